This design comes from an exercise in tuning for small area, a short achievable clock period and few clock cycles on the open sky130 flow, not from production work.
RTL that was checked went through simulation tests only; none was proved equivalent to the original.
The runs stand in the order in which they began. Some may have run side by side, so a run need not build on the results above it, and the first need not be the original design.
Some runs may be left out. An edit can pass the tests and still lose a function that they never use.
For runs 5, 6 and 9 to 11, only the layout was checked, not whether the RTL still works.

`flow/design.v`:
```
module rlec (
    input  wire        clk,
    input  wire        rst_n,
    input  wire [3:0]  reg_addr,
    input  wire        reg_we,
    input  wire [31:0] reg_wdata,
    output reg  [31:0] reg_rdata,
    output wire        busy,
    output wire        ibuf_req,
    output wire [15:0] ibuf_addr,
    input  wire        ibuf_gnt,
    input  wire [7:0]  ibuf_rdata,
    output wire        obuf_req,
    output wire [15:0] obuf_addr,
    output wire [7:0]  obuf_wdata,
    input  wire        obuf_gnt
);
    localparam [31:0] IBUF_SIZE = 32'h0001_0000;
    localparam [31:0] OBUF_SIZE = 32'h0001_0000;
    localparam [31:0] ID_VALUE  = 32'h524C_4543;
    localparam [3:0] R_CMD = 4'd0, R_STATUS = 4'd1, R_WIDTH = 4'd2, R_HEIGHT = 4'd3,
                     R_ATHR = 4'd4, R_MODE = 4'd5, R_INLEN = 4'd6, R_OUTCAP = 4'd7,
                     R_OUTLEN = 4'd8, R_INPOS = 4'd9, R_ID = 4'd10;
    localparam [2:0] E_NONE = 3'd0, E_PARAM = 3'd1, E_TRUNC = 3'd2, E_OVERRUN = 3'd3,
                     E_RUNLEN = 3'd4, E_MALFORMED = 3'd5, E_OVERFLOW = 3'd6, E_ILLEGAL = 3'd7;
    localparam [1:0] F_A = 2'd1, F_B = 2'd2, F_C = 2'd3;
    localparam [3:0] S_IDLE    = 4'd0,
                     S_E_FETCH = 4'd1,   
                     S_E_DATA  = 4'd2,   
                     S_E_PIX   = 4'd3,   
                     S_E_FLUSH = 4'd4,   
                     S_D_REC   = 4'd5,   
                     S_D_FETCH = 4'd6,   
                     S_D_DATA  = 4'd7,   
                     S_D_EVAL  = 4'd8,   
                     S_D_PUT   = 4'd9;   
    reg [15:0] width, height;
    reg [8:0]  a_thresh;
    reg [1:0]  mode;             
    reg [31:0] in_len, out_cap;
    reg [31:0] out_len, in_pos;
    reg        st_busy, st_done;
    reg [2:0]  st_err;
    reg [3:0]  state;
    reg [1:0]  job_fmt;
    reg [31:0] npix;
    reg [7:0]  acc_val;
    reg [31:0] acc_len;
    reg [7:0]  pix;
    reg        fl_final;         
    reg        fl_newrun;        
    reg [7:0]  q_new;
    reg [2:0]  fl_idx;           
    reg [7:0]  rec0, rec1, rec2, rec3, rec4;
    reg [2:0]  rd_cnt;           
    reg [2:0]  rec_k;            
    reg [31:0] put_cnt;
    reg [7:0]  put_val;
    assign busy = st_busy;
    wire        cmd_wr    = reg_we && (reg_addr == R_CMD) && !st_busy && (reg_wdata != 32'd0);
    wire        cmd_legal = (reg_wdata == 32'h01) || (reg_wdata == 32'h02) || (reg_wdata == 32'h03) ||
                            (reg_wdata == 32'h11) || (reg_wdata == 32'h12) || (reg_wdata == 32'h13);
    wire        cmd_dec   = reg_wdata[4];
    wire [31:0] npix_w    = width * height;
    wire        zero_dim  = (width == 16'd0) || (height == 16'd0);
    reg [7:0] q;                 
    always @(*) begin
        case (job_fmt)
            F_A:     q = ({1'b0, pix} >= a_thresh) ? 8'd1 : 8'd0;
            F_B:     q = {1'b0, pix[7:1]};
            default: q = {4'd0, pix[7:4]};
        endcase
    end
    wire q_match = (q == acc_val);
    wire        c_extreme = (acc_val[3:0] == 4'd0) || (acc_val[3:0] == 4'd15);
    wire [31:0] c_n       = c_extreme ? ((acc_len > 32'd4095) ? 32'd4095 : acc_len)
                                      : ((acc_len > 32'd15)   ? 32'd15   : acc_len);
    reg  [7:0]  e_byte;
    reg         e_last;          
    reg  [2:0]  b_k;             
    always @(*) begin
        if (acc_len == 32'd1)           b_k = 3'd1;
        else if (acc_len <= 32'h7F)     b_k = 3'd2;
        else if (acc_len <= 32'h3FFF)   b_k = 3'd3;
        else if (acc_len <= 32'h1FFFFF) b_k = 3'd4;
        else                            b_k = 3'd5;
        e_byte = 8'd0;
        e_last = 1'b1;
        case (job_fmt)
            F_A: begin
                e_byte = {acc_val[0], acc_len[6:0]};
                e_last = 1'b1;
            end
            F_B: begin
                e_last = (fl_idx == b_k - 3'd1);
                if (fl_idx == 3'd0)
                    e_byte = {(b_k != 3'd1), acc_val[6:0]};
                else begin
                    case (b_k)
                        3'd2: e_byte = acc_len[7:0];
                        3'd3: case (fl_idx)
                                  3'd1:    e_byte = {2'b10, acc_len[13:8]};
                                  default: e_byte = acc_len[7:0];
                              endcase
                        3'd4: case (fl_idx)
                                  3'd1:    e_byte = {3'b110, acc_len[20:16]};
                                  3'd2:    e_byte = acc_len[15:8];
                                  default: e_byte = acc_len[7:0];
                              endcase
                        default: case (fl_idx)
                                  3'd1:    e_byte = {4'b1110, acc_len[27:24]};
                                  3'd2:    e_byte = acc_len[23:16];
                                  3'd3:    e_byte = acc_len[15:8];
                                  default: e_byte = acc_len[7:0];
                              endcase
                    endcase
                end
            end
            default: begin
                if (c_extreme) begin
                    e_last = (fl_idx == 3'd1);
                    e_byte = (fl_idx == 3'd0) ? {acc_val[3:0], c_n[11:8]} : c_n[7:0];
                end else begin
                    e_last = 1'b1;
                    e_byte = {acc_val[3:0], c_n[3:0]};
                end
            end
        endcase
    end
    wire out_full = (out_len >= out_cap);
    wire [32:0] rd_pos   = {1'b0, in_pos} + {30'd0, rd_cnt};
    wire        rd_trunc = (rd_pos >= {1'b0, in_len});
    reg        d_more;           
    reg        d_resv;           
    reg [2:0]  d_k;
    reg [31:0] d_n;
    reg [31:0] d_nmin;           
    reg [7:0]  d_val;
    always @(*) begin
        d_more = 1'b0;
        d_resv = 1'b0;
        d_k    = 3'd1;
        d_n    = 32'd0;
        d_nmin = 32'd1;
        d_val  = 8'd0;
        case (job_fmt)
            F_A: begin
                d_k    = 3'd1;
                d_n    = {25'd0, rec0[6:0]};
                d_val  = rec0[7] ? 8'hFF : 8'h00;
            end
            F_B: begin
                d_val = {rec0[6:0], 1'b0};
                if (!rec0[7]) begin
                    d_k = 3'd1; d_n = 32'd1; d_nmin = 32'd1;
                end else if (rd_cnt < 3'd2) begin
                    d_k = 3'd2; d_more = 1'b1;
                end else if (!rec1[7]) begin
                    d_k = 3'd2; d_n = {25'd0, rec1[6:0]}; d_nmin = 32'd2;
                end else if (rec1[7:6] == 2'b10) begin
                    d_k = 3'd3; d_n = {18'd0, rec1[5:0], rec2}; d_nmin = 32'h80;
                end else if (rec1[7:5] == 3'b110) begin
                    d_k = 3'd4; d_n = {11'd0, rec1[4:0], rec2, rec3}; d_nmin = 32'h4000;
                end else if (rec1[7:4] == 4'b1110) begin
                    d_k = 3'd5; d_n = {4'd0, rec1[3:0], rec2, rec3, rec4}; d_nmin = 32'h200000;
                end else begin
                    d_resv = 1'b1;
                end
                if (rd_cnt < d_k) d_more = 1'b1;
            end
            default: begin
                d_val = {rec0[7:4], 4'd0};
                if (rec0[7:4] == 4'h0 || rec0[7:4] == 4'hF) begin
                    d_k = 3'd2; d_n = {20'd0, rec0[3:0], rec1};
                end else begin
                    d_k = 3'd1; d_n = {28'd0, rec0[3:0]};
                end
                d_nmin = 32'd1;
                if (rd_cnt < d_k) d_more = 1'b1;
            end
        endcase
    end
    wire d_strict_bad = mode[0] && ((job_fmt == F_A) ? ((d_n == 32'd0) || (d_n > 32'd125))
                                                     : (d_n < d_nmin));
    wire d_overrun    = ({1'b0, out_len} + {1'b0, d_n}) > {1'b0, npix};
    assign ibuf_req   = ((state == S_E_FETCH) && (in_pos < npix)) ||
                        ((state == S_D_FETCH) && !rd_trunc);
    assign ibuf_addr  = (state == S_D_FETCH) ? rd_pos[15:0] : in_pos[15:0];
    assign obuf_req   = ((state == S_E_FLUSH) && (acc_len != 32'd0) && !out_full) ||
                        ((state == S_D_PUT) && (put_cnt != 32'd0));
    assign obuf_addr  = out_len[15:0];
    assign obuf_wdata = (state == S_D_PUT) ? put_val : e_byte;
    always @(*) begin
        case (reg_addr)
            R_STATUS: reg_rdata = {25'd0, st_err, 2'b00, st_done, st_busy};
            R_WIDTH:  reg_rdata = {16'd0, width};
            R_HEIGHT: reg_rdata = {16'd0, height};
            R_ATHR:   reg_rdata = {23'd0, a_thresh};
            R_MODE:   reg_rdata = {30'd0, mode};
            R_INLEN:  reg_rdata = in_len;
            R_OUTCAP: reg_rdata = out_cap;
            R_OUTLEN: reg_rdata = out_len;
            R_INPOS:  reg_rdata = in_pos;
            R_ID:     reg_rdata = ID_VALUE;
            default:  reg_rdata = 32'd0;
        endcase
    end
    always @(posedge clk) begin
        if (!rst_n) begin
            width    <= 16'd0;
            height   <= 16'd0;
            a_thresh <= 9'h0FF;
            mode     <= 2'd0;
            in_len   <= 32'd0;
            out_cap  <= OBUF_SIZE;
            out_len  <= 32'd0;
            in_pos   <= 32'd0;
            st_busy  <= 1'b0;
            st_done  <= 1'b0;
            st_err   <= E_NONE;
            state    <= S_IDLE;
            job_fmt  <= F_A;
            npix     <= 32'd0;
            acc_val  <= 8'd0;
            acc_len  <= 32'd0;
            pix      <= 8'd0;
            fl_final <= 1'b0;
            fl_newrun <= 1'b0;
            q_new    <= 8'd0;
            fl_idx   <= 3'd0;
            rec0 <= 8'd0; rec1 <= 8'd0; rec2 <= 8'd0; rec3 <= 8'd0; rec4 <= 8'd0;
            rd_cnt   <= 3'd0;
            rec_k    <= 3'd1;
            put_cnt  <= 32'd0;
            put_val  <= 8'd0;
        end else begin
            if (reg_we && !st_busy) begin
                case (reg_addr)
                    R_WIDTH:  width    <= reg_wdata[15:0];
                    R_HEIGHT: height   <= reg_wdata[15:0];
                    R_ATHR:   a_thresh <= reg_wdata[8:0];
                    R_MODE:   mode     <= reg_wdata[1:0];
                    R_INLEN:  in_len   <= reg_wdata;
                    R_OUTCAP: out_cap  <= reg_wdata;
                    default: ;
                endcase
            end
            if (cmd_wr) begin
                st_done  <= 1'b0;
                st_err   <= E_NONE;
                out_len  <= 32'd0;
                in_pos   <= 32'd0;
                acc_val  <= 8'd0;
                acc_len  <= 32'd0;
                fl_idx   <= 3'd0;
                fl_final <= 1'b0;
                if (!cmd_legal) begin
                    st_done <= 1'b1;
                    st_err  <= E_ILLEGAL;
                end else begin
                    job_fmt <= reg_wdata[1:0];
                    npix    <= npix_w;
                    if (out_cap > OBUF_SIZE) begin
                        st_done <= 1'b1;
                        st_err  <= E_PARAM;
                    end else if (zero_dim) begin
                        st_done <= 1'b1;
                        st_err  <= mode[1] ? E_NONE : E_PARAM;
                    end else if (!cmd_dec) begin
                        if (npix_w > IBUF_SIZE) begin
                            st_done <= 1'b1;
                            st_err  <= E_PARAM;
                        end else begin
                            st_busy <= 1'b1;
                            state   <= S_E_FETCH;
                        end
                    end else begin
                        if (in_len > IBUF_SIZE || npix_w > out_cap) begin
                            st_done <= 1'b1;
                            st_err  <= E_PARAM;
                        end else begin
                            st_busy <= 1'b1;
                            state   <= S_D_REC;
                        end
                    end
                end
            end
            case (state)
                S_IDLE: ;
                S_E_FETCH: begin
                    if (in_pos < npix) begin
                        if (ibuf_gnt) state <= S_E_DATA;
                    end else begin
                        fl_final <= 1'b1;
                        state    <= S_E_FLUSH;
                    end
                end
                S_E_DATA: begin
                    pix   <= ibuf_rdata;
                    state <= S_E_PIX;
                end
                S_E_PIX: begin
                    if (q_match) begin
                        if (job_fmt == F_A && acc_len == 32'd124) begin
                            acc_len   <= 32'd125;
                            fl_newrun <= 1'b0;
                            state     <= S_E_FLUSH;
                        end else if (job_fmt == F_B && acc_len == 32'h0FFF_FFFF) begin
                            st_busy <= 1'b0;
                            st_done <= 1'b1;
                            st_err  <= E_RUNLEN;
                            state   <= S_IDLE;
                        end else begin
                            acc_len <= acc_len + 32'd1;
                            in_pos  <= in_pos + 32'd1;
                            state   <= S_E_FETCH;
                        end
                    end else begin
                        fl_newrun <= 1'b1;
                        q_new     <= q;
                        state     <= S_E_FLUSH;
                    end
                end
                S_E_FLUSH: begin
                    if (acc_len == 32'd0) begin
                        if (fl_final) begin
                            st_busy <= 1'b0;
                            st_done <= 1'b1;
                            state   <= S_IDLE;
                        end else begin
                            if (fl_newrun) begin
                                acc_val <= q_new;
                                acc_len <= 32'd1;
                            end
                            in_pos <= in_pos + 32'd1;
                            state  <= S_E_FETCH;
                        end
                    end else if (out_full) begin
                        st_busy <= 1'b0;
                        st_done <= 1'b1;
                        st_err  <= E_OVERFLOW;
                        state   <= S_IDLE;
                    end else if (obuf_gnt) begin
                        out_len <= out_len + 32'd1;
                        if (e_last) begin
                            fl_idx <= 3'd0;
                            if (job_fmt == F_C)
                                acc_len <= acc_len - c_n;
                            else
                                acc_len <= 32'd0;
                        end else begin
                            fl_idx <= fl_idx + 3'd1;
                        end
                    end
                end
                S_D_REC: begin
                    if (out_len >= npix) begin
                        st_busy <= 1'b0;
                        st_done <= 1'b1;
                        state   <= S_IDLE;
                    end else begin
                        rd_cnt <= 3'd0;
                        state  <= S_D_FETCH;
                    end
                end
                S_D_FETCH: begin
                    if (rd_trunc) begin
                        st_busy <= 1'b0;
                        st_done <= 1'b1;
                        st_err  <= E_TRUNC;
                        state   <= S_IDLE;
                    end else if (ibuf_gnt) begin
                        state <= S_D_DATA;
                    end
                end
                S_D_DATA: begin
                    case (rd_cnt)
                        3'd0:    rec0 <= ibuf_rdata;
                        3'd1:    rec1 <= ibuf_rdata;
                        3'd2:    rec2 <= ibuf_rdata;
                        3'd3:    rec3 <= ibuf_rdata;
                        default: rec4 <= ibuf_rdata;
                    endcase
                    rd_cnt <= rd_cnt + 3'd1;
                    state  <= S_D_EVAL;
                end
                S_D_EVAL: begin
                    if (d_resv) begin
                        st_busy <= 1'b0;
                        st_done <= 1'b1;
                        st_err  <= E_MALFORMED;
                        state   <= S_IDLE;
                    end else if (d_more) begin
                        state <= S_D_FETCH;
                    end else if (d_strict_bad) begin
                        st_busy <= 1'b0;
                        st_done <= 1'b1;
                        st_err  <= E_MALFORMED;
                        state   <= S_IDLE;
                    end else if (d_overrun) begin
                        st_busy <= 1'b0;
                        st_done <= 1'b1;
                        st_err  <= E_OVERRUN;
                        state   <= S_IDLE;
                    end else begin
                        put_cnt <= d_n;
                        put_val <= d_val;
                        rec_k   <= d_k;
                        state   <= S_D_PUT;
                    end
                end
                S_D_PUT: begin
                    if (put_cnt == 32'd0) begin
                        in_pos <= in_pos + {29'd0, rec_k};
                        state  <= S_D_REC;
                    end else if (obuf_gnt) begin
                        out_len <= out_len + 32'd1;
                        put_cnt <= put_cnt - 32'd1;
                    end
                end
                default: state <= S_IDLE;
            endcase
        end
    end
endmodule
```
`flow/constraint.sdc`:
```
create_clock -name core_clock -period 10.0 [get_ports {clk}]
set_input_delay 2.0000 -clock core_clock [delete_from_list [all_inputs] [get_ports {clk}]]
set_output_delay 2.0000 -clock core_clock [all_outputs]
set_load 0.01 [all_outputs]
```
`flow/run.sh`:
```
#!/bin/bash
# synth_recipe.tcl (not shown) runs the flow's synth.tcl, then flattens the netlist and writes it again
# the make line also repeats each setting of config.mk as NAME=value (left out here)
make -C /OpenROAD-flow-scripts/flow DESIGN_CONFIG=/design/flow/config.mk WORK_HOME=/design/flow/orfs CLKGATE_MAP_FILE= SYNTH_SCRIPT=/design/flow/synth_recipe.tcl finish
```
`flow/config.mk`:
```
export PLATFORM = sky130hd
export DESIGN_NAME = rlec
export DESIGN_NICKNAME = rlec
export VERILOG_FILES = /design/flow/design.v
export SDC_FILE = /design/flow/constraint.sdc
export NUM_CORES = 4
export LEC_CHECK = 0
export CAP_MARGIN = 20
export CORE_MARGIN = 2
export CORE_UTILIZATION = 40
export PLACE_DENSITY = 0.6
export SLEW_MARGIN = 20
```
==> out/metrics.yaml, run 1 <==
yosys:
  synth.ff_latch_count: 360
  postSynth.asyncResetShare: 0
  synthesis.area_um2: 39900
  syn_inst: 5484
  synth_sequential_area_ratio: 0.181
  number_of_enable_flip_flop_cells_after_synthesis: 0
  yosys_warnings: 1
  syn_avg_cell_area_um2: 7.28
  synth_cell_type_count: 109
  synth_ff_type: "dfxtp_1"
sta:
  unrepaired_setup_endpoints_after_global_routing: "no"
  final_period_minus_worst_setup_slack_ns: 8.99
  max_freq_ghz: 0.111
  finalHoldViolations: 0
  worst_pin_slew_ns: 1.11
  timing.max_slew.rel_slack: 0.259
  setup_tns_ns: 0
  final_min_period_over_clock_period: 0.899
  final.setup_skew_ns: 0.0340
  slew_violations: 0
  timing.final.setup_violations: 0
clocking:
  cts.sinks: 360
  post_cts_resize_count: 0
  tritoncts: "done"
  cts-hold-fix-buffers: 0
  cts_root_buf: "clkbuf_16"
  ctsHtreeMaxLevel: 2
  cts_buffer_depth: 3
  post_cts_buffers: 0
  tritoncts.num_buffers: 44
  clk_pin_slew_worst_paths_ns: 0.06
  worst_skew_pair.late_latency_ns: 0.63
global_route:
  grt_max_degree: 178
  grt_pass1_wl_mm: 256
  antenna_found_initial: 10
  grt_use_total: 0.327
  global_route_congestion_overflow_total: 0
  first_global_vias: 39200
setup_path:
  critPathCaptureType: "flip-flop"
  most_frequent_cell_on_the_critical_path: "fa_1"
  critical_path_class: "reg -> reg"
  cp_max_fo: 19
  critical_path_required_ns: 10.52
  critPathSlowestCell: "dfxtp_1"
  startpoint_type: "flip-flop"
  timing.critical_path.arrival_ns: 9.50
  worst_path_largest_cell_delay_ns: 0.90
final_layout:
  syn_to_final_growth_pct: 9.72
  final_util: 0.444
  ff_latch_area_um2: 7210
  nFillCells: 10100
  drive_gt1_frac: 0.0515
  nNetsFinal: 6070
  multi_input_area_um2: 29900
placement:
  dp_hpwl_mm: 130
  portBuffers: 123
  final_gp_congestion: 1.01
die:
  core-area_um2: 98700
  fp.dieW_um: 320
  io_pins: 124
  initial_utilization: 0.404
  placementRows: 115
  fp.dieArea_um2: 102000
  chipHeight_um: 320
drt:
  final_antenna_net_count: 0
  routed_via_density: 6.23
  post_drt_wl_per_cell_um: 25.4
  detail_route.first_pass.iterations: 7
  postRouteWirelength_mm: 171
  dr_drc_count: 0
  drt_iter0_drc: 5593
  routed-via-count: 42100
worst_hold_path:
  hold_path_class: "reg -> reg"
outcome:
  status: "finished clean"
run:
  drv.max_cap_violation_count: 0
==> Yosys cell counts (all sizes together), types with 18 or more instances <==
master	number	area, um2
or3	33	206
nand4	74	463
a221oi	31	272
clkbuf	292	1100
o211ai	50	375
and3	48	300
o22ai	36	231
nand3	174	881
a21o	62	465
o21a	37	278
a21oi	534	2680
and2	157	982
o21ai	299	1510
nand2	829	3120
o31ai	30	225
dfxtp	360	7210
a2111oi	18	178
xnor2	93	815
nand2b	56	350
nor2	406	1530
nor3	130	672
a31oi	72	457
a22oi	74	556
xor2	50	438
nor4	67	477
nor2b	43	269
or2	25	156
a211oi	54	415
buf	63	353
mux2i	22	220
fa	198	3960
ha	398	4980
inv	420	1580
==> worst paths after layout <==
kind                            startpoint    endpoint  slack, ns  depth (start not counted)
worst min-delay path              q_new[1]  acc_val[1]       0.45                          2
worst min register to register    q_new[1]  acc_val[1]       0.45                          2
worst max-delay path             height[3]    state[0]       1.01                         29
worst max register to register   height[3]    state[0]       1.01                         29
==> final cells by class <==
| cell class | instances | share of cell area |
|---|---|---|
| Multi-Input combinational cell | 4367 | 0.682 |
| Sequential cell | 360 | 0.165 |
| Timing Repair Buffer | 232 | 0.0471 |
| Tap cell | 1287 | 0.0368 |
| Inverter | 420 | 0.0362 |
| Clock buffer | 59 | 0.0285 |
| Clock inverter | 21 | 0.00520 |
| Antenna cell | 1 | 0.0000571 |
==> layer usage <==
| layer | part of all wire | track usage | vias up |
|---|---|---|---|
| li1 | - | - | 19100 |
| met3 | 0.11 | 0.0581 | 484 |
| met1 | 0.42 | 0.455 | 20000 |
| met4 | 0.053 | 0.145 | 10 |
| met2 | 0.42 | 0.494 | 2476 |
| met5 | 0.00043 | 0 | - |
==> registers in the layout, summed over array words and instances (netlist names), 32 cells and up <==
register  flops
in_pos       32
put_cnt      32
out_len      32
npix         32
out_cap      32
in_len       32
acc_len      32
==> layout by cell type (no fill, tap or decap), types with 33 or more instances in the layout <==
master / count
nand2_1: 826
a21o_1: 61
nor2b_1: 43
a22oi_1: 74
and3_1: 48
a211oi_1: 52
o21a_1: 37
xnor2_1: 93
o211ai_1: 50
nor4_1: 62
buf_4: 107
nor3_1: 117
dfxtp_1: 360
clkbuf_16: 44
fa_1: 198
and2_1: 150
inv_1: 417
nand4_1: 74
o21ai_0: 281
or3_1: 33
nand3_1: 171
nand2b_1: 56
o22ai_1: 35
ha_1: 398
a31oi_1: 70
clkdlybuf4s50_1: 122
nor2_1: 399
xor2_1: 50
a21oi_1: 531
==> cells by family after synthesis <==
kind of cell / count (synthesis) / synth area share
AOI/OAI and AO/OA: 1468 / 0.231
xor gates and xnor gates: 143 / 0.0314
adders and majority gates: 596 / 0.224
buffers and inverters: 775 / 0.0758
DFF: 360 / 0.181
muxes: 25 / 0.00636
other: 1 / 0.0000939
and+or+nand+nor: 2116 / 0.251
==> critical path, delay by kind of cell, from the launching register on <==
| family | cells | cell delay (ns) |
|---|---|---|
| fa+ha+maj | 8 | 3.77 |
| flops | 1 | 0.90 |
| compound gates | 7 | 1.75 |
| buf+inv | 4 | 0.22 |
| xor+xnor | 1 | 0.26 |
| simple gates | 9 | 1.95 |
==> metrics by stage <==
| stage | setup WS (ns) | cell area, um2 | std cells | hold slack, ns |
|---|---|---|---|---|
| CTS | 1.17 | 43800 | 6746 | 0.455 |
| floorplan | 1.92 | 40000 | 5502 | 0.427 |
| global route | 0.514 | 43800 | 6746 | 0.474 |
| finish | 1.01 | 43800 | 6747 | 0.454 |
| detailed placement | 1.20 | 42300 | 6666 | 0.443 |
| global placement | 1.31 | 42300 | 6662 | 0.441 |
Testbench counts, summed over its fixed seeds: cycles 885,847.
Power of run 1 is not shown: the default activity estimate is doubtful for this run.
==> run 2, diff against run 1 <==
==> flow/design.v (replaced) <==
module rlec (
    input  wire        clk,
    input  wire        rst_n,
    input  wire [3:0]  reg_addr,
    input  wire        reg_we,
    input  wire [31:0] reg_wdata,
    output reg  [31:0] reg_rdata,
    output wire        busy,
    output wire        ibuf_req,
    output wire [15:0] ibuf_addr,
    input  wire        ibuf_gnt,
    input  wire [7:0]  ibuf_rdata,
    output wire        obuf_req,
    output wire [15:0] obuf_addr,
    output wire [7:0]  obuf_wdata,
    input  wire        obuf_gnt
);
    localparam [31:0] ID_VALUE  = 32'h524C_4543;
    localparam [3:0] R_CMD = 4'd0, R_STATUS = 4'd1, R_WIDTH = 4'd2, R_HEIGHT = 4'd3,
                     R_ATHR = 4'd4, R_MODE = 4'd5, R_INLEN = 4'd6, R_OUTCAP = 4'd7,
                     R_OUTLEN = 4'd8, R_INPOS = 4'd9, R_ID = 4'd10;
    localparam [2:0] E_NONE = 3'd0, E_PARAM = 3'd1, E_TRUNC = 3'd2, E_OVERRUN = 3'd3,
                     E_MALFORMED = 3'd5, E_OVERFLOW = 3'd6, E_ILLEGAL = 3'd7;
    localparam [1:0] F_A = 2'd1, F_B = 2'd2, F_C = 2'd3;
    localparam [1:0] S_IDLE = 2'd0, S_START = 2'd1, S_RUN = 2'd2;
    reg [15:0] width, height;
    reg [8:0]  a_thresh;
    reg [1:0]  mode;             
    reg [31:0] in_len, out_cap;
    reg [16:0] out_len, in_pos;  
    reg        st_busy, st_done;
    reg [2:0]  st_err;
    reg [1:0]  state;
    reg [1:0]  fmt;              
    reg        dec;
    reg [4:0]  mcnt;             
    reg [16:0] npix;
    reg        big;              
    reg [15:0] fa;               
    reg        dv;               
    reg [7:0]  qd;               
    reg        qv;
    reg [16:0] pidx;             
    reg [6:0]  acc_val;
    reg [16:0] acc_len;
    reg        p_done;           
    reg        rdy;              
    reg [2:0]  aerr;             
    reg [1:0]  bi;               
    reg [1:0]  brem;             
    reg        sml;              
    reg        ov;               
    reg [2:0]  perr;             
    reg        e_act;
    reg [6:0]  ev;
    reg [16:0] el;
    reg [1:0]  ei;               
    reg        oreq;
    reg [7:0]  owd;
    assign busy       = st_busy;
    assign ibuf_req   = st_busy;
    assign ibuf_addr  = fa;
    assign obuf_req   = oreq;
    assign obuf_addr  = out_len[15:0];
    assign obuf_wdata = owd;
    wire run = (state == S_RUN);
    wire cfg_we  = reg_we && !st_busy;
    wire cmd_wr  = cfg_we && (reg_addr == R_CMD) && (reg_wdata != 32'd0);
    wire cmd_legal = (reg_wdata[31:5] == 27'd0) && (reg_wdata[3:2] == 2'd0) && (reg_wdata[1:0] != 2'd0);
    wire dim_we  = cfg_we && ((reg_addr == R_WIDTH) || (reg_addr == R_HEIGHT));
    wire        m_bit = height[mcnt[3:0]];
    wire [17:0] m_sum = {npix, 1'b0} + {2'd0, m_bit ? width : 16'd0};
    wire        m_big = m_sum[17] || (m_sum[16] && (m_sum[15:0] != 16'd0));
    wire        o_wr     = oreq && obuf_gnt;
    wire        out_free = !oreq || obuf_gnt;
    wire [16:0] out_len1 = out_len + 17'd1;
    wire        cap_eq0  = (out_len  == out_cap[16:0]);
    wire        cap_eq1  = (out_len1 == out_cap[16:0]);
    wire        e_ovf    = !dec && (o_wr ? cap_eq1 : cap_eq0);
    reg  [7:0]  e_byte;
    reg         e_rlast;         
    reg         e_last;          
    reg  [16:0] e_dec;           
    reg  [1:0]  b_k;
    wire        c_ext = (ev[3:0] == 4'd0) || (ev[3:0] == 4'd15);
    wire        c_gt  = c_ext ? (el > 17'd4095) : (el > 17'd15);
    wire [11:0] c_n   = c_gt ? (c_ext ? 12'd4095 : 12'd15) : el[11:0];
    always @(*) begin
        if (el == 17'd1)               b_k = 2'd0;
        else if (el[16:7] == 10'd0)    b_k = 2'd1;
        else if (el[16:14] == 3'd0)    b_k = 2'd2;
        else                           b_k = 2'd3;
        e_byte  = 8'd0;
        e_rlast = 1'b1;
        e_last  = 1'b1;
        e_dec   = 17'd1;
        if (dec) begin
            case (fmt)
                F_A:     e_byte = {8{ev[0]}};
                F_B:     e_byte = {ev[6:0], 1'b0};
                default: e_byte = {ev[3:0], 4'd0};
            endcase
            e_last = (el == 17'd1);
        end else begin
            case (fmt)
                F_A: e_byte = {ev[0], el[6:0]};
                F_B: begin
                    e_last  = (ei == b_k);
                    e_rlast = e_last;
                    if (ei == 2'd0)
                        e_byte = {(b_k != 2'd0), ev[6:0]};
                    else begin
                        case (b_k)
                            2'd1: e_byte = el[7:0];
                            2'd2: e_byte = (ei == 2'd1) ? {2'b10, el[13:8]} : el[7:0];
                            default: case (ei)
                                    2'd1:    e_byte = {3'b110, 4'd0, el[16]};
                                    2'd2:    e_byte = el[15:8];
                                    default: e_byte = el[7:0];
                                endcase
                        endcase
                    end
                end
                default: begin
                    e_dec = {5'd0, c_n};
                    if (c_ext) begin
                        e_rlast = (ei == 2'd1);
                        e_byte  = (ei == 2'd0) ? {ev[3:0], c_n[11:8]} : c_n[7:0];
                    end else begin
                        e_rlast = 1'b1;
                        e_byte  = {ev[3:0], c_n[3:0]};
                    end
                    e_last = e_rlast && !c_gt;
                end
            endcase
        end
    end
    wire e_go    = run && e_act && out_free;              
    wire em_free = !e_act || (out_free && e_last && !e_ovf);
    wire [16:0] pidx1    = pidx + 17'd1;
    wire        acc_nz   = (acc_len != 17'd0);
    wire        e_mism   = acc_nz && (qd[6:0] != acc_val);
    wire        e_cap    = (fmt == F_A) && (acc_len == 17'd124) && !e_mism;
    wire        e_need   = e_mism || e_cap;
    wire        enc_take = run && !dec && !p_done && qv && (!e_need || em_free);
    wire        enc_fin  = run && !dec && p_done && acc_nz && em_free;
    wire [17:0] r_diff  = {1'b0, npix} - {1'b0, acc_len};
    wire        d_over  = ov || r_diff[17];
    wire        d_bad   = (aerr != E_NONE) || (mode[0] && sml) || d_over;
    wire        d_chk   = run && dec && rdy && !p_done;
    wire        d_hand  = d_chk && !d_bad && (!acc_nz || em_free);
    wire        d_free  = !rdy || d_hand;
    wire        d_go    = run && dec && !p_done && d_free;
    wire        d_trunc = (pidx >= in_len[16:0]);
    wire        dec_take = d_go && !d_trunc && qv;
    reg  [6:0]  a_val;
    reg  [16:0] a_len;
    reg  [1:0]  a_bi, a_brem;
    reg         a_sml, a_ov, a_done;
    reg  [2:0]  a_err;
    always @(*) begin
        a_val  = acc_val;
        a_len  = acc_len;
        a_bi   = bi;
        a_brem = brem;
        a_sml  = sml;
        a_ov   = ov;
        a_done = 1'b0;
        a_err  = E_NONE;
        case (fmt)
            F_A: begin
                a_val  = {6'd0, qd[7]};
                a_len  = {10'd0, qd[6:0]};
                a_sml  = (qd[6:0] == 7'd0) || (qd[6:0] > 7'd125);
                a_ov   = 1'b0;
                a_done = 1'b1;
            end
            F_B: begin
                if (bi == 2'd0) begin
                    a_val = qd[6:0];
                    a_len = 17'd1;
                    a_sml = 1'b0;
                    a_ov  = 1'b0;
                    if (!qd[7]) a_done = 1'b1;
                    else        a_bi   = 2'd1;
                end else if (bi == 2'd1) begin
                    a_bi = 2'd2;
                    if (!qd[7]) begin
                        a_len  = {10'd0, qd[6:0]};
                        a_sml  = (qd[6:1] == 6'd0);
                        a_done = 1'b1;
                    end else if (!qd[6]) begin
                        a_len  = {11'd0, qd[5:0]};
                        a_brem = 2'd1;
                    end else if (!qd[5]) begin
                        a_len  = {12'd0, qd[4:0]};
                        a_brem = 2'd2;
                    end else if (!qd[4]) begin
                        a_len  = {13'd0, qd[3:0]};
                        a_brem = 2'd3;
                    end else begin
                        a_err  = E_MALFORMED;
                        a_done = 1'b1;
                    end
                end else begin
                    a_len  = {acc_len[8:0], qd};
                    a_ov   = ov || (acc_len[16:9] != 9'd0);
                    a_bi   = 2'd3;
                    a_brem = brem - 2'd1;
                    if (bi == 2'd2) begin
                        case (brem)
                            2'd1:    a_sml = (acc_len == 17'd0) && !qd[7];
                            2'd2:    a_sml = (acc_len == 17'd0) && (qd[7:6] == 2'd0);
                            default: a_sml = (acc_len == 17'd0) && (qd[7:5] == 3'd0);
                        endcase
                    end
                    if (brem == 2'd1) a_done = 1'b1;
                end
            end
            default: begin
                a_ov = 1'b0;
                if (bi == 2'd0) begin
                    a_val = {3'd0, qd[7:4]};
                    a_len = {13'd0, qd[3:0]};
                    a_sml = (qd[3:0] == 4'd0);
                    if (qd[7:4] == 4'h0 || qd[7:4] == 4'hF) a_bi = 2'd1;
                    else a_done = 1'b1;
                end else begin
                    a_len  = {5'd0, acc_len[3:0], qd};
                    a_sml  = ({acc_len[3:0], qd} == 12'd0);
                    a_done = 1'b1;
                end
            end
        endcase
        if (a_done) a_bi = 2'd0;
    end
    wire take = enc_take || dec_take;
    wire hold = qv && !take;
    reg [7:0] qin;
    always @(*) begin
        if (dec) qin = ibuf_rdata;
        else case (fmt)
            F_A:     qin = {7'd0, ({1'b0, ibuf_rdata} >= a_thresh)};
            F_B:     qin = {1'b0, ibuf_rdata[7:1]};
            default: qin = {4'd0, ibuf_rdata[7:4]};
        endcase
    end
    always @(*) begin
        case (reg_addr)
            R_STATUS: reg_rdata = {25'd0, st_err, 2'b00, st_done, st_busy};
            R_WIDTH:  reg_rdata = {16'd0, width};
            R_HEIGHT: reg_rdata = {16'd0, height};
            R_ATHR:   reg_rdata = {23'd0, a_thresh};
            R_MODE:   reg_rdata = {30'd0, mode};
            R_INLEN:  reg_rdata = in_len;
            R_OUTCAP: reg_rdata = out_cap;
            R_OUTLEN: reg_rdata = {15'd0, out_len};
            R_INPOS:  reg_rdata = {15'd0, in_pos};
            R_ID:     reg_rdata = ID_VALUE;
            default:  reg_rdata = 32'd0;
        endcase
    end
    always @(posedge clk) begin
        if (!rst_n) begin
            width    <= 16'd0;
            height   <= 16'd0;
            a_thresh <= 9'h0FF;
            mode     <= 2'd0;
            in_len   <= 32'd0;
            out_cap  <= 32'h0001_0000;
            out_len  <= 17'd0;
            in_pos   <= 17'd0;
            st_busy  <= 1'b0;
            st_done  <= 1'b0;
            st_err   <= E_NONE;
            state    <= S_IDLE;
            fmt      <= 2'd0;
            dec      <= 1'b0;
            mcnt     <= 5'd0;
            npix     <= 17'd0;
            big      <= 1'b0;
            fa       <= 16'd0;
            dv       <= 1'b0;
            qd       <= 8'd0;
            qv       <= 1'b0;
            pidx     <= 17'd0;
            acc_val  <= 7'd0;
            acc_len  <= 17'd0;
            p_done   <= 1'b0;
            rdy      <= 1'b0;
            aerr     <= E_NONE;
            bi       <= 2'd0;
            brem     <= 2'd0;
            sml      <= 1'b0;
            ov       <= 1'b0;
            perr     <= E_NONE;
            e_act    <= 1'b0;
            ev       <= 7'd0;
            el       <= 17'd0;
            ei       <= 2'd0;
            oreq     <= 1'b0;
            owd      <= 8'd0;
        end else begin
            if (cfg_we) begin
                case (reg_addr)
                    R_WIDTH:  width    <= reg_wdata[15:0];
                    R_HEIGHT: height   <= reg_wdata[15:0];
                    R_ATHR:   a_thresh <= reg_wdata[8:0];
                    R_MODE:   mode     <= reg_wdata[1:0];
                    R_INLEN:  in_len   <= reg_wdata;
                    R_OUTCAP: out_cap  <= reg_wdata;
                    default: ;
                endcase
            end
            if (mcnt[4]) begin
                npix <= m_sum[16:0];
                big  <= big || m_big;
                mcnt <= mcnt - 5'd1;
            end
            if (dim_we) begin
                npix <= 17'd0;
                big  <= 1'b0;
                mcnt <= 5'h1F;
            end
            if (cmd_wr) begin
                st_busy <= 1'b1;
                st_done <= 1'b0;
                st_err  <= E_NONE;
                out_len <= 17'd0;
                in_pos  <= 17'd0;
                fmt     <= cmd_legal ? reg_wdata[1:0] : 2'd0;
                dec     <= reg_wdata[4];
                state   <= S_START;
            end
            case (state)
                S_START: begin
                    fa      <= 16'd0;
                    dv      <= 1'b0;
                    qv      <= 1'b0;
                    pidx    <= 17'd0;
                    acc_len <= 17'd0;
                    p_done  <= 1'b0;
                    rdy     <= 1'b0;
                    bi      <= 2'd0;
                    perr    <= E_NONE;
                    e_act   <= 1'b0;
                    oreq    <= 1'b0;
                    if (fmt == 2'd0) begin
                        st_busy <= 1'b0;
                        st_done <= 1'b1;
                        st_err  <= E_ILLEGAL;
                        state   <= S_IDLE;
                    end else if (!mcnt[4]) begin
                        if (out_cap[31:17] != 15'd0 || (out_cap[16] && out_cap[15:0] != 16'd0)) begin
                            st_busy <= 1'b0;
                            st_done <= 1'b1;
                            st_err  <= E_PARAM;
                            state   <= S_IDLE;
                        end else if (width == 16'd0 || height == 16'd0) begin
                            st_busy <= 1'b0;
                            st_done <= 1'b1;
                            st_err  <= mode[1] ? E_NONE : E_PARAM;
                            state   <= S_IDLE;
                        end else if (big || (dec && ((in_len[31:17] != 15'd0) ||
                                                     (in_len[16] && in_len[15:0] != 16'd0) ||
                                                     (npix > out_cap[16:0])))) begin
                            st_busy <= 1'b0;
                            st_done <= 1'b1;
                            st_err  <= E_PARAM;
                            state   <= S_IDLE;
                        end else begin
                            state <= S_RUN;
                        end
                    end
                end
                S_RUN: begin
                    if (hold) begin
                        dv <= 1'b0;
                        fa <= pidx1[15:0];
                    end else begin
                        qv <= dv;
                        qd <= qin;
                        dv <= ibuf_gnt;
                        if (ibuf_gnt) fa <= fa + 16'd1;
                    end
                    if (take) pidx <= pidx1;
                    if (o_wr) out_len <= out_len1;
                    if (out_free) oreq <= 1'b0;
                    if (e_go && !e_ovf) begin
                        oreq <= 1'b1;
                        owd  <= e_byte;
                        if (e_last) e_act <= 1'b0;
                        if (e_rlast) begin
                            ei <= 2'd0;
                            el <= el - e_dec;
                        end else begin
                            ei <= ei + 2'd1;
                        end
                    end
                    if (!dec) begin
                        if (enc_take) begin
                            if (e_need) begin
                                e_act <= 1'b1;
                                ev    <= acc_val;
                                el    <= e_cap ? 17'd125 : acc_len;
                                ei    <= 2'd0;
                                in_pos <= pidx;
                            end
                            acc_val <= qd[6:0];
                            acc_len <= e_cap ? 17'd0 : (e_mism ? 17'd1 : acc_len + 17'd1);
                            if (pidx1 == npix) p_done <= 1'b1;
                        end
                        if (enc_fin) begin
                            e_act   <= 1'b1;
                            ev      <= acc_val;
                            el      <= acc_len;
                            ei      <= 2'd0;
                            in_pos  <= pidx;
                            acc_len <= 17'd0;
                        end
                        if (e_go && e_ovf) begin
                            st_busy <= 1'b0;
                            st_done <= 1'b1;
                            st_err  <= E_OVERFLOW;
                            state   <= S_IDLE;
                            oreq    <= 1'b0;
                        end else if (p_done && !acc_nz && !e_act && out_free) begin
                            st_busy <= 1'b0;
                            st_done <= 1'b1;
                            in_pos  <= pidx;
                            state   <= S_IDLE;
                        end
                    end else begin
                        if (d_chk) begin
                            if (aerr != E_NONE) begin
                                perr   <= aerr;
                                p_done <= 1'b1;
                            end else if (mode[0] && sml) begin
                                perr   <= E_MALFORMED;
                                p_done <= 1'b1;
                            end else if (d_over) begin
                                perr   <= E_OVERRUN;
                                p_done <= 1'b1;
                            end
                        end
                        if (d_hand) begin
                            rdy    <= 1'b0;
                            in_pos <= pidx;
                            if (acc_nz) begin
                                e_act <= 1'b1;
                                ev    <= acc_val;
                                el    <= acc_len;
                                npix  <= r_diff[16:0];
                                if (r_diff[16:0] == 17'd0) p_done <= 1'b1;
                            end
                        end
                        if (d_go) begin
                            if (d_trunc) begin
                                rdy  <= 1'b1;
                                aerr <= E_TRUNC;
                            end else if (qv) begin
                                acc_val <= a_val;
                                acc_len <= a_len;
                                bi      <= a_bi;
                                brem    <= a_brem;
                                sml     <= a_sml;
                                ov      <= a_ov;
                                aerr    <= a_err;
                                if (a_done) rdy <= 1'b1;
                            end
                        end
                        if (p_done && !e_act && out_free) begin
                            st_busy <= 1'b0;
                            st_done <= 1'b1;
                            st_err  <= perr;
                            state   <= S_IDLE;
                            npix    <= 17'd0;
                            big     <= 1'b0;
                            mcnt    <= 5'h1F;
                        end
                    end
                end
                default: ;
            endcase
        end
    end
endmodule
==> run 2 against run 1 <==
Effect of this change: still clean on timing, DRC and antenna; worst setup slack improved by 1.3 ns; final cell count decreased by 48%; register-to-register slack better by 3.8 ns; sequential share of layout area grew 8.4 points; clock-buffer cell count shrank 9; clock skew shrank 0.015 ns; non-clock buffer count down 83; critical path depth is 22 lower; worst hold slack improved by 0.00094 ns.
==> out/metrics.yaml, run 2 <==
global_route:
  grt_use_total: 0.305
  grt_max_degree: 85
  grt_use_met1: 0.424
  global_route_congestion_overflow_total: 0
  use_met2: 0.470
  grt_most_used_layer: "met2"
  globalRouteMet3Util: 0.0529
  first_global_vias: 20500
  antenna_found_initial: 1
  grt_pass1_wl_mm: 127
setup_path:
  cp-startpoint: "reg_addr[2]"
  critPathCaptureType: "output port"
  timing.critical_path.cells: "clkdlybuf4s50_1, nor2b_1, and3_1, a22o_1, a221oi_1, o311ai_0, clkdlybuf4s50_1"
  worst_r2r_startpoint: "fmt[0]"
  startpoint_type: "input port"
  worst_path_largest_cell_delay_ns: 0.99
  critical_path_class: "in -> out"
  critical_path_required_ns: 8.00
  timing.critical_path.arrival_ns: 5.64
  critPathSlowestCell: "and3_1"
  cp_max_fo: 23
  most_frequent_cell_on_the_critical_path: "clkdlybuf4s50_1"
clocking:
  tritoncts: "done"
  tritoncts.num_buffers: 37
  cts_buffer_depth: 3
  cts-hold-fix-buffers: 0
  worst_skew_pair.late_latency_ns: 0.57
  post_cts_buffers: 0
  clk_pin_slew_worst_paths_ns: 0.06
  ctsHtreeMaxLevel: 2
  post_cts_resize_count: 0
  cts_root_buf: "clkbuf_16"
  cts.sinks: 290
yosys:
  postSynth.asyncResetShare: 0
  syn_avg_cell_area_um2: 7.40
  syn_inst: 2801
  synth_ff_type: "dfxtp_1"
  synth.ff_latch_count: 290
  synth_cell_type_count: 94
  number_of_enable_flip_flop_cells_after_synthesis: 0
  synthesis.area_um2: 20700
  yosys_warnings: 1
  synth_sequential_area_ratio: 0.280
  biggest_area_consumer_among_synthesized_cells: "dfxtp_1"
  synth.cells.most_frequent: "385 x nand2_1, 296 x a21oi_1, 290 x dfxtp_1, 200 x nor2_1, 153 x clkbuf_1"
  post-synth-top-area-fraction: 0.280
  synth.most_common_cell: "nand2_1"
  synth_top_cells_by_area: "dfxtp_1 28%, a21oi_1 7.1%, nand2_1 7.0%"
sta:
  worst_hold_slack_ns: 0.455
  unrepaired_setup_endpoints_after_global_routing: "no"
  final_min_period_over_clock_period: 0.764
  max_freq_ghz: 0.131
  timing.max_slew.rel_slack: 0.236
  timing.final.setup_violations: 0
  final.setup_skew_ns: 0.0188
  worst_pin_slew_ns: 1.15
  final_period_minus_worst_setup_slack_ns: 7.64
  finalHoldViolations: 0
  slew_violations: 0
  setup_tns_ns: 0
final_layout:
  most-common-layout-cells: "384 x nand2_1, 295 x a21oi_1, 289 x dfxtp_1"
  stdcell_count: 3494
  final_util: 0.456
  drive_gt1_frac: 0.0561
  n_antenna_cell: 0
  top_regs: "in_len (32), out_cap (32)"
  syn_to_final_growth_pct: 12.7
  nNetsFinal: 2947
  layout_commonest_cell: "nand2_1"
placement:
  dp_hpwl_mm: 61.6
  final_gp_congestion: 0.985
  portBuffers: 123
  dp_cells: 3431
drt:
  routed_via_density: 6.28
  drt_iter0_drc: 2246
  final_antenna_net_count: 0
  detail_route.first_pass.iterations: 6
  post_drt_wl_per_cell_um: 23.9
  routed-via-count: 21900
  dr_drc_count: 0
  postRouteWirelength_mm: 83.4
die:
  fp.dieArea_um2: 53700
  initial_utilization: 0.404
  io_pins: 124
  placementRows: 83
  core-area_um2: 51300
  chipHeight_um: 232
  fp.dieW_um: 232
outcome:
  status: "finished clean"
worst_hold_path:
  timing.hold.worst.start: "owd[0]"
  hold_path_class: "reg -> reg"
run:
  drv.max_cap_violation_count: 0
run 2: through the flow:
step / cell area [um2] / setup slack, ns
after global placement: 22200 / 2.50
final: 23400 / 2.36
after CTS: 23400 / 2.43
after detailed placement: 22200 / 2.44
after floorplan: 20700 / 4.70
after global routing: 23400 / 2.13
run 2: cell type report:
cell class                      instances  area, um2
Sequential cell                       290       5810
Multi-Input combinational cell       2181      13600
Clock inverter                         13        138
Tap cell                              680        851
Timing Repair Buffer                  149       1420
Clock buffer                           50       1060
Inverter                              131        497
Fill cell                            5179      27900
run 2: per-layer routing:
| layer | up-vias | wire length [um] |
|---|---|---|
| li1 | 10100 | - |
| met4 | 2 | 3190 |
| met5 | - | 10 |
| met3 | 188 | 7560 |
| met2 | 1033 | 36200 |
| met1 | 10600 | 36400 |
run 2: logic make-up after synthesis:
kind of cell / after synthesis / synth area share
adder cells (fa/ha/maj): 108 / 0.0663
multiplexers: 76 / 0.0402
flip-flops: 290 / 0.280
XOR/XNOR: 99 / 0.0425
AO/OA/AOI/OAI: 834 / 0.262
AND/OR/NAND/NOR: 1064 / 0.243
buffers and inverters: 330 / 0.0659
run 2: worst paths after layout:
check	endpoint	slack (ns)	cells after the start
worst max register to register	acc_len[0]	4.78	12
worst min-delay path	owd[0]	0.45	2
worst max-delay path	reg_rdata[8]	2.36	7
worst min register to register	owd[0]	0.45	2
run 2: worst max-delay path: cells and delay by family:
family	cells	cell delay, ns
compound gates	3	0.58
simple gates	2	1.78
buf+inv	2	1.28
Testbench counts for the RTL of run 2, summed over its fixed seeds: cycles 399,155.
Power of run 2 is not shown: the default activity estimate is doubtful for this run.
==> run 3, diff against run 2 <==
--- a/flow/config.mk
+++ b/flow/config.mk
@@ -5,8 +5,10 @@
 export SDC_FILE = /design/flow/constraint.sdc
 export NUM_CORES = 4
 export LEC_CHECK = 0
+export ABC_CLOCK_PERIOD_IN_PS = 5000
 export CAP_MARGIN = 20
 export CORE_MARGIN = 2
 export CORE_UTILIZATION = 40
 export PLACE_DENSITY = 0.6
+export SETUP_SLACK_MARGIN = 4.5
 export SLEW_MARGIN = 20
==> run 3 against run 2 <==
Effect of this change: sequential cell count did not move; first-iteration DRC count rose by 9.0%; synthesized cell count is the same; clock skew fell by 0.0034 ns; non-clock buffer count is 37 higher; sequential share of layout area is 0.51 points lower; critical path depth fell by 1; highest routed layer unchanged; critical endpoint is now reg_rdata[31]; fmax up 39%; synthesized area is the same; still clean on timing, DRC and antenna.
==> out/metrics.yaml, run 3 <==
outcome:
  status: "finished clean"
die:
  core-area_um2: 51300
  fp.dieW_um: 232
  placementRows: 83
  initial_utilization: 0.404
  chipHeight_um: 232
  fp.dieArea_um2: 53700
  io_pins: 124
placement:
  final_gp_congestion: 0.985
  dp_hpwl_mm: 61.6
  portBuffers: 123
setup_path:
  startpoint_type: "input port"
  timing.critical_path.arrival_ns: 3.49
  critPathCaptureType: "output port"
  critical_path_class: "in -> out"
  cp_max_fo: 8
  critical_path_required_ns: 8.00
drt:
  postRouteWirelength_mm: 84.8
  routed-via-count: 22200
  detail_route.first_pass.iterations: 7
  drt_iter0_drc: 2448
  final_antenna_net_count: 0
  routed_via_density: 6.27
  dr_drc_count: 0
  post_drt_wl_per_cell_um: 24.0
sta:
  max_freq_ghz: 0.182
  unrepaired_setup_endpoints_after_global_routing: "yes"
  finalHoldViolations: 0
  final.setup_skew_ns: 0.0155
  worst_pin_slew_ns: 1.04
  slew_violations: 0
  final_min_period_over_clock_period: 0.549
  final_period_minus_worst_setup_slack_ns: 5.49
  timing.max_slew.rel_slack: 0.306
  setup_tns_ns: 0
  timing.final.setup_violations: 0
global_route:
  grt_max_degree: 85
  globalRouteMet3Util: 0.0560
  grt_use_met1: 0.423
  use_met2: 0.473
  antenna_found_initial: 1
  global_route_congestion_overflow_total: 0
  grt_pass1_wl_mm: 128
  grt_most_used_layer: "met2"
  first_global_vias: 20700
  grt_use_total: 0.307
final_layout:
  final_util: 0.465
  drive_gt1_frac: 0.0816
  top_regs: "in_len (32), out_cap (32)"
  most-common-layout-cells: "382 x nand2_1, 295 x a21oi_1, 289 x dfxtp_1"
  n_antenna_cell: 0
  nNetsFinal: 2987
  syn_to_final_growth_pct: 15.1
  layout_commonest_cell: "nand2_1"
yosys:
  synth_ff_type: "dfxtp_1"
  synthesis.area_um2: 20700
  synth.cells.most_frequent: "385 x nand2_1, 296 x a21oi_1, 290 x dfxtp_1, 200 x nor2_1, 153 x clkbuf_1"
  syn_avg_cell_area_um2: 7.40
  yosys_warnings: 1
  syn_inst: 2801
  synth.most_common_cell: "nand2_1"
  biggest_area_consumer_among_synthesized_cells: "dfxtp_1"
  synth_sequential_area_ratio: 0.280
  postSynth.asyncResetShare: 0
  synth_cell_type_count: 94
  synth_top_cells_by_area: "dfxtp_1 28%, a21oi_1 7.1%, nand2_1 7.0%"
  number_of_enable_flip_flop_cells_after_synthesis: 0
  synth.ff_latch_count: 290
  post-synth-top-area-fraction: 0.280
clocking:
  worst_skew_pair.late_latency_ns: 0.57
  clk_pin_slew_worst_paths_ns: 0.06
  cts.sinks: 290
  tritoncts.num_buffers: 37
  tritoncts: "done"
  cts_buffer_depth: 3
  cts-hold-fix-buffers: 0
  cts_root_buf: "clkbuf_16"
  ctsHtreeMaxLevel: 2
worst_hold_path:
  hold_path_class: "reg -> reg"
run:
  drv.max_cap_violation_count: 0
==> run 3: cell counts after synthesis <==
No cell type changed its count.
==> run 3: cells by family after synthesis <==
kind of cell / count (synthesis) / synth area share
AO/OA/AOI/OAI: 834 / 0.262
XOR/XNOR: 99 / 0.0425
adder cells (fa/ha/maj): 108 / 0.0663
buffers and inverters: 330 / 0.0659
flip-flops: 290 / 0.280
multiplexers: 76 / 0.0402
AND/OR/NAND/NOR: 1064 / 0.243
==> run 3: critical path, stage by stage <==
cell             delay [ns]
buf_4                  0.16
nor2b_4                0.24
buf_6                  0.16
and3_2                 0.25
a22o_1                 0.15
clkdlybuf4s50_1        0.53
==> run 3: metal layers <==
layer,wire [um],vias up
met5,10,-
met4,3420,2
met3,7640,189
met2,36800,1103
met1,37000,10700
li1,-,10200
==> run 3: path summary, 6_finish.rpt <==
check / start / to / slack, ns / cells after the start
min reg2reg: owd[0] / owd[0] / 0.45 / 2
max: reg_addr[2] / reg_rdata[31] / 4.51 / 6
min: owd[0] / owd[0] / 0.45 / 2
max reg2reg: fmt[0] / acc_len[0] / 5.18 / 12
==> run 3: final cells by class <==
class,instances,area (um2)
sequential,290,5810
timing repair buffer,186,1710
multi-input combinational,2184,13800
clock buffer,50,1060
inverter,131,500
fill,5153,27400
tap,680,851
clock inverter,13,138
==> run 3: timing repair <==
item                                    CTS  global route
setup buffers                            26            10
gates cloned                              1             3
pin swaps                                10            15
resized for setup                        97            28
endpoints found under the setup margin  114            88
==> run 3: metrics by stage <==
| step | worst slack [ns] | hold WS, ns | std cells | area, um2 |
|---|---|---|---|---|
| 2_1_floorplan | 4.70 | 0.442 | 2801 | 20700 |
| 3_3_place_gp | 2.50 | 0.437 | 3431 | 22200 |
| 3_5_place_dp | 2.44 | 0.451 | 3431 | 22200 |
| 4_1_cts | 4.37 | 0.461 | 3521 | 23700 |
| 5_1_grt | 4.46 | 0.480 | 3534 | 23900 |
| 6_report | 4.51 | 0.455 | 3534 | 23900 |
Power of run 3 is not shown: the default activity estimate is doubtful for this run.
==> run 4, diff against run 3 <==
==> flow/config.mk (replaced) <==
export PLATFORM = sky130hd
export DESIGN_NAME = rlec
export DESIGN_NICKNAME = rlec
export VERILOG_FILES = /design/flow/design.v
export SDC_FILE = /design/flow/constraint.sdc
export NUM_CORES = 4
export LEC_CHECK = 0
export CAP_MARGIN = 20
export CORE_MARGIN = 2
export CORE_UTILIZATION = 40
export PLACE_DENSITY = 0.6
export SETUP_SLACK_MARGIN = 3
export SLEW_MARGIN = 20
==> run 4 against run 3 <==
Effect of this change: critical path type unchanged; register-to-register slack worse by 0.38 ns; sequential cell count unchanged; worst hold slack barely moved; synthesized cell count unchanged; worst setup slack got worse by 1.4 ns; critical endpoint is now reg_rdata[8]; clock skew up 0.00077 ns; wire length down 1.5%; synthesized area stayed put; global-route usage shrank 0.19 points; first-iteration DRC count down 9.1%; fmax fell by 20%; highest routed layer unchanged.
==> out/metrics.yaml, run 4 <==
yosys:
  biggest_area_consumer_among_synthesized_cells: "dfxtp_1"
  synth.cells.most_frequent: "385 x nand2_1, 296 x a21oi_1, 290 x dfxtp_1, 200 x nor2_1, 153 x clkbuf_1"
  number_of_enable_flip_flop_cells_after_synthesis: 0
  yosys_warnings: 1
  post-synth-top-area-fraction: 0.280
  synthesis.area_um2: 20700
  postSynth.asyncResetShare: 0
  synth_ff_type: "dfxtp_1"
  synth_cell_type_count: 94
  syn_avg_cell_area_um2: 7.40
  synth_sequential_area_ratio: 0.280
  synth.most_common_cell: "nand2_1"
  synth_top_cells_by_area: "dfxtp_1 28%, a21oi_1 7.1%, nand2_1 7.0%"
  syn_inst: 2801
  synth.ff_latch_count: 290
global_route:
  grt_max_degree: 85
  first_global_vias: 20500
  grt_pass1_wl_mm: 127
  global_route_congestion_overflow_total: 0
  grt_use_total: 0.305
  antenna_found_initial: 1
sta:
  setup_slack_ns: 3.14
  final_period_minus_worst_setup_slack_ns: 6.86
  setup_tns_ns: 0
  max_freq_ghz: 0.146
  worst_pin_slew_ns: 1.13
  unrepaired_setup_endpoints_after_global_routing: "no"
  timing.final.setup_violations: 0
  finalHoldViolations: 0
  slew_violations: 0
  final.setup_skew_ns: 0.0162
  final_min_period_over_clock_period: 0.686
  timing.max_slew.rel_slack: 0.244
setup_path:
  worst_r2r_path_depth: 12
  critPathCaptureType: "output port"
  reg2reg_slack_ns: 4.80
  timing.critical_path.arrival_ns: 4.86
  startpoint_type: "input port"
  critical_path_required_ns: 8.00
  critical_path_class: "in -> out"
  cp_max_fo: 23
die:
  fp.dieArea_um2: 53700
  initial_utilization: 0.404
  fp.dieW_um: 232
  core-area_um2: 51300
  io_pins: 124
  chipHeight_um: 232
  placementRows: 83
clocking:
  cts_root_buf: "clkbuf_16"
  ctsHtreeMaxLevel: 2
  post_cts_buffers: 0
  tritoncts.num_buffers: 37
  cts.sinks: 290
  worst_skew_pair.late_latency_ns: 0.57
  cts-hold-fix-buffers: 0
  cts_buffer_depth: 3
  clk_pin_slew_worst_paths_ns: 0.06
  tritoncts: "done"
drt:
  routed_via_density: 6.30
  drt_iter0_drc: 2226
  dr_drc_count: 0
  detail_route.first_pass.iterations: 9
  post_drt_wl_per_cell_um: 23.9
  final_antenna_net_count: 0
  postRouteWirelength_mm: 83.6
  routed-via-count: 22000
run:
  drv.max_cap_violation_count: 0
placement:
  dp_hpwl_mm: 61.6
  place_area_um2: 22200
  portBuffers: 123
  final_gp_congestion: 0.985
  pre_cts_ws_ns: 2.44
final_layout:
  syn_to_final_growth_pct: 12.8
  drive_gt1_frac: 0.0583
  top_regs: "in_len (32), out_cap (32)"
  layout_commonest_cell: "nand2_1"
  n_antenna_cell: 0
  final_design_area_no_fill_um2: 23400
  nNetsFinal: 2947
  final_util: 0.456
  most-common-layout-cells: "384 x nand2_1, 295 x a21oi_1, 289 x dfxtp_1"
  nFillCells: 5176
worst_hold_path:
  worstHoldPathCells: 2
  hold_path_class: "reg -> reg"
outcome:
  status: "finished clean"
[run 4: cell type report]
type	instances	area, um2	share of cell area
multi-input combinational	2181	13600	0.582
sequential	290	5810	0.248
timing repair buffer	149	1420	0.0606
clock buffer	50	1060	0.0455
tap	680	851	0.0364
inverter	131	497	0.0212
clock inverter	13	138	0.00588
[run 4: kinds of logic (layout without fill, tap and decap cells)]
kind of cell	count (synthesis)	in the layout	synth area share
simple gates	1064	1064	0.243
buf+inv	330	343	0.0659
xor+xnor	99	99	0.0425
fa+ha+maj	108	108	0.0663
flops	290	290	0.280
mux	76	76	0.0402
compound gates	834	834	0.262
[run 4: worst paths after layout]
check / startpoint / end
max: reg_addr[2] / reg_rdata[8]
min: owd[0] / owd[0]
max reg2reg: fmt[0] / acc_len[0]
min reg2reg: owd[0] / owd[0]
[run 4: timing repair]
| item | CTS | global route |
|---|---|---|
| pin swaps | 0 | 0 |
| resized for setup | 7 | 5 |
| setup endpoints to repair | 25 | 9 |
[run 4: routing by layer]
| metal | track usage | share of wire | vias to the layer above |
|---|---|---|---|
| met1 | 0.424 | 0.44 | 10600 |
| met3 | 0.0529 | 0.091 | 170 |
| met5 | 0 | 0.00012 | - |
| met2 | 0.470 | 0.44 | 1069 |
| li1 | - | - | 10100 |
| met4 | 0.114 | 0.037 | 2 |
[run 4: critical path, cell delays in order]
cell	delay, ns
clkdlybuf4s50_1	0.63
nor2b_2	0.56
and3_4	0.51
a22o_1	0.23
a221oi_1	0.06
o311ai_0	0.22
clkdlybuf4s50_1	0.65
[run 4: per-stage QoR]
stage,cells,hold WS [ns]
2_1_floorplan,2801,0.442
5_1_grt,3494,0.480
3_5_place_dp,3431,0.451
4_1_cts,3494,0.461
6_report,3494,0.455
3_3_place_gp,3431,0.437
Power of run 4 is not shown: the default activity estimate is doubtful for this run.
==> run 5, diff against run 4 <==
==> flow/design.v (replaced) <==
module rlec (
    input  wire        clk,
    input  wire        rst_n,
    input  wire [3:0]  reg_addr,
    input  wire        reg_we,
    input  wire [31:0] reg_wdata,
    output reg  [31:0] reg_rdata,
    output wire        busy,
    output wire        ibuf_req,
    output wire [15:0] ibuf_addr,
    input  wire        ibuf_gnt,
    input  wire [7:0]  ibuf_rdata,
    output wire        obuf_req,
    output wire [15:0] obuf_addr,
    output wire [7:0]  obuf_wdata,
    input  wire        obuf_gnt
);
    localparam [31:0] ID_VALUE  = 32'h524C_4543;
    localparam [3:0] R_CMD = 4'd0, R_STATUS = 4'd1, R_WIDTH = 4'd2, R_HEIGHT = 4'd3,
                     R_ATHR = 4'd4, R_MODE = 4'd5, R_INLEN = 4'd6, R_OUTCAP = 4'd7,
                     R_OUTLEN = 4'd8, R_INPOS = 4'd9, R_ID = 4'd10;
    localparam [2:0] E_NONE = 3'd0, E_PARAM = 3'd1, E_TRUNC = 3'd2, E_OVERRUN = 3'd3,
                     E_MALFORMED = 3'd5, E_OVERFLOW = 3'd6, E_ILLEGAL = 3'd7;
    localparam [1:0] F_A = 2'd1, F_B = 2'd2, F_C = 2'd3;
    localparam [1:0] S_IDLE = 2'd0, S_START = 2'd1, S_RUN = 2'd2;
    reg [15:0] width, height;
    reg [8:0]  a_thresh;
    reg [1:0]  mode;             
    reg [31:0] in_len, out_cap;
    reg [16:0] out_len, in_pos;  
    reg        st_busy, st_done;
    reg [2:0]  st_err;
    reg [1:0]  state;
    reg [1:0]  fmt;              
    reg        dec;
    reg [4:0]  mcnt;             
    reg [16:0] npix;
    reg        big;              
    reg        dv;               
    reg [7:0]  qd;               
    reg        qv;
    reg [16:0] pidx;             
    reg [6:0]  acc_val;
    reg [16:0] acc_len;
    reg        p_done;           
    reg        rdy;              
    reg [2:0]  aerr;             
    reg [1:0]  bi;               
    reg [1:0]  brem;             
    reg        sml;              
    reg        ov;               
    reg [2:0]  perr;             
    reg        e_act;
    reg [6:0]  ev;
    reg [16:0] el;
    reg [1:0]  ei;               
    reg        oreq;
    reg [7:0]  owd;
    wire run   = (state == S_RUN);
    wire start = (state == S_START);
    wire cfg_we    = reg_we && !st_busy;
    wire cmd_wr    = cfg_we && (reg_addr == R_CMD) && (reg_wdata != 32'd0);
    wire cmd_legal = (reg_wdata[31:5] == 27'd0) && (reg_wdata[3:2] == 2'd0) && (reg_wdata[1:0] != 2'd0);
    wire dim_we    = cfg_we && ((reg_addr == R_WIDTH) || (reg_addr == R_HEIGHT));
    wire        m_bit = height[mcnt[3:0]];
    wire [17:0] m_sum = {npix, 1'b0} + {2'd0, m_bit ? width : 16'd0};
    wire        m_big = m_sum[17] || (m_sum[16] && (m_sum[15:0] != 16'd0));
    wire        o_wr     = oreq && obuf_gnt;
    wire        out_free = !oreq || obuf_gnt;
    wire [16:0] out_len1 = out_len + 17'd1;
    wire        cap_eq0  = (out_len  == out_cap[16:0]);
    wire        cap_eq1  = (out_len1 == out_cap[16:0]);
    wire        e_ovf    = !dec && (o_wr ? cap_eq1 : cap_eq0);
    reg  [7:0]  e_byte;
    reg         e_rlast;         
    reg         e_last;          
    reg  [11:0] e_dec;           
    reg  [1:0]  b_k;
    wire        c_ext = (ev[3:0] == 4'd0) || (ev[3:0] == 4'd15);
    wire        c_gt  = c_ext ? (el[16:12] != 5'd0) : (el[16:4] != 13'd0);
    wire [11:0] c_n   = c_gt ? (c_ext ? 12'd4095 : 12'd15) : el[11:0];
    wire        el_one = (el == 17'd1);
    always @(*) begin
        if (el_one)                    b_k = 2'd0;
        else if (el[16:7] == 10'd0)    b_k = 2'd1;
        else if (el[16:14] == 3'd0)    b_k = 2'd2;
        else                           b_k = 2'd3;
        e_byte  = 8'd0;
        e_rlast = 1'b1;
        e_last  = 1'b1;
        e_dec   = 12'd1;
        if (dec) begin
            case (fmt)
                F_A:     e_byte = {8{ev[0]}};
                F_B:     e_byte = {ev[6:0], 1'b0};
                default: e_byte = {ev[3:0], 4'd0};
            endcase
            e_last = el_one;
        end else begin
            case (fmt)
                F_A: e_byte = {ev[0], el[6:0]};
                F_B: begin
                    e_last  = (ei == b_k);
                    e_rlast = e_last;
                    if (ei == 2'd0)
                        e_byte = {(b_k != 2'd0), ev[6:0]};
                    else begin
                        case (b_k)
                            2'd1: e_byte = el[7:0];
                            2'd2: e_byte = (ei == 2'd1) ? {2'b10, el[13:8]} : el[7:0];
                            default: case (ei)
                                    2'd1:    e_byte = {3'b110, 4'd0, el[16]};
                                    2'd2:    e_byte = el[15:8];
                                    default: e_byte = el[7:0];
                                endcase
                        endcase
                    end
                end
                default: begin
                    e_dec = c_n;
                    if (c_ext) begin
                        e_rlast = (ei == 2'd1);
                        e_byte  = (ei == 2'd0) ? {ev[3:0], c_n[11:8]} : c_n[7:0];
                    end else begin
                        e_rlast = 1'b1;
                        e_byte  = {ev[3:0], c_n[3:0]};
                    end
                    e_last = e_rlast && !c_gt;
                end
            endcase
        end
    end
    wire e_go    = run && e_act && out_free;              
    wire e_step  = e_go && !e_ovf;                        
    wire em_free = !e_act || (out_free && e_last && !e_ovf);
    wire [16:0] pidx1    = pidx + 17'd1;
    wire [16:0] acc_inc  = acc_len + 17'd1;
    wire        acc_nz   = (acc_len != 17'd0);
    wire        e_mism   = acc_nz && (qd[6:0] != acc_val);
    wire        e_cap    = (fmt == F_A) && (acc_len == 17'd124) && !e_mism;
    wire        e_need   = e_mism || e_cap;
    wire        enc_take = run && !dec && !p_done && qv && (!e_need || em_free);
    wire        enc_fin  = run && !dec && p_done && acc_nz && em_free;
    wire        enc_ovf  = run && !dec && e_go && e_ovf;
    wire        enc_end  = run && !dec && p_done && !acc_nz && !e_act && out_free;
    wire [17:0] r_diff  = {1'b0, npix} - {1'b0, acc_len};
    wire        d_over  = ov || r_diff[17];
    wire        d_bad   = (aerr != E_NONE) || (mode[0] && sml) || d_over;
    wire        d_chk   = run && dec && rdy && !p_done;
    wire        d_hand  = d_chk && !d_bad && (!acc_nz || em_free);
    wire        d_go    = run && dec && !p_done && (!rdy || d_hand);
    wire        d_trunc = (pidx >= in_len[16:0]);
    wire        dec_take = d_go && !d_trunc && qv;
    wire        dec_end = run && dec && p_done && !e_act && out_free;
    reg  [6:0]  a_val;
    reg  [16:0] a_len;
    reg  [1:0]  a_bi, a_brem;
    reg         a_sml, a_ov, a_done;
    reg  [2:0]  a_err;
    always @(*) begin
        a_val  = acc_val;
        a_len  = acc_len;
        a_bi   = bi;
        a_brem = brem;
        a_sml  = sml;
        a_ov   = ov;
        a_done = 1'b0;
        a_err  = E_NONE;
        case (fmt)
            F_A: begin
                a_val  = {6'd0, qd[7]};
                a_len  = {10'd0, qd[6:0]};
                a_sml  = (qd[6:0] == 7'd0) || (qd[6:0] > 7'd125);
                a_ov   = 1'b0;
                a_done = 1'b1;
            end
            F_B: begin
                if (bi == 2'd0) begin
                    a_val = qd[6:0];
                    a_len = 17'd1;
                    a_sml = 1'b0;
                    a_ov  = 1'b0;
                    if (!qd[7]) a_done = 1'b1;
                    else        a_bi   = 2'd1;
                end else if (bi == 2'd1) begin
                    a_bi = 2'd2;
                    if (!qd[7]) begin
                        a_len  = {10'd0, qd[6:0]};
                        a_sml  = (qd[6:1] == 6'd0);
                        a_done = 1'b1;
                    end else if (!qd[6]) begin
                        a_len  = {11'd0, qd[5:0]};
                        a_brem = 2'd1;
                    end else if (!qd[5]) begin
                        a_len  = {12'd0, qd[4:0]};
                        a_brem = 2'd2;
                    end else if (!qd[4]) begin
                        a_len  = {13'd0, qd[3:0]};
                        a_brem = 2'd3;
                    end else begin
                        a_err  = E_MALFORMED;
                        a_done = 1'b1;
                    end
                end else begin
                    a_len  = {acc_len[8:0], qd};
                    a_ov   = ov || (acc_len[16:9] != 8'd0);
                    a_bi   = 2'd3;
                    a_brem = brem - 2'd1;
                    if (bi == 2'd2) begin
                        case (brem)
                            2'd1:    a_sml = (acc_len == 17'd0) && !qd[7];
                            2'd2:    a_sml = (acc_len == 17'd0) && (qd[7:6] == 2'd0);
                            default: a_sml = (acc_len == 17'd0) && (qd[7:5] == 3'd0);
                        endcase
                    end
                    if (brem == 2'd1) a_done = 1'b1;
                end
            end
            default: begin
                a_ov = 1'b0;
                if (bi == 2'd0) begin
                    a_val = {3'd0, qd[7:4]};
                    a_len = {13'd0, qd[3:0]};
                    a_sml = (qd[3:0] == 4'd0);
                    if (qd[7:4] == 4'h0 || qd[7:4] == 4'hF) a_bi = 2'd1;
                    else a_done = 1'b1;
                end else begin
                    a_len  = {5'd0, acc_len[3:0], qd};
                    a_sml  = ({acc_len[3:0], qd} == 12'd0);
                    a_done = 1'b1;
                end
            end
        endcase
        if (a_done) a_bi = 2'd0;
    end
    wire take = enc_take || dec_take;
    wire hold = qv && !take;
    reg [7:0] qin;
    always @(*) begin
        if (dec) qin = ibuf_rdata;
        else case (fmt)
            F_A:     qin = {7'd0, ({1'b0, ibuf_rdata} >= a_thresh)};
            F_B:     qin = {1'b0, ibuf_rdata[7:1]};
            default: qin = {4'd0, ibuf_rdata[7:4]};
        endcase
    end
    wire [15:0] pidx2 = {pidx[15:1] + 15'd1, pidx[0]};
    assign ibuf_addr  = (qv && dv) ? pidx2 : ((qv || dv) ? pidx1[15:0] : pidx[15:0]);
    assign busy       = st_busy;
    assign ibuf_req   = st_busy;
    assign obuf_req   = oreq;
    assign obuf_addr  = out_len[15:0];
    assign obuf_wdata = owd;
    always @(*) begin
        case (reg_addr)
            R_STATUS: reg_rdata = {25'd0, st_err, 2'b00, st_done, st_busy};
            R_WIDTH:  reg_rdata = {16'd0, width};
            R_HEIGHT: reg_rdata = {16'd0, height};
            R_ATHR:   reg_rdata = {23'd0, a_thresh};
            R_MODE:   reg_rdata = {30'd0, mode};
            R_INLEN:  reg_rdata = in_len;
            R_OUTCAP: reg_rdata = out_cap;
            R_OUTLEN: reg_rdata = {15'd0, out_len};
            R_INPOS:  reg_rdata = {15'd0, in_pos};
            R_ID:     reg_rdata = ID_VALUE;
            default:  reg_rdata = 32'd0;
        endcase
    end
    wire bad_cap  = (out_cap[31:17] != 15'd0) || (out_cap[16] && out_cap[15:0] != 16'd0);
    wire bad_len  = (in_len[31:17] != 15'd0) || (in_len[16] && in_len[15:0] != 16'd0);
    wire zero_dim = (width == 16'd0) || (height == 16'd0);
    wire s_ok     = start && !mcnt[4] && (fmt != 2'd0) && !bad_cap && !zero_dim && !big &&
                    !(dec && (bad_len || (npix > out_cap[16:0])));
    wire s_end    = start && ((fmt == 2'd0) || (!mcnt[4] && !s_ok));
    reg  [2:0] s_err;
    always @(*) begin
        if (fmt == 2'd0)   s_err = E_ILLEGAL;
        else if (bad_cap)  s_err = E_PARAM;
        else if (zero_dim) s_err = mode[1] ? E_NONE : E_PARAM;
        else               s_err = E_PARAM;
    end
    wire       fin     = s_end || enc_ovf || enc_end || dec_end;
    wire [2:0] fin_err = s_end ? s_err : (enc_ovf ? E_OVERFLOW : (dec ? perr : E_NONE));
    wire e_load  = (enc_take && e_need) || enc_fin || (d_hand && acc_nz);
    wire ip_load = (enc_take && e_need) || enc_fin || enc_end || d_hand;
    always @(posedge clk) begin
        if (!rst_n) begin
            width    <= 16'd0;
            height   <= 16'd0;
            a_thresh <= 9'h0FF;
            mode     <= 2'd0;
            in_len   <= 32'd0;
            out_cap  <= 32'h0001_0000;
            out_len  <= 17'd0;
            in_pos   <= 17'd0;
            st_busy  <= 1'b0;
            st_done  <= 1'b0;
            st_err   <= E_NONE;
            state    <= S_IDLE;
            oreq     <= 1'b0;
        end else begin
            if (cfg_we) begin
                case (reg_addr)
                    R_WIDTH:  width    <= reg_wdata[15:0];
                    R_HEIGHT: height   <= reg_wdata[15:0];
                    R_ATHR:   a_thresh <= reg_wdata[8:0];
                    R_MODE:   mode     <= reg_wdata[1:0];
                    R_INLEN:  in_len   <= reg_wdata;
                    R_OUTCAP: out_cap  <= reg_wdata;
                    default: ;
                endcase
            end
            if (cmd_wr)    out_len <= 17'd0;
            else if (o_wr) out_len <= out_len1;
            if (cmd_wr)       in_pos <= 17'd0;
            else if (ip_load) in_pos <= pidx;
            if (cmd_wr) begin
                st_busy <= 1'b1;
                st_done <= 1'b0;
                st_err  <= E_NONE;
                state   <= S_START;
            end else if (fin) begin
                st_busy <= 1'b0;
                st_done <= 1'b1;
                st_err  <= fin_err;
                state   <= S_IDLE;
            end else if (s_ok) begin
                state   <= S_RUN;
            end
            if (e_step)                     oreq <= 1'b1;
            else if (out_free)              oreq <= 1'b0;
        end
    end
    always @(posedge clk) begin
        if (cmd_wr) begin
            fmt <= cmd_legal ? reg_wdata[1:0] : 2'd0;
            dec <= reg_wdata[4];
        end
        if (dim_we || dec_end) begin
            npix <= 17'd0;
            big  <= 1'b0;
            mcnt <= 5'h1F;
        end else if (mcnt[4]) begin
            npix <= m_sum[16:0];
            big  <= big || m_big;
            mcnt <= mcnt - 5'd1;
        end else if (d_hand && acc_nz) begin
            npix <= r_diff[16:0];
        end
        if (start) begin
            dv   <= 1'b0;
            qv   <= 1'b0;
            pidx <= 17'd0;
        end else begin
            dv <= ibuf_gnt && !hold;
            qv <= hold || dv;
            if (!hold) qd <= qin;
            if (take) pidx <= pidx1;
        end
        if (start || enc_fin || (enc_take && e_cap))
            acc_len <= 17'd0;
        else if (enc_take)
            acc_len <= e_mism ? 17'd1 : acc_inc;
        else if (dec_take)
            acc_len <= a_len;
        if (enc_take)      acc_val <= qd[6:0];
        else if (dec_take) acc_val <= a_val;
        if (start)
            p_done <= 1'b0;
        else if ((enc_take && pidx1 == npix) || (d_chk && (d_bad || (acc_nz && em_free && r_diff[16:0] == 17'd0))))
            p_done <= 1'b1;
        if (start || d_hand) rdy <= 1'b0;
        if (d_go && (d_trunc || (qv && a_done))) rdy <= 1'b1;
        if (d_go) begin
            if (d_trunc) aerr <= E_TRUNC;
            else if (qv) aerr <= a_err;
        end
        if (start) bi <= 2'd0;
        else if (dec_take) bi <= a_bi;
        if (dec_take) begin
            brem <= a_brem;
            sml  <= a_sml;
            ov   <= a_ov;
        end
        if (d_chk && d_bad) begin
            if (aerr != E_NONE)        perr <= aerr;
            else if (mode[0] && sml)   perr <= E_MALFORMED;
            else                       perr <= E_OVERRUN;
        end else if (start)
            perr <= E_NONE;
        if (start)
            e_act <= 1'b0;
        else if (e_load)
            e_act <= 1'b1;
        else if (e_step && e_last)
            e_act <= 1'b0;
        if (e_load) begin
            ev <= acc_val;
            el <= (enc_take && e_cap) ? 17'd125 : acc_len;
            ei <= 2'd0;
        end else if (e_step) begin
            if (e_rlast) begin
                ei <= 2'd0;
                el <= el - {5'd0, e_dec};
            end else
                ei <= ei + 2'd1;
        end
        if (e_step) owd <= e_byte;
    end
endmodule
--- a/flow/config.mk
+++ b/flow/config.mk
@@ -5,9 +5,10 @@
 export SDC_FILE = /design/flow/constraint.sdc
 export NUM_CORES = 4
 export LEC_CHECK = 0
+export ABC_CLOCK_PERIOD_IN_PS = 5000
 export CAP_MARGIN = 20
 export CORE_MARGIN = 2
 export CORE_UTILIZATION = 40
 export PLACE_DENSITY = 0.6
-export SETUP_SLACK_MARGIN = 3
+export SETUP_SLACK_MARGIN = 4.5
 export SLEW_MARGIN = 20
==> run 5 against run 4 <==
Effect of this change: still clean on timing, DRC and antenna; synthesized area shrank 6.8%; critical path depth grew 1; register-to-register slack better by 0.51 ns; clock-buffer cell count decreased by 7; via count shrank 12%; synthesized cell count down 14%; largest cell class unchanged.
==> out/metrics.yaml, run 5 <==
sta:
  finalHoldViolations: 0
  final_period_minus_worst_setup_slack_ns: 5.59
  max_freq_ghz: 0.179
  final.setup_skew_ns: 0.0203
  final_min_period_over_clock_period: 0.559
  worst_pin_slew_ns: 1.12
  timing.final.setup_violations: 0
  unrepaired_setup_endpoints_after_global_routing: "yes"
  setup_tns_ns: 0
  timing.max_slew.rel_slack: 0.249
  slew_violations: 0
clocking:
  ctsHtreeMaxLevel: 2
  worst_skew_pair.late_latency_ns: 0.56
  cts_buffer_depth: 3
  cts.sinks: 274
  clk_pin_slew_worst_paths_ns: 0.05
  tritoncts: "done"
  cts_root_buf: "clkbuf_16"
  tritoncts.num_buffers: 35
  cts-hold-fix-buffers: 0
yosys:
  postSynth.asyncResetShare: 0
  syn_avg_cell_area_um2: 8.00
  yosys_warnings: 1
  syn_inst: 2415
  synthesis.area_um2: 19300
  synth.cells.most_frequent: "369 x nand2_1, 215 x dfxtp_1, 135 x a21oi_1, 132 x clkbuf_1, 129 x nor2_1"
  synth_top_cells_by_area: "dfxtp_1 22%, edfxtp_1 9.2%, nand2_1 7.2%"
  synth_ff_type: "dfxtp_1"
  synth.ff_latch_count: 274
  synth.most_common_cell: "nand2_1"
  number_of_enable_flip_flop_cells_after_synthesis: 59
  post-synth-top-area-fraction: 0.223
  synth_cell_type_count: 85
  biggest_area_consumer_among_synthesized_cells: "dfxtp_1"
  synth_sequential_area_ratio: 0.315
die:
  fp.dieArea_um2: 50100
  placementRows: 80
  core-area_um2: 47700
  chipHeight_um: 224
  io_pins: 124
  initial_utilization: 0.405
  fp.dieW_um: 224
setup_path:
  critPathCaptureType: "output port"
  reg2reg_slack_ns: 5.31
  critical_path_required_ns: 8.00
  timing.critical_path.arrival_ns: 3.59
  cp_max_fo: 15
  critical_path_class: "in -> out"
  startpoint_type: "input port"
drt:
  detail_route.first_pass.iterations: 10
  routed_via_density: 6.22
  final_antenna_net_count: 0
  dr_drc_count: 0
  post_drt_wl_per_cell_um: 23.8
  drt_iter0_drc: 2335
  routed-via-count: 19300
  postRouteWirelength_mm: 73.8
placement:
  place_area_um2: 20900
  portBuffers: 123
  dp_hpwl_mm: 55.2
  final_gp_congestion: 0.995
global_route:
  grt_max_degree: 112
  grt_use_total: 0.289
  first_global_vias: 18200
  antenna_found_initial: 0
  global_route_congestion_overflow_total: 0
  grt_pass1_wl_mm: 112
final_layout:
  syn_to_final_growth_pct: 16.7
  drive_gt1_frac: 0.0778
  final_design_area_no_fill_um2: 22500
  most-common-layout-cells: "367 x nand2_1, 215 x dfxtp_1, 131 x a21oi_1"
  multi_input_area_um2: 12500
  ff_latch_area_um2: 6080
  layout_commonest_cell: "nand2_1"
  top_regs: "in_len (32), out_cap (32)"
  nNetsFinal: 2621
  n_antenna_cell: 0
  final_util: 0.472
  nFillCells: 4713
worst_hold_path:
  hold_path_class: "reg -> reg"
run:
  drv.max_cap_violation_count: 0
outcome:
  status: "finished clean"
run 5: cell count changes after synthesis, moves of 21 or more:
cell | previous run | this run
inv_1 | 129 | 107
edfxtp_1 | 0 | 59
clkbuf_1 | 153 | 132
dfxtp_1 | 290 | 215
a21boi_0 | 7 | 103
o21ai_0 | 130 | 109
xnor2_1 | 61 | 82
a21oi_1 | 296 | 135
a31oi_1 | 47 | 13
nor2_1 | 200 | 129
nor3_1 | 94 | 44
run 5: per-layer routing:
metal,GRT usage,vias to the layer above,wire [um]
li1,-,8931,-
met1,0.380,9127,30600
met2,0.457,1030,32500
met3,0.0637,230,6860
met4,0.123,0,3770
met5,0,-,0
run 5: logic make-up after synthesis:
kind of cell	share of synthesized area
AND/OR/NAND/NOR	0.222
AO/OA/AOI/OAI	0.244
flip-flops	0.315
buffers and inverters	0.0567
XOR/XNOR	0.0584
adder cells (fa/ha/maj)	0.0703
multiplexers	0.0340
run 5: metrics by stage:
stage / std cells / setup WS, ns / hold WS (ns)
2_1_floorplan: 2415 / 4.64 / 0.427
3_3_place_gp: 3018 / 3.10 / 0.461
3_5_place_dp: 3018 / 3.03 / 0.464
4_1_cts: 3099 / 4.34 / 0.476
5_1_grt: 3107 / 4.27 / 0.495
6_report: 3107 / 4.41 / 0.473
run 5: area by class of cell:
| type | instances | area share |
|---|---|---|
| Sequential cell | 274 | 0.270 |
| Timing Repair Buffer | 176 | 0.0734 |
| Clock buffer | 43 | 0.0430 |
| Inverter | 109 | 0.0181 |
| Tap cell | 615 | 0.0341 |
| Multi-Input combinational cell | 1870 | 0.553 |
| Clock inverter | 20 | 0.00916 |
run 5: worst max-delay path: stages:
cell	delay [ns]
clkdlybuf4s15_2	0.23
nand2b_4	0.18
buf_6	0.17
nor2_4	0.05
buf_12	0.16
a222oi_1	0.33
nand3_1	0.15
dlygate4sd2_1	0.31
run 5: path summary, 6_finish.rpt:
kind,from,depth (start not counted),end
worst max-delay path,reg_addr[3],8,reg_rdata[3]
worst min-delay path,acc_val[0],0,ev[0]
worst max register to register,el[15],14,el[16]
worst min register to register,acc_val[0],0,ev[0]
run 5: repair_timing:
item | CTS | global route
gates cloned | 1 | 0
setup endpoints to repair | 158 | 112
setup buffers | 17 | 8
pin swaps | 13 | 10
resized for setup | 93 | 24
Power of run 5 is not shown: the default activity estimate is doubtful for this run.
==> run 6, diff against run 5 <==
--- a/flow/config.mk
+++ b/flow/config.mk
@@ -10,5 +10,5 @@
 export CORE_MARGIN = 2
 export CORE_UTILIZATION = 40
 export PLACE_DENSITY = 0.6
-export SETUP_SLACK_MARGIN = 4.5
+export SETUP_SLACK_MARGIN = 5
 export SLEW_MARGIN = 20
==> run 6 against run 5 <==
Effect of this change: wire length increased by 4.5%; final cell count increased by 2.5%; synthesized cell count unchanged; cell area increased by 4.4%; via count increased by 3.9%; critical path type unchanged; critical endpoint is now reg_rdata[0].
==> out/metrics.yaml, run 6 <==
placement:
  dp_cells: 3018
  dp_hpwl_mm: 55.4
  portBuffers: 123
  final_gp_congestion: 0.950
clocking:
  tritoncts: "done"
  cts_root_buf: "clkbuf_16"
  worst_skew_pair.late_latency_ns: 0.57
  cts_buffer_depth: 3
  clk_pin_slew_worst_paths_ns: 0.05
  tritoncts.num_buffers: 35
  ctsHtreeMaxLevel: 2
  cts.sinks: 274
final_layout:
  layout_commonest_cell: "nand2_1"
  drive_gt1_frac: 0.127
  stdcell_count: 3184
  top_regs: "in_len (32), out_cap (32)"
  syn_to_final_growth_pct: 21.8
  n_antenna_cell: 0
  most-common-layout-cells: "366 x nand2_1, 210 x dfxtp_1, 130 x a21oi_1"
  nNetsFinal: 2697
  final_util: 0.493
yosys:
  synth.most_common_cell: "nand2_1"
  synth.ff_latch_count: 274
  postSynth.asyncResetShare: 0
  synth.cells.most_frequent: "369 x nand2_1, 215 x dfxtp_1, 135 x a21oi_1, 132 x clkbuf_1, 129 x nor2_1"
  number_of_enable_flip_flop_cells_after_synthesis: 59
  syn_avg_cell_area_um2: 8.00
  synth_ff_type: "dfxtp_1"
  synth_top_cells_by_area: "dfxtp_1 22%, edfxtp_1 9.2%, nand2_1 7.2%"
  synth_sequential_area_ratio: 0.315
  synthesis.area_um2: 19300
  biggest_area_consumer_among_synthesized_cells: "dfxtp_1"
  post-synth-top-area-fraction: 0.223
  yosys_warnings: 1
  syn_inst: 2415
  synth_cell_type_count: 85
setup_path:
  worst_r2r_startpoint: "mcnt[0]"
  cp_max_fo: 3
  critPathCaptureType: "output port"
  startpoint_type: "input port"
  critPathSlowestCell: "a222oi_1"
  r2r_end: "npix[16]"
  timing.critical_path.arrival_ns: 3.37
  cp-startpoint: "reg_addr[3]"
  worst_r2r_path_depth: 16
  critical_path_required_ns: 8.00
  timing.critical_path.cells: "buf_8, buf_6, or2_4, nor2_4, buf_4, a222oi_1, nand3_1, buf_2"
  critical_path_class: "in -> out"
  worst_path_largest_cell_delay_ns: 0.44
  critPathCapture: "reg_rdata[0]"
  reg2reg_slack_ns: 5.34
sta:
  timing.max_slew.rel_slack: 0.349
  final.setup_skew_ns: 0.0308
  worst_pin_slew_ns: 0.977
  setup_tns_ns: 0
  final_period_minus_worst_setup_slack_ns: 5.37
  finalHoldViolations: 0
  final_min_period_over_clock_period: 0.537
  max_freq_ghz: 0.186
  slew_violations: 0
  timing.final.setup_violations: 0
  unrepaired_setup_endpoints_after_global_routing: "yes"
drt:
  post_drt_wl_per_cell_um: 24.2
  top_layer_used: "met4"
  routed_wire_length_on_met3_mm: 6.49
  wl_met2_mm: 34.3
  final_antenna_net_count: 0
  detail_route.first_pass.iterations: 7
  drt_iter0_drc: 2255
  dr_drc_count: 0
  routedLengthMet1_mm: 31.7
  routed_via_density: 6.31
  postRouteWirelength_mm: 77.1
  routed-via-count: 20100
die:
  core-area_um2: 47700
  fp.dieArea_um2: 50100
  io_pins: 124
  initial_utilization: 0.405
  chipHeight_um: 224
  placementRows: 80
  fp.dieW_um: 224
global_route:
  antenna_found_initial: 0
  grt_use_total: 0.299
  first_global_vias: 18800
  grt_pass1_wl_mm: 116
  global_route_congestion_overflow_total: 0
  grt_max_degree: 111
worst_hold_path:
  hold_path_class: "reg -> reg"
run:
  drv.max_cap_violation_count: 0
outcome:
  status: "finished clean"
==> run 6: cell type report <==
| cell class | instances | area (um2) |
|---|---|---|
| Clock buffer | 44 | 981 |
| Clock inverter | 20 | 290 |
| Fill cell | 4527 | 24200 |
| Inverter | 109 | 413 |
| Multi-Input combinational cell | 1875 | 12700 |
| Sequential cell | 274 | 6080 |
| Tap cell | 615 | 769 |
| Timing Repair Buffer | 247 | 2330 |
==> run 6: what timing repair did <==
| action | CTS | global route |
|---|---|---|
| setup buffers | 83 | 10 |
| cloned | 8 | 1 |
| pin swaps | 54 | 21 |
| hold buffers | 0 | 0 |
| resized for setup | 260 | 20 |
| endpoints found under the setup margin | 202 | 136 |
==> run 6: how the worst min path moves through the flow <==
stage | startpoint | endpoint | slack (ns) | cells past startpoint
floorplan | big | big | 0.43 | 2
global placement | acc_val[0] | ev[0] | 0.46 | 0
detailed placement | acc_val[6] | ev[6] | 0.46 | 0
CTS | acc_val[6] | ev[6] | 0.47 | 0
global route | acc_val[6] | ev[6] | 0.49 | 0
finish | acc_val[6] | ev[6] | 0.47 | 0
==> run 6: worst max-delay path, delay by kind of cell <==
kind / cells / cell delay [ns]
AO/OA/AOI/OAI: 1 / 0.44
buffers and inverters: 4 / 0.50
AND/OR/NAND/NOR: 3 / 0.42
==> run 6: per-stage QoR <==
step / cell area, um2 / worst slack, ns / hold slack (ns)
floorplan: 19400 / 4.95 / 0.427
global placement: 20900 / 2.95 / 0.461
detailed placement: 20900 / 3.22 / 0.460
CTS: 23300 / 4.71 / 0.473
global route: 23500 / 4.65 / 0.486
finish: 23500 / 4.63 / 0.474
==> run 6: metal layers <==
layer,track usage,up-vias
met5,0,-
met4,0.160,0
met3,0.0468,272
met2,0.472,1144
met1,0.394,9593
li1,-,9071
==> run 6: logic make-up (layout without fill, tap and decap cells) <==
group	Yosys count	after routing	share of synthesized area
AND/OR/NAND/NOR	893	898	0.222
AO/OA/AOI/OAI	685	686	0.244
flip-flops	274	274	0.315
buffers and inverters	272	420	0.0567
XOR/XNOR	124	124	0.0584
adder cells (fa/ha/maj)	107	107	0.0703
multiplexers	60	60	0.0340
Power of run 6 is not shown: the default activity estimate is doubtful for this run.
==> run 7, diff against run 6 <==
--- a/flow/design.v
+++ b/flow/design.v
@@ -149,7 +149,7 @@
     wire        d_chk   = run && dec && rdy && !p_done;
     wire        d_hand  = d_chk && !d_bad && (!acc_nz || em_free);
     wire        d_go    = run && dec && !p_done && (!rdy || d_hand);
-    wire        d_trunc = (pidx >= in_len[16:0]);
+    wire        d_trunc = (pidx == in_len[16:0]);    
     wire        dec_take = d_go && !d_trunc && qv;
     wire        dec_end = run && dec && p_done && !e_act && out_free;
     reg  [6:0]  a_val;
==> flow/config.mk (replaced) <==
export PLATFORM = sky130hd
export DESIGN_NAME = rlec
export DESIGN_NICKNAME = rlec
export VERILOG_FILES = /design/flow/design.v
export SDC_FILE = /design/flow/constraint.sdc
export NUM_CORES = 4
export LEC_CHECK = 0
export CAP_MARGIN = 20
export CORE_MARGIN = 2
export CORE_UTILIZATION = 65
export PLACE_DENSITY = 0.75
export SETUP_SLACK_MARGIN = 5
export SLEW_MARGIN = 20
==> run 7 against run 6 <==
Effect of this change: worst setup slack got worse by 0.0096 ns; still clean; non-clock buffer count down 12; worst hold slack gained 0.018 ns; fmax fell by 0.18%; core utilization up 29 points; critical endpoint is now reg_rdata[7]; register-to-register slack got worse by 0.28 ns; clock-buffer cell count increased by 8.
==> out/metrics.yaml, run 7 <==
outcome:
  status: "finished clean"
final_layout:
  nNetsFinal: 2537
  drive_gt1_frac: 0.122
  layout_commonest_cell: "nand2_1"
  syn_to_final_growth_pct: 18.5
  most-common-layout-cells: "342 x nand2_1, 211 x dfxtp_1, 141 x nor2_1"
  top_regs: "in_len (32), out_cap (32)"
  final_design_area_no_fill_um2: 22000
yosys:
  syn_avg_cell_area_um2: 8.11
  synth_top_cells_by_area: "dfxtp_1 23%, edfxtp_1 9.5%, nand2_1 7.0%"
  synth.cells.most_frequent: "345 x nand2_1, 215 x dfxtp_1, 146 x nor2_1, 120 x clkbuf_1, 117 x a21oi_1"
  yosys_warnings: 1
  syn_inst: 2292
  synth_sequential_area_ratio: 0.327
  synth_cell_type_count: 82
  synth.ff_latch_count: 274
  synth_ff_type: "dfxtp_1"
  synth_fa_ha_area_frac: 0.0611
  biggest_area_consumer_among_synthesized_cells: "dfxtp_1"
  postSynth.asyncResetShare: 0
  synth_compound_gate_area_share: 0.223
  synth.most_common_cell: "nand2_1"
  number_of_enable_flip_flop_cells_after_synthesis: 59
  synth-xor-area-share: 0.0733
  yosys.area_share.simple: 0.227
  synthesis.area_um2: 18600
  synth.mux.area_fraction: 0.0324
  post-synth-top-area-fraction: 0.231
  synth_comb_area_leader: "simple AND/OR/NAND/NOR gates"
setup_path:
  r2r_end: "big"
  critPathCaptureType: "output port"
  startpoint_type: "input port"
  critical_path_class: "in -> out"
  critical_path_required_ns: 8.00
  worst_r2r_path_depth: 15
  most_frequent_cell_on_the_critical_path: "buf_6"
  timing.critical_path.cells: "buf_12, nand2b_4, buf_6, nor3_4, buf_6, a222oi_1, nand3_1, buf_2"
  critPathSlowestCell: "nor3_4"
  cp_top_family: "simple AND/OR/NAND/NOR gates"
  number_of_buffer_and_inverter_instances_along_the_worst_setup_path: 4
  cp_max_fo: 5
  worst_path_largest_cell_delay_ns: 0.32
  worst_r2r_startpoint: "mcnt[0]"
  timing.critical_path.arrival_ns: 3.38
  reg2reg_slack_ns: 5.06
placement:
  portBuffers: 123
  dp_hpwl_mm: 45.6
  final_gp_congestion: 0.986
  place_area_um2: 19900
clocking:
  worst_skew_pair.late_latency_ns: 0.61
  cts_root_buf: "clkbuf_16"
  ctsHtreeMaxLevel: 1
  tritoncts.num_buffers: 30
  cts.sinks: 274
  tritoncts: "done"
  cts_buffer_depth: 3
  clk_pin_slew_worst_paths_ns: 0.06
sta:
  worst_pin_slew_ns: 1.08
  unrepaired_setup_endpoints_after_global_routing: "yes"
  slew_violations: 0
  final_period_minus_worst_setup_slack_ns: 5.38
  setup_tns_ns: 0
  timing.final.setup_violations: 0
  timing.max_slew.rel_slack: 0.271
  final.setup_skew_ns: 0.0573
  worst_hold_slack_ns: 0.493
  finalHoldViolations: 0
  final_min_period_over_clock_period: 0.538
  max_freq_ghz: 0.186
drt:
  detail_route.first_pass.iterations: 9
  routed-via-count: 19700
  post_drt_wl_per_cell_um: 24.6
  routed_via_density: 7.03
  postRouteWirelength_mm: 68.9
  final_antenna_net_count: 0
  drt_iter0_drc: 3501
  dr_drc_count: 0
run:
  drv.max_cap_violation_count: 0
die:
  io_pins: 124
  chipHeight_um: 173
  fp.dieW_um: 173
  placementRows: 61
  core-area_um2: 28000
  initial_utilization: 0.664
  fp.dieArea_um2: 30000
global_route:
  antenna_found_initial: 4
  grt_use_total: 0.427
  grt_pass1_wl_mm: 103
  global_route_congestion_overflow_total: 0
  first_global_vias: 18300
  grt_max_degree: 112
worst_hold_path:
  timing.hold.worst.start: "acc_val[6]"
  hold_path_end: "ev[6]"
  hold_path_class: "reg -> reg"
  worstHoldPathCells: 0
[run 7: changes by cell type after synthesis, sizes merged, moves of 13 or more]
cell,previous run,this run
nand2,370,345
o21ai,120,89
or3,11,24
nor2,129,146
nand3,88,74
ha,103,86
nor3,47,66
a211oi,15,39
a22oi,61,46
xnor2,82,97
a21oi,135,118
inv,108,85
buf,31,44
[run 7: what timing repair did]
| action | CTS | global route |
|---|---|---|
| setup endpoints to repair | 183 | 162 |
| cloned | 7 | 2 |
| resized for setup | 222 | 37 |
| hold buffers | 0 | 0 |
| setup buffers | 51 | 36 |
| pin swaps | 42 | 38 |
[run 7: worst max path at each step]
stage,startpoint,slack [ns],depth (start not counted),end
detailed placement,obuf_gnt,2.81,12,dv
finish,reg_addr[3],4.62,8,reg_rdata[7]
floorplan,reg_addr[0],4.93,5,reg_rdata[6]
CTS,reg_addr[0],4.80,7,reg_rdata[7]
global placement,obuf_gnt,3.00,12,dv
global route,reg_addr[2],4.61,8,reg_rdata[14]
[run 7: area by class of cell]
| cell class | count | area, um2 |
|---|---|---|
| inverter | 86 | 323 |
| clock buffer | 52 | 903 |
| tap | 378 | 473 |
| timing repair buffer | 235 | 2260 |
| antenna | 4 | 10.0 |
| multi-input combinational | 1772 | 12000 |
| clock inverter | 2 | 35.0 |
| fill | 1901 | 5960 |
| sequential | 274 | 6090 |
[run 7: per-stage QoR]
| step | instances | setup slack, ns | utilization |
|---|---|---|---|
| floorplan | 2292 | 4.93 | - |
| global placement | 2649 | 3.00 | 0.709 |
| detailed placement | 2649 | 2.81 | 0.709 |
| CTS | 2761 | 4.80 | 0.771 |
| global route | 2800 | 4.61 | 0.787 |
| finish | 2803 | 4.62 | 0.787 |
[run 7: kinds of logic after synthesis]
| logic type | after synthesis |
|---|---|
| xor gates and xnor gates | 151 |
| buffers and inverters | 251 |
| adders and majority gates | 89 |
| AOI/OAI and AO/OA | 595 |
| muxes | 53 |
| and+or+nand+nor | 879 |
| DFF | 274 |
[run 7: per-layer routing]
layer,wire (um),share of wire,up-vias,track usage
li1,-,-,8504,-
met4,5260,0.076,2,0.226
met2,29600,0.43,1573,0.661
met1,24400,0.35,9180,0.547
met3,9680,0.14,458,0.110
met5,13,0.00019,-,0
Testbench counts for the RTL of run 7, summed over its fixed seeds: cycles 399,155.
Power of run 7 is not shown: the default activity estimate is doubtful for this run.
==> run 8, diff against run 7 <==
--- a/flow/config.mk
+++ b/flow/config.mk
@@ -5,9 +5,10 @@
 export SDC_FILE = /design/flow/constraint.sdc
 export NUM_CORES = 4
 export LEC_CHECK = 0
+export ABC_CLOCK_PERIOD_IN_PS = 5000
 export CAP_MARGIN = 20
 export CORE_MARGIN = 2
 export CORE_UTILIZATION = 65
 export PLACE_DENSITY = 0.75
-export SETUP_SLACK_MARGIN = 5
+export SETUP_SLACK_MARGIN = 4.7
 export SLEW_MARGIN = 20
==> run 8 against run 7 <==
Effect of this change: sequential cell count unchanged; clock-buffer cell count fell by 3; largest cell class unchanged; fmax fell by 0.50%; synthesized cell count is the same; clock skew down 0.041 ns; register-to-register slack got worse by 0.06 ns; first-iteration DRC count shrank 22%; global-route usage decreased by 1.8 points; via count decreased by 3.9%; critical path type unchanged; still clean; worst hold slack worse by 0.023 ns; cell area decreased by 1.9%.
==> out/metrics.yaml, run 8 <==
setup_path:
  reg2reg_slack_ns: 5.00
  worst_r2r_startpoint: "fmt[0]"
  critPathCapture: "reg_rdata[7]"
  timing.critical_path.arrival_ns: 3.41
  critical_path_class: "in -> out"
  cp_max_fo: 11
  critical_path_required_ns: 8.00
  worst_r2r_path_depth: 13
  cp-startpoint: "reg_addr[3]"
  startpoint_type: "input port"
  r2r_end: "acc_val[6]"
  critPathCaptureType: "output port"
sta:
  slew_violations: 0
  timing.max_slew.rel_slack: 0.266
  finalHoldViolations: 0
  final.setup_skew_ns: 0.0162
  worst_pin_slew_ns: 1.09
  max_freq_ghz: 0.185
  unrepaired_setup_endpoints_after_global_routing: "yes"
  timing.final.setup_violations: 0
  final_min_period_over_clock_period: 0.541
  setup_tns_ns: 0
  final_period_minus_worst_setup_slack_ns: 5.41
yosys:
  synth_comb_area_leader: "simple AND/OR/NAND/NOR gates"
  synth_top_cells_by_area: "dfxtp_1 23%, edfxtp_1 9.5%, nand2_1 7.0%"
  synth-xor-area-share: 0.0733
  synth.mux.area_fraction: 0.0324
  synth_ff_type: "dfxtp_1"
  synth_sequential_area_ratio: 0.327
  yosys.area_share.simple: 0.227
  post-synth-top-area-fraction: 0.231
  synth.cells.most_frequent: "345 x nand2_1, 215 x dfxtp_1, 146 x nor2_1, 120 x clkbuf_1, 117 x a21oi_1"
  synth.most_common_cell: "nand2_1"
  synth_compound_gate_area_share: 0.223
  synth_fa_ha_area_frac: 0.0611
  number_of_enable_flip_flop_cells_after_synthesis: 59
  synthesis.area_um2: 18600
  yosys_warnings: 1
  postSynth.asyncResetShare: 0
  syn_avg_cell_area_um2: 8.11
  biggest_area_consumer_among_synthesized_cells: "dfxtp_1"
  syn_inst: 2292
  synth_cell_type_count: 82
  synth.ff_latch_count: 274
clocking:
  ctsHtreeMaxLevel: 2
  clk_pin_slew_worst_paths_ns: 0.06
  cts-hold-fix-buffers: 0
  tritoncts.num_buffers: 34
  cts_buffer_depth: 3
  tritoncts: "done"
  cts.sinks: 274
  cts_root_buf: "clkbuf_16"
  worst_skew_pair.late_latency_ns: 0.53
die:
  fp.dieArea_um2: 30000
  chipHeight_um: 173
  placementRows: 61
  fp.dieW_um: 173
  io_pins: 124
  initial_utilization: 0.664
  core-area_um2: 28000
final_layout:
  most-common-layout-cells: "342 x nand2_1, 212 x dfxtp_1, 141 x nor2_1"
  ff_latch_area_um2: 6080
  syn_to_final_growth_pct: 16.3
  multi_input_area_um2: 11800
  nNetsFinal: 2496
  n_antenna_cell: 0
  drive_gt1_frac: 0.0936
  layout_commonest_cell: "nand2_1"
  top_regs: "in_len (32), out_cap (32)"
  nFillCells: 2043
drt:
  final_antenna_net_count: 0
  postRouteWirelength_mm: 64.6
  post_drt_wl_per_cell_um: 23.4
  routed_via_density: 6.86
  routed-via-count: 18900
  dr_drc_count: 0
  drt_iter0_drc: 2748
  detail_route.first_pass.iterations: 14
placement:
  portBuffers: 123
  final_gp_congestion: 1.01
  dp_hpwl_mm: 44.9
global_route:
  grt_use_total: 0.408
  grt_pass1_wl_mm: 98.0
  grt_max_degree: 113
  global_route_congestion_overflow_total: 0
  antenna_found_initial: 0
  first_global_vias: 17500
run:
  drv.max_cap_violation_count: 0
worst_hold_path:
  hold_path_class: "reg -> reg"
outcome:
  status: "finished clean"
run 8: cell counts after synthesis:
No cell type changed its count.
run 8: how the worst min path moves through the flow:
stage,endpoint,slack [ns],startpoint,cells past startpoint
after floorplan,st_done,0.44,st_done,1
after CTS,ev[2],0.47,acc_val[2],0
after detailed placement,ev[2],0.46,acc_val[2],0
final,ev[2],0.47,acc_val[2],0
after global routing,ev[6],0.49,acc_val[6],0
after global placement,ev[1],0.45,acc_val[1],0
run 8: per-stage QoR:
stage | setup slack, ns | utilization | hold slack, ns | std cells | area [um2]
5_1_grt | 4.59 | 0.772 | 0.489 | 2760 | 21600
6_report | 4.59 | 0.772 | 0.469 | 2760 | 21600
3_5_place_dp | 2.72 | 0.708 | 0.458 | 2654 | 19800
2_1_floorplan | 4.70 | - | 0.440 | 2292 | 18600
4_1_cts | 4.53 | 0.764 | 0.474 | 2740 | 21400
3_3_place_gp | 2.83 | 0.708 | 0.452 | 2654 | 19800
run 8: critical path: stages:
cell and delay [ns]:
buf_12 0.12, nand2b_4 0.18, nor2_4 0.06, buf_6 0.13
buf_16 0.13, a222oi_1 0.41, nand3_1 0.18, buf_2 0.18
run 8: layout make-up:
cell class | instances | area share
flip-flops and latches | 274 | 0.281
inverters | 86 | 0.0149
multi-input cells | 1769 | 0.544
well taps | 378 | 0.0219
repair buffers | 193 | 0.0847
clock inverters | 11 | 0.00619
clock buffers | 49 | 0.0468
run 8: routing by layer:
metal  vias up  wire length [um]  track usage
met4         0              3590        0.168
met2      1375             28300        0.643
met5         -                 0            0
met3       296              8180       0.0787
li1       8435                 -            -
met1      8834             24500        0.552
run 8: kinds of logic after synthesis:
kind of cell	count (synthesis)
flops	274
mux	53
buf+inv	251
compound gates	595
xor+xnor	151
fa+ha+maj	89
simple gates	879
run 8: timing repair:
item                                    4_1_cts  5_1_grt
endpoints found under the setup margin      170       90
resized for setup                           129       43
pin swaps                                    20       14
cloned                                        4        0
hold endpoints to repair                      0        0
setup buffers                                22       20
Power of run 8 is not shown: the default activity estimate is doubtful for this run.
==> run 9, diff against run 8 <==
--- a/flow/design.v
+++ b/flow/design.v
@@ -251,20 +251,18 @@
     assign obuf_req   = oreq;
     assign obuf_addr  = out_len[15:0];
     assign obuf_wdata = owd;
+    wire [15:0] rsel = 16'd1 << reg_addr;
     always @(*) begin
-        case (reg_addr)
-            R_STATUS: reg_rdata = {25'd0, st_err, 2'b00, st_done, st_busy};
-            R_WIDTH:  reg_rdata = {16'd0, width};
-            R_HEIGHT: reg_rdata = {16'd0, height};
-            R_ATHR:   reg_rdata = {23'd0, a_thresh};
-            R_MODE:   reg_rdata = {30'd0, mode};
-            R_INLEN:  reg_rdata = in_len;
-            R_OUTCAP: reg_rdata = out_cap;
-            R_OUTLEN: reg_rdata = {15'd0, out_len};
-            R_INPOS:  reg_rdata = {15'd0, in_pos};
-            R_ID:     reg_rdata = ID_VALUE;
-            default:  reg_rdata = 32'd0;
-        endcase
+        reg_rdata = ({32{rsel[R_STATUS]}} & {25'd0, st_err, 2'b00, st_done, st_busy})
+                  | ({32{rsel[R_WIDTH]}}  & {16'd0, width})
+                  | ({32{rsel[R_HEIGHT]}} & {16'd0, height})
+                  | ({32{rsel[R_ATHR]}}   & {23'd0, a_thresh})
+                  | ({32{rsel[R_MODE]}}   & {30'd0, mode})
+                  | ({32{rsel[R_INLEN]}}  & in_len)
+                  | ({32{rsel[R_OUTCAP]}} & out_cap)
+                  | ({32{rsel[R_OUTLEN]}} & {15'd0, out_len})
+                  | ({32{rsel[R_INPOS]}}  & {15'd0, in_pos})
+                  | ({32{rsel[R_ID]}}     & ID_VALUE);
     end
     wire bad_cap  = (out_cap[31:17] != 15'd0) || (out_cap[16] && out_cap[15:0] != 16'd0);
     wire bad_len  = (in_len[31:17] != 15'd0) || (in_len[16] && in_len[15:0] != 16'd0);
==> run 9 against run 8 <==
Effect of this change: register-to-register slack improved by 0.29 ns; still clean on timing, DRC and antenna; non-clock buffer count increased by 1; clock-buffer cell count decreased by 12; highest routed layer unchanged; fmax increased by 0.84%; cell area increased by 1.0%.
==> out/metrics.yaml, run 9 <==
clocking:
  cts-hold-fix-buffers: 0
  cts_buffer_depth: 3
  clk_pin_slew_worst_paths_ns: 0.06
  cts.sinks: 274
  worst_skew_pair.late_latency_ns: 0.58
  tritoncts: "done"
  tritoncts.num_buffers: 30
  ctsHtreeMaxLevel: 1
  cts_root_buf: "clkbuf_16"
global_route:
  first_global_vias: 17900
  grt_most_used_layer: "met2"
  grt_use_met1: 0.549
  grt_use_total: 0.414
  use_met2: 0.648
  grt_pass1_wl_mm: 100
  grt_max_degree: 113
  antenna_found_initial: 0
  global_route_congestion_overflow_total: 0
  globalRouteMet3Util: 0.0779
setup_path:
  startpoint_type: "input port"
  worst_r2r_path_depth: 15
  critical_path_required_ns: 8.00
  critical_path_class: "in -> out"
  critPathCaptureType: "output port"
  cp_max_fo: 5
  timing.critical_path.arrival_ns: 3.36
drt:
  detail_route.first_pass.iterations: 7
  dr_drc_count: 0
  routed-via-count: 19200
  post_drt_wl_per_cell_um: 23.3
  postRouteWirelength_mm: 65.9
  drt_iter0_drc: 2579
  final_antenna_net_count: 0
  routed_via_density: 6.79
yosys:
  postSynth.asyncResetShare: 0
  number_of_enable_flip_flop_cells_after_synthesis: 59
  synth_cell_type_count: 101
  synth_top_cells_by_area: "dfxtp_1 23%, edfxtp_1 9.4%, nand2_1 7.1%"
  syn_inst: 2367
  post-synth-top-area-fraction: 0.227
  synth.ff_latch_count: 274
  synthesis.area_um2: 18900
  synth_sequential_area_ratio: 0.321
  biggest_area_consumer_among_synthesized_cells: "dfxtp_1"
  yosys_warnings: 1
  syn_avg_cell_area_um2: 8.00
  synth.most_common_cell: "nand2_1"
  synth.cells.most_frequent: "358 x nand2_1, 215 x dfxtp_1, 136 x a21oi_1, 127 x clkbuf_1, 117 x o21ai_0"
  synth_ff_type: "dfxtp_1"
final_layout:
  ff_latch_area_um2: 6080
  nNetsFinal: 2561
  top_regs: "in_len (32), out_cap (32)"
  syn_to_final_growth_pct: 15.3
  layout_commonest_cell: "nand2_1"
  final_design_area_no_fill_um2: 21800
  nFillCells: 2154
  n_antenna_cell: 0
  most-common-layout-cells: "357 x nand2_1, 213 x dfxtp_1, 135 x a21oi_1"
  multi_input_area_um2: 12000
  drive_gt1_frac: 0.0879
die:
  core-area_um2: 28700
  fp.dieArea_um2: 30500
  placementRows: 62
  io_pins: 124
  chipHeight_um: 175
  initial_utilization: 0.660
  fp.dieW_um: 175
sta:
  timing.max_slew.rel_slack: 0.331
  worst_pin_slew_ns: 1.00
  unrepaired_setup_endpoints_after_global_routing: "yes"
  setup_slack_ns: 4.64
  timing.final.setup_violations: 0
  max_freq_ghz: 0.187
  final_period_minus_worst_setup_slack_ns: 5.36
  slew_violations: 0
  finalHoldViolations: 0
  final.setup_skew_ns: 0.0299
  worst_hold_slack_ns: 0.494
  final_min_period_over_clock_period: 0.536
  setup_tns_ns: 0
placement:
  place_area_um2: 20100
  dp_hpwl_mm: 47.7
  pre_cts_ws_ns: 2.58
  final_gp_congestion: 1.05
  portBuffers: 123
run:
  drv.max_cap_violation_count: 0
worst_hold_path:
  worstHoldPathCells: 0
  hold_path_class: "reg -> reg"
outcome:
  status: "finished clean"
-- run 9: area by class of cell --
class / instances / area share
clock buffer: 37 / 0.0369
clock inverter: 19 / 0.0104
inverter: 99 / 0.0170
multi-input combinational: 1824 / 0.548
sequential: 274 / 0.278
tap: 384 / 0.0220
timing repair buffer: 194 / 0.0868
-- run 9: critical path, stage by stage --
cell      delay, ns
buf_16         0.11
clkbuf_2       0.16
buf_4          0.16
nand2b_1       0.05
o21ai_0        0.14
a222oi_1       0.37
nand3_1        0.18
buf_2          0.18
-- run 9: metrics by stage --
step | utilization | cells
final | 0.761 | 2831
after CTS | 0.749 | 2809
after global routing | 0.761 | 2831
after floorplan | - | 2367
after detailed placement | 0.699 | 2726
after global placement | 0.699 | 2726
-- run 9: worst paths after layout --
kind	startpoint	end	slack, ns
worst max register to register	mcnt[0]	big	5.29
worst min-delay path	acc_val[2]	ev[2]	0.49
worst min register to register	acc_val[2]	ev[2]	0.49
worst max-delay path	reg_addr[3]	reg_rdata[8]	4.64
-- run 9: logic make-up (layout without fill, tap and decap cells) --
family,Yosys count,in the layout,synth area share
compound gates,648,648,0.233
xor+xnor,154,154,0.0719
fa+ha+maj,89,89,0.0600
buf+inv,269,349,0.0601
flops,274,274,0.321
mux,43,43,0.0264
simple gates,890,890,0.228
-- run 9: metal layers --
metal	wire (um)	vias to the layer above
met5	0	-
met4	3980	0
met3	7980	280
met2	28700	1353
met1	25200	8960
li1	-	8623
-- run 9: repair_timing --
item	CTS	global route
pin swaps	17	12
endpoints found under the setup margin	130	125
gates cloned	0	2
resized for setup	121	46
setup buffers	27	20
Power of run 9 is not shown: the default activity estimate is doubtful for this run.
==> run 10, diff against run 9 <==
--- a/flow/design.v
+++ b/flow/design.v
@@ -68,9 +68,8 @@
     wire        o_wr     = oreq && obuf_gnt;
     wire        out_free = !oreq || obuf_gnt;
     wire [16:0] out_len1 = out_len + 17'd1;
-    wire        cap_eq0  = (out_len  == out_cap[16:0]);
-    wire        cap_eq1  = (out_len1 == out_cap[16:0]);
-    wire        e_ovf    = !dec && (o_wr ? cap_eq1 : cap_eq0);
+    wire [16:0] out_nxt  = oreq ? out_len1 : out_len;
+    wire        e_ovf    = !dec && (out_nxt == out_cap[16:0]);
     reg  [7:0]  e_byte;
     reg         e_rlast;         
     reg         e_last;          
--- a/flow/config.mk
+++ b/flow/config.mk
@@ -8,7 +8,7 @@
 export ABC_CLOCK_PERIOD_IN_PS = 5000
 export CAP_MARGIN = 20
 export CORE_MARGIN = 2
-export CORE_UTILIZATION = 65
-export PLACE_DENSITY = 0.75
+export CORE_UTILIZATION = 75
+export PLACE_DENSITY = 0.8
 export SETUP_SLACK_MARGIN = 4.7
 export SLEW_MARGIN = 20
==> run 10 against run 9 <==
Effect of this change: die area shrank 13%; sequential cell count is the same; worst hold slack lost 0.0096 ns; final cell count fell by 1.8%; wire length grew 8.4%; worst setup slack got worse by 0.062 ns; highest routed layer is now met5.
==> out/metrics.yaml, run 10 <==
clocking:
  cts-hold-fix-buffers: 0
  cts.sinks: 274
  cts_root_buf: "clkbuf_16"
  tritoncts.num_buffers: 30
  tritoncts: "done"
  cts_buffer_depth: 3
  worst_skew_pair.late_latency_ns: 0.59
  clk_pin_slew_worst_paths_ns: 0.07
  ctsHtreeMaxLevel: 1
final_layout:
  syn_to_final_growth_pct: 14.6
  drive_gt1_frac: 0.0890
  n_antenna_cell: 0
  multi_input_area_um2: 12000
  nFillCells: 1336
  ff_latch_area_um2: 6090
  most-common-layout-cells: "381 x nand2_1, 210 x dfxtp_1, 154 x nor2_1"
  layout_commonest_cell: "nand2_1"
  top_regs: "in_len (32), out_cap (32)"
  final_design_area_no_fill_um2: 21700
  nNetsFinal: 2564
worst_hold_path:
  hold_path_end: "ev[4]"
  timing.hold.worst.start: "acc_val[4]"
  worstHoldPathCells: 0
  hold_path_class: "reg -> reg"
die:
  io_pins: 124
  fp.dieArea_um2: 26500
  fp.dieW_um: 163
  chipHeight_um: 163
  placementRows: 58
  initial_utilization: 0.758
  core-area_um2: 25000
placement:
  portBuffers: 123
  dp_hpwl_mm: 47.5
  pre_cts_ws_ns: 2.57
  final_gp_congestion: 1.08
  place_area_um2: 20000
yosys:
  yosys_warnings: 1
  synth.most_common_cell: "nand2_1"
  post-synth-top-area-fraction: 0.228
  syn_avg_cell_area_um2: 7.97
  biggest_area_consumer_among_synthesized_cells: "dfxtp_1"
  number_of_enable_flip_flop_cells_after_synthesis: 59
  postSynth.asyncResetShare: 0
  synth_sequential_area_ratio: 0.321
  synth.ff_latch_count: 274
  synth_top_cells_by_area: "dfxtp_1 23%, edfxtp_1 9.4%, nand2_1 7.6%"
  synth_cell_type_count: 95
  synth.cells.most_frequent: "382 x nand2_1, 215 x dfxtp_1, 158 x nor2_1, 122 x clkbuf_1, 114 x a21oi_1"
  synth_ff_type: "dfxtp_1"
  syn_inst: 2373
  synthesis.area_um2: 18900
sta:
  max_freq_ghz: 0.184
  timing.final.setup_violations: 0
  setup_slack_ns: 4.58
  final_period_minus_worst_setup_slack_ns: 5.42
  final_min_period_over_clock_period: 0.542
  slew_violations: 0
  setup_tns_ns: 0
  timing.max_slew.rel_slack: 0.212
  finalHoldViolations: 0
  unrepaired_setup_endpoints_after_global_routing: "yes"
  worst_hold_slack_ns: 0.484
  final.setup_skew_ns: 0.0170
  worst_pin_slew_ns: 1.18
global_route:
  grt_use_total: 0.517
  grt_max_degree: 113
  global_route_congestion_overflow_total: 0
  antenna_found_initial: 0
  first_global_vias: 19000
  grt_pass1_wl_mm: 107
outcome:
  status: "finished clean"
drt:
  post_drt_wl_per_cell_um: 25.7
  routed-via-count: 20400
  drt_iter0_drc: 3885
  postRouteWirelength_mm: 71.4
  detail_route.first_pass.iterations: 12
  routed_via_density: 7.34
  final_antenna_net_count: 0
  dr_drc_count: 0
setup_path:
  cp_max_fo: 10
  r2r_end: "acc_len[12]"
  reg2reg_slack_ns: 4.85
  startpoint_type: "input port"
  critical_path_required_ns: 8.00
  worst_r2r_startpoint: "out_len[0]"
  worst_r2r_path_depth: 12
  critPathCaptureType: "output port"
  timing.critical_path.arrival_ns: 3.42
  critical_path_class: "in -> out"
run:
  drv.max_cap_violation_count: 0
[run 10: cell types whose count changed after synthesis, sizes merged, moves of 12 or more]
cell    previous run  this run
xnor2             97       109
and3              31        16
o211ai            14        26
nand2            359       383
nand3             95        79
o21ai            121       108
nor2             112       159
a21oi            138       115
a22oi             53        23
a211oi            17        44
[run 10: worst max-delay path by stage]
stage                      startpoint       endpoint  slack, ns  depth (start not counted)
final                     reg_addr[3]  reg_rdata[17]       4.58                          6
after global routing      reg_addr[3]  reg_rdata[17]       4.55                          6
after detailed placement  reg_addr[1]   reg_rdata[0]       2.57                          7
after global placement    reg_addr[1]   reg_rdata[0]       2.55                          7
after floorplan           reg_addr[0]   reg_rdata[8]       4.67                          6
after CTS                 reg_addr[3]  reg_rdata[23]       4.58                          6
[run 10: repair_timing]
item / in CTS / in global routing
pin swaps: 11 / 19
setup buffers: 22 / 16
resized for setup: 122 / 55
setup endpoints to repair: 36 / 34
gates cloned: 6 / 3
[run 10: cell type report]
cell class | instances | area share
clock inverter | 15 | 0.00785
inverter | 91 | 0.0158
sequential | 274 | 0.281
tap | 330 | 0.0191
timing repair buffer | 187 | 0.0835
multi-input combinational | 1842 | 0.554
clock buffer | 41 | 0.0394
[run 10: through the flow]
step / std cells / util
floorplan: 2373 / -
global placement: 2676 / 0.800
detailed placement: 2676 / 0.800
CTS: 2760 / 0.856
global route: 2780 / 0.868
finish: 2780 / 0.868
[run 10: critical path, cell delays in order]
cell and delay, ns:
buf_12 0.12, nand2b_4 0.16, nor3b_4 0.24, buf_6 0.18, a22o_1 0.17, clkdlybuf4s50_1 0.54
[run 10: cells by family (layout without fill, tap and decap cells)]
group                    Yosys count  in the layout  synth area share
adder cells (fa/ha/maj)           89             89            0.0601
AND/OR/NAND/NOR                  919            924             0.229
multiplexers                      42             42            0.0258
flip-flops                       274            274             0.321
XOR/XNOR                         174            174            0.0806
buffers and inverters            262            334            0.0584
AO/OA/AOI/OAI                    613            613             0.224
[run 10: metal layers]
layer / routed length, um / global-route usage / part of all wire / vias up
li1: - / - / - / 8588
met1: 24100 / 0.631 / 0.34 / 9247
met2: 30000 / 0.769 / 0.42 / 1988
met3: 10800 / 0.170 / 0.15 / 572
met4: 6360 / 0.363 / 0.089 / 2
met5: 69 / 0.0208 / 0.00097 / -
Power of run 10 is not shown: the default activity estimate is doubtful for this run.
==> run 11, diff against run 10 <==
--- a/flow/design.v
+++ b/flow/design.v
@@ -54,8 +54,6 @@
     reg [6:0]  ev;
     reg [16:0] el;
     reg [1:0]  ei;               
-    reg        oreq;
-    reg [7:0]  owd;
     wire run   = (state == S_RUN);
     wire start = (state == S_START);
     wire cfg_we    = reg_we && !st_busy;
@@ -65,11 +63,8 @@
     wire        m_bit = height[mcnt[3:0]];
     wire [17:0] m_sum = {npix, 1'b0} + {2'd0, m_bit ? width : 16'd0};
     wire        m_big = m_sum[17] || (m_sum[16] && (m_sum[15:0] != 16'd0));
-    wire        o_wr     = oreq && obuf_gnt;
-    wire        out_free = !oreq || obuf_gnt;
     wire [16:0] out_len1 = out_len + 17'd1;
-    wire [16:0] out_nxt  = oreq ? out_len1 : out_len;
-    wire        e_ovf    = !dec && (out_nxt == out_cap[16:0]);
+    wire        e_ovf    = !dec && (out_len == out_cap[16:0]);
     reg  [7:0]  e_byte;
     reg         e_rlast;         
     reg         e_last;          
@@ -129,9 +124,9 @@
             endcase
         end
     end
-    wire e_go    = run && e_act && out_free;              
-    wire e_step  = e_go && !e_ovf;                        
-    wire em_free = !e_act || (out_free && e_last && !e_ovf);
+    wire e_req   = run && e_act && !e_ovf;                
+    wire e_step  = e_req && obuf_gnt;                     
+    wire em_free = !e_act || (obuf_gnt && e_last && !e_ovf);
     wire [16:0] pidx1    = pidx + 17'd1;
     wire [16:0] acc_inc  = acc_len + 17'd1;
     wire        acc_nz   = (acc_len != 17'd0);
@@ -140,8 +135,8 @@
     wire        e_need   = e_mism || e_cap;
     wire        enc_take = run && !dec && !p_done && qv && (!e_need || em_free);
     wire        enc_fin  = run && !dec && p_done && acc_nz && em_free;
-    wire        enc_ovf  = run && !dec && e_go && e_ovf;
-    wire        enc_end  = run && !dec && p_done && !acc_nz && !e_act && out_free;
+    wire        enc_ovf  = run && !dec && e_act && e_ovf;
+    wire        enc_end  = run && !dec && p_done && !acc_nz && !e_act;
     wire [17:0] r_diff  = {1'b0, npix} - {1'b0, acc_len};
     wire        d_over  = ov || r_diff[17];
     wire        d_bad   = (aerr != E_NONE) || (mode[0] && sml) || d_over;
@@ -150,7 +145,7 @@
     wire        d_go    = run && dec && !p_done && (!rdy || d_hand);
     wire        d_trunc = (pidx == in_len[16:0]);    
     wire        dec_take = d_go && !d_trunc && qv;
-    wire        dec_end = run && dec && p_done && !e_act && out_free;
+    wire        dec_end = run && dec && p_done && !e_act;
     reg  [6:0]  a_val;
     reg  [16:0] a_len;
     reg  [1:0]  a_bi, a_brem;
@@ -247,9 +242,9 @@
     assign ibuf_addr  = (qv && dv) ? pidx2 : ((qv || dv) ? pidx1[15:0] : pidx[15:0]);
     assign busy       = st_busy;
     assign ibuf_req   = st_busy;
-    assign obuf_req   = oreq;
+    assign obuf_req   = e_req;
     assign obuf_addr  = out_len[15:0];
-    assign obuf_wdata = owd;
+    assign obuf_wdata = e_byte;
     wire [15:0] rsel = 16'd1 << reg_addr;
     always @(*) begin
         reg_rdata = ({32{rsel[R_STATUS]}} & {25'd0, st_err, 2'b00, st_done, st_busy})
@@ -294,7 +289,6 @@
             st_done  <= 1'b0;
             st_err   <= E_NONE;
             state    <= S_IDLE;
-            oreq     <= 1'b0;
         end else begin
             if (cfg_we) begin
                 case (reg_addr)
@@ -308,7 +302,7 @@
                 endcase
             end
             if (cmd_wr)    out_len <= 17'd0;
-            else if (o_wr) out_len <= out_len1;
+            else if (e_step) out_len <= out_len1;
             if (cmd_wr)       in_pos <= 17'd0;
             else if (ip_load) in_pos <= pidx;
             if (cmd_wr) begin
@@ -324,8 +318,6 @@
             end else if (s_ok) begin
                 state   <= S_RUN;
             end
-            if (e_step)                     oreq <= 1'b1;
-            else if (out_free)              oreq <= 1'b0;
         end
     end
     always @(posedge clk) begin
@@ -402,6 +394,5 @@
             end else
                 ei <= ei + 2'd1;
         end
-        if (e_step) owd <= e_byte;
     end
 endmodule
--- a/flow/config.mk
+++ b/flow/config.mk
@@ -8,7 +8,7 @@
 export ABC_CLOCK_PERIOD_IN_PS = 5000
 export CAP_MARGIN = 20
 export CORE_MARGIN = 2
-export CORE_UTILIZATION = 75
-export PLACE_DENSITY = 0.8
+export CORE_UTILIZATION = 65
+export PLACE_DENSITY = 0.75
 export SETUP_SLACK_MARGIN = 4.7
 export SLEW_MARGIN = 20
==> run 11 against run 10 <==
Effect of this change: register-to-register slack improved by 0.16 ns; clock skew is 0.0040 ns lower; first-iteration DRC count is 21% lower; non-clock buffer count grew 38; wire length is 7.3% lower; die area rose by 12%; cell area about the same; fmax is 6.9% lower; synthesized cell count fell by 1.5%; still clean; worst setup slack got worse by 0.40 ns.
==> out/metrics.yaml, run 11 <==
outcome:
  status: "finished clean"
die:
  fp.dieW_um: 172
  io_pins: 124
  chipHeight_um: 172
  fp.dieArea_um2: 29800
  core-area_um2: 27900
  placementRows: 61
  initial_utilization: 0.662
yosys:
  synth.most_common_cell: "nand2_1"
  yosys.area_share.simple: 0.236
  syn_inst: 2338
  biggest_area_consumer_among_synthesized_cells: "dfxtp_1"
  yosys_warnings: 1
  postSynth.asyncResetShare: 0
  synth.cells.most_frequent: "395 x nand2_1, 214 x dfxtp_1, 156 x nor2_1, 123 x clkbuf_1"
  synth_compound_gate_area_share: 0.232
  synth_comb_area_leader: "simple AND/OR/NAND/NOR gates"
  post-synth-top-area-fraction: 0.232
  synth_top_cells_by_area: "dfxtp_1 23%, edfxtp_1 8.3%, nand2_1 8.0%"
  syn_avg_cell_area_um2: 7.89
  synth_sequential_area_ratio: 0.315
  number_of_enable_flip_flop_cells_after_synthesis: 51
  synth_ff_type: "dfxtp_1"
  synth_cell_type_count: 92
  synth-xor-area-share: 0.0769
  synth.mux.area_fraction: 0.0219
  synth.ff_latch_count: 265
  synthesis.area_um2: 18500
  synth_fa_ha_area_frac: 0.0616
placement:
  dp_hpwl_mm: 46.5
  portBuffers: 123
  final_gp_congestion: 1.03
final_layout:
  layout_commonest_cell: "nand2_1"
  n_antenna_cell: 0
  drive_gt1_frac: 0.118
  nFillCells: 2022
  top_regs: "in_len (32), out_cap (32)"
  nNetsFinal: 2572
  syn_to_final_growth_pct: 17.5
  most-common-layout-cells: "391 x nand2_1, 212 x dfxtp_1, 153 x nor2_1"
setup_path:
  critPathSlowestCell: "edfxtp_1"
  critPathCaptureType: "output port"
  startpoint_type: "flip-flop"
  worst_r2r_path_depth: 17
  cp_max_fo: 5
  critical_path_class: "reg -> out"
  worst_path_largest_cell_delay_ns: 0.48
  critical_path_required_ns: 8.00
  timing.critical_path.cells: "or3_4, nor4_4, inv_2, o21a_1, buf_4, ha_4, o31a_1, buf_6, a22oi_1, o21ai_0, a221oi_1, o31ai_1, buf_2"
  timing.critical_path.arrival_ns: 3.83
drt:
  postRouteWirelength_mm: 66.2
  detail_route.first_pass.iterations: 14
  routed-via-count: 19300
  dr_drc_count: 0
  post_drt_wl_per_cell_um: 23.3
  final_antenna_net_count: 0
  routed_via_density: 6.82
  drt_iter0_drc: 3074
sta:
  worst_pin_slew_ns: 1.10
  setup_tns_ns: 0
  final.setup_skew_ns: 0.0129
  finalHoldViolations: 0
  unrepaired_setup_endpoints_after_global_routing: "yes"
  timing.max_slew.rel_slack: 0.262
  max_freq_ghz: 0.172
  final_min_period_over_clock_period: 0.583
  timing.final.setup_violations: 0
  slew_violations: 0
  final_period_minus_worst_setup_slack_ns: 5.83
clocking:
  tritoncts.num_buffers: 30
  clk_pin_slew_worst_paths_ns: 0.06
  worst_skew_pair.late_latency_ns: 0.57
  cts.sinks: 265
  cts_root_buf: "clkbuf_16"
  tritoncts: "done"
  cts_buffer_depth: 3
  ctsHtreeMaxLevel: 1
global_route:
  global_route_congestion_overflow_total: 0
  first_global_vias: 17500
  antenna_found_initial: 0
  grt_use_total: 0.431
  grt_pass1_wl_mm: 99.2
  grt_max_degree: 112
worst_hold_path:
  worstHoldPathCells: 0
  hold_path_class: "reg -> reg"
run:
  drv.max_cap_violation_count: 0
-- run 11: cell types whose count changed in the layout (fill, tap and decap cells not counted), sizes merged, moves of 8 or more --
cell	delta
a21oi	-11
o31ai	-10
o21ai	+19
and2	+10
clkdlybuf4s50	-18
inv	-10
xnor2	-16
nand2	+14
edfxtp	-8
nor2b	-19
a311oi	+12
buf	+53
-- run 11: worst paths after layout --
path                                  from  slack [ns]             to
worst max-delay path                el[16]        4.17  obuf_wdata[4]
worst min-delay path            acc_val[5]        0.47          ev[5]
worst max register to register     mcnt[1]        5.01            big
worst min register to register  acc_val[5]        0.47          ev[5]
-- run 11: worst max-delay path: cells and delay by family, from the launching register on --
family	cells	cell delay, ns
AO/OA/AOI/OAI	6	1.28
AND/OR/NAND/NOR	2	0.72
buffers and inverters	4	0.54
flip-flops	1	0.48
adder cells (fa/ha/maj)	1	0.23
-- run 11: final cells by class --
type,count,area [um2],area share
timing repair buffer,225,2060,0.0950
clock buffer,46,923,0.0426
clock inverter,9,149,0.00686
multi-input combinational,1830,11900,0.551
inverter,82,322,0.0148
tap,378,473,0.0218
sequential,265,5820,0.268
-- run 11: per-stage QoR --
stage	util	setup WS (ns)	hold WS (ns)	instances	cell area (um2)
5_1_grt	0.779	4.02	0.495	2835	21700
6_report	0.779	4.17	0.473	2835	21700
4_1_cts	0.767	4.30	0.473	2812	21400
3_3_place_gp	0.706	2.79	0.452	2703	19700
3_5_place_dp	0.706	2.77	0.456	2703	19700
2_1_floorplan	-	4.68	0.428	2338	18500
-- run 11: metal layers --
layer / GRT usage / routed length [um] / vias to the layer above
met4: 0.278 / 5270 / 0
met5: 0 / 0 / -
met2: 0.672 / 28700 / 1380
met3: 0.101 / 8210 / 383
li1: - / - / 8578
met1: 0.536 / 24000 / 8997
-- run 11: what timing repair did --
item / CTS / global route
hold buffers: 0 / 0
setup buffers: 47 / 22
pin swaps: 41 / 25
endpoints found under the setup margin: 63 / 53
gates cloned: 7 / 1
gates resized for setup: 202 / 49
-- run 11: cells by family (layout without fill, tap and decap cells) --
group	Yosys count	in the layout
adders and majority gates	89	89
buffers and inverters	246	362
muxes	35	35
AOI/OAI and AO/OA	610	610
DFF	265	265
xor gates and xnor gates	162	162
and+or+nand+nor	931	934
Power of run 11 is not shown: the default activity estimate is doubtful for this run.
==> run 12, diff against run 11 <==
--- a/flow/design.v
+++ b/flow/design.v
@@ -64,20 +64,21 @@
     wire [17:0] m_sum = {npix, 1'b0} + {2'd0, m_bit ? width : 16'd0};
     wire        m_big = m_sum[17] || (m_sum[16] && (m_sum[15:0] != 16'd0));
     wire [16:0] out_len1 = out_len + 17'd1;
-    wire        e_ovf    = !dec && (out_len == out_cap[16:0]);
+    reg         cap_full;        
+    wire        e_ovf    = !dec && cap_full;
     reg  [7:0]  e_byte;
     reg         e_rlast;         
     reg         e_last;          
     reg  [11:0] e_dec;           
     reg  [1:0]  b_k;
     wire        c_ext = (ev[3:0] == 4'd0) || (ev[3:0] == 4'd15);
-    wire        c_gt  = c_ext ? (el[16:12] != 5'd0) : (el[16:4] != 13'd0);
+    reg         el_one, el_lt128, el_lt16k, el_lt4k, el_lt16;
+    wire        c_gt  = c_ext ? !el_lt4k : !el_lt16;
     wire [11:0] c_n   = c_gt ? (c_ext ? 12'd4095 : 12'd15) : el[11:0];
-    wire        el_one = (el == 17'd1);
     always @(*) begin
         if (el_one)                    b_k = 2'd0;
-        else if (el[16:7] == 10'd0)    b_k = 2'd1;
-        else if (el[16:14] == 3'd0)    b_k = 2'd2;
+        else if (el_lt128)             b_k = 2'd1;
+        else if (el_lt16k)             b_k = 2'd2;
         else                           b_k = 2'd3;
         e_byte  = 8'd0;
         e_rlast = 1'b1;
@@ -274,6 +275,7 @@
     wire       fin     = s_end || enc_ovf || enc_end || dec_end;
     wire [2:0] fin_err = s_end ? s_err : (enc_ovf ? E_OVERFLOW : (dec ? perr : E_NONE));
     wire e_load  = (enc_take && e_need) || enc_fin || (d_hand && acc_nz);
+    wire [16:0] el_nx = e_load ? ((enc_take && e_cap) ? 17'd125 : acc_len) : (el - {5'd0, e_dec});
     wire ip_load = (enc_take && e_need) || enc_fin || enc_end || d_hand;
     always @(posedge clk) begin
         if (!rst_n) begin
@@ -289,6 +291,7 @@
             st_done  <= 1'b0;
             st_err   <= E_NONE;
             state    <= S_IDLE;
+            cap_full <= 1'b0;
         end else begin
             if (cfg_we) begin
                 case (reg_addr)
@@ -303,6 +306,8 @@
             end
             if (cmd_wr)    out_len <= 17'd0;
             else if (e_step) out_len <= out_len1;
+            if (cmd_wr)      cap_full <= (out_cap[16:0] == 17'd0);
+            else if (e_step) cap_full <= (out_len1 == out_cap[16:0]);
             if (cmd_wr)       in_pos <= 17'd0;
             else if (ip_load) in_pos <= pidx;
             if (cmd_wr) begin
@@ -328,14 +333,18 @@
         if (dim_we || dec_end) begin
             npix <= 17'd0;
             big  <= 1'b0;
-            mcnt <= 5'h1F;
         end else if (mcnt[4]) begin
             npix <= m_sum[16:0];
             big  <= big || m_big;
-            mcnt <= mcnt - 5'd1;
         end else if (d_hand && acc_nz) begin
             npix <= r_diff[16:0];
         end
+        if (!rst_n)
+            mcnt <= 5'd0;
+        else if (dim_we || dec_end)
+            mcnt <= 5'h1F;
+        else if (mcnt[4])
+            mcnt <= mcnt - 5'd1;
         if (start) begin
             dv   <= 1'b0;
             qv   <= 1'b0;
@@ -385,14 +394,18 @@
             e_act <= 1'b0;
         if (e_load) begin
             ev <= acc_val;
-            el <= (enc_take && e_cap) ? 17'd125 : acc_len;
             ei <= 2'd0;
         end else if (e_step) begin
-            if (e_rlast) begin
-                ei <= 2'd0;
-                el <= el - {5'd0, e_dec};
-            end else
-                ei <= ei + 2'd1;
+            if (e_rlast) ei <= 2'd0;
+            else         ei <= ei + 2'd1;
+        end
+        if (e_load || (e_step && e_rlast)) begin
+            el       <= el_nx;
+            el_one   <= (el_nx == 17'd1);
+            el_lt128 <= (el_nx[16:7] == 10'd0);
+            el_lt16k <= (el_nx[16:14] == 3'd0);
+            el_lt4k  <= (el_nx[16:12] == 5'd0);
+            el_lt16  <= (el_nx[16:4] == 13'd0);
         end
     end
 endmodule
==> run 12 against run 11 <==
Effect of this change: still clean; clock-buffer cell count shrank 8; final cell count shrank 0.95%; sequential cell count grew 6; largest cell class unchanged; highest routed layer is now met5.
==> out/metrics.yaml, run 12 <==
outcome:
  status: "finished clean"
die:
  fp.dieW_um: 174
  core-area_um2: 28500
  chipHeight_um: 174
  fp.dieArea_um2: 30200
  io_pins: 124
  initial_utilization: 0.657
  placementRows: 62
sta:
  finalHoldViolations: 0
  final_min_period_over_clock_period: 0.535
  timing.final.setup_violations: 0
  final_period_minus_worst_setup_slack_ns: 5.35
  slew_violations: 0
  final.setup_skew_ns: 0.0132
  worst_pin_slew_ns: 1.09
  max_freq_ghz: 0.187
  setup_tns_ns: 0
  timing.max_slew.rel_slack: 0.265
  unrepaired_setup_endpoints_after_global_routing: "yes"
  setup_slack_ns: 4.65
clocking:
  cts-hold-fix-buffers: 0
  tritoncts: "done"
  cts_root_buf: "clkbuf_16"
  cts_buffer_depth: 3
  worst_skew_pair.late_latency_ns: 0.57
  clk_pin_slew_worst_paths_ns: 0.06
  cts.sinks: 271
  ctsHtreeMaxLevel: 1
  tritoncts.num_buffers: 29
worst_hold_path:
  timing.hold.worst.start: "acc_val[2]"
  hold_path_class: "reg -> reg"
setup_path:
  r2r_end: "big"
  startpoint_type: "input port"
  critPathCapture: "reg_rdata[1]"
  worst_r2r_startpoint: "mcnt[0]"
  worst_r2r_path_depth: 15
  critical_path_required_ns: 8.00
  reg2reg_slack_ns: 5.11
  cp_max_fo: 6
  timing.critical_path.cells: "buf_12, nor2b_4, buf_6, and3_4, a32o_1, a221oi_2, o211ai_1, buf_2"
  timing.critical_path.arrival_ns: 3.35
  critPathSlowestCell: "and3_4"
  worst_path_largest_cell_delay_ns: 0.22
  critPathCaptureType: "output port"
  cp-startpoint: "reg_addr[2]"
  critical_path_class: "in -> out"
final_layout:
  drive_gt1_frac: 0.0895
  most-common-layout-cells: "357 x nand2_1, 210 x dfxtp_1, 199 x nor2_1"
  n_antenna_cell: 0
  nFillCells: 2129
  multi_input_area_um2: 12000
  nNetsFinal: 2538
  final_util: 0.753
  syn_to_final_growth_pct: 14.5
  layout_commonest_cell: "nand2_1"
  stdcell_count: 2808
  top_regs: "in_len (32), out_cap (32)"
  ff_latch_area_um2: 5990
drt:
  post_drt_wl_per_cell_um: 24.3
  routed-via-count: 19300
  postRouteWirelength_mm: 68.3
  routed_via_density: 6.87
  final_antenna_net_count: 0
  detail_route.first_pass.iterations: 6
  dr_drc_count: 0
  drt_iter0_drc: 2216
global_route:
  antenna_found_initial: 1
  grt_use_total: 0.436
  grt_max_degree: 60
  grt_pass1_wl_mm: 104
  first_global_vias: 18500
  global_route_congestion_overflow_total: 0
yosys:
  synth.ff_latch_count: 271
  number_of_enable_flip_flop_cells_after_synthesis: 56
  synth.cells.most_frequent: "358 x nand2_1, 215 x dfxtp_1, 207 x nor2_1, 120 x a21oi_1, 111 x clkbuf_1"
  synth_ff_type: "dfxtp_1"
  synth.most_common_cell: "nand2_1"
  synth_sequential_area_ratio: 0.319
  syn_avg_cell_area_um2: 8.01
  post-synth-top-area-fraction: 0.229
  postSynth.asyncResetShare: 0
  synth_top_cells_by_area: "dfxtp_1 23%, edfxtp_1 9.0%, nand2_1 7.2%"
  yosys_warnings: 1
  synth_cell_type_count: 98
  synthesis.area_um2: 18800
  syn_inst: 2343
  biggest_area_consumer_among_synthesized_cells: "dfxtp_1"
run:
  drv.max_cap_violation_count: 0
placement:
  dp_hpwl_mm: 48.4
  dp_cells: 2711
  pre_cts_ws_ns: 2.43
  portBuffers: 123
  final_gp_congestion: 1.04
-- run 12: cell type report --
type	instances	area share
clock buffer	38	0.0377
inverter	97	0.0177
timing repair inverter	1	0.000233
tap	384	0.0224
multi-input combinational	1824	0.558
timing repair buffer	178	0.0767
sequential	271	0.279
clock inverter	15	0.00827
-- run 12: repair_timing --
item                                    CTS  global route
gates cloned                             10             0
pin swaps                                14             7
resized for setup                       133            30
endpoints found under the setup margin   61            31
setup buffers                            20            14
-- run 12: critical path, delay by kind of cell --
kind                   cells  cell delay (ns)
AND/OR/NAND/NOR            2             0.36
buffers and inverters      3             0.42
AO/OA/AOI/OAI              3             0.57
-- run 12: cells by family after synthesis --
family / Yosys count / synth area share
AOI/OAI and AO/OA: 631 / 0.239
xor gates and xnor gates: 167 / 0.0779
buffers and inverters: 255 / 0.0585
adders and majority gates: 87 / 0.0592
DFF: 271 / 0.319
muxes: 47 / 0.0279
and+or+nand+nor: 885 / 0.219
-- run 12: layer usage --
layer,vias up,wire [um],global-route usage
li1,8508,-,-
met1,9039,24900,0.527
met2,1351,30500,0.704
met3,399,7520,0.0976
met4,2,5400,0.283
met5,-,13,0
-- run 12: how the worst min path moves through the flow --
stage,to,slack (ns),cells past startpoint
finish,ev[2],0.47,0
global route,ev[5],0.49,0
CTS,ev[2],0.47,0
detailed placement,ev[2],0.46,0
global placement,ev[6],0.45,0
floorplan,st_done,0.44,2
-- run 12: through the flow --
step | hold WS [ns] | instance area [um2]
final | 0.472 | 21500
after global routing | 0.488 | 21500
after CTS | 0.473 | 21300
after detailed placement | 0.459 | 19900
after global placement | 0.448 | 19900
after floorplan | 0.440 | 18800
Testbench counts for the RTL of run 12, summed over its fixed seeds: cycles 399,155.
Power of run 12 is not shown: the default activity estimate is doubtful for this run.
==> run 13, diff against run 12 <==
--- a/flow/config.mk
+++ b/flow/config.mk
@@ -9,6 +9,9 @@
 export CAP_MARGIN = 20
 export CORE_MARGIN = 2
 export CORE_UTILIZATION = 65
+export CTS_BUF_LIST = sky130_fd_sc_hd__clkbuf_8
+export CTS_CLUSTER_DIAMETER = 60
+export CTS_CLUSTER_SIZE = 14
 export PLACE_DENSITY = 0.75
 export SETUP_SLACK_MARGIN = 4.7
 export SLEW_MARGIN = 20
==> run 13 against run 12 <==
Effect of this change: still clean on timing, DRC and antenna; via count shrank 0.16%; core utilization shrank 0.82 points; clock-buffer cell count shrank 8; sequential cell count is the same; global-route usage shrank 0.37 points; synthesized cell count is the same; worst hold slack gained 0.0067 ns; cell area shrank 1.1%; critical path type unchanged.
==> out/metrics.yaml, run 13 <==
outcome:
  status: "finished clean"
yosys:
  post-synth-top-area-fraction: 0.229
  synth_top_cells_by_area: "dfxtp_1 23%, edfxtp_1 9.0%, nand2_1 7.2%"
  biggest_area_consumer_among_synthesized_cells: "dfxtp_1"
  syn_avg_cell_area_um2: 8.01
  number_of_enable_flip_flop_cells_after_synthesis: 56
  postSynth.asyncResetShare: 0
  synth.most_common_cell: "nand2_1"
  synth.cells.most_frequent: "358 x nand2_1, 215 x dfxtp_1, 207 x nor2_1, 120 x a21oi_1, 111 x clkbuf_1"
  syn_inst: 2343
  synthesis.area_um2: 18800
  synth_cell_type_count: 98
  yosys_warnings: 1
  synth_ff_type: "dfxtp_1"
  synth_sequential_area_ratio: 0.319
  synth.ff_latch_count: 271
final_layout:
  top_regs: "in_len (32), out_cap (32)"
  most-common-layout-cells: "357 x nand2_1, 210 x dfxtp_1, 199 x nor2_1"
  nNetsFinal: 2555
  layout_commonest_cell: "nand2_1"
  syn_to_final_growth_pct: 13.2
  stdcell_count: 2818
  n_antenna_cell: 0
  drive_gt1_frac: 0.0982
  final_util: 0.744
  nFillCells: 2186
sta:
  unrepaired_setup_endpoints_after_global_routing: "yes"
  finalHoldViolations: 0
  setup_tns_ns: 0
  worst_pin_slew_ns: 1.02
  final_period_minus_worst_setup_slack_ns: 5.37
  final_min_period_over_clock_period: 0.537
  final.setup_skew_ns: 0.0351
  slew_violations: 0
  max_freq_ghz: 0.186
  timing.final.setup_violations: 0
  timing.max_slew.rel_slack: 0.319
die:
  fp.dieArea_um2: 30200
  fp.dieW_um: 174
  io_pins: 124
  placementRows: 62
  core-area_um2: 28500
  initial_utilization: 0.657
  chipHeight_um: 174
clocking:
  cts_root_buf: "clkbuf_8"
  cts-hold-fix-buffers: 0
  ctsHtreeMaxLevel: 1
  clk_pin_slew_worst_paths_ns: 0.09
  tritoncts: "done"
  cts_buffer_depth: 3
  cts.sinks: 271
  tritoncts.num_buffers: 28
  worst_skew_pair.late_latency_ns: 0.64
placement:
  portBuffers: 123
  dp_hpwl_mm: 48.4
  final_gp_congestion: 1.04
  dp_cells: 2711
drt:
  postRouteWirelength_mm: 67.3
  routed-via-count: 19300
  routed_via_density: 6.84
  final_antenna_net_count: 0
  dr_drc_count: 0
  detail_route.first_pass.iterations: 7
  post_drt_wl_per_cell_um: 23.9
  drt_iter0_drc: 2420
global_route:
  grt_most_used_layer: "met2"
  globalRouteMet3Util: 0.0857
  use_met2: 0.697
  grt_use_met1: 0.530
  grt_pass1_wl_mm: 103
  global_route_congestion_overflow_total: 0
  grt_max_degree: 60
  first_global_vias: 18500
  grt_use_total: 0.433
  antenna_found_initial: 1
setup_path:
  critical_path_required_ns: 8.00
  startpoint_type: "input port"
  critPathCaptureType: "output port"
  cp_max_fo: 7
  timing.critical_path.arrival_ns: 3.37
  critical_path_class: "in -> out"
run:
  drv.max_cap_violation_count: 0
worst_hold_path:
  hold_path_class: "reg -> reg"
-- run 13: critical path: stages --
cell and delay [ns]:
buf_12 0.11, nor2b_4 0.14, buf_6 0.13, and3_4 0.21
a32o_1 0.23, a221oi_2 0.17, o211ai_1 0.18, buf_2 0.19
-- run 13: area by class of cell --
cell class	instances	area (um2)	area share
sequential	271	5990	0.282
clock buffer	30	413	0.0194
multi-input combinational	1824	12000	0.565
clock inverter	15	139	0.00654
inverter	97	380	0.0179
timing repair inverter	1	5.00	0.000236
timing repair buffer	196	1830	0.0859
tap	384	480	0.0226
-- run 13: worst paths after layout --
kind | startpoint | end | slack (ns) | cells after the start
setup / recovery | reg_addr[2] | reg_rdata[1] | 4.63 | 8
hold / removal | acc_val[2] | ev[2] | 0.48 | 0
setup reg to reg | mcnt[0] | big | 5.11 | 15
hold reg to reg | acc_val[2] | ev[2] | 0.48 | 0
-- run 13: timing repair --
item,in CTS,in global routing
setup buffers,34,18
pin swaps,16,11
hold endpoints to repair,0,0
cloned,10,0
gates resized for setup,152,33
endpoints found under the setup margin,47,29
-- run 13: cell families after synthesis --
logic type	share of synthesized area
compound gates	0.239
buf+inv	0.0585
flops	0.319
fa+ha+maj	0.0592
xor+xnor	0.0779
mux	0.0279
simple gates	0.219
-- run 13: through the flow --
stage	cell area [um2]	worst slack (ns)	hold slack, ns
after floorplan	18800	4.71	0.440
after global placement	19900	2.41	0.448
after detailed placement	19900	2.43	0.459
after CTS	21000	4.58	0.480
after global routing	21300	4.60	0.497
final	21300	4.63	0.478
-- run 13: metal layers --
metal	vias up	wire length (um)	share of wire
li1	8515	-	-
met1	9000	24400	0.36
met2	1329	30000	0.44
met3	422	7390	0.11
met4	2	5610	0.083
met5	-	11	0.00016
Power of run 13 is not shown: the default activity estimate is doubtful for this run.
==> run 14, diff against run 13 <==
--- a/flow/config.mk
+++ b/flow/config.mk
@@ -12,6 +12,7 @@
 export CTS_BUF_LIST = sky130_fd_sc_hd__clkbuf_8
 export CTS_CLUSTER_DIAMETER = 60
 export CTS_CLUSTER_SIZE = 14
+export GPL_TIMING_DRIVEN = 0
 export PLACE_DENSITY = 0.75
-export SETUP_SLACK_MARGIN = 4.7
+export SETUP_SLACK_MARGIN = 4.5
 export SLEW_MARGIN = 20
==> run 14 against run 13 <==
Effect of this change: still clean on timing, DRC and antenna; fmax is 5.4% lower; clock-buffer cell count is 1 higher; critical path depth is 1 higher; critical endpoint is now reg_rdata[10].
==> out/metrics.yaml, run 14 <==
global_route:
  grt_use_total: 0.438
  grt_pass1_wl_mm: 104
  grt_max_degree: 25
  global_route_congestion_overflow_total: 0
  antenna_found_initial: 0
  first_global_vias: 18600
yosys:
  yosys_warnings: 1
  synth.cells.most_frequent: "358 x nand2_1, 215 x dfxtp_1, 207 x nor2_1, 120 x a21oi_1, 111 x clkbuf_1"
  synth_comb_area_leader: "compound AO/OA/AOI/OAI gates"
  synth.mux.area_fraction: 0.0279
  synth_sequential_area_ratio: 0.319
  synthesis.area_um2: 18800
  syn_inst: 2343
  synth_compound_gate_area_share: 0.239
  synth_ff_type: "dfxtp_1"
  synth_cell_type_count: 98
  biggest_area_consumer_among_synthesized_cells: "dfxtp_1"
  synth_top_cells_by_area: "dfxtp_1 23%, edfxtp_1 9.0%, nand2_1 7.2%"
  synth.most_common_cell: "nand2_1"
  post-synth-top-area-fraction: 0.229
  syn_avg_cell_area_um2: 8.01
  yosys.area_share.simple: 0.219
  synth_fa_ha_area_frac: 0.0592
  synth.ff_latch_count: 271
  number_of_enable_flip_flop_cells_after_synthesis: 56
  postSynth.asyncResetShare: 0
  synth-xor-area-share: 0.0779
die:
  placementRows: 62
  fp.dieW_um: 174
  chipHeight_um: 174
  initial_utilization: 0.657
  core-area_um2: 28500
  fp.dieArea_um2: 30200
  io_pins: 124
sta:
  max_freq_ghz: 0.176
  setup_tns_ns: 0
  finalHoldViolations: 0
  worst_hold_slack_ns: 0.481
  final.setup_skew_ns: 0.0481
  worst_pin_slew_ns: 1.04
  final_min_period_over_clock_period: 0.567
  final_period_minus_worst_setup_slack_ns: 5.67
  timing.final.setup_violations: 0
  unrepaired_setup_endpoints_after_global_routing: "yes"
  timing.max_slew.rel_slack: 0.301
  slew_violations: 0
setup_path:
  startpoint_type: "input port"
  worst_path_largest_cell_delay_ns: 0.46
  timing.critical_path.cells: "clkbuf_16, nor2b_4, buf_8, and2_4, buf_8, clkbuf_16, a222oi_1, o211ai_1, buf_2"
  critPathSlowestCell: "a222oi_1"
  critical_path_class: "in -> out"
  critPathCaptureType: "output port"
  cp_max_fo: 6
  critical_path_required_ns: 8.00
  timing.critical_path.arrival_ns: 3.67
clocking:
  cts.sinks: 271
  ctsHtreeMaxLevel: 1
  cts-hold-fix-buffers: 0
  clk_pin_slew_worst_paths_ns: 0.07
  cts_buffer_depth: 3
  worst_skew_pair.late_latency_ns: 0.65
  tritoncts.num_buffers: 30
  cts_root_buf: "clkbuf_8"
  tritoncts: "done"
placement:
  portBuffers: 118
  final_gp_congestion: 1.04
  dp_hpwl_mm: 51.8
drt:
  routed_via_density: 6.72
  drt_iter0_drc: 2337
  detail_route.first_pass.iterations: 8
  routed-via-count: 19700
  dr_drc_count: 0
  final_antenna_net_count: 0
  post_drt_wl_per_cell_um: 23.3
  postRouteWirelength_mm: 68.2
outcome:
  status: "finished clean"
final_layout:
  multi_input_area_um2: 11800
  n_antenna_cell: 0
  ff_latch_area_um2: 5990
  nFillCells: 2230
  top_regs: "in_len (32), out_cap (32)"
  syn_to_final_growth_pct: 14.8
  layout_commonest_cell: "nand2_1"
  drive_gt1_frac: 0.0965
  most-common-layout-cells: "357 x nand2_1, 213 x dfxtp_1, 201 x nor2_1"
  nNetsFinal: 2656
worst_hold_path:
  hold_path_class: "reg -> reg"
run:
  drv.max_cap_violation_count: 0
## run 14: cell counts after synthesis
No cell type changed its count.
## run 14: cell families (layout without fill, tap and decap cells)
logic type	Yosys count	after routing
adders and majority gates	87	87
DFF	271	271
buffers and inverters	255	451
AOI/OAI and AO/OA	631	631
muxes	47	47
xor gates and xnor gates	167	167
and+or+nand+nor	885	885
## run 14: area by class of cell
cell class              count  share of cell area
plain buffers             158              0.0443
clock buffers              31              0.0198
clock inverters            20             0.00674
inverters                  97              0.0173
multi-input cells        1817               0.549
flip-flops and latches    271               0.278
well taps                 384              0.0223
repair buffers            145              0.0622
## run 14: final timing paths
path | startpoint | endpoint | slack (ns) | depth (start not counted)
hold / removal | acc_val[3] | ev[3] | 0.48 | 0
hold reg to reg | acc_val[3] | ev[3] | 0.48 | 0
setup / recovery | reg_addr[2] | reg_rdata[10] | 4.33 | 9
setup reg to reg | mcnt[2] | big | 5.08 | 17
## run 14: worst max-delay path: cells and delay by family
family | cells | cell delay (ns)
compound gates | 2 | 0.69
buf+inv | 5 | 0.73
simple gates | 2 | 0.26
## run 14: metrics by stage
step,cell area (um2),cells,util,setup slack (ns)
floorplan,18800,2343,-,4.54
global placement,20400,2845,0.716,2.82
detailed placement,20400,2845,0.716,2.82
CTS,21400,2913,0.749,4.37
global route,21500,2923,0.755,4.37
finish,21500,2923,0.755,4.33
## run 14: routing by layer
metal | vias to the layer above | share of wire | track usage
met3 | 387 | 0.11 | 0.0833
met2 | 1377 | 0.45 | 0.712
li1 | 8720 | - | -
met1 | 9170 | 0.36 | 0.540
met5 | - | 0 | 0
met4 | 0 | 0.076 | 0.264
## run 14: what timing repair did
| action | in CTS | in global routing |
|---|---|---|
| setup endpoints to repair | 39 | 36 |
| endpoints found under the hold margin | 0 | 0 |
| gates resized for setup | 155 | 52 |
| pin swaps | 16 | 11 |
| cloned | 1 | 0 |
| setup buffers | 16 | 10 |
Power of run 14 is not shown: the default activity estimate is doubtful for this run.
==> run 15, diff against run 14 <==
--- a/flow/config.mk
+++ b/flow/config.mk
@@ -10,9 +10,8 @@
 export CORE_MARGIN = 2
 export CORE_UTILIZATION = 65
 export CTS_BUF_LIST = sky130_fd_sc_hd__clkbuf_8
-export CTS_CLUSTER_DIAMETER = 60
-export CTS_CLUSTER_SIZE = 14
-export GPL_TIMING_DRIVEN = 0
+export CTS_CLUSTER_DIAMETER = 50
+export CTS_CLUSTER_SIZE = 10
 export PLACE_DENSITY = 0.75
-export SETUP_SLACK_MARGIN = 4.5
+export SETUP_SLACK_MARGIN = 4.7
 export SLEW_MARGIN = 20
==> run 15 against run 14 <==
Effect of this change: still clean; core utilization fell by 0.84 points; worst hold slack got worse by 0.0058 ns; die area stayed put; fmax increased by 6.0%; global-route usage fell by 0.095 points; non-clock buffer count down 121; synthesized cell count unchanged; clock skew down 0.023 ns; sequential share of layout area grew 0.33 points; sequential cell count unchanged; register-to-register slack better by 0.05 ns; worst setup slack improved by 0.32 ns; critical path type unchanged.
==> out/metrics.yaml, run 15 <==
yosys:
  synthesis.area_um2: 18800
  post-synth-top-area-fraction: 0.229
  number_of_enable_flip_flop_cells_after_synthesis: 56
  synth_sequential_area_ratio: 0.319
  synth.ff_latch_count: 271
  yosys_warnings: 1
  biggest_area_consumer_among_synthesized_cells: "dfxtp_1"
  syn_inst: 2343
  syn_avg_cell_area_um2: 8.01
  synth.most_common_cell: "nand2_1"
  synth.cells.most_frequent: "358 x nand2_1, 215 x dfxtp_1, 207 x nor2_1, 120 x a21oi_1, 111 x clkbuf_1"
  synth_top_cells_by_area: "dfxtp_1 23%, edfxtp_1 9.0%, nand2_1 7.2%"
  postSynth.asyncResetShare: 0
  synth_cell_type_count: 98
  synth_ff_type: "dfxtp_1"
setup_path:
  critPathSlowestCell: "and3_4"
  timing.critical_path.arrival_ns: 3.35
  cp-startpoint: "reg_addr[2]"
  cp_top_family: "compound AO/OA/AOI/OAI gates"
  cp_max_fo: 6
  number_of_buffer_and_inverter_instances_along_the_worst_setup_path: 3
  critical_path_required_ns: 8.00
  startpoint_type: "input port"
  critical_path_class: "in -> out"
  timing.critical_path.cells: "buf_12, nor2b_4, buf_6, and3_4, a32o_1, a221oi_2, o211ai_1, buf_2"
  critPathCaptureType: "output port"
  worst_r2r_startpoint: "mcnt[0]"
  worst_path_largest_cell_delay_ns: 0.22
sta:
  worst_hold_slack_ns: 0.475
  final.setup_skew_ns: 0.0247
  unrepaired_setup_endpoints_after_global_routing: "yes"
  timing.max_slew.rel_slack: 0.302
  timing.final.setup_violations: 0
  slew_violations: 0
  final_period_minus_worst_setup_slack_ns: 5.35
  finalHoldViolations: 0
  worst_pin_slew_ns: 1.04
  setup_tns_ns: 0
  final_min_period_over_clock_period: 0.535
  setup_slack_ns: 4.65
  max_freq_ghz: 0.187
run:
  drv.max_cap_violation_count: 0
final_layout:
  final_util: 0.746
  n_antenna_cell: 0
  layout_commonest_cell: "nand2_1"
  nNetsFinal: 2551
  most-common-layout-cells: "357 x nand2_1, 210 x dfxtp_1, 200 x nor2_1"
  top_regs: "in_len (32), out_cap (32)"
  syn_to_final_growth_pct: 13.5
  drive_gt1_frac: 0.0956
drt:
  routed-via-count: 19300
  wl_met2_mm: 29.9
  routed_via_density: 6.86
  top_layer_used: "met5"
  final_antenna_net_count: 0
  routed_wire_length_on_met3_mm: 7.78
  drt_iter0_drc: 2300
  postRouteWirelength_mm: 67.5
  detail_route.first_pass.iterations: 6
  dr_drc_count: 0
  routedLengthMet1_mm: 24.2
  post_drt_wl_per_cell_um: 23.9
clocking:
  cts.sinks: 271
  cts_root_buf: "clkbuf_8"
  cts-hold-fix-buffers: 0
  tritoncts.num_buffers: 38
  cts_buffer_depth: 3
  tritoncts: "done"
  clk_pin_slew_worst_paths_ns: 0.07
  ctsHtreeMaxLevel: 2
  worst_skew_pair.late_latency_ns: 0.59
die:
  initial_utilization: 0.657
  core-area_um2: 28500
  fp.dieW_um: 174
  chipHeight_um: 174
  placementRows: 62
  io_pins: 124
  fp.dieArea_um2: 30200
global_route:
  grt_pass1_wl_mm: 104
  grt_max_degree: 60
  antenna_found_initial: 1
  grt_use_total: 0.437
  global_route_congestion_overflow_total: 0
  first_global_vias: 18500
placement:
  pre_cts_ws_ns: 2.43
  dp_hpwl_mm: 48.4
  portBuffers: 123
  final_gp_congestion: 1.04
worst_hold_path:
  timing.hold.worst.start: "acc_val[2]"
  hold_path_class: "reg -> reg"
outcome:
  status: "finished clean"
## run 15: cell counts after synthesis
Identical to the previous run, type by type.
## run 15: routing by layer
layer | global-route usage | vias to the layer above
li1 | - | 8528
met1 | 0.529 | 9017
met2 | 0.692 | 1395
met3 | 0.104 | 405
met4 | 0.294 | 2
met5 | 0 | -
## run 15: final cells by class
cell class	instances	area (um2)
multi-input cells	1824	12000
clock inverters	18	150
repair buffers	182	1680
repair inverters	1	5.00
well taps	384	480
fillers	2171	7250
clock buffers	45	619
inverters	97	380
flip-flops and latches	271	5990
## run 15: worst register-to-register path: stages, from the launching register on
cell,delay (ns)
dfxtp_1,0.56
mux4_2,0.57
mux2i_1,0.13
mux2_2,0.40
nor2_1,0.10
ha_1,0.22
fa_1,0.44
a211oi_1,0.42
o21ai_0,0.23
a221oi_1,0.53
a21oi_1,0.13
a21oi_1,0.27
nor2b_1,0.08
o21ai_0,0.28
xor2_1,0.12
a311oi_1,0.28
## run 15: stage by stage
stage	area, um2	std cells
floorplan	18800	2343
global placement	19900	2710
detailed placement	19900	2711
CTS	21100	2804
global route	21300	2822
finish	21300	2822
## run 15: final timing paths
kind             endpoint  slack (ns)  cells past startpoint
max          reg_rdata[1]        4.65                      8
min                 ev[2]        0.47                      0
max reg2reg           big        5.13                     15
min reg2reg         ev[2]        0.47                      0
## run 15: kinds of logic (layout without fill, tap and decap cells)
| family | count (synthesis) | count (layout) | share of synthesized area |
|---|---|---|---|
| AND/OR/NAND/NOR | 885 | 892 | 0.219 |
| buffers and inverters | 255 | 343 | 0.0585 |
| AO/OA/AOI/OAI | 631 | 631 | 0.239 |
| multiplexers | 47 | 47 | 0.0279 |
| adder cells (fa/ha/maj) | 87 | 87 | 0.0592 |
| flip-flops | 271 | 271 | 0.319 |
| XOR/XNOR | 167 | 167 | 0.0779 |
## run 15: repair_timing
| action | in CTS | in global routing |
|---|---|---|
| gates cloned | 10 | 0 |
| pin swaps | 14 | 6 |
| setup buffers | 20 | 18 |
| setup endpoints to repair | 57 | 32 |
| resized for setup | 135 | 30 |
Power of run 15 is not shown: the default activity estimate is doubtful for this run.
==> run 16, diff against run 15 <==
--- a/flow/config.mk
+++ b/flow/config.mk
@@ -13,5 +13,5 @@
 export CTS_CLUSTER_DIAMETER = 50
 export CTS_CLUSTER_SIZE = 10
 export PLACE_DENSITY = 0.75
-export SETUP_SLACK_MARGIN = 4.7
+export SETUP_SLACK_MARGIN = 5
 export SLEW_MARGIN = 20
==> run 16 against run 15 <==
Effect of this change: core utilization increased by 2.9 points; synthesized area unchanged; synthesized cell count unchanged; worst hold slack improved by 0.0050 ns; fmax decreased by 0.40%; first-iteration DRC count decreased by 3.2%; via count increased by 0.66%; register-to-register slack improved by 0.19 ns; die area unchanged; critical endpoint is now reg_rdata[3]; largest cell class unchanged.
==> out/metrics.yaml, run 16 <==
outcome:
  status: "finished clean"
run:
  drv.max_cap_violation_count: 0
setup_path:
  cp-startpoint: "reg_addr[2]"
  critical_path_class: "in -> out"
  cp_max_fo: 4
  timing.critical_path.arrival_ns: 3.37
  startpoint_type: "input port"
  critPathCaptureType: "output port"
  critical_path_required_ns: 8.00
  worst_r2r_startpoint: "ev[3]"
  reg2reg_slack_ns: 5.32
sta:
  final.setup_skew_ns: 0.0350
  timing.final.setup_violations: 0
  final_min_period_over_clock_period: 0.537
  finalHoldViolations: 0
  unrepaired_setup_endpoints_after_global_routing: "yes"
  timing.max_slew.rel_slack: 0.158
  final_period_minus_worst_setup_slack_ns: 5.37
  max_freq_ghz: 0.186
  worst_pin_slew_ns: 1.25
  setup_tns_ns: 0
  slew_violations: 0
final_layout:
  top_regs: "in_len (32), out_cap (32)"
  nNetsFinal: 2607
  final_design_area_no_fill_um2: 22100
  layout_commonest_cell: "nand2_1"
  most-common-layout-cells: "356 x nand2_1, 203 x dfxtp_1, 196 x nor2_1"
  nFillCells: 2115
  syn_to_final_growth_pct: 17.9
  drive_gt1_frac: 0.145
yosys:
  post-synth-top-area-fraction: 0.229
  synth_ff_type: "dfxtp_1"
  synth.cells.most_frequent: "358 x nand2_1, 215 x dfxtp_1, 207 x nor2_1, 120 x a21oi_1, 111 x clkbuf_1"
  synth_cell_type_count: 98
  syn_inst: 2343
  synth_top_cells_by_area: "dfxtp_1 23%, edfxtp_1 9.0%, nand2_1 7.2%"
  postSynth.asyncResetShare: 0
  syn_avg_cell_area_um2: 8.01
  biggest_area_consumer_among_synthesized_cells: "dfxtp_1"
  synth_sequential_area_ratio: 0.319
  number_of_enable_flip_flop_cells_after_synthesis: 56
  synth.ff_latch_count: 271
  synthesis.area_um2: 18800
  synth.most_common_cell: "nand2_1"
  yosys_warnings: 1
drt:
  drt_iter0_drc: 2226
  routed-via-count: 19500
  final_antenna_net_count: 0
  routed_via_density: 6.77
  detail_route.first_pass.iterations: 6
  dr_drc_count: 0
  postRouteWirelength_mm: 69.2
  post_drt_wl_per_cell_um: 24.0
die:
  placementRows: 62
  core-area_um2: 28500
  chipHeight_um: 174
  io_pins: 124
  fp.dieW_um: 174
  initial_utilization: 0.657
  fp.dieArea_um2: 30200
placement:
  dp_hpwl_mm: 48.9
  portBuffers: 123
  final_gp_congestion: 1.03
  place_area_um2: 20000
clocking:
  cts_buffer_depth: 3
  tritoncts: "done"
  cts_root_buf: "clkbuf_8"
  clk_pin_slew_worst_paths_ns: 0.07
  tritoncts.num_buffers: 39
  cts.sinks: 271
  ctsHtreeMaxLevel: 2
  worst_skew_pair.late_latency_ns: 0.57
global_route:
  global_route_congestion_overflow_total: 0
  grt_max_degree: 117
  first_global_vias: 18500
  grt_use_total: 0.439
  antenna_found_initial: 0
  grt_pass1_wl_mm: 104
worst_hold_path:
  timing.hold.worst.start: "acc_val[0]"
  hold_path_class: "reg -> reg"
==> run 16: cell type report <==
class	count	area, um2	area share
multi-input cells	1823	12200	0.553
flip-flops and latches	271	6010	0.272
repair buffers	238	2240	0.101
clock buffers	43	592	0.0267
well taps	384	480	0.0217
inverters	97	384	0.0174
clock inverters	20	185	0.00837
repair inverters	1	5.00	0.000226
diodes	1	2.50	0.000113
==> run 16: stage by stage <==
stage | setup WS (ns) | instances | hold slack [ns] | utilization
after floorplan | 4.79 | 2343 | 0.440 | -
after global placement | 2.41 | 2706 | 0.451 | 0.699
after detailed placement | 2.35 | 2707 | 0.462 | 0.700
after CTS | 4.66 | 2851 | 0.478 | 0.762
after global routing | 4.57 | 2877 | 0.499 | 0.775
final | 4.63 | 2878 | 0.480 | 0.775
==> run 16: final timing paths <==
kind	end	depth (start not counted)
max	reg_rdata[3]	9
min	ev[0]	0
min reg2reg	ev[0]	0
max reg2reg	el_one	16
==> run 16: critical path, cell delays in order <==
cell	delay [ns]
buf_12	0.11
nor2b_4	0.15
buf_8	0.13
and3_4	0.16
buf_12	0.13
buf_6	0.12
a22oi_1	0.22
nand3_1	0.17
buf_2	0.18
==> run 16: cell families after synthesis <==
logic type | after synthesis | share of synthesized area
simple gates | 885 | 0.219
compound gates | 631 | 0.239
flops | 271 | 0.319
buf+inv | 255 | 0.0585
xor+xnor | 167 | 0.0779
fa+ha+maj | 87 | 0.0592
mux | 47 | 0.0279
==> run 16: repair_timing <==
action	4_1_cts	5_1_grt
pin swaps	42	33
resized for setup	276	52
setup buffers	71	26
hold buffers	0	0
endpoints found under the setup margin	80	55
cloned	10	0
==> run 16: per-layer routing <==
layer	GRT usage	part of all wire	routed length, um	vias up
met5	0	0	0	-
met1	0.529	0.36	25000	9046
met2	0.724	0.46	31700	1367
met4	0.283	0.078	5420	0
li1	-	-	-	8662
met3	0.0783	0.10	7030	399
Power of run 16 is not shown: the default activity estimate is doubtful for this run.
==> run 17, diff against run 16 <==
--- a/flow/design.v
+++ b/flow/design.v
@@ -37,8 +37,8 @@
     reg [16:0] npix;
     reg        big;              
     reg        dv;               
-    reg [7:0]  qd;               
-    reg        qv;
+    reg [7:0]  qin;              
+    wire       qv = dv;
     reg [16:0] pidx;             
     reg [6:0]  acc_val;
     reg [16:0] acc_len;
@@ -131,7 +131,7 @@
     wire [16:0] pidx1    = pidx + 17'd1;
     wire [16:0] acc_inc  = acc_len + 17'd1;
     wire        acc_nz   = (acc_len != 17'd0);
-    wire        e_mism   = acc_nz && (qd[6:0] != acc_val);
+    wire        e_mism   = acc_nz && (qin[6:0] != acc_val);
     wire        e_cap    = (fmt == F_A) && (acc_len == 17'd124) && !e_mism;
     wire        e_need   = e_mism || e_cap;
     wire        enc_take = run && !dec && !p_done && qv && (!e_need || em_free);
@@ -163,49 +163,49 @@
         a_err  = E_NONE;
         case (fmt)
             F_A: begin
-                a_val  = {6'd0, qd[7]};
-                a_len  = {10'd0, qd[6:0]};
-                a_sml  = (qd[6:0] == 7'd0) || (qd[6:0] > 7'd125);
+                a_val  = {6'd0, qin[7]};
+                a_len  = {10'd0, qin[6:0]};
+                a_sml  = (qin[6:0] == 7'd0) || (qin[6:0] > 7'd125);
                 a_ov   = 1'b0;
                 a_done = 1'b1;
             end
             F_B: begin
                 if (bi == 2'd0) begin
-                    a_val = qd[6:0];
+                    a_val = qin[6:0];
                     a_len = 17'd1;
                     a_sml = 1'b0;
                     a_ov  = 1'b0;
-                    if (!qd[7]) a_done = 1'b1;
+                    if (!qin[7]) a_done = 1'b1;
                     else        a_bi   = 2'd1;
                 end else if (bi == 2'd1) begin
                     a_bi = 2'd2;
-                    if (!qd[7]) begin
-                        a_len  = {10'd0, qd[6:0]};
-                        a_sml  = (qd[6:1] == 6'd0);
+                    if (!qin[7]) begin
+                        a_len  = {10'd0, qin[6:0]};
+                        a_sml  = (qin[6:1] == 6'd0);
                         a_done = 1'b1;
-                    end else if (!qd[6]) begin
-                        a_len  = {11'd0, qd[5:0]};
+                    end else if (!qin[6]) begin
+                        a_len  = {11'd0, qin[5:0]};
                         a_brem = 2'd1;
-                    end else if (!qd[5]) begin
-                        a_len  = {12'd0, qd[4:0]};
+                    end else if (!qin[5]) begin
+                        a_len  = {12'd0, qin[4:0]};
                         a_brem = 2'd2;
-                    end else if (!qd[4]) begin
-                        a_len  = {13'd0, qd[3:0]};
+                    end else if (!qin[4]) begin
+                        a_len  = {13'd0, qin[3:0]};
                         a_brem = 2'd3;
                     end else begin
                         a_err  = E_MALFORMED;
                         a_done = 1'b1;
                     end
                 end else begin
-                    a_len  = {acc_len[8:0], qd};
+                    a_len  = {acc_len[8:0], qin};
                     a_ov   = ov || (acc_len[16:9] != 8'd0);
                     a_bi   = 2'd3;
                     a_brem = brem - 2'd1;
                     if (bi == 2'd2) begin
                         case (brem)
-                            2'd1:    a_sml = (acc_len == 17'd0) && !qd[7];
-                            2'd2:    a_sml = (acc_len == 17'd0) && (qd[7:6] == 2'd0);
-                            default: a_sml = (acc_len == 17'd0) && (qd[7:5] == 3'd0);
+                            2'd1:    a_sml = (acc_len == 17'd0) && !qin[7];
+                            2'd2:    a_sml = (acc_len == 17'd0) && (qin[7:6] == 2'd0);
+                            default: a_sml = (acc_len == 17'd0) && (qin[7:5] == 3'd0);
                         endcase
                     end
                     if (brem == 2'd1) a_done = 1'b1;
@@ -214,14 +214,14 @@
             default: begin
                 a_ov = 1'b0;
                 if (bi == 2'd0) begin
-                    a_val = {3'd0, qd[7:4]};
-                    a_len = {13'd0, qd[3:0]};
-                    a_sml = (qd[3:0] == 4'd0);
-                    if (qd[7:4] == 4'h0 || qd[7:4] == 4'hF) a_bi = 2'd1;
+                    a_val = {3'd0, qin[7:4]};
+                    a_len = {13'd0, qin[3:0]};
+                    a_sml = (qin[3:0] == 4'd0);
+                    if (qin[7:4] == 4'h0 || qin[7:4] == 4'hF) a_bi = 2'd1;
                     else a_done = 1'b1;
                 end else begin
-                    a_len  = {5'd0, acc_len[3:0], qd};
-                    a_sml  = ({acc_len[3:0], qd} == 12'd0);
+                    a_len  = {5'd0, acc_len[3:0], qin};
+                    a_sml  = ({acc_len[3:0], qin} == 12'd0);
                     a_done = 1'b1;
                 end
             end
@@ -229,8 +229,7 @@
         if (a_done) a_bi = 2'd0;
     end
     wire take = enc_take || dec_take;
-    wire hold = qv && !take;
-    reg [7:0] qin;
+    wire drop = dv && !take;     
     always @(*) begin
         if (dec) qin = ibuf_rdata;
         else case (fmt)
@@ -239,8 +238,7 @@
             default: qin = {4'd0, ibuf_rdata[7:4]};
         endcase
     end
-    wire [15:0] pidx2 = {pidx[15:1] + 15'd1, pidx[0]};
-    assign ibuf_addr  = (qv && dv) ? pidx2 : ((qv || dv) ? pidx1[15:0] : pidx[15:0]);
+    assign ibuf_addr  = dv ? pidx1[15:0] : pidx[15:0];
     assign busy       = st_busy;
     assign ibuf_req   = st_busy;
     assign obuf_req   = e_req;
@@ -347,12 +345,9 @@
             mcnt <= mcnt - 5'd1;
         if (start) begin
             dv   <= 1'b0;
-            qv   <= 1'b0;
             pidx <= 17'd0;
         end else begin
-            dv <= ibuf_gnt && !hold;
-            qv <= hold || dv;
-            if (!hold) qd <= qin;
+            dv <= ibuf_gnt && !drop;
             if (take) pidx <= pidx1;
         end
         if (start || enc_fin || (enc_take && e_cap))
@@ -361,7 +356,7 @@
             acc_len <= e_mism ? 17'd1 : acc_inc;
         else if (dec_take)
             acc_len <= a_len;
-        if (enc_take)      acc_val <= qd[6:0];
+        if (enc_take)      acc_val <= qin[6:0];
         else if (dec_take) acc_val <= a_val;
         if (start)
             p_done <= 1'b0;
--- a/flow/config.mk
+++ b/flow/config.mk
@@ -13,5 +13,5 @@
 export CTS_CLUSTER_DIAMETER = 50
 export CTS_CLUSTER_SIZE = 10
 export PLACE_DENSITY = 0.75
-export SETUP_SLACK_MARGIN = 5
+export SETUP_SLACK_MARGIN = 4.7
 export SLEW_MARGIN = 20
==> run 17 against run 16 <==
Effect of this change: sequential cell count decreased by 9; worst hold slack improved by 0.015 ns; die area decreased by 1.7%; clock skew decreased by 0.011 ns; cell area decreased by 6.0%; highest routed layer unchanged; register-to-register slack got worse by 0.29 ns; largest cell class unchanged; synthesized cell count decreased by 0.85%; via count decreased by 3.1%; fmax increased by 1.2%; first-iteration DRC count increased by 15%.
==> out/metrics.yaml, run 17 <==
clocking:
  tritoncts: "done"
  tritoncts.num_buffers: 35
  cts.sinks: 262
  cts-hold-fix-buffers: 0
  cts_buffer_depth: 3
  worst_skew_pair.late_latency_ns: 0.57
  cts_root_buf: "clkbuf_8"
  clk_pin_slew_worst_paths_ns: 0.07
  ctsHtreeMaxLevel: 2
final_layout:
  layout_commonest_cell: "nand2_1"
  nNetsFinal: 2503
  top_regs: "in_len (32), out_cap (32)"
  n_antenna_cell: 0
  syn_to_final_growth_pct: 12.7
  drive_gt1_frac: 0.0816
  most-common-layout-cells: "363 x nand2_1, 210 x dfxtp_1, 167 x nor2_1"
worst_hold_path:
  hold_path_end: "out_cap[27]"
  worstHoldPathCells: 2
  hold_path_class: "reg -> reg"
  timing.hold.worst.start: "out_cap[27]"
yosys:
  synth.cells.most_frequent: "364 x nand2_1, 214 x dfxtp_1, 172 x nor2_1, 119 x clkbuf_1, 107 x a21oi_1"
  synth_ff_type: "dfxtp_1"
  syn_inst: 2323
  postSynth.asyncResetShare: 0
  synthesis.area_um2: 18400
  synth_top_cells_by_area: "dfxtp_1 23%, edfxtp_1 7.8%, nand2_1 7.4%"
  synth_sequential_area_ratio: 0.310
  synth.most_common_cell: "nand2_1"
  number_of_enable_flip_flop_cells_after_synthesis: 48
  syn_avg_cell_area_um2: 7.94
  biggest_area_consumer_among_synthesized_cells: "dfxtp_1"
  yosys_warnings: 1
  synth_cell_type_count: 102
  post-synth-top-area-fraction: 0.232
  synth.ff_latch_count: 262
sta:
  final.setup_skew_ns: 0.0244
  final_min_period_over_clock_period: 0.531
  slew_violations: 0
  unrepaired_setup_endpoints_after_global_routing: "yes"
  setup_tns_ns: 0
  finalHoldViolations: 0
  worst_pin_slew_ns: 1.13
  timing.final.setup_violations: 0
  setup_slack_ns: 4.69
  max_freq_ghz: 0.188
  timing.max_slew.rel_slack: 0.247
  final_period_minus_worst_setup_slack_ns: 5.31
die:
  initial_utilization: 0.662
  placementRows: 61
  fp.dieW_um: 172
  core-area_um2: 27900
  fp.dieArea_um2: 29700
  io_pins: 124
  chipHeight_um: 172
setup_path:
  reg2reg_slack_ns: 5.03
  critical_path_class: "in -> out"
  startpoint_type: "input port"
  worst_r2r_path_depth: 16
  worst_r2r_startpoint: "fmt[0]"
  critical_path_required_ns: 8.00
  critPathCaptureType: "output port"
  r2r_end: "el_one"
  cp_max_fo: 14
  timing.critical_path.arrival_ns: 3.31
placement:
  dp_hpwl_mm: 46.8
  pre_cts_ws_ns: 3.14
  final_gp_congestion: 1.04
  portBuffers: 123
global_route:
  grt_pass1_wl_mm: 96.8
  first_global_vias: 17000
  global_route_congestion_overflow_total: 0
  grt_max_degree: 118
  grt_use_total: 0.422
  antenna_found_initial: 0
drt:
  drt_iter0_drc: 2559
  post_drt_wl_per_cell_um: 23.3
  postRouteWirelength_mm: 64.5
  dr_drc_count: 0
  final_antenna_net_count: 0
  routed-via-count: 18900
  routed_via_density: 6.82
  detail_route.first_pass.iterations: 9
run:
  drv.max_cap_violation_count: 0
outcome:
  status: "finished clean"
## run 17: worst max path at each step
stage / endpoint / slack (ns) / startpoint / cells past startpoint
floorplan: reg_rdata[1] / 4.75 / reg_addr[3] / 7
global placement: reg_rdata[1] / 3.20 / reg_addr[1] / 7
detailed placement: reg_rdata[1] / 3.14 / reg_addr[1] / 7
CTS: reg_rdata[1] / 4.50 / reg_addr[2] / 7
global route: reg_rdata[10] / 4.62 / reg_addr[2] / 7
finish: reg_rdata[5] / 4.69 / reg_addr[1] / 7
## run 17: kinds of logic (layout without fill, tap and decap cells)
logic type,count (synthesis),after routing,synth area share
AO/OA/AOI/OAI,612,613,0.232
flip-flops,262,262,0.310
AND/OR/NAND/NOR,892,893,0.228
XOR/XNOR,171,171,0.0812
multiplexers,52,52,0.0317
buffers and inverters,249,313,0.0571
adder cells (fa/ha/maj),85,85,0.0589
## run 17: layout make-up
| cell class | count | area [um2] |
|---|---|---|
| Timing Repair Buffer | 169 | 1650 |
| Inverter | 87 | 329 |
| Sequential cell | 262 | 5730 |
| Fill cell | 2176 | 7070 |
| Clock buffer | 40 | 551 |
| Clock inverter | 17 | 159 |
| Tap cell | 378 | 473 |
| Multi-Input combinational cell | 1814 | 11900 |
## run 17: per-layer routing
layer	GRT usage	vias to the layer above	wire, um
li1	-	8428	-
met1	0.550	8871	25000
met2	0.656	1248	28300
met3	0.0707	324	6600
met4	0.256	0	4610
met5	0	-	0
## run 17: worst max-delay path: stages
cell and delay, ns:
buf_6 0.14, nor2_1 0.18, a21oi_1 0.12, nor3b_1 0.49
a221oi_2 0.06, nand3_1 0.15, clkbuf_2 0.15
## run 17: timing repair
item,4_1_cts,5_1_grt
endpoints found under the setup margin,87,101
gates cloned,2,1
pin swaps,19,17
setup buffers,11,13
resized for setup,120,33
## run 17: stage by stage
stage | instances | utilization | hold slack [ns] | cell area (um2)
after CTS | 2753 | 0.737 | 0.490 | 20500
final | 2767 | 0.746 | 0.494 | 20800
after floorplan | 2323 | - | 0.449 | 18500
after detailed placement | 2683 | 0.703 | 0.471 | 19600
after global placement | 2683 | 0.703 | 0.457 | 19600
after global routing | 2767 | 0.746 | 0.506 | 20800
Testbench counts for the RTL of run 17, summed over its fixed seeds: cycles 398,828.
Power of run 17 is not shown: the default activity estimate is doubtful for this run.
==> run 18, diff against run 17 <==
--- a/flow/config.mk
+++ b/flow/config.mk
@@ -8,10 +8,10 @@
 export ABC_CLOCK_PERIOD_IN_PS = 5000
 export CAP_MARGIN = 20
 export CORE_MARGIN = 2
-export CORE_UTILIZATION = 65
+export CORE_UTILIZATION = 70
 export CTS_BUF_LIST = sky130_fd_sc_hd__clkbuf_8
 export CTS_CLUSTER_DIAMETER = 50
 export CTS_CLUSTER_SIZE = 10
-export PLACE_DENSITY = 0.75
+export PLACE_DENSITY = 0.8
 export SETUP_SLACK_MARGIN = 4.7
 export SLEW_MARGIN = 20
==> run 18 against run 17 <==
Effect of this change: critical endpoint is now reg_rdata[22]; synthesized area unchanged; via count rose by 0.90%; worst setup slack got worse by 0.079 ns; die area shrank 7.0%; sequential share of layout area is 0.32 points higher; synthesized cell count did not move; first-iteration DRC count grew 23%; core utilization grew 4.5 points; highest routed layer unchanged.
==> out/metrics.yaml, run 18 <==
placement:
  final_gp_congestion: 1.02
  dp_hpwl_mm: 46.9
  place_area_um2: 19500
  portBuffers: 123
  pre_cts_ws_ns: 3.22
die:
  fp.dieW_um: 166
  io_pins: 124
  core-area_um2: 26000
  placementRows: 59
  chipHeight_um: 166
  fp.dieArea_um2: 27700
  initial_utilization: 0.710
drt:
  detail_route.first_pass.iterations: 7
  top_layer_used: "met4"
  routed_via_density: 7.03
  routed-via-count: 19000
  wl_met2_mm: 28.4
  post_drt_wl_per_cell_um: 24.2
  final_antenna_net_count: 0
  routedLengthMet1_mm: 23.2
  routed_wire_length_on_met3_mm: 9.66
  dr_drc_count: 0
  drt_iter0_drc: 3145
  postRouteWirelength_mm: 65.5
setup_path:
  r2r_end: "el_one"
  cp_max_fo: 17
  worst_r2r_path_depth: 16
  reg2reg_slack_ns: 5.13
  timing.critical_path.arrival_ns: 3.39
  critPathCaptureType: "output port"
  cp_top_family: "buffers and inverters"
  critical_path_required_ns: 8.00
  worst_r2r_startpoint: "fmt[1]"
  critical_path_class: "in -> out"
  critPathSlowestCell: "a221o_1"
  worst_path_largest_cell_delay_ns: 0.37
  timing.critical_path.cells: "buf_12, nor2b_4, and3_4, buf_4, buf_12, a221o_1, dlygate4sd2_1"
  number_of_buffer_and_inverter_instances_along_the_worst_setup_path: 4
  most_frequent_cell_on_the_critical_path: "buf_12"
  startpoint_type: "input port"
yosys:
  synth_top_cells_by_area: "dfxtp_1 23%, edfxtp_1 7.8%, nand2_1 7.4%"
  synth_cell_type_count: 102
  synth_fa_ha_area_frac: 0.0589
  synth_comb_area_leader: "compound AO/OA/AOI/OAI gates"
  synth.most_common_cell: "nand2_1"
  yosys_warnings: 1
  synth.mux.area_fraction: 0.0317
  synth_compound_gate_area_share: 0.232
  synth.ff_latch_count: 262
  synth-xor-area-share: 0.0812
  post-synth-top-area-fraction: 0.232
  number_of_enable_flip_flop_cells_after_synthesis: 48
  syn_inst: 2323
  syn_avg_cell_area_um2: 7.94
  synth.cells.most_frequent: "364 x nand2_1, 214 x dfxtp_1, 172 x nor2_1, 119 x clkbuf_1, 107 x a21oi_1"
  synth_sequential_area_ratio: 0.310
  synth_ff_type: "dfxtp_1"
  postSynth.asyncResetShare: 0
  biggest_area_consumer_among_synthesized_cells: "dfxtp_1"
  yosys.area_share.simple: 0.228
  synthesis.area_um2: 18400
global_route:
  first_global_vias: 18100
  grt_use_total: 0.451
  antenna_found_initial: 0
  grt_max_degree: 118
  global_route_congestion_overflow_total: 0
  grt_pass1_wl_mm: 99.4
clocking:
  cts.sinks: 262
  clk_pin_slew_worst_paths_ns: 0.08
  cts_root_buf: "clkbuf_8"
  tritoncts: "done"
  tritoncts.num_buffers: 37
  cts-hold-fix-buffers: 0
  cts_buffer_depth: 3
  ctsHtreeMaxLevel: 2
  worst_skew_pair.late_latency_ns: 0.57
sta:
  timing.max_slew.rel_slack: 0.230
  final_period_minus_worst_setup_slack_ns: 5.39
  finalHoldViolations: 0
  max_freq_ghz: 0.186
  slew_violations: 0
  setup_slack_ns: 4.61
  final_min_period_over_clock_period: 0.539
  worst_pin_slew_ns: 1.15
  timing.final.setup_violations: 0
  final.setup_skew_ns: 0.0282
  unrepaired_setup_endpoints_after_global_routing: "yes"
  setup_tns_ns: 0
final_layout:
  final_design_area_no_fill_um2: 20600
  nNetsFinal: 2490
  nFillCells: 1839
  drive_gt1_frac: 0.0741
  layout_commonest_cell: "nand2_1"
  n_antenna_cell: 0
  syn_to_final_growth_pct: 11.5
  top_regs: "in_len (32), out_cap (32)"
  most-common-layout-cells: "363 x nand2_1, 210 x dfxtp_1, 166 x nor2_1"
worst_hold_path:
  hold_path_end: "ev[6]"
  timing.hold.worst.start: "acc_val[6]"
  worstHoldPathCells: 0
  hold_path_class: "reg -> reg"
outcome:
  status: "finished clean"
run:
  drv.max_cap_violation_count: 0
[run 18: cell counts after synthesis]
No cell type changed its count.
[run 18: worst reg2reg max path, delay by kind of cell, from the launching register on]
| family | cells | cell delay [ns] |
|---|---|---|
| and+or+nand+nor | 4 | 0.93 |
| adders and majority gates | 2 | 0.58 |
| AOI/OAI and AO/OA | 7 | 2.21 |
| muxes | 1 | 0.27 |
| DFF | 1 | 0.41 |
| buffers and inverters | 2 | 0.37 |
[run 18: cell type report]
type | instances | area (um2) | share of cell area
Tap cell | 335 | 419 | 0.0204
Clock buffer | 38 | 523 | 0.0254
Multi-Input combinational cell | 1814 | 11900 | 0.577
Timing Repair Buffer | 154 | 1520 | 0.0741
Clock inverter | 20 | 165 | 0.00803
Sequential cell | 262 | 5740 | 0.279
Inverter | 87 | 329 | 0.0160
[run 18: per-layer routing]
metal / track usage / vias up
li1: - / 8397
met4: 0.248 / 0
met3: 0.107 / 347
met1: 0.576 / 8795
met5: 0 / -
met2: 0.705 / 1502
[run 18: per-stage QoR]
stage,hold WS [ns],instances,util
global route,0.511,2710,0.792
finish,0.499,2710,0.792
global placement,0.453,2637,0.751
CTS,0.497,2704,0.788
detailed placement,0.476,2637,0.751
floorplan,0.449,2323,-
[run 18: kinds of logic (layout without fill, tap and decap cells)]
family	Yosys count	after routing
XOR/XNOR	171	171
buffers and inverters	249	299
flip-flops	262	262
multiplexers	52	52
AND/OR/NAND/NOR	892	893
adder cells (fa/ha/maj)	85	85
AO/OA/AOI/OAI	612	613
[run 18: worst max-delay path by stage]
stage                        from             to  slack, ns  cells past startpoint
floorplan             reg_addr[3]   reg_rdata[1]       4.75                      7
global placement      reg_addr[3]   reg_rdata[7]       3.22                      6
detailed placement    reg_addr[3]   reg_rdata[7]       3.22                      6
CTS                   reg_addr[2]   reg_rdata[7]       4.44                      7
global route        ibuf_rdata[7]         el_one       4.57                     12
finish                reg_addr[2]  reg_rdata[22]       4.61                      7
[run 18: repair_timing]
item / 4_1_cts / 5_1_grt
setup buffers: 7 / 4
gates cloned: 2 / 1
gates resized for setup: 107 / 35
endpoints found under the setup margin: 82 / 73
pin swaps: 13 / 11
Power of run 18 is not shown: the default activity estimate is doubtful for this run.

## static timing again, ports no longer ideal
The results above use ideal ports. As a check the final layouts listed here were re-extracted and re-timed, cells and wires unchanged.
Step 1: set_driving_cell puts a clkbuf_16 on clk and a buf_2 on each other input, an assumption about the parent block.
Step 2 moves the port delays by t, midway between the first and last clock arrival at a register: inputs arrive t later, outputs are due t later. That takes back most of the time a late clock gives input paths.
a / b / c = ideal ports / drivers / drivers and shift; a / b = the first two.
run | shift t [ns] | setup WS [ns] | worst setup path after step 2
run 1 | 0.687 | 1.014 / 1.014 / 1.014 | register to register
run 2 | 0.619 | 2.356 / 2.324 / 2.324 | input to output
run 3 | 0.618 | 4.505 / 4.472 / 4.348 | input to register
run 4 | 0.619 | 3.141 / 3.109 / 3.109 | input to output
run 5 | 0.611 | 4.410 / 4.386 / 3.993 | input to register
run 6 | 0.615 | 4.631 / 4.538 / 4.538 | input to output
run 7 | 0.631 | 4.621 / 4.532 / 4.532 | input to output
run 8 | 0.573 | 4.594 / 4.508 / 4.272 | input to register
run 9 | 0.616 | 4.639 / 4.520 / 4.393 | input to register
run 10 | 0.635 | 4.577 / 4.477 / 4.451 | input to register
run 11 | 0.613 | 4.174 / 4.124 / 4.541 | input to register
run 12 | 0.619 | 4.647 / 4.599 / 4.433 | input to register
run 13 | 0.671 | 4.630 / 4.582 / 4.458 | input to register
run 14 | 0.677 | 4.325 / 4.283 / 4.283 | input to output
run 15 | 0.635 | 4.648 / 4.599 / 4.368 | input to register
run 16 | 0.603 | 4.626 / 4.572 / 4.572 | input to output
run 17 | 0.607 | 4.690 / 4.642 / 4.286 | input to register
run 18 | 0.607 | 4.610 / 4.560 / 4.143 | input to register
After both steps setup and hold are still met in every run listed. The setup slack of run 18, which loses most, moves by -0.050 ns with the drivers and by -0.467 ns with both steps.
